This is an optimization exercise on Yosys and OpenROAD, whose aim is small area, a short achievable clock period and few clock cycles, not a production implementation. At most, simulation tests tie the RTL to the original design; equivalence was not proved. The runs stand in the order in which they began. Some may have run side by side, so a run need not build on the results above it, and the first need not be the original design. Some runs may be left out. An edit can pass the tests and still lose a function that they never use. The RTL of run 3 was laid out without a check of its function.

`flow/design.v`:
```
module bbm_crc8 (
    input  wire        clk,
    input  wire        rst_n,
    input  wire        start,
    input  wire [71:0] data,      
    input  wire [7:0]  init,
    output reg         done,
    output reg  [7:0]  result
);
    reg [71:0] shreg;
    reg [3:0]  left;
    reg        running;
    function [7:0] crc_byte;
        input [7:0] c_in;
        input [7:0] d;
        integer     i;
        reg [7:0]   c;
        begin
            c = c_in ^ d;
            for (i = 0; i < 8; i = i + 1)
                c = c[7] ? ((c << 1) ^ 8'h07) : (c << 1);
            crc_byte = c;
        end
    endfunction
    always @(posedge clk) begin
        if (!rst_n) begin
            shreg   <= 72'd0;
            left    <= 4'd0;
            running <= 1'b0;
            done    <= 1'b0;
            result  <= 8'd0;
        end else begin
            done <= 1'b0;
            if (start) begin
                shreg   <= data;
                result  <= init;
                left    <= 4'd9;
                running <= 1'b1;
            end else if (running) begin
                result <= crc_byte(result, shreg[71:64]);
                shreg  <= {shreg[63:0], 8'd0};
                left   <= left - 4'd1;
                if (left == 4'd1) begin
                    running <= 1'b0;
                    done    <= 1'b1;
                end
            end
        end
    end
endmodule
module bbm_insert (
    input  wire [79:0] msg,       
    input  wire [15:0] mask,
    input  wire [6:0]  ofs,
    input  wire        pol,
    output wire [71:0] scr,       
    output wire        changed
);
    wire [3:0] k  = ofs[6:3];
    wire [7:0] mh = mask[15:8];
    wire [7:0] ml = mask[7:0];
    wire [8:0] diff;
    genvar i;
    generate
        for (i = 0; i < 9; i = i + 1) begin : lane
            wire [7:0] m = ((k == i) ? mh : 8'h00) | ((k + 4'd1 == i) ? ml : 8'h00);
            wire [7:0] o = msg[8*i +: 8];
            wire [7:0] f = pol ? (o | m) : (o & ~m);
            assign scr[71-8*i -: 8] = f;
            assign diff[i] = (f != o);
        end
    endgenerate
    assign changed = |diff;
endmodule
module bbm_maskgen (
    input  wire        clk,
    input  wire        rst_n,
    input  wire        load,       
    input  wire        seek,       
    input  wire [3:0]  load_b,
    input  wire [2:0]  seek_s,
    input  wire        advance,    
    input  wire [6:0]  adv_p,
    input  wire [3:0]  bank,       
    output reg  [15:0] mask
);
    function [15:0] mask0;
        input [3:0] b;
        begin
            mask0 = ~(16'hFFFF >> b);
        end
    endfunction
    always @(posedge clk) begin
        if (!rst_n)
            mask <= 16'h0000;
        else if (load)
            mask <= mask0(load_b);
        else if (seek)
            mask <= mask0(load_b) >> seek_s;
        else if (advance) begin
            if (adv_p[2:0] == 3'd7)
                mask <= mask0(bank);
            else
                mask <= mask >> 1;
        end
    end
endmodule
module bbm_scoreboard (
    input  wire         clk,
    input  wire         rst_n,
    input  wire         inc,
    input  wire [2:0]   inc_bank,    
    input  wire [2:0]   inc_sel,
    output wire         inc_wrap,    
    input  wire         clr,
    input  wire         clr_all,
    input  wire [2:0]   clr_bank,
    input  wire         wr,
    input  wire [2:0]   wr_bank,
    input  wire [2:0]   wr_sel,
    input  wire [31:0]  wr_data,
    input  wire [2:0]   rd_bank,
    input  wire [2:0]   rd_sel,
    output wire [31:0]  rd_data
);
    reg [31:0] acc [0:39];
    wire [5:0] inc_idx = inc_bank * 5 + inc_sel;
    wire [5:0] wr_idx  = wr_bank * 5 + wr_sel;
    wire [5:0] rd_idx  = rd_bank * 5 + rd_sel;
    wire [39:0] full;
    genvar g;
    generate
        for (g = 0; g < 40; g = g + 1) begin : fl
            assign full[g] = &acc[g];
        end
    endgenerate
    assign inc_wrap = full[inc_idx];
    assign rd_data  = (rd_sel < 3'd5) ? acc[rd_idx] : 32'd0;
    integer n;
    always @(posedge clk) begin
        if (!rst_n) begin
            for (n = 0; n < 40; n = n + 1)
                acc[n] <= 32'd0;
        end else begin
            for (n = 0; n < 40; n = n + 1) begin
                if (inc && inc_idx == n)
                    acc[n] <= acc[n] + 32'd1;
                else if (clr && (clr_all || clr_bank == n / 5))
                    acc[n] <= 32'd0;
                else if (wr && wr_sel < 3'd5 && wr_idx == n)
                    acc[n] <= wr_data;
            end
        end
    end
endmodule
module bbm_top (
    input  wire        clk,
    input  wire        rst_n,
    input  wire        bus_valid,
    input  wire        bus_we,
    input  wire [8:0]  bus_addr,
    input  wire [31:0] bus_wdata,
    output reg  [31:0] bus_rdata,
    output reg         bus_err,
    output wire        irq
);
    localparam [3:0] E_ILLEGAL_OP = 4'd1, E_BAD_BLEN = 4'd2, E_BAD_OFS = 4'd3,
                     E_RSVD_FIELD = 4'd4, E_BUSY_CMD = 4'd5, E_BUSY_WRITE = 4'd6;
    localparam [2:0] S_IDLE = 3'd0, S_SUB = 3'd1, S_CRCW = 3'd2,
                     S_SEAL = 3'd3, S_SEALW = 3'd4;
    localparam [1:0] C_NOEFF = 2'd1, C_MISSED = 2'd2, C_DETECTED = 2'd3;
    reg [2:0]  state;
    reg [1:0]  ctrl;           
    reg        st_done, st_err, st_ovf;
    reg [3:0]  st_errcode;
    reg [7:0]  init_q;
    reg [79:0] msg;            
    reg [6:0]  seq_ofs;
    reg        seq_pol;
    reg [3:0]  seq_bank;
    reg [6:0]  seq_end;
    reg [1:0]  last_cls0, last_cls1;
    reg [7:0]  last_rcrc0, last_rcrc1;
    reg [6:0]  last_lofs;
    wire busy = (state != S_IDLE);
    assign irq = (st_done & ctrl[0]) | ((st_err | st_ovf) & ctrl[1]);
    wire [31:0] w      = bus_wdata;
    wire [3:0]  w_op   = w[3:0];
    wire [3:0]  w_bl   = w[7:4];
    wire [6:0]  w_of   = w[14:8];
    wire        w_all  = w[15];
    wire        bl_ok  = (w_bl >= 4'd1) && (w_bl <= 4'd8);
    reg [3:0] cmd_code;
    always @(*) begin
        cmd_code = 4'd0;
        if (busy)
            cmd_code = E_BUSY_CMD;
        else if (w[31:16] != 16'd0)
            cmd_code = E_RSVD_FIELD;
        else begin
            case (w_op)
                4'h0, 4'h2:
                    if (w[15:4] != 12'd0) cmd_code = E_RSVD_FIELD;
                4'h1:
                    if (w_of != 7'd0) cmd_code = E_RSVD_FIELD;
                    else if (w_all) begin
                        if (w_bl != 4'd0) cmd_code = E_RSVD_FIELD;
                    end else if (!bl_ok) cmd_code = E_BAD_BLEN;
                4'h3:
                    if (w[15:8] != 8'd0) cmd_code = E_RSVD_FIELD;
                    else if (!bl_ok) cmd_code = E_BAD_BLEN;
                4'h4:
                    if (w_all) cmd_code = E_RSVD_FIELD;
                    else if (!bl_ok) cmd_code = E_BAD_BLEN;
                    else if (w_of > 7'd79) cmd_code = E_BAD_OFS;
                default:
                    cmd_code = E_ILLEGAL_OP;
            endcase
        end
    end
    wire       aligned  = (bus_addr[1:0] == 2'b00);
    wire       host_wr  = bus_valid && bus_we && aligned;
    wire [6:0] word     = bus_addr[8:2];
    wire       a_ctrl   = (word == 7'h01);
    wire       a_status = (word == 7'h02);
    wire       a_cmd    = (word == 7'h03);
    wire       a_init   = (word == 7'h04);
    wire       a_msg    = (word >= 7'h08) && (word <= 7'h11);
    wire [3:0] msg_idx  = word[3:0] - 4'd8;
    wire       a_acc    = (bus_addr[8:7] == 2'b01) || (bus_addr[8:7] == 2'b10);
    wire [2:0] acc_bank = bus_addr[7:5] - 3'd4;    
    wire [2:0] acc_sel  = bus_addr[4:2];
    wire cmd_wr  = host_wr && a_cmd;
    wire cmd_acc = cmd_wr && (cmd_code == 4'd0);
    wire [15:0] mask;
    wire        mg_advance;
    wire [6:0]  mg_p;
    bbm_maskgen u_mask (
        .clk     (clk),
        .rst_n   (rst_n),
        .load    (cmd_acc && w_op == 4'h3),
        .seek    (cmd_acc && w_op == 4'h4),
        .load_b  (w_bl),
        .seek_s  (w_of[2:0]),
        .advance (mg_advance),
        .adv_p   (seq_ofs),
        .bank    (seq_bank),
        .mask    (mask)
    );
    wire [71:0] scr;
    wire        changed;
    bbm_insert u_ins (
        .msg     (msg),
        .mask    (mask),
        .ofs     (seq_ofs),
        .pol     (seq_pol),
        .scr     (scr),
        .changed (changed)
    );
    wire [71:0] msg_buf;
    genvar gi;
    generate
        for (gi = 0; gi < 9; gi = gi + 1) begin : mbuf
            assign msg_buf[71-8*gi -: 8] = msg[8*gi +: 8];
        end
    endgenerate
    wire       crc_start = (state == S_SUB && changed) || (state == S_SEAL);
    wire       crc_done;
    wire [7:0] crc_result;
    bbm_crc8 u_crc (
        .clk    (clk),
        .rst_n  (rst_n),
        .start  (crc_start),
        .data   ((state == S_SEAL) ? msg_buf : scr),
        .init   (init_q),
        .done   (crc_done),
        .result (crc_result)
    );
    wire       sub_fin = (state == S_SUB && !changed) || (state == S_CRCW && crc_done);
    wire [1:0] sub_cls = (state == S_SUB) ? C_NOEFF :
                         (crc_result == msg[79:72]) ? C_MISSED : C_DETECTED;
    wire [7:0] sub_r   = (state == S_SUB) ? 8'h00 : crc_result;
    wire [2:0] sub_sel = (sub_cls == C_NOEFF)  ? 3'd0 :
                         (sub_cls == C_MISSED) ? (seq_pol ? 3'd2 : 3'd1) :
                                                 (seq_pol ? 3'd4 : 3'd3);
    wire       last_of_offset = sub_fin && seq_pol;
    wire       cmd_complete   = last_of_offset && (seq_ofs + 7'd1 == seq_end);
    assign mg_advance = last_of_offset;
    wire        inc_wrap;
    wire [31:0] acc_rdata;
    bbm_scoreboard u_sb (
        .clk      (clk),
        .rst_n    (rst_n),
        .inc      (sub_fin),
        .inc_bank (seq_bank[2:0] - 3'd1),
        .inc_sel  (sub_sel),
        .inc_wrap (inc_wrap),
        .clr      (cmd_acc && w_op == 4'h1),
        .clr_all  (w_all),
        .clr_bank (w_bl[2:0] - 3'd1),
        .wr       (host_wr && a_acc && !busy),
        .wr_bank  (acc_bank),
        .wr_sel   (acc_sel),
        .wr_data  (bus_wdata),
        .rd_bank  (acc_bank),
        .rd_sel   (acc_sel),
        .rd_data  (acc_rdata)
    );
    reg [31:0] rdval;
    always @(*) begin
        rdval = 32'd0;
        if (a_acc)
            rdval = acc_rdata;
        else if (a_msg)
            rdval = {24'd0, msg[8*msg_idx +: 8]};
        else begin
            case (word)
                7'h00: rdval = 32'h42424D01;
                7'h01: rdval = {30'd0, ctrl};
                7'h02: rdval = {24'd0, st_errcode, st_ovf, st_err, st_done, busy};
                7'h04: rdval = {24'd0, init_q};
                7'h05: rdval = {seq_bank, seq_ofs[6:3], mask, seq_pol, seq_ofs};
                7'h06: rdval = {1'b0, last_lofs, last_rcrc1, last_rcrc0, 4'd0,
                                last_cls1, last_cls0};
                default: rdval = 32'd0;
            endcase
        end
    end
    always @(posedge clk) begin
        if (!rst_n) begin
            bus_rdata  <= 32'd0;
            bus_err    <= 1'b0;
            state      <= S_IDLE;
            ctrl       <= 2'd0;
            st_done    <= 1'b0;
            st_err     <= 1'b0;
            st_ovf     <= 1'b0;
            st_errcode <= 4'd0;
            init_q     <= 8'd0;
            msg        <= 80'd0;
            seq_ofs    <= 7'd0;
            seq_pol    <= 1'b0;
            seq_bank   <= 4'd0;
            seq_end    <= 7'd0;
            last_cls0  <= 2'd0;
            last_cls1  <= 2'd0;
            last_rcrc0 <= 8'd0;
            last_rcrc1 <= 8'd0;
            last_lofs  <= 7'd0;
        end else begin
            if (bus_valid) begin
                bus_rdata <= 32'd0;
                bus_err   <= 1'b0;
                if (!aligned)
                    bus_err <= 1'b1;
                else if (!bus_we)
                    bus_rdata <= rdval;
                else if (a_ctrl)
                    ctrl <= bus_wdata[1:0];
                else if (a_status) begin
                    if (bus_wdata[1]) st_done <= 1'b0;
                    if (bus_wdata[2]) begin
                        st_err     <= 1'b0;
                        st_errcode <= 4'd0;
                    end
                    if (bus_wdata[3]) st_ovf <= 1'b0;
                end else if (a_cmd) begin
                    if (cmd_code != 4'd0) begin
                        if (!st_err) begin
                            st_err     <= 1'b1;
                            st_errcode <= cmd_code;
                        end
                    end else begin
                        case (w_op)
                            4'h0, 4'h1: st_done <= 1'b1;     
                            4'h2: begin                      
                                st_done <= 1'b0;
                                state   <= S_SEAL;
                            end
                            default: begin                   
                                st_done    <= 1'b0;
                                state      <= S_SUB;
                                seq_bank   <= w_bl;
                                seq_pol    <= 1'b0;
                                seq_ofs    <= (w_op == 4'h3) ? 7'd0 : w_of;
                                seq_end    <= (w_op == 4'h3) ? 7'd80 : w_of + 7'd1;
                                last_cls0  <= 2'd0;
                                last_cls1  <= 2'd0;
                                last_rcrc0 <= 8'd0;
                                last_rcrc1 <= 8'd0;
                                last_lofs  <= 7'd0;
                            end
                        endcase
                    end
                end else if (a_init || a_msg || a_acc) begin
                    if (busy) begin
                        if (a_init || a_msg) begin
                            if (!st_err) begin
                                st_err     <= 1'b1;
                                st_errcode <= E_BUSY_WRITE;
                            end
                        end else if (acc_sel < 3'd5) begin
                            if (!st_err) begin
                                st_err     <= 1'b1;
                                st_errcode <= E_BUSY_WRITE;
                            end
                        end
                    end else if (a_init)
                        init_q <= bus_wdata[7:0];
                    else if (a_msg)
                        msg[8*msg_idx +: 8] <= bus_wdata[7:0];
                end
            end
            case (state)
                S_SUB:   if (changed) state <= S_CRCW;
                S_SEAL:  state <= S_SEALW;
                S_SEALW: if (crc_done) begin
                    msg[79:72] <= crc_result;
                    state      <= S_IDLE;
                    st_done    <= 1'b1;
                end
                default: ;
            endcase
            if (sub_fin) begin
                if (inc_wrap) st_ovf <= 1'b1;
                if (seq_pol) begin
                    last_cls1  <= sub_cls;
                    last_rcrc1 <= sub_r;
                end else begin
                    last_cls0  <= sub_cls;
                    last_rcrc0 <= sub_r;
                end
                last_lofs <= seq_ofs;
                if (!seq_pol)
                    seq_pol <= 1'b1;
                else begin
                    seq_pol <= 1'b0;
                    seq_ofs <= seq_ofs + 7'd1;
                end
                if (cmd_complete) begin
                    state   <= S_IDLE;
                    st_done <= 1'b1;
                end else
                    state <= S_SUB;
            end
        end
    end
endmodule
```
`flow/constraint.sdc`:
```
create_clock -name core_clock -period 10.0 [get_ports {clk}]
set_input_delay 2.0000 -clock core_clock [delete_from_list [all_inputs] [get_ports {clk}]]
set_output_delay 2.0000 -clock core_clock [all_outputs]
set_load 0.01 [all_outputs]
```
`flow/config.mk`:
```
export PLATFORM = sky130hd
export DESIGN_NAME = bbm_top
export DESIGN_NICKNAME = bbm_top
export VERILOG_FILES = /design/flow/design.v
export SDC_FILE = /design/flow/constraint.sdc
export NUM_CORES = 4
export LEC_CHECK = 0
export CAP_MARGIN = 20
export CORE_MARGIN = 2
export CORE_UTILIZATION = 15
export PLACE_DENSITY = 0.3
export SLEW_MARGIN = 20
```
`flow/run.sh`:
```
#!/bin/bash
# synth_recipe.tcl (not shown) runs the flow's synth.tcl, then flattens the netlist and writes it again
# the make line also repeats each setting of config.mk as NAME=value (left out here)
make -C /OpenROAD-flow-scripts/flow DESIGN_CONFIG=/design/flow/config.mk WORK_HOME=/design/flow/orfs CLKGATE_MAP_FILE= SYNTH_SCRIPT=/design/flow/synth_recipe.tcl finish
```
==> results of run 1 <==
[Yosys cell counts (all sizes together), types with 296 or more instances]
| master | n | area, sq um |
|---|---|---|
| a21oi | 1170 | 5870 |
| dfxtp | 1560 | 31200 |
| inv | 439 | 1650 |
| and3 | 487 | 3050 |
| nand4 | 317 | 1980 |
| a22oi | 633 | 4750 |
| nor4 | 478 | 3010 |
| nor3 | 632 | 3230 |
| nand2 | 1173 | 4420 |
| clkbuf | 950 | 3570 |
| nor2 | 867 | 3270 |
| o21ai | 1277 | 6390 |
| nand3 | 621 | 3180 |
| a211oi | 298 | 2240 |
| a31oi | 296 | 1860 |
[registers in the layout (all words and copies together), names as in the netlist, 3 cells and up]
name / count
bus_rdata: 32
init_q: 8
last_lofs: 7
last_rcrc0: 8
last_rcrc1: 8
msg: 80
seq_bank: 4
seq_end: 7
seq_ofs: 7
st_errcode: 3
state: 3
u_crc.left: 4
u_crc.result: 8
u_crc.shreg: 72
u_mask.mask: 16
u_sb.acc: 1280
[logic make-up (layout without fill, tap and decap cells)]
logic type                 count (synthesis)  in the layout  synth area share (%)
other                                      0            177                     0
and+or+nand+nor                         5362           5362                  27.1
adders and majority gates                 81             81                  1.00
buffers and inverters                   1584           1605                  5.98
AOI/OAI and AO/OA                       5165           5165                  32.8
DFF                                     1560           1560                  30.4
xor gates and xnor gates                  76             76                 0.647
muxes                                    188            188                  2.11
[routing by layer]
layer / vias up / GRT usage [%]
met3: 2012 / 8.49
met5: - / 0
met2: 8986 / 43.9
met4: 52 / 22.4
li1: 53900 / -
met1: 70400 / 39.8
[how the worst max path moves through the flow]
stage | to | slack (ns) | cells past startpoint
2_1_floorplan | u_sb.acc[8][28] | 4.29 | 15
3_5_place_dp | bus_rdata[25] | 1.19 | 18
4_1_cts | bus_rdata[25] | 2.29 | 18
3_3_place_gp | bus_rdata[25] | 1.21 | 18
5_1_grt | bus_rdata[25] | 2.11 | 18
6_report | bus_rdata[25] | 1.75 | 18
[area by class of cell]
type	count	share of cell area (%)
Multi-Input combinational cell	10900	53.2
Sequential cell	1560	25.0
Tap cell	9027	9.03
Clock buffer	350	5.43
Timing Repair Buffer	749	5.00
Inverter	441	1.33
Clock inverter	65	0.630
Antenna cell	177	0.354
[cell usage in the layout, fill, tap and decap left out, types with 60 or more instances in the layout]
cell type	Yosys	layout
or4_1	63	62
ha_1	79	78
nand2_1	1170	1161
inv_1	439	431
nor3_2	14	60
a211oi_1	298	296
a21oi_1	1169	1157
clkbuf_16	0	231
clkbuf_1	950	63
or3_1	99	99
nor2b_1	103	100
nor2_1	862	824
diode_2	0	177
nand3_1	611	610
o21ai_0	1234	1218
nand3b_1	76	76
dfxtp_1	1560	1554
a22oi_1	633	633
buf_4	6	650
nor3_1	618	561
a311oi_1	104	104
and4_1	144	144
mux2_2	70	70
o21a_1	247	247
nor4_1	476	460
a32oi_1	292	292
nand4_1	317	317
a22o_1	133	133
and3_1	487	485
and2_1	127	128
mux2i_1	102	102
a31oi_1	295	280
a221oi_1	135	135
[worst min-delay path, stage by stage (launching register included)]
cell and delay (ns):
dfxtp_1 0.31, nand2_1 0.05, nand2_1 0.04
[through the flow]
stage / std cells / cell area [sq um] / worst slack (ns)
finish: 23200 / 125000 / 1.75
global route: 23100 / 125000 / 2.11
CTS: 23100 / 125000 / 2.29
detailed placement: 22600 / 117000 / 1.19
global placement: 22600 / 117000 / 1.21
floorplan: 14000 / 103000 / 4.29
==> summary.md, run 1 <==
| Metric | Value |
|---|---|
| Via count of the first global-routing pass | `119,000` |
| Max Root-Sink Buffers | `4` |
| Synthesis Warnings | `5` |
| Die X-Extent | `832 microns` |
| Crit path kind | `input port to flop` |
| Post-route met1 wirelength | `466,000 microns` |
| End of the worst hold path | `last_rcrc0[7]` |
| Post-synth top flop | `dfxtp_1` |
| Count of vias placed by the detailed router | `135,000` |
| Final Hold Vio Count | `0` |
| Delay of the slowest cell on the worst path | `0.99 ns` |
| Number of distinct standard cells referenced by the synthesized netlist | `100` |
| Sequential cell area fraction in the yosys report | `30.4%` |
| RSZ-0062 raised after global routing | `false` |
| Detailed-route vias per instance | `5.82` |
| CTS clk-pin slew, worst paths | `0.07 ns` |
| Gpl congestion | `1.11` |
| Total CTS buffers | `230` |
| Multi-input gate area in the final layout | `66,600 sq um` |
| Crit path max-delay cell type | `nor3_2` |
| Area of the placeable core | `684,000 sq um` |
| Maximum number of pins on one net before global-route repair | `134` |
| FMAX | `121 MHz` |
| Global-route wire length before repair | `1,410,000 microns` |
| I/O pins | `79` |
| Crit path buffers/inverters | `5` |
| Max-slew headroom | `5.14%` |
| H-tree lvl count | `4` |
| Endpoint of the worst register-to-register path | `st_ovf` |
| Share of flip-flops with an asynchronous set or reset | `0%` |
| Worst Setup End Kind | `flop` |
| Area added between synthesis and finish | `21.6%` |
| Final core utilization | `18.3%` |
| Total of fill cells in the finished design | `77,600` |
| Synthesized instance count | `14,000` |
| Ratio of cells with drive above 1 in the final layout | `10.5%` |
| Post-synth design cell area | `103,000 sq um` |
| Worst-case register-to-register setup slack | `2.45 ns` |
| Shortest period the worst path allows | `8.25 ns` |
| Worst min-delay path startpoint | `last_rcrc0[7]` |
| TritonCTS clock tree | `built` |
| Detailed route wirelength on metal3 | `106,000 microns` |
| WL per Instance | `48.4 microns` |
| Number of rows in the core area | `304` |
| DRC errors left | `0` |
| Insertion delay to the later sink of the worst-skew pair | `1.07 ns` |
| DPL Wire Length | `871,000 microns` |
| Number of max-slew violations in the final report | `0` |
| Mean area per synthesized cell | `7.34 sq um` |
| CP required | `10.95 ns` |
| Hold path depth | `2` |
| Total area of sequential cells | `31,200 sq um` |
| Global Route Usage Sum | `30.9%` |
| Uppermost signal routing layer after detailed routing | `met5` |
| Post-CTS setup-driven buffer insertion count | `0` |
| Startpoint of the worst setup timing path | `bus_addr[7]` |
| Antenna violations before repair | `365` |
| Number of synthesized register bits | `1,560` |
| Max-cap violations | `0` |
| R2r worst-path depth | `18` |
| Worst Tran Pin Value | `1.42 ns` |
| Type of element launching the critical path | `input port` |
| Post-Syn Nets | `14,100` |
| Setup-violating endpoint count in the final report | `0` |
| Initial cell density of the core | `15.0%` |
| Arrival time of the worst setup path | `9.20 ns` |
| Reg2Reg Launch Point | `state[1]` |
| Routed Antenna Nets | `0` |
| Pre-Repair DR Iteration Count | `8` |
| Sum of routed wire length over all layers | `1,120,000 microns` |
| CP cell instances | `clkdlybuf4s50_1 -> inv_1 -> ha_1 -> ha_1 -> inv_1 -> fa_1 -> xor2_1 -> a211oi_1 -> nand2b_1 -> nor3_2 -> buf_4 -> a22oi_1 -> and4_1 -> nand4_1 -> nor3_2 -> buf_4 -> o21ai_0 -> a32o_1` |
| IO Port Bufs | `78` |
| CP top delay family | `simple AND/OR/NAND/NOR gates` |
| Die Y | `832 microns` |
| Full die area | `692,000 sq um` |
| Worst Hold Slack | `0.438 ns` |
| TritonCTS Sinks | `1,560` |
| Final period utilization | `82.5%` |
| Post-synth EDFFs | `0` |
| Clock root buffer | `clkbuf_16` |
| Peak fanout along the critical path | `36` |
| Number of DRC markers after the initial detailed-route iteration | `22,000` |
| Final nets | `14,000` |
| Final sum of negative setup slack | `0 ns` |
| Met2 wire length | `456,000 microns` |
| Number of cells upsized or downsized after cts | `0` |
| Final global-route overflow total | `0` |
| Outcome | `complete, no violations` |
| Count of hold-fix buffers inserted at cts | `0` |
| Type of the tightest min-delay check | `flop to flop` |
| Max Clock Skew | `0.101 ns` |
Testbench counts, summed over its fixed seeds: cycles 311,992.
Power of run 1 is not shown: the default activity estimate is doubtful for this run.
==> inputs of run 2 (changes only) <==
==> flow/design.v (replaced) <==
module bbm_crc8 (
    input  wire [71:0] data,      
    input  wire [7:0]  init,
    output wire [7:0]  result
);
    function [7:0] crc9;
        input [71:0] d;
        input [7:0]  c_in;
        integer      i;
        reg [7:0]    c;
        begin
            c = c_in;
            for (i = 71; i >= 0; i = i - 1)
                c = (c[7] ^ d[i]) ? ((c << 1) ^ 8'h07) : (c << 1);
            crc9 = c;
        end
    endfunction
    assign result = crc9(data, init);
endmodule
module bbm_insert (
    input  wire [79:0] msg,       
    input  wire [3:0]  b,
    input  wire [6:0]  ofs,
    input  wire        pol,
    input  wire        en,
    output wire [71:0] scr,       
    output wire        changed
);
    wire [15:0] mask = ~(16'hFFFF >> b) >> ofs[2:0];
    wire [3:0]  k  = ofs[6:3];
    wire [7:0]  mh = mask[15:8];
    wire [7:0]  ml = mask[7:0];
    wire [8:0] diff;
    genvar i;
    generate
        for (i = 0; i < 9; i = i + 1) begin : lane
            wire       hi = en && (k == i);
            wire       lo = (i > 0) && en && (k + 4'd1 == i);
            wire [7:0] m  = (hi ? mh : 8'h00) | (lo ? ml : 8'h00);
            wire [7:0] o  = msg[8*i +: 8];
            assign scr[71-8*i -: 8] = pol ? (o | m) : (o & ~m);
            assign diff[i] = |(m & (pol ? ~o : o));
        end
    endgenerate
    assign changed = |diff;
endmodule
module bbm_maskgen (
    input  wire [79:0] msg,       
    input  wire [3:0]  b,
    output wire [6:0]  n0,        
    output wire [6:0]  n1         
);
    wire [71:0] s;
    genvar p, q;
    generate
        for (p = 0; p < 72; p = p + 1) begin : sb
            assign s[p] = msg[8*(p/8) + 7 - (p%8)];
        end
    endgenerate
    wire [7:0] m;                 
    generate
        for (p = 0; p < 8; p = p + 1) begin : th
            assign m[p] = (b > p);
        end
    endgenerate
    wire [71:0] c0, c1;
    generate
        for (q = 0; q < 72; q = q + 1) begin : win
            wire [7:0] w1, w0;
            for (p = 0; p < 8; p = p + 1) begin : bit_
                if (q + p < 72) begin : in_
                    assign w1[p] = s[q+p];
                    assign w0[p] = ~s[q+p];
                end else begin : out_
                    assign w1[p] = 1'b0;
                    assign w0[p] = 1'b0;
                end
            end
            assign c0[q] = |(w1 & m);
            assign c1[q] = |(w0 & m);
        end
    endgenerate
    bbm_pop72 u_p0 (.x(c0), .y(n0));
    bbm_pop72 u_p1 (.x(c1), .y(n1));
endmodule
module bbm_pop72 (
    input  wire [71:0] x,
    output wire [6:0] y
);
    wire s1;
    wire c2;
    wire s3;
    wire c4;
    wire s5;
    wire c6;
    wire s7;
    wire c8;
    wire s9;
    wire c10;
    wire s11;
    wire c12;
    wire s13;
    wire c14;
    wire s15;
    wire c16;
    wire s17;
    wire c18;
    wire s19;
    wire c20;
    wire s21;
    wire c22;
    wire s23;
    wire c24;
    wire s25;
    wire c26;
    wire s27;
    wire c28;
    wire s29;
    wire c30;
    wire s31;
    wire c32;
    wire s33;
    wire c34;
    wire s35;
    wire c36;
    wire s37;
    wire c38;
    wire s39;
    wire c40;
    wire s41;
    wire c42;
    wire s43;
    wire c44;
    wire s45;
    wire c46;
    wire s47;
    wire c48;
    wire s49;
    wire c50;
    wire s51;
    wire c52;
    wire s53;
    wire c54;
    wire s55;
    wire c56;
    wire s57;
    wire c58;
    wire s59;
    wire c60;
    wire s61;
    wire c62;
    wire s63;
    wire c64;
    wire s65;
    wire c66;
    wire s67;
    wire c68;
    wire s69;
    wire c70;
    wire s71;
    wire c72;
    wire s73;
    wire c74;
    wire s75;
    wire c76;
    wire s77;
    wire c78;
    wire s79;
    wire c80;
    wire s81;
    wire c82;
    wire s83;
    wire c84;
    wire s85;
    wire c86;
    wire s87;
    wire c88;
    wire s89;
    wire c90;
    wire s91;
    wire c92;
    wire s93;
    wire c94;
    wire s95;
    wire c96;
    wire s97;
    wire c98;
    wire s99;
    wire c100;
    wire s101;
    wire c102;
    wire s103;
    wire c104;
    wire s105;
    wire c106;
    wire s107;
    wire c108;
    wire s109;
    wire c110;
    wire s111;
    wire c112;
    wire s113;
    wire c114;
    wire s115;
    wire c116;
    wire s117;
    wire c118;
    wire s119;
    wire c120;
    wire s121;
    wire c122;
    wire s123;
    wire c124;
    wire s125;
    wire c126;
    wire s127;
    wire c128;
    wire s129;
    wire c130;
    wire s131;
    wire c132;
    wire s133;
    wire c134;
    assign s1 = x[0] ^ x[1] ^ x[2];
    assign c2 = (x[0] & x[1]) | (x[0] & x[2]) | (x[1] & x[2]);
    assign s3 = x[3] ^ x[4] ^ x[5];
    assign c4 = (x[3] & x[4]) | (x[3] & x[5]) | (x[4] & x[5]);
    assign s5 = x[6] ^ x[7] ^ x[8];
    assign c6 = (x[6] & x[7]) | (x[6] & x[8]) | (x[7] & x[8]);
    assign s7 = x[9] ^ x[10] ^ x[11];
    assign c8 = (x[9] & x[10]) | (x[9] & x[11]) | (x[10] & x[11]);
    assign s9 = x[12] ^ x[13] ^ x[14];
    assign c10 = (x[12] & x[13]) | (x[12] & x[14]) | (x[13] & x[14]);
    assign s11 = x[15] ^ x[16] ^ x[17];
    assign c12 = (x[15] & x[16]) | (x[15] & x[17]) | (x[16] & x[17]);
    assign s13 = x[18] ^ x[19] ^ x[20];
    assign c14 = (x[18] & x[19]) | (x[18] & x[20]) | (x[19] & x[20]);
    assign s15 = x[21] ^ x[22] ^ x[23];
    assign c16 = (x[21] & x[22]) | (x[21] & x[23]) | (x[22] & x[23]);
    assign s17 = x[24] ^ x[25] ^ x[26];
    assign c18 = (x[24] & x[25]) | (x[24] & x[26]) | (x[25] & x[26]);
    assign s19 = x[27] ^ x[28] ^ x[29];
    assign c20 = (x[27] & x[28]) | (x[27] & x[29]) | (x[28] & x[29]);
    assign s21 = x[30] ^ x[31] ^ x[32];
    assign c22 = (x[30] & x[31]) | (x[30] & x[32]) | (x[31] & x[32]);
    assign s23 = x[33] ^ x[34] ^ x[35];
    assign c24 = (x[33] & x[34]) | (x[33] & x[35]) | (x[34] & x[35]);
    assign s25 = x[36] ^ x[37] ^ x[38];
    assign c26 = (x[36] & x[37]) | (x[36] & x[38]) | (x[37] & x[38]);
    assign s27 = x[39] ^ x[40] ^ x[41];
    assign c28 = (x[39] & x[40]) | (x[39] & x[41]) | (x[40] & x[41]);
    assign s29 = x[42] ^ x[43] ^ x[44];
    assign c30 = (x[42] & x[43]) | (x[42] & x[44]) | (x[43] & x[44]);
    assign s31 = x[45] ^ x[46] ^ x[47];
    assign c32 = (x[45] & x[46]) | (x[45] & x[47]) | (x[46] & x[47]);
    assign s33 = x[48] ^ x[49] ^ x[50];
    assign c34 = (x[48] & x[49]) | (x[48] & x[50]) | (x[49] & x[50]);
    assign s35 = x[51] ^ x[52] ^ x[53];
    assign c36 = (x[51] & x[52]) | (x[51] & x[53]) | (x[52] & x[53]);
    assign s37 = x[54] ^ x[55] ^ x[56];
    assign c38 = (x[54] & x[55]) | (x[54] & x[56]) | (x[55] & x[56]);
    assign s39 = x[57] ^ x[58] ^ x[59];
    assign c40 = (x[57] & x[58]) | (x[57] & x[59]) | (x[58] & x[59]);
    assign s41 = x[60] ^ x[61] ^ x[62];
    assign c42 = (x[60] & x[61]) | (x[60] & x[62]) | (x[61] & x[62]);
    assign s43 = x[63] ^ x[64] ^ x[65];
    assign c44 = (x[63] & x[64]) | (x[63] & x[65]) | (x[64] & x[65]);
    assign s45 = x[66] ^ x[67] ^ x[68];
    assign c46 = (x[66] & x[67]) | (x[66] & x[68]) | (x[67] & x[68]);
    assign s47 = x[69] ^ x[70] ^ x[71];
    assign c48 = (x[69] & x[70]) | (x[69] & x[71]) | (x[70] & x[71]);
    assign s49 = s1 ^ s3 ^ s5;
    assign c50 = (s1 & s3) | (s1 & s5) | (s3 & s5);
    assign s51 = s7 ^ s9 ^ s11;
    assign c52 = (s7 & s9) | (s7 & s11) | (s9 & s11);
    assign s53 = s13 ^ s15 ^ s17;
    assign c54 = (s13 & s15) | (s13 & s17) | (s15 & s17);
    assign s55 = s19 ^ s21 ^ s23;
    assign c56 = (s19 & s21) | (s19 & s23) | (s21 & s23);
    assign s57 = s25 ^ s27 ^ s29;
    assign c58 = (s25 & s27) | (s25 & s29) | (s27 & s29);
    assign s59 = s31 ^ s33 ^ s35;
    assign c60 = (s31 & s33) | (s31 & s35) | (s33 & s35);
    assign s61 = s37 ^ s39 ^ s41;
    assign c62 = (s37 & s39) | (s37 & s41) | (s39 & s41);
    assign s63 = s43 ^ s45 ^ s47;
    assign c64 = (s43 & s45) | (s43 & s47) | (s45 & s47);
    assign s65 = c2 ^ c4 ^ c6;
    assign c66 = (c2 & c4) | (c2 & c6) | (c4 & c6);
    assign s67 = c8 ^ c10 ^ c12;
    assign c68 = (c8 & c10) | (c8 & c12) | (c10 & c12);
    assign s69 = c14 ^ c16 ^ c18;
    assign c70 = (c14 & c16) | (c14 & c18) | (c16 & c18);
    assign s71 = c20 ^ c22 ^ c24;
    assign c72 = (c20 & c22) | (c20 & c24) | (c22 & c24);
    assign s73 = c26 ^ c28 ^ c30;
    assign c74 = (c26 & c28) | (c26 & c30) | (c28 & c30);
    assign s75 = c32 ^ c34 ^ c36;
    assign c76 = (c32 & c34) | (c32 & c36) | (c34 & c36);
    assign s77 = c38 ^ c40 ^ c42;
    assign c78 = (c38 & c40) | (c38 & c42) | (c40 & c42);
    assign s79 = c44 ^ c46 ^ c48;
    assign c80 = (c44 & c46) | (c44 & c48) | (c46 & c48);
    assign s81 = s49 ^ s51 ^ s53;
    assign c82 = (s49 & s51) | (s49 & s53) | (s51 & s53);
    assign s83 = s55 ^ s57 ^ s59;
    assign c84 = (s55 & s57) | (s55 & s59) | (s57 & s59);
    assign s85 = s61 ^ s63;
    assign c86 = s61 & s63;
    assign s87 = c50 ^ c52 ^ c54;
    assign c88 = (c50 & c52) | (c50 & c54) | (c52 & c54);
    assign s89 = c56 ^ c58 ^ c60;
    assign c90 = (c56 & c58) | (c56 & c60) | (c58 & c60);
    assign s91 = c62 ^ c64 ^ s65;
    assign c92 = (c62 & c64) | (c62 & s65) | (c64 & s65);
    assign s93 = s67 ^ s69 ^ s71;
    assign c94 = (s67 & s69) | (s67 & s71) | (s69 & s71);
    assign s95 = s73 ^ s75 ^ s77;
    assign c96 = (s73 & s75) | (s73 & s77) | (s75 & s77);
    assign s97 = c66 ^ c68 ^ c70;
    assign c98 = (c66 & c68) | (c66 & c70) | (c68 & c70);
    assign s99 = c72 ^ c74 ^ c76;
    assign c100 = (c72 & c74) | (c72 & c76) | (c74 & c76);
    assign s101 = c78 ^ c80;
    assign c102 = c78 & c80;
    assign s103 = s81 ^ s83 ^ s85;
    assign c104 = (s81 & s83) | (s81 & s85) | (s83 & s85);
    assign s105 = c82 ^ c84 ^ c86;
    assign c106 = (c82 & c84) | (c82 & c86) | (c84 & c86);
    assign s107 = s87 ^ s89 ^ s91;
    assign c108 = (s87 & s89) | (s87 & s91) | (s89 & s91);
    assign s109 = s93 ^ s95 ^ s79;
    assign c110 = (s93 & s95) | (s93 & s79) | (s95 & s79);
    assign s111 = c88 ^ c90 ^ c92;
    assign c112 = (c88 & c90) | (c88 & c92) | (c90 & c92);
    assign s113 = c94 ^ c96 ^ s97;
    assign c114 = (c94 & c96) | (c94 & s97) | (c96 & s97);
    assign s115 = s99 ^ s101;
    assign c116 = s99 & s101;
    assign s117 = c98 ^ c100 ^ c102;
    assign c118 = (c98 & c100) | (c98 & c102) | (c100 & c102);
    assign s119 = c104 ^ s105 ^ s107;
    assign c120 = (c104 & s105) | (c104 & s107) | (s105 & s107);
    assign s121 = c106 ^ c108 ^ c110;
    assign c122 = (c106 & c108) | (c106 & c110) | (c108 & c110);
    assign s123 = s111 ^ s113 ^ s115;
    assign c124 = (s111 & s113) | (s111 & s115) | (s113 & s115);
    assign s125 = c112 ^ c114 ^ c116;
    assign c126 = (c112 & c114) | (c112 & c116) | (c114 & c116);
    assign s127 = c120 ^ s121 ^ s123;
    assign c128 = (c120 & s121) | (c120 & s123) | (s121 & s123);
    assign s129 = c122 ^ c124 ^ s125;
    assign c130 = (c122 & c124) | (c122 & s125) | (c124 & s125);
    assign s131 = c128 ^ s129 ^ s117;
    assign c132 = (c128 & s129) | (c128 & s117) | (s129 & s117);
    assign s133 = c130 ^ c126 ^ c118;
    assign c134 = (c130 & c126) | (c130 & c118) | (c126 & c118);
    wire [5:0] va = {c134, c132, s131, s127, s119, s103};
    wire [5:0] vb = {1'b0, s133, 1'b0, 1'b0, s109, 1'b0};
    wire [6:0] sum = va + vb;
    assign y = sum[6:0];
endmodule
module bbm_scoreboard (
    input  wire         clk,
    input  wire         rst_n,
    input  wire [2:0]   bank,
    input  wire         upd,
    input  wire [7:0]   d0,
    input  wire         d1,
    input  wire         d2,
    input  wire [6:0]   d3,
    input  wire [6:0]   d4,
    output wire         wrap,        
    input  wire         clr,
    input  wire         clr_all,
    input  wire [2:0]   clr_bank,
    input  wire         wr,
    input  wire [2:0]   wr_sel,
    input  wire [31:0]  wr_data,
    input  wire [2:0]   rd_sel,
    output reg  [31:0]  rd_data
);
    wire [1279:0] acc;            
    function [31:0] pick;
        input [1279:0] a;
        input [2:0]    bk;
        input integer  j;
        begin
            case (bk)
                3'd0: pick = a[32*(0*5+j) +: 32];
                3'd1: pick = a[32*(1*5+j) +: 32];
                3'd2: pick = a[32*(2*5+j) +: 32];
                3'd3: pick = a[32*(3*5+j) +: 32];
                3'd4: pick = a[32*(4*5+j) +: 32];
                3'd5: pick = a[32*(5*5+j) +: 32];
                3'd6: pick = a[32*(6*5+j) +: 32];
                default: pick = a[32*(7*5+j) +: 32];
            endcase
        end
    endfunction
    wire [31:0] cur0 = pick(acc, bank, 0);
    wire [31:0] cur1 = pick(acc, bank, 1);
    wire [31:0] cur2 = pick(acc, bank, 2);
    wire [31:0] cur3 = pick(acc, bank, 3);
    wire [31:0] cur4 = pick(acc, bank, 4);
    always @(*) begin
        case (rd_sel)
            3'd0: rd_data = cur0;
            3'd1: rd_data = cur1;
            3'd2: rd_data = cur2;
            3'd3: rd_data = cur3;
            3'd4: rd_data = cur4;
            default: rd_data = 32'd0;
        endcase
    end
    wire [32:0] sum0 = {1'b0, cur0} + {25'd0, d0};
    wire [32:0] sum1 = {1'b0, cur1} + {32'd0, d1};
    wire [32:0] sum2 = {1'b0, cur2} + {32'd0, d2};
    wire [32:0] sum3 = {1'b0, cur3} + {26'd0, d3};
    wire [32:0] sum4 = {1'b0, cur4} + {26'd0, d4};
    assign wrap = upd && (sum0[32] | sum1[32] | sum2[32] | sum3[32] | sum4[32]);
    wire [31:0] nv [0:4];
    assign nv[0] = !rst_n || clr ? 32'd0 : upd ? sum0[31:0] : wr_data;
    assign nv[1] = !rst_n || clr ? 32'd0 : upd ? sum1[31:0] : wr_data;
    assign nv[2] = !rst_n || clr ? 32'd0 : upd ? sum2[31:0] : wr_data;
    assign nv[3] = !rst_n || clr ? 32'd0 : upd ? sum3[31:0] : wr_data;
    assign nv[4] = !rst_n || clr ? 32'd0 : upd ? sum4[31:0] : wr_data;
    genvar g;
    generate
        for (g = 0; g < 40; g = g + 1) begin : ctr
            wire in_bank = (bank == g / 5);
            wire we = !rst_n
                   || (clr && (clr_all || clr_bank == g / 5))
                   || (upd && in_bank)
                   || (wr && in_bank && wr_sel == g % 5);
            reg [31:0] r;
            always @(posedge clk)
                if (we)
                    r <= nv[g % 5];
            assign acc[32*g +: 32] = r;
        end
    endgenerate
endmodule
module bbm_top (
    input  wire        clk,
    input  wire        rst_n,
    input  wire        bus_valid,
    input  wire        bus_we,
    input  wire [8:0]  bus_addr,
    input  wire [31:0] bus_wdata,
    output reg  [31:0] bus_rdata,
    output reg         bus_err,
    output wire        irq
);
    localparam [3:0] E_ILLEGAL_OP = 4'd1, E_BAD_BLEN = 4'd2, E_BAD_OFS = 4'd3,
                     E_RSVD_FIELD = 4'd4, E_BUSY_CMD = 4'd5, E_BUSY_WRITE = 4'd6;
    localparam [2:0] S_IDLE = 3'd0, S_SEAL = 3'd1, S_EV1 = 3'd2,
                     S_COMMIT = 3'd3, S_SLOW = 3'd4;
    localparam [1:0] C_NOEFF = 2'd1, C_MISSED = 2'd2, C_DETECTED = 2'd3;
    reg [2:0]  state;
    reg [1:0]  ctrl;           
    reg        st_done, st_err, st_ovf;
    reg [3:0]  st_errcode;
    reg [7:0]  init_q;
    reg [79:0] msg;            
    reg [6:0]  seq_ofs;        
    reg        seq_pol;
    reg [3:0]  seq_bank;
    reg        seq_one;        
    reg        fast;           
    reg [6:0]  cnt0, cnt1;     
    reg [4:0]  pend;           
    reg [1:0]  last_cls0, last_cls1;
    reg [7:0]  last_rcrc0, last_rcrc1;
    wire busy = (state != S_IDLE);
    assign irq = (st_done & ctrl[0]) | ((st_err | st_ovf) & ctrl[1]);
    wire [31:0] w      = bus_wdata;
    wire [3:0]  w_op   = w[3:0];
    wire [3:0]  w_bl   = w[7:4];
    wire [6:0]  w_of   = w[14:8];
    wire        w_all  = w[15];
    wire        bl_ok  = (w_bl >= 4'd1) && (w_bl <= 4'd8);
    reg [3:0] cmd_code;
    always @(*) begin
        cmd_code = 4'd0;
        if (busy)
            cmd_code = E_BUSY_CMD;
        else if (w[31:16] != 16'd0)
            cmd_code = E_RSVD_FIELD;
        else begin
            case (w_op)
                4'h0, 4'h2:
                    if (w[15:4] != 12'd0) cmd_code = E_RSVD_FIELD;
                4'h1:
                    if (w_of != 7'd0) cmd_code = E_RSVD_FIELD;
                    else if (w_all) begin
                        if (w_bl != 4'd0) cmd_code = E_RSVD_FIELD;
                    end else if (!bl_ok) cmd_code = E_BAD_BLEN;
                4'h3:
                    if (w[15:8] != 8'd0) cmd_code = E_RSVD_FIELD;
                    else if (!bl_ok) cmd_code = E_BAD_BLEN;
                4'h4:
                    if (w_all) cmd_code = E_RSVD_FIELD;
                    else if (!bl_ok) cmd_code = E_BAD_BLEN;
                    else if (w_of > 7'd79) cmd_code = E_BAD_OFS;
                default:
                    cmd_code = E_ILLEGAL_OP;
            endcase
        end
    end
    wire       aligned  = (bus_addr[1:0] == 2'b00);
    wire       host_wr  = bus_valid && bus_we && aligned;
    wire [6:0] word     = bus_addr[8:2];
    wire       a_ctrl   = (word == 7'h01);
    wire       a_status = (word == 7'h02);
    wire       a_cmd    = (word == 7'h03);
    wire       a_init   = (word == 7'h04);
    wire       a_msg    = (word >= 7'h08) && (word <= 7'h11);
    wire [3:0] msg_idx  = word[3:0] - 4'd8;
    wire       a_acc    = (bus_addr[8:7] == 2'b01) || (bus_addr[8:7] == 2'b10);
    wire [2:0] acc_bank = {~bus_addr[7], bus_addr[6:5]};    
    wire [2:0] acc_sel  = bus_addr[4:2];
    wire cmd_wr  = host_wr && a_cmd;
    wire cmd_acc = cmd_wr && (cmd_code == 4'd0);
    wire        ins_en = (state == S_SLOW);
    wire [71:0] scr;
    wire        changed;
    bbm_insert u_ins (
        .msg     (msg),
        .b       (seq_bank),
        .ofs     (seq_ofs),
        .pol     (seq_pol),
        .en      (ins_en),
        .scr     (scr),
        .changed (changed)
    );
    wire [7:0] crc_result;
    bbm_crc8 u_crc (
        .data   (scr),
        .init   (init_q),
        .result (crc_result)
    );
    wire crc_match = (crc_result == msg[79:72]);
    wire [6:0] n0, n1;
    bbm_maskgen u_win (
        .msg (msg),
        .b   (seq_bank),
        .n0  (n0),
        .n1  (n1)
    );
    wire [1:0] sub_cls = !changed ? C_NOEFF : crc_match ? C_MISSED : C_DETECTED;
    wire [7:0] sub_r   = changed ? crc_result : 8'h00;
    wire [4:0] sub_sel = !changed ? 5'b00001 :
                         crc_match ? (seq_pol ? 5'b00100 : 5'b00010) :
                                     (seq_pol ? 5'b10000 : 5'b01000);
    wire       sub_last = seq_pol && (seq_one || seq_ofs == 7'd79);
    wire        upd = (state == S_COMMIT) || (state == S_SLOW);
    wire [7:0]  fd0 = 8'd160 - {1'b0, cnt0} - {1'b0, cnt1};
    wire        sb_wrap;
    wire [31:0] acc_rdata;
    bbm_scoreboard u_sb (
        .clk      (clk),
        .rst_n    (rst_n),
        .bank     (busy ? seq_bank[2:0] - 3'd1 : acc_bank),
        .upd      (upd),
        .d0       (fast ? fd0 : {7'd0, pend[0]}),
        .d1       (pend[1]),
        .d2       (pend[2]),
        .d3       (fast ? cnt0 : {6'd0, pend[3]}),
        .d4       (fast ? cnt1 : {6'd0, pend[4]}),
        .wrap     (sb_wrap),
        .clr      (cmd_acc && w_op == 4'h1),
        .clr_all  (w_all),
        .clr_bank (w_bl[2:0] - 3'd1),
        .wr       (host_wr && a_acc && !busy),
        .wr_sel   (acc_sel),
        .wr_data  (bus_wdata),
        .rd_sel   (acc_sel),
        .rd_data  (acc_rdata)
    );
    wire [15:0] cur_mask = ~(16'hFFFF >> seq_bank) >> seq_ofs[2:0];
    wire [6:0]  last_lofs = (seq_ofs == 7'd0) ? 7'd0 : seq_ofs - 7'd1;
    reg [31:0] rdval;
    always @(*) begin
        rdval = 32'd0;
        if (a_acc)
            rdval = acc_rdata;
        else if (a_msg)
            rdval = {24'd0, msg[8*msg_idx +: 8]};
        else begin
            case (word)
                7'h00: rdval = 32'h42424D01;
                7'h01: rdval = {30'd0, ctrl};
                7'h02: rdval = {24'd0, st_errcode, st_ovf, st_err, st_done, busy};
                7'h04: rdval = {24'd0, init_q};
                7'h05: rdval = {seq_bank, seq_ofs[6:3], cur_mask, 1'b0, seq_ofs};
                7'h06: rdval = {1'b0, last_lofs, last_rcrc1, last_rcrc0, 4'd0,
                                last_cls1, last_cls0};
                default: rdval = 32'd0;
            endcase
        end
    end
    always @(posedge clk) begin
        bus_rdata <= (bus_valid && !bus_we && aligned) ? rdval : 32'd0;
        bus_err   <= bus_valid && !aligned;
        if (!rst_n) begin
            state      <= S_IDLE;
            ctrl       <= 2'd0;
            st_done    <= 1'b0;
            st_err     <= 1'b0;
            st_ovf     <= 1'b0;
            st_errcode <= 4'd0;
            init_q     <= 8'd0;
            msg        <= 80'd0;
            seq_ofs    <= 7'd0;
            seq_pol    <= 1'b0;
            seq_bank   <= 4'd0;
            seq_one    <= 1'b0;
            fast       <= 1'b0;
            cnt0       <= 7'd0;
            cnt1       <= 7'd0;
            pend       <= 5'd0;
            last_cls0  <= 2'd0;
            last_cls1  <= 2'd0;
            last_rcrc0 <= 8'd0;
            last_rcrc1 <= 8'd0;
        end else begin
            if (host_wr) begin
                if (a_ctrl)
                    ctrl <= bus_wdata[1:0];
                else if (a_status) begin
                    if (bus_wdata[1]) st_done <= 1'b0;
                    if (bus_wdata[2]) begin
                        st_err     <= 1'b0;
                        st_errcode <= 4'd0;
                    end
                    if (bus_wdata[3]) st_ovf <= 1'b0;
                end else if (a_cmd) begin
                    if (cmd_code != 4'd0) begin
                        if (!st_err) begin
                            st_err     <= 1'b1;
                            st_errcode <= cmd_code;
                        end
                    end else begin
                        case (w_op)
                            4'h0, 4'h1: st_done <= 1'b1;     
                            4'h2: begin                      
                                st_done <= 1'b0;
                                state   <= S_SEAL;
                            end
                            default: begin                   
                                st_done    <= 1'b0;
                                state      <= S_EV1;
                                seq_bank   <= w_bl;
                                seq_pol    <= 1'b0;
                                seq_one    <= (w_op == 4'h4);
                                seq_ofs    <= (w_op == 4'h3) ? 7'd0 : w_of;
                                last_cls0  <= C_NOEFF;
                                last_cls1  <= C_NOEFF;
                                last_rcrc0 <= 8'd0;
                                last_rcrc1 <= 8'd0;
                            end
                        endcase
                    end
                end else if (a_init || a_msg || (a_acc && acc_sel < 3'd5)) begin
                    if (busy) begin
                        if (!st_err) begin
                            st_err     <= 1'b1;
                            st_errcode <= E_BUSY_WRITE;
                        end
                    end else if (a_init)
                        init_q <= bus_wdata[7:0];
                    else if (a_msg)
                        msg[8*msg_idx +: 8] <= bus_wdata[7:0];
                end
            end
            case (state)
                S_SEAL: begin
                    msg[79:72] <= crc_result;
                    state      <= S_IDLE;
                    st_done    <= 1'b1;
                end
                S_EV1: begin
                    cnt0 <= n0;
                    cnt1 <= n1;
                    pend <= 5'd0;
                    if (!seq_one && crc_match) begin
                        fast  <= 1'b1;
                        state <= S_COMMIT;
                    end else begin
                        fast  <= 1'b0;
                        state <= S_SLOW;
                    end
                end
                S_SLOW: begin
                    pend <= sub_sel;
                    if (seq_pol) begin
                        last_cls1  <= sub_cls;
                        last_rcrc1 <= sub_r;
                        seq_pol    <= 1'b0;
                        seq_ofs    <= seq_ofs + 7'd1;
                    end else begin
                        last_cls0  <= sub_cls;
                        last_rcrc0 <= sub_r;
                        seq_pol    <= 1'b1;
                    end
                    if (sub_last)
                        state <= S_COMMIT;
                end
                S_COMMIT: begin
                    if (fast)
                        seq_ofs <= 7'd80;
                    state   <= S_IDLE;
                    st_done <= 1'b1;
                end
                default: ;
            endcase
            if (sb_wrap)
                st_ovf <= 1'b1;
        end
    end
endmodule
==> summary.md, run 2 <==
| Metric | Value |
|---|---|
| Worst Tran Pin Value | `1.24 ns (-0.180 ns)` |
| Via count of the first global-routing pass | `63,200 (-47%)` |
| Leading post-synthesis cells by instance count | `edfxtp_1, nand2_1, a21oi_1` |
| RSZ-0062 raised after global routing | `false` |
| Most common cell in the synthesized netlist | `edfxtp_1` |
| Shortest period the worst path allows | `8.89 ns (+0.641 ns)` |
| Final global-route overflow total | `0 (unchanged)` |
| Ratio of cells with drive above 1 in the final layout | `11.5% (+1.0 points)` |
| Routed Antenna Nets | `0 (unchanged)` |
| Post-synth top flop | `edfxtp_1` |
| Outcome | `complete, no violations` |
| Total CTS buffers | `177 (-23%)` |
| Global Route Usage Sum | `15.5% (-15 points)` |
| Global-route wire length before repair | `578,000 microns (-59%)` |
| Largest register by flop count | `u_sb.ctr.r` |
| Post-synth design cell area | `79,300 sq um (-23%)` |
| Full die area | `534,000 sq um (-23%)` |
| Max reg flops | `1,280 (unchanged)` |
| DRC errors left | `0 (unchanged)` |
| Mean area per synthesized cell | `10.5 sq um (+44%)` |
| Placed Cells | `14,300 (-37%)` |
| Clock root buffer | `clkbuf_16` |
| Library cell occupying the most area in the post-synthesis netlist | `edfxtp_1` |
| Most common cell after layout, fill and taps aside | `edfxtp_1` |
| Area after detailed placement | `90,300 sq um (-23%)` |
| Count of vias placed by the detailed router | `65,500 (-52%)` |
| WL per Instance | `29.3 microns (-40%)` |
| Synth top area share | `48.5% (+18 points)` |
| Max-slew headroom | `17.1% (+12 points)` |
| Crit path kind | `flop to flop` |
| Number of DRC markers after the initial detailed-route iteration | `8,224 (-63%)` |
| I/O pins | `79 (unchanged)` |
| Sequential cell area fraction in the yosys report | `53.2% (+23 points)` |
| Max-cap violations | `0 (unchanged)` |
| TritonCTS Sinks | `1,465 (-6.1%)` |
| Area added between synthesis and finish | `21.4%` |
| Final core utilization | `18.2% (-0.032 points)` |
| DPL Wire Length | `287,000 microns (-67%)` |
| Die X-Extent | `731 microns (-12%)` |
| Maximum number of pins on one net before global-route repair | `113 (-16%)` |
| Post-CTS setup-driven buffer insertion count | `0 (unchanged)` |
| Post-synth EDFFs | `1,280 (+1,280)` |
| CTS clk-pin slew, worst paths | `0.06 ns (about the same)` |
| Synthesized instance count | `7,524 (-46%)` |
| Arrival time of the worst setup path | `9.62 ns (+0.42 ns)` |
| Type of the tightest min-delay check | `flop to flop` |
| Gpl congestion | `0.875 (-21%)` |
| CP required | `10.73 ns (-0.22 ns)` |
| H-tree lvl count | `4 (unchanged)` |
| Synthesis Warnings | `3 (-2)` |
| Total of fill cells in the finished design | `57,700 (-26%)` |
| Pre-Repair DR Iteration Count | `9 (+1)` |
| Initial cell density of the core | `15.0% (about the same)` |
| Post-Syn Nets | `7,768 (-45%)` |
| Insertion delay to the later sink of the worst-skew pair | `0.90 ns (-0.17 ns)` |
| Die Y | `731 microns (-12%)` |
| IO Port Bufs | `78 (unchanged)` |
| Cells taking the most area after synthesis | `edfxtp_1, a21oi_1, dfxtp_1` |
| Final nets | `7,740 (-45%)` |
| Count of hold-fix buffers inserted at cts | `0 (unchanged)` |
| Max Clock Skew | `0.0770 ns (-0.0240 ns)` |
| Number of max-slew violations in the final report | `0 (unchanged)` |
| Max Root-Sink Buffers | `4 (unchanged)` |
| Fin area | `96,200 sq um (-23%)` |
| Detailed-route vias per instance | `4.47 (-23%)` |
| Setup-violating endpoint count in the final report | `0 (unchanged)` |
| Top library cells by usage in the layout, fill and taps aside | `edfxtp_1, nand2_1, a21oi_1` |
| Number of distinct standard cells referenced by the synthesized netlist | `97 (-3.0%)` |
| FMAX | `112 MHz (-7.2%)` |
| Sum of routed wire length over all layers | `429,000 microns (-62%)` |
| Number of rows in the core area | `267 (-12%)` |
| Final Hold Vio Count | `0 (unchanged)` |
| Final non-filler cell total | `14,700 (-37%)` |
| Area of the placeable core | `527,000 sq um (-23%)` |
| Number of cells upsized or downsized after cts | `0 (unchanged)` |
| Type of element launching the critical path | `flop` |
| Worst Setup End Kind | `flop` |
| TritonCTS clock tree | `built` |
| Final period utilization | `88.9% (+6.4 points)` |
| Biggest registers after layout | `u_sb.ctr.r (1280), msg (80), bus_rdata (32)` |
| Share of flip-flops with an asynchronous set or reset | `0% (unchanged)` |
| Final sum of negative setup slack | `0 ns (unchanged)` |
| Antenna violations before repair | `54 (-85%)` |
| Peak fanout along the critical path | `11 (-69%)` |
| Number of synthesized register bits | `1,465 (-6.1%)` |
[run 2: through the flow]
| stage | setup WS (ns) | hold WS, ns |
|---|---|---|
| finish | 1.11 | 0.466 |
| global route | 0.632 | 0.475 |
| global placement | 1.26 | 0.454 |
| floorplan | 0.0119 | 0.421 |
| detailed placement | 1.09 | 0.459 |
| CTS | 1.25 | 0.468 |
[run 2: final timing paths]
kind                       from            end  slack [ns]  cells after the start
setup / recovery    seq_bank[1]       state[1]        1.11                     21
hold / removal    st_errcode[0]  st_errcode[0]        0.47                      2
setup reg to reg    seq_bank[1]       state[1]        1.11                     21
hold reg to reg   st_errcode[0]  st_errcode[0]        0.47                      2
[run 2: logic make-up (layout without fill, tap and decap cells)]
logic type | after synthesis | in the layout | synth area share [%]
AOI/OAI and AO/OA | 2155 | 2155 | 17.4
xor gates and xnor gates | 360 | 360 | 5.19
adders and majority gates | 201 | 201 | 4.42
buffers and inverters | 920 | 1035 | 4.37
DFF | 1465 | 1465 | 53.2
muxes | 164 | 164 | 3.14
other | 0 | 23 | 0
and+or+nand+nor | 2259 | 2259 | 12.3
[run 2: worst max-delay path: stages (launching register included)]
cell and delay [ns]:
dfxtp_1 0.48, inv_1 0.32, ha_2 0.35, nand2b_1 0.15, a211oi_1 0.80, nor4_1 0.12, nor3_1 0.87, mux2i_1 0.34
xnor2_1 0.43, xnor3_1 0.57, xnor3_1 0.42, xnor3_2 0.46, xnor2_2 0.30, xnor3_1 0.51, xor3_1 0.51, xnor3_1 0.47
xnor2_1 0.29, xnor2_1 0.17, mux2i_1 0.25, o2111ai_2 0.34, o41a_1 0.49, a21oi_1 0.13
[run 2: area by class of cell]
cell class / count / area [sq um] / share of cell area [%]
clock inverter: 111 / 1240 / 1.29
tap: 6994 / 8750 / 9.09
timing repair buffer: 451 / 3810 / 3.96
clock buffer: 211 / 4620 / 4.80
sequential: 1465 / 42200 / 43.8
inverter: 262 / 986 / 1.02
multi-input combinational: 5139 / 34600 / 36.0
antenna: 23 / 57.6 / 0.0598
[run 2: per-layer routing]
metal / track usage [%] / vias up / part of all wire [%]
li1: - / 27900 / -
met1: 21.8 / 34300 / 46
met2: 24.2 / 2805 / 45
met3: 2.58 / 468 / 6.3
met4: 4.57 / 10 / 3.1
met5: 0 / - / 0.017
Testbench counts for the RTL of run 2, summed over its fixed seeds: cycles 4,064.
Power of run 2 is not shown: the default activity estimate is doubtful for this run.
==> inputs of run 3 (changes only) <==
--- a/flow/design.v
+++ b/flow/design.v
@@ -18,37 +18,52 @@
     assign result = crc9(data, init);
 endmodule
 module bbm_insert (
+    input  wire        clk,
+    input  wire        run,       
     input  wire [79:0] msg,       
     input  wire [3:0]  b,
     input  wire [6:0]  ofs,
     input  wire        pol,
-    input  wire        en,
-    output wire [71:0] scr,       
-    output wire        changed
+    input  wire [7:0]  init,
+    output wire        last,      
+    output wire [7:0]  r,         
+    output wire        changed    
 );
-    wire [15:0] mask = ~(16'hFFFF >> b) >> ofs[2:0];
-    wire [3:0]  k  = ofs[6:3];
-    wire [7:0]  mh = mask[15:8];
-    wire [7:0]  ml = mask[7:0];
-    wire [8:0] diff;
-    genvar i;
+    reg [6:0] pos;
+    reg [7:0] crc;
+    reg       chg;
+    wire [71:0] s;
+    genvar p;
     generate
-        for (i = 0; i < 9; i = i + 1) begin : lane
-            wire       hi = en && (k == i);
-            wire       lo = (i > 0) && en && (k + 4'd1 == i);
-            wire [7:0] m  = (hi ? mh : 8'h00) | (lo ? ml : 8'h00);
-            wire [7:0] o  = msg[8*i +: 8];
-            assign scr[71-8*i -: 8] = pol ? (o | m) : (o & ~m);
-            assign diff[i] = |(m & (pol ? ~o : o));
+        for (p = 0; p < 72; p = p + 1) begin : sb
+            assign s[p] = msg[8*(p/8) + 7 - (p%8)];
         end
     endgenerate
-    assign changed = |diff;
+    wire       bit_p = s[pos];
+    wire [7:0] rel  = {1'b0, pos} - {1'b0, ofs};
+    wire       inw   = !rel[7] && (rel[6:0] < {3'd0, b});
+    wire       sbit  = inw ? pol : bit_p;
+    wire [7:0] crc_n = (crc[7] ^ sbit) ? ({crc[6:0], 1'b0} ^ 8'h07) : {crc[6:0], 1'b0};
+    assign last    = (pos == 7'd71);
+    assign r       = crc_n;
+    assign changed = chg | (inw && (bit_p != pol));
+    always @(posedge clk) begin
+        if (!run || last) begin
+            pos <= 7'd0;
+            crc <= init;
+            chg <= 1'b0;
+        end else begin
+            pos <= pos + 7'd1;
+            crc <= crc_n;
+            chg <= changed;
+        end
+    end
 endmodule
 module bbm_maskgen (
     input  wire [79:0] msg,       
     input  wire [3:0]  b,
     output wire [6:0]  n0,        
-    output wire [6:0]  n1         
+    output wire [6:0]  nm         
 );
     wire [71:0] s;
     genvar p, q;
@@ -57,31 +72,30 @@
             assign s[p] = msg[8*(p/8) + 7 - (p%8)];
         end
     endgenerate
-    wire [7:0] m;                 
+    wire [70:0] x = s[70:0] ^ s[71:1];
+    wire [6:0] m;                 
     generate
-        for (p = 0; p < 8; p = p + 1) begin : th
-            assign m[p] = (b > p);
+        for (p = 0; p < 7; p = p + 1) begin : th
+            assign m[p] = (b > p + 1);
         end
     endgenerate
-    wire [71:0] c0, c1;
+    wire [71:0] c0, mixed;
     generate
         for (q = 0; q < 72; q = q + 1) begin : win
-            wire [7:0] w1, w0;
-            for (p = 0; p < 8; p = p + 1) begin : bit_
-                if (q + p < 72) begin : in_
-                    assign w1[p] = s[q+p];
-                    assign w0[p] = ~s[q+p];
+            wire [6:0] t;
+            for (p = 0; p < 7; p = p + 1) begin : tr
+                if (q + p < 71) begin : in_
+                    assign t[p] = x[q+p];
                 end else begin : out_
-                    assign w1[p] = 1'b0;
-                    assign w0[p] = 1'b0;
+                    assign t[p] = 1'b0;
                 end
             end
-            assign c0[q] = |(w1 & m);
-            assign c1[q] = |(w0 & m);
+            assign mixed[q] = |(t & m);
+            assign c0[q]    = mixed[q] | s[q];
         end
     endgenerate
     bbm_pop72 u_p0 (.x(c0), .y(n0));
-    bbm_pop72 u_p1 (.x(c1), .y(n1));
+    bbm_pop72 u_pm (.x(mixed), .y(nm));
 endmodule
 module bbm_pop72 (
     input  wire [71:0] x,
@@ -363,76 +377,60 @@
 module bbm_scoreboard (
     input  wire         clk,
     input  wire         rst_n,
-    input  wire [2:0]   bank,
-    input  wire         upd,
+    input  wire [7:0]   bsel,
+    input  wire [4:0]   upd,
     input  wire [7:0]   d0,
     input  wire         d1,
     input  wire         d2,
     input  wire [6:0]   d3,
     input  wire [6:0]   d4,
     output wire         wrap,        
+    output wire         nearwrap,    
     input  wire         clr,
     input  wire         clr_all,
     input  wire [2:0]   clr_bank,
     input  wire         wr,
+    input  wire [2:0]   wr_bank,
     input  wire [2:0]   wr_sel,
     input  wire [31:0]  wr_data,
-    input  wire [2:0]   rd_sel,
-    output reg  [31:0]  rd_data
+    input  wire [4:0]   rd_sel,
+    output wire [31:0]  rd_data
 );
     wire [1279:0] acc;            
-    function [31:0] pick;
-        input [1279:0] a;
-        input [2:0]    bk;
-        input integer  j;
-        begin
-            case (bk)
-                3'd0: pick = a[32*(0*5+j) +: 32];
-                3'd1: pick = a[32*(1*5+j) +: 32];
-                3'd2: pick = a[32*(2*5+j) +: 32];
-                3'd3: pick = a[32*(3*5+j) +: 32];
-                3'd4: pick = a[32*(4*5+j) +: 32];
-                3'd5: pick = a[32*(5*5+j) +: 32];
-                3'd6: pick = a[32*(6*5+j) +: 32];
-                default: pick = a[32*(7*5+j) +: 32];
-            endcase
-        end
-    endfunction
-    wire [31:0] cur0 = pick(acc, bank, 0);
-    wire [31:0] cur1 = pick(acc, bank, 1);
-    wire [31:0] cur2 = pick(acc, bank, 2);
-    wire [31:0] cur3 = pick(acc, bank, 3);
-    wire [31:0] cur4 = pick(acc, bank, 4);
+    reg [31:0] cur [0:4];
+    integer i, j;
     always @(*) begin
-        case (rd_sel)
-            3'd0: rd_data = cur0;
-            3'd1: rd_data = cur1;
-            3'd2: rd_data = cur2;
-            3'd3: rd_data = cur3;
-            3'd4: rd_data = cur4;
-            default: rd_data = 32'd0;
-        endcase
+        for (j = 0; j < 5; j = j + 1) begin
+            cur[j] = 32'd0;
+            for (i = 0; i < 8; i = i + 1)
+                cur[j] = cur[j] | ({32{bsel[i]}} & acc[32*(5*i+j) +: 32]);
+        end
     end
-    wire [32:0] sum0 = {1'b0, cur0} + {25'd0, d0};
-    wire [32:0] sum1 = {1'b0, cur1} + {32'd0, d1};
-    wire [32:0] sum2 = {1'b0, cur2} + {32'd0, d2};
-    wire [32:0] sum3 = {1'b0, cur3} + {26'd0, d3};
-    wire [32:0] sum4 = {1'b0, cur4} + {26'd0, d4};
-    assign wrap = upd && (sum0[32] | sum1[32] | sum2[32] | sum3[32] | sum4[32]);
+    assign rd_data = ({32{rd_sel[0]}} & cur[0]) | ({32{rd_sel[1]}} & cur[1]) |
+                     ({32{rd_sel[2]}} & cur[2]) | ({32{rd_sel[3]}} & cur[3]) |
+                     ({32{rd_sel[4]}} & cur[4]);
+    wire [32:0] sum0 = {1'b0, cur[0]} + {25'd0, d0};
+    wire [32:0] sum1 = {1'b0, cur[1]} + {32'd0, d1};
+    wire [32:0] sum2 = {1'b0, cur[2]} + {32'd0, d2};
+    wire [32:0] sum3 = {1'b0, cur[3]} + {26'd0, d3};
+    wire [32:0] sum4 = {1'b0, cur[4]} + {26'd0, d4};
+    assign wrap = (upd[0] & sum0[32]) | (upd[1] & sum1[32]) | (upd[2] & sum2[32]) |
+                  (upd[3] & sum3[32]) | (upd[4] & sum4[32]);
+    assign nearwrap = (&cur[0][31:8]) | (&cur[3][31:8]) | (&cur[4][31:8]);
+    wire zero = !rst_n || clr;
     wire [31:0] nv [0:4];
-    assign nv[0] = !rst_n || clr ? 32'd0 : upd ? sum0[31:0] : wr_data;
-    assign nv[1] = !rst_n || clr ? 32'd0 : upd ? sum1[31:0] : wr_data;
-    assign nv[2] = !rst_n || clr ? 32'd0 : upd ? sum2[31:0] : wr_data;
-    assign nv[3] = !rst_n || clr ? 32'd0 : upd ? sum3[31:0] : wr_data;
-    assign nv[4] = !rst_n || clr ? 32'd0 : upd ? sum4[31:0] : wr_data;
+    assign nv[0] = zero ? 32'd0 : upd[0] ? sum0[31:0] : wr_data;
+    assign nv[1] = zero ? 32'd0 : upd[1] ? sum1[31:0] : wr_data;
+    assign nv[2] = zero ? 32'd0 : upd[2] ? sum2[31:0] : wr_data;
+    assign nv[3] = zero ? 32'd0 : upd[3] ? sum3[31:0] : wr_data;
+    assign nv[4] = zero ? 32'd0 : upd[4] ? sum4[31:0] : wr_data;
     genvar g;
     generate
         for (g = 0; g < 40; g = g + 1) begin : ctr
-            wire in_bank = (bank == g / 5);
             wire we = !rst_n
                    || (clr && (clr_all || clr_bank == g / 5))
-                   || (upd && in_bank)
-                   || (wr && in_bank && wr_sel == g % 5);
+                   || (upd[g % 5] && bsel[g / 5])
+                   || (wr && wr_bank == g / 5 && wr_sel == g % 5);
             reg [31:0] r;
             always @(posedge clk)
                 if (we)
@@ -448,7 +446,7 @@
     input  wire        bus_we,
     input  wire [8:0]  bus_addr,
     input  wire [31:0] bus_wdata,
-    output reg  [31:0] bus_rdata,
+    output wire [31:0] bus_rdata,
     output reg         bus_err,
     output wire        irq
 );
@@ -468,10 +466,16 @@
     reg [3:0]  seq_bank;
     reg        seq_one;        
     reg        fast;           
+    reg [2:0]  pn;             
     reg [6:0]  cnt0, cnt1;     
     reg [4:0]  pend;           
     reg [1:0]  last_cls0, last_cls1;
     reg [7:0]  last_rcrc0, last_rcrc1;
+    reg        rd_q;
+    reg [6:0]  rd_word;
+    reg [7:0]  rd_status;
+    reg [7:0]  sb_bsel;        
+    reg [4:0]  rd_csel;        
     wire busy = (state != S_IDLE);
     assign irq = (st_done & ctrl[0]) | ((st_err | st_ovf) & ctrl[1]);
     wire [31:0] w      = bus_wdata;
@@ -522,76 +526,106 @@
     wire [2:0] acc_sel  = bus_addr[4:2];
     wire cmd_wr  = host_wr && a_cmd;
     wire cmd_acc = cmd_wr && (cmd_code == 4'd0);
-    wire        ins_en = (state == S_SLOW);
-    wire [71:0] scr;
-    wire        changed;
+    wire [71:0] msg_buf;
+    genvar gi;
+    generate
+        for (gi = 0; gi < 9; gi = gi + 1) begin : mbuf
+            assign msg_buf[71-8*gi -: 8] = msg[8*gi +: 8];
+        end
+    endgenerate
+    wire [7:0] crc_result;
+    bbm_crc8 u_crc (
+        .data   (msg_buf),
+        .init   (init_q),
+        .result (crc_result)
+    );
+    wire crc_match = (crc_result == msg[79:72]);
+    wire       ins_last;
+    wire [7:0] ins_r;
+    wire       changed;
     bbm_insert u_ins (
+        .clk     (clk),
+        .run     (state == S_SLOW),
         .msg     (msg),
         .b       (seq_bank),
         .ofs     (seq_ofs),
         .pol     (seq_pol),
-        .en      (ins_en),
-        .scr     (scr),
+        .init    (init_q),
+        .last    (ins_last),
+        .r       (ins_r),
         .changed (changed)
     );
-    wire [7:0] crc_result;
-    bbm_crc8 u_crc (
-        .data   (scr),
-        .init   (init_q),
-        .result (crc_result)
-    );
-    wire crc_match = (crc_result == msg[79:72]);
-    wire [6:0] n0, n1;
+    wire ins_match = (ins_r == msg[79:72]);
+    wire [6:0] n0, nm;
     bbm_maskgen u_win (
         .msg (msg),
         .b   (seq_bank),
         .n0  (n0),
-        .n1  (n1)
+        .nm  (nm)
     );
-    wire [1:0] sub_cls = !changed ? C_NOEFF : crc_match ? C_MISSED : C_DETECTED;
-    wire [7:0] sub_r   = changed ? crc_result : 8'h00;
+    wire [1:0] sub_cls = !changed ? C_NOEFF : ins_match ? C_MISSED : C_DETECTED;
+    wire [7:0] sub_r   = changed ? ins_r : 8'h00;
     wire [4:0] sub_sel = !changed ? 5'b00001 :
-                         crc_match ? (seq_pol ? 5'b00100 : 5'b00010) :
+                         ins_match ? (seq_pol ? 5'b00100 : 5'b00010) :
                                      (seq_pol ? 5'b10000 : 5'b01000);
     wire       sub_last = seq_pol && (seq_one || seq_ofs == 7'd79);
-    wire        upd = (state == S_COMMIT) || (state == S_SLOW);
-    wire [7:0]  fd0 = 8'd160 - {1'b0, cnt0} - {1'b0, cnt1};
+    wire [2:0]  eb       = seq_bank[2:0] - 3'd1;
+    wire        hcw      = host_wr && a_acc && !busy;
+    wire        clr_cmd  = cmd_acc && w_op == 4'h1;
+    wire        clr_eb   = clr_cmd && (w_all || (w_bl[2:0] - 3'd1) == eb);
+    wire        clr_oth  = clr_cmd && !(w_all || (w_bl[2:0] - 3'd1) == eb);
+    wire [2:0]  pn_sel   = {acc_sel == 3'd4, acc_sel == 3'd3, acc_sel == 3'd0};
+    wire [2:0]  pn_drop  = {3{clr_eb}}  | ({3{hcw && acc_bank == eb}} & pn_sel);
+    wire [2:0]  pn_hold  = {3{clr_oth}} | ({3{hcw && acc_bank != eb}} & pn_sel);
+    wire [2:0]  pn_go    = pn & ~pn_drop & ~pn_hold;
+    wire [2:0]  pn_next  = pn & pn_hold;
+    wire        busy_upd = (state == S_COMMIT) || (state == S_SLOW);
+    wire [4:0]  upd      = {5{busy_upd}} | {pn_go[2], pn_go[1], 2'b00, pn_go[0]};
+    wire [7:0]  fd0 = 8'd88 - {1'b0, cnt1};
+    wire [6:0]  fd4 = 7'd72 + cnt1 - cnt0;
     wire        sb_wrap;
+    wire        sb_nearwrap;
     wire [31:0] acc_rdata;
     bbm_scoreboard u_sb (
         .clk      (clk),
         .rst_n    (rst_n),
-        .bank     (busy ? seq_bank[2:0] - 3'd1 : acc_bank),
+        .bsel     (sb_bsel),
+        .wr_bank  (acc_bank),
         .upd      (upd),
         .d0       (fast ? fd0 : {7'd0, pend[0]}),
         .d1       (pend[1]),
         .d2       (pend[2]),
         .d3       (fast ? cnt0 : {6'd0, pend[3]}),
-        .d4       (fast ? cnt1 : {6'd0, pend[4]}),
+        .d4       (fast ? fd4 : {6'd0, pend[4]}),
         .wrap     (sb_wrap),
-        .clr      (cmd_acc && w_op == 4'h1),
+        .nearwrap (sb_nearwrap),
+        .clr      (clr_cmd),
         .clr_all  (w_all),
         .clr_bank (w_bl[2:0] - 3'd1),
         .wr       (host_wr && a_acc && !busy),
         .wr_sel   (acc_sel),
         .wr_data  (bus_wdata),
-        .rd_sel   (acc_sel),
+        .rd_sel   (rd_csel),
         .rd_data  (acc_rdata)
     );
     wire [15:0] cur_mask = ~(16'hFFFF >> seq_bank) >> seq_ofs[2:0];
     wire [6:0]  last_lofs = (seq_ofs == 7'd0) ? 7'd0 : seq_ofs - 7'd1;
+    wire [6:0]  rw       = rd_word;
+    wire        r_acc    = (rw[6:5] == 2'b01) || (rw[6:5] == 2'b10);
+    wire        r_msg    = (rw >= 7'h08) && (rw <= 7'h11);
+    wire [3:0]  r_idx    = rw[3:0] - 4'd8;
     reg [31:0] rdval;
     always @(*) begin
         rdval = 32'd0;
-        if (a_acc)
-            rdval = acc_rdata;
-        else if (a_msg)
-            rdval = {24'd0, msg[8*msg_idx +: 8]};
+        if (r_acc)
+            rdval = 32'd0;
+        else if (r_msg)
+            rdval = {24'd0, msg[8*r_idx +: 8]};
         else begin
-            case (word)
+            case (rw)
                 7'h00: rdval = 32'h42424D01;
                 7'h01: rdval = {30'd0, ctrl};
-                7'h02: rdval = {24'd0, st_errcode, st_ovf, st_err, st_done, busy};
+                7'h02: rdval = {24'd0, rd_status};
                 7'h04: rdval = {24'd0, init_q};
                 7'h05: rdval = {seq_bank, seq_ofs[6:3], cur_mask, 1'b0, seq_ofs};
                 7'h06: rdval = {1'b0, last_lofs, last_rcrc1, last_rcrc0, 4'd0,
@@ -600,9 +634,17 @@
             endcase
         end
     end
+    assign bus_rdata = rd_q ? (rdval | acc_rdata) : 32'd0;
     always @(posedge clk) begin
-        bus_rdata <= (bus_valid && !bus_we && aligned) ? rdval : 32'd0;
         bus_err   <= bus_valid && !aligned;
+        rd_q      <= bus_valid && !bus_we && aligned;
+        rd_word   <= word;
+        rd_status <= {st_errcode, st_ovf, st_err, st_done, busy};
+        rd_csel   <= {5{a_acc}} & (5'b00001 << acc_sel);
+        if (cmd_acc && (w_op == 4'h3 || w_op == 4'h4))
+            sb_bsel <= 8'b1 << (w_bl[2:0] - 3'd1);
+        else if (!busy && pn_next == 3'd0)
+            sb_bsel <= 8'b1 << acc_bank;
         if (!rst_n) begin
             state      <= S_IDLE;
             ctrl       <= 2'd0;
@@ -617,6 +659,7 @@
             seq_bank   <= 4'd0;
             seq_one    <= 1'b0;
             fast       <= 1'b0;
+            pn         <= 3'd0;
             cnt0       <= 7'd0;
             cnt1       <= 7'd0;
             pend       <= 5'd0;
@@ -682,17 +725,26 @@
                 end
                 S_EV1: begin
                     cnt0 <= n0;
-                    cnt1 <= n1;
+                    cnt1 <= nm;
                     pend <= 5'd0;
                     if (!seq_one && crc_match) begin
-                        fast  <= 1'b1;
-                        state <= S_COMMIT;
+                        fast    <= 1'b1;
+                        seq_ofs <= 7'd80;
+                        if (sb_nearwrap)
+                            state <= S_COMMIT;
+                        else begin
+                            pn      <= 3'b111;
+                            state   <= S_IDLE;
+                            st_done <= 1'b1;
+                        end
                     end else begin
                         fast  <= 1'b0;
                         state <= S_SLOW;
                     end
                 end
-                S_SLOW: begin
+                S_SLOW: if (!ins_last)
+                    pend <= 5'd0;
+                else begin
                     pend <= sub_sel;
                     if (seq_pol) begin
                         last_cls1  <= sub_cls;
@@ -708,12 +760,10 @@
                         state <= S_COMMIT;
                 end
                 S_COMMIT: begin
-                    if (fast)
-                        seq_ofs <= 7'd80;
                     state   <= S_IDLE;
                     st_done <= 1'b1;
                 end
-                default: ;
+                default: pn <= pn_next;
             endcase
             if (sb_wrap)
                 st_ovf <= 1'b1;
--- a/flow/config.mk
+++ b/flow/config.mk
@@ -7,6 +7,7 @@
 export LEC_CHECK = 0
 export CAP_MARGIN = 20
 export CORE_MARGIN = 2
-export CORE_UTILIZATION = 15
-export PLACE_DENSITY = 0.3
+export CORE_UTILIZATION = 40
+export PLACE_DENSITY = 0.55
+export SETUP_SLACK_MARGIN = 5
 export SLEW_MARGIN = 20
==> summary.md, run 3 <==
| Metric | Value |
|---|---|
| Placed Cells | `7,956 (-44%)` |
| Max-cap violations | `0 (unchanged)` |
| Pre-Repair DR Iteration Count | `11 (+2)` |
| Ratio of cells with drive above 1 in the final layout | `32.6% (+21 points)` |
| WL per Instance | `37.0 microns (+26%)` |
| Sequential cell area fraction in the yosys report | `58.3% (+5.1 points)` |
| Global Route Usage Sum | `33.8% (+18 points)` |
| Worst Hold Slack | `0.357 ns (-0.110 ns)` |
| Gpl congestion | `0.970 (+11%)` |
| Outcome | `complete, no violations` |
| Pre-CTS worst setup slack | `2.63 ns (+1.53 ns)` |
| Delay of the slowest cell on the worst path | `0.53 ns (-0.34 ns)` |
| Synthesis Warnings | `5 (+2)` |
| Area added between synthesis and finish | `32.6%` |
| DPL Wire Length | `181,000 microns (-37%)` |
| Post-synth top flop | `edfxtp_1` |
| Clock root buffer | `clkbuf_16` |
| Final nets | `6,837 (-12%)` |
| Hold path depth | `0 (-2)` |
| Die X-Extent | `431 microns (-41%)` |
| Area of the placeable core | `181,000 sq um (-66%)` |
| Synth top area share | `53.0% (+4.5 points)` |
| Peak fanout along the critical path | `5 (-6)` |
| Final period utilization | `61.2% (-28 points)` |
| Post-Syn Nets | `6,064 (-22%)` |
| Insertion delay to the later sink of the worst-skew pair | `0.83 ns (-0.07 ns)` |
| H-tree lvl count | `4 (unchanged)` |
| Shortest period the worst path allows | `6.12 ns (-2.78 ns)` |
| Final Hold Vio Count | `0 (unchanged)` |
| Count of vias placed by the detailed router | `60,800 (-7.1%)` |
| Worst min-delay path startpoint | `st_errcode[2]` |
| Max reg flops | `1,280 (unchanged)` |
| End of the worst hold path | `rd_status[6]` |
| Worst Tran Pin Value | `1.29 ns (+0.0484 ns)` |
| Routed Antenna Nets | `0 (unchanged)` |
| DRC errors left | `0 (unchanged)` |
| Detailed-route vias per instance | `6.70 (+50%)` |
| Number of synthesized register bits | `1,480 (+1.0%)` |
| Arrival time of the worst setup path | `6.85 ns (-2.77 ns)` |
| Setup-violating endpoint count in the final report | `0 (unchanged)` |
| Number of max-slew violations in the final report | `0 (unchanged)` |
| Number of rows in the core area | `156 (-42%)` |
| Worst Setup End Kind | `flop` |
| Type of the tightest min-delay check | `flop to flop` |
| Total of fill cells in the finished design | `14,800 (-74%)` |
| Post-synth design cell area | `73,000 sq um (-8.0%)` |
| Number of distinct standard cells referenced by the synthesized netlist | `83 (-14%)` |
| Sum of routed wire length over all layers | `336,000 microns (-22%)` |
| TritonCTS clock tree | `built` |
| CTS clk-pin slew, worst paths | `0.06 ns (about the same)` |
| Global-route wire length before repair | `443,000 microns (-23%)` |
| Synthesized instance count | `5,802 (-23%)` |
| Max Root-Sink Buffers | `3 (-1)` |
| Share of flip-flops with an asynchronous set or reset | `0% (unchanged)` |
| Leading post-synthesis cells by instance count | `edfxtp_1, a22oi_1, nor2_1` |
| Worst-case register-to-register setup slack | `3.88 ns (+2.78 ns)` |
| Most common cell after layout, fill and taps aside | `edfxtp_1` |
| Cells taking the most area after synthesis | `edfxtp_1, a22oi_1, dfxtp_1` |
| Count of hold-fix buffers inserted at cts | `0 (unchanged)` |
| Most common cell in the synthesized netlist | `edfxtp_1` |
| Maximum number of pins on one net before global-route repair | `75 (-34%)` |
| Max-slew headroom | `13.9% (-3.2 points)` |
| Number of DRC markers after the initial detailed-route iteration | `10,600 (+29%)` |
| Initial cell density of the core | `40.3% (+25 points)` |
| Crit path max-delay cell type | `fa_1` |
| Mean area per synthesized cell | `12.6 sq um (+19%)` |
| Max Clock Skew | `0.0545 ns (-0.0225 ns)` |
| Antenna violations before repair | `15 (-72%)` |
| Largest register by flop count | `u_sb.ctr.r` |
| Final sum of negative setup slack | `0 ns (unchanged)` |
| Full die area | `186,000 sq um (-65%)` |
| Biggest registers after layout | `u_sb.ctr.r (1280), msg (80)` |
| Reg2Reg Launch Point | `seq_bank[1]` |
| IO Port Bufs | `78 (unchanged)` |
| Final non-filler cell total | `9,074 (-38%)` |
| I/O pins | `79 (unchanged)` |
| RSZ-0062 raised after global routing | `true` |
| Top library cells by usage in the layout, fill and taps aside | `edfxtp_1, a22oi_1, buf_4` |
| Via count of the first global-routing pass | `55,900 (-12%)` |
| Crit path kind | `flop to flop` |
| Final worst-path setup slack | `3.88 ns (+2.78 ns)` |
| TritonCTS Sinks | `1,480 (+1.0%)` |
| Library cell occupying the most area in the post-synthesis netlist | `edfxtp_1` |
| CP required | `10.73 ns (about the same)` |
| Final global-route overflow total | `0 (unchanged)` |
| Endpoint of the worst register-to-register path | `cnt0[6]` |
| Die Y | `431 microns (-41%)` |
| R2r worst-path depth | `28 (+33%)` |
| Post-synth EDFFs | `1,288 (+0.63%)` |
| FMAX | `164 MHz (+45%)` |
| Library cell appearing most often on the critical path | `fa_2` |
| Type of element launching the critical path | `flop` |
| Total CTS buffers | `159 (-10%)` |
-- run 3: per-layer routing --
| metal | wire length, microns | track usage [%] | vias to the layer above |
|---|---|---|---|
| met5 | 153 | 0.0260 | - |
| met4 | 31400 | 24.0 | 16 |
| met3 | 45400 | 10.3 | 1458 |
| met2 | 143000 | 50.7 | 5029 |
| met1 | 116000 | 41.7 | 30200 |
| li1 | - | - | 24100 |
-- run 3: repair_timing --
action,CTS,global route
setup endpoints to repair,2703,2377
pin swaps,318,324
gates cloned,91,37
resized for setup,990,477
setup buffers,466,229
-- run 3: stage by stage --
| step | instance area, sq um | util, % |
|---|---|---|
| after detailed placement | 77000 | 42.5 |
| after floorplan | 73800 | - |
| after global placement | 77000 | 42.5 |
| after global routing | 96800 | 53.5 |
| after CTS | 92200 | 50.9 |
| final | 96800 | 53.5 |
-- run 3: cell families (layout without fill, tap and decap cells) --
kind of cell | Yosys count | in the layout | synth area share, %
other cells | 0 | 5 | 0
simple gates | 1237 | 1241 | 8.18
compound gates | 1615 | 1651 | 15.5
buf+inv | 641 | 1498 | 3.37
flops | 1480 | 1480 | 58.3
mux | 129 | 129 | 2.45
xor+xnor | 483 | 483 | 7.10
fa+ha+maj | 217 | 217 | 5.08
-- run 3: worst max path at each step --
stage	to	cells after the start	startpoint	slack (ns)
after global placement	cnt0[6]	28	seq_bank[3]	2.54
after floorplan	cnt0[5]	24	seq_bank[1]	4.31
after CTS	cnt0[6]	24	seq_bank[0]	4.06
final	cnt0[6]	28	seq_bank[1]	3.88
after detailed placement	cnt0[6]	28	seq_bank[3]	2.63
after global routing	cnt0[6]	28	seq_bank[0]	3.79
-- run 3: cell type report --
| cell class | instances | area (sq um) | area share (%) |
|---|---|---|---|
| clock buffers | 201 | 4230 | 4.37 |
| diodes | 5 | 12.5 | 0.0129 |
| inverters | 203 | 826 | 0.853 |
| flip-flops and latches | 1480 | 42700 | 44.1 |
| well taps | 2370 | 2970 | 3.06 |
| clock inverters | 84 | 901 | 0.931 |
| multi-input cells | 3721 | 33300 | 34.4 |
| repair buffers | 1010 | 11800 | 12.2 |
-- run 3: critical path, delay by kind of cell (launching register included) --
| family | cells | cell delay (ns) |
|---|---|---|
| AND/OR/NAND/NOR | 6 | 0.99 |
| adder cells (fa/ha/maj) | 8 | 3.31 |
| buffers and inverters | 9 | 0.80 |
| AO/OA/AOI/OAI | 5 | 0.53 |
| flip-flops | 1 | 0.37 |
Power of run 3 is not shown: the default activity estimate is doubtful for this run.
==> inputs of run 4 (changes only) <==
==> flow/design.v (replaced) <==
module bbm_crc8 (
    input  wire [71:0] data,      
    input  wire [7:0]  init,
    output wire [7:0]  result
);
    function [7:0] crc9;
        input [71:0] d;
        input [7:0]  c_in;
        integer      i;
        reg [7:0]    c;
        begin
            c = c_in;
            for (i = 71; i >= 0; i = i - 1)
                c = (c[7] ^ d[i]) ? ((c << 1) ^ 8'h07) : (c << 1);
            crc9 = c;
        end
    endfunction
    assign result = crc9(data, init);
endmodule
module bbm_insert (
    input  wire        clk,
    input  wire        run,       
    input  wire [79:0] msg,       
    input  wire [3:0]  b,
    input  wire [6:0]  ofs,
    input  wire        pol,
    input  wire [7:0]  init,
    output wire        last,      
    output wire [7:0]  r,         
    output wire        changed    
);
    reg [6:0] pos;
    reg [7:0] crc;
    reg       chg;
    wire [71:0] s;
    genvar p;
    generate
        for (p = 0; p < 72; p = p + 1) begin : sb
            assign s[p] = msg[8*(p/8) + 7 - (p%8)];
        end
    endgenerate
    wire       bit_p = s[pos];
    wire [7:0] rel  = {1'b0, pos} - {1'b0, ofs};
    wire       inw   = !rel[7] && (rel[6:0] < {3'd0, b});
    wire       sbit  = inw ? pol : bit_p;
    wire [7:0] crc_n = (crc[7] ^ sbit) ? ({crc[6:0], 1'b0} ^ 8'h07) : {crc[6:0], 1'b0};
    assign last    = (pos == 7'd71);
    assign r       = crc_n;
    assign changed = chg | (inw && (bit_p != pol));
    always @(posedge clk) begin
        if (!run || last) begin
            pos <= 7'd0;
            crc <= init;
            chg <= 1'b0;
        end else begin
            pos <= pos + 7'd1;
            crc <= crc_n;
            chg <= changed;
        end
    end
endmodule
module bbm_maskgen (
    input  wire [79:0] msg,       
    input  wire [6:0]  m,         
    output wire [11:0] n0,        
    output wire [11:0] n1,        
    output wire [11:0] nn         
);
    wire [71:0] s;
    genvar p, q;
    generate
        for (p = 0; p < 72; p = p + 1) begin : sb
            assign s[p] = msg[8*(p/8) + 7 - (p%8)];
        end
    endgenerate
    wire [70:0] x = s[70:0] ^ s[71:1];
    wire [71:0] c0, c1, same, mixed;
    generate
        for (q = 0; q < 72; q = q + 1) begin : win
            wire [6:0] t;
            for (p = 0; p < 7; p = p + 1) begin : tr
                if (q + p < 71) begin : in_
                    assign t[p] = x[q+p];
                end else begin : out_
                    assign t[p] = 1'b0;
                end
            end
            assign mixed[q] = |(t & m);
            assign c0[q]    = mixed[q] | s[q];
            assign c1[q]    = mixed[q] | ~s[q];
            assign same[q]  = ~mixed[q];
        end
    endgenerate
    bbm_csa72 u_p0 (.x(c0), .y(n0));
    bbm_csa72 u_p1 (.x(c1), .y(n1));
    bbm_csa72 u_pn (.x(same), .y(nn));
endmodule
module bbm_csa72 (
    input  wire [71:0] x,
    output wire [11:0] y
);
    wire ws1;
    wire wc2;
    wire ws3;
    wire wc4;
    wire ws5;
    wire wc6;
    wire ws7;
    wire wc8;
    wire ws9;
    wire wc10;
    wire ws11;
    wire wc12;
    wire ws13;
    wire wc14;
    wire ws15;
    wire wc16;
    wire ws17;
    wire wc18;
    wire ws19;
    wire wc20;
    wire ws21;
    wire wc22;
    wire ws23;
    wire wc24;
    wire ws25;
    wire wc26;
    wire ws27;
    wire wc28;
    wire ws29;
    wire wc30;
    wire ws31;
    wire wc32;
    wire ws33;
    wire wc34;
    wire ws35;
    wire wc36;
    wire ws37;
    wire wc38;
    wire ws39;
    wire wc40;
    wire ws41;
    wire wc42;
    wire ws43;
    wire wc44;
    wire ws45;
    wire wc46;
    wire ws47;
    wire wc48;
    wire ws49;
    wire wc50;
    wire ws51;
    wire wc52;
    wire ws53;
    wire wc54;
    wire ws55;
    wire wc56;
    wire ws57;
    wire wc58;
    wire ws59;
    wire wc60;
    wire ws61;
    wire wc62;
    wire ws63;
    wire wc64;
    wire ws65;
    wire wc66;
    wire ws67;
    wire wc68;
    wire ws69;
    wire wc70;
    wire ws71;
    wire wc72;
    wire ws73;
    wire wc74;
    wire ws75;
    wire wc76;
    wire ws77;
    wire wc78;
    wire ws79;
    wire wc80;
    wire ws81;
    wire wc82;
    wire ws83;
    wire wc84;
    wire ws85;
    wire wc86;
    wire ws87;
    wire wc88;
    wire ws89;
    wire wc90;
    wire ws91;
    wire wc92;
    wire ws93;
    wire wc94;
    wire ws95;
    wire wc96;
    wire ws97;
    wire wc98;
    wire ws99;
    wire wc100;
    wire ws101;
    wire wc102;
    wire ws103;
    wire wc104;
    wire ws105;
    wire wc106;
    wire ws107;
    wire wc108;
    wire ws109;
    wire wc110;
    wire ws111;
    wire wc112;
    wire ws113;
    wire wc114;
    wire ws115;
    wire wc116;
    wire ws117;
    wire wc118;
    wire ws119;
    wire wc120;
    wire ws121;
    wire wc122;
    wire ws123;
    wire wc124;
    wire ws125;
    wire wc126;
    assign ws1 = x[0] ^ x[1] ^ x[2];
    assign wc2 = (x[0] & x[1]) | (x[0] & x[2]) | (x[1] & x[2]);
    assign ws3 = x[3] ^ x[4] ^ x[5];
    assign wc4 = (x[3] & x[4]) | (x[3] & x[5]) | (x[4] & x[5]);
    assign ws5 = x[6] ^ x[7] ^ x[8];
    assign wc6 = (x[6] & x[7]) | (x[6] & x[8]) | (x[7] & x[8]);
    assign ws7 = x[9] ^ x[10] ^ x[11];
    assign wc8 = (x[9] & x[10]) | (x[9] & x[11]) | (x[10] & x[11]);
    assign ws9 = x[12] ^ x[13] ^ x[14];
    assign wc10 = (x[12] & x[13]) | (x[12] & x[14]) | (x[13] & x[14]);
    assign ws11 = x[15] ^ x[16] ^ x[17];
    assign wc12 = (x[15] & x[16]) | (x[15] & x[17]) | (x[16] & x[17]);
    assign ws13 = x[18] ^ x[19] ^ x[20];
    assign wc14 = (x[18] & x[19]) | (x[18] & x[20]) | (x[19] & x[20]);
    assign ws15 = x[21] ^ x[22] ^ x[23];
    assign wc16 = (x[21] & x[22]) | (x[21] & x[23]) | (x[22] & x[23]);
    assign ws17 = x[24] ^ x[25] ^ x[26];
    assign wc18 = (x[24] & x[25]) | (x[24] & x[26]) | (x[25] & x[26]);
    assign ws19 = x[27] ^ x[28] ^ x[29];
    assign wc20 = (x[27] & x[28]) | (x[27] & x[29]) | (x[28] & x[29]);
    assign ws21 = x[30] ^ x[31] ^ x[32];
    assign wc22 = (x[30] & x[31]) | (x[30] & x[32]) | (x[31] & x[32]);
    assign ws23 = x[33] ^ x[34] ^ x[35];
    assign wc24 = (x[33] & x[34]) | (x[33] & x[35]) | (x[34] & x[35]);
    assign ws25 = x[36] ^ x[37] ^ x[38];
    assign wc26 = (x[36] & x[37]) | (x[36] & x[38]) | (x[37] & x[38]);
    assign ws27 = x[39] ^ x[40] ^ x[41];
    assign wc28 = (x[39] & x[40]) | (x[39] & x[41]) | (x[40] & x[41]);
    assign ws29 = x[42] ^ x[43] ^ x[44];
    assign wc30 = (x[42] & x[43]) | (x[42] & x[44]) | (x[43] & x[44]);
    assign ws31 = x[45] ^ x[46] ^ x[47];
    assign wc32 = (x[45] & x[46]) | (x[45] & x[47]) | (x[46] & x[47]);
    assign ws33 = x[48] ^ x[49] ^ x[50];
    assign wc34 = (x[48] & x[49]) | (x[48] & x[50]) | (x[49] & x[50]);
    assign ws35 = x[51] ^ x[52] ^ x[53];
    assign wc36 = (x[51] & x[52]) | (x[51] & x[53]) | (x[52] & x[53]);
    assign ws37 = x[54] ^ x[55] ^ x[56];
    assign wc38 = (x[54] & x[55]) | (x[54] & x[56]) | (x[55] & x[56]);
    assign ws39 = x[57] ^ x[58] ^ x[59];
    assign wc40 = (x[57] & x[58]) | (x[57] & x[59]) | (x[58] & x[59]);
    assign ws41 = x[60] ^ x[61] ^ x[62];
    assign wc42 = (x[60] & x[61]) | (x[60] & x[62]) | (x[61] & x[62]);
    assign ws43 = x[63] ^ x[64] ^ x[65];
    assign wc44 = (x[63] & x[64]) | (x[63] & x[65]) | (x[64] & x[65]);
    assign ws45 = x[66] ^ x[67] ^ x[68];
    assign wc46 = (x[66] & x[67]) | (x[66] & x[68]) | (x[67] & x[68]);
    assign ws47 = x[69] ^ x[70] ^ x[71];
    assign wc48 = (x[69] & x[70]) | (x[69] & x[71]) | (x[70] & x[71]);
    assign ws49 = ws1 ^ ws3 ^ ws5;
    assign wc50 = (ws1 & ws3) | (ws1 & ws5) | (ws3 & ws5);
    assign ws51 = ws7 ^ ws9 ^ ws11;
    assign wc52 = (ws7 & ws9) | (ws7 & ws11) | (ws9 & ws11);
    assign ws53 = ws13 ^ ws15 ^ ws17;
    assign wc54 = (ws13 & ws15) | (ws13 & ws17) | (ws15 & ws17);
    assign ws55 = ws19 ^ ws21 ^ ws23;
    assign wc56 = (ws19 & ws21) | (ws19 & ws23) | (ws21 & ws23);
    assign ws57 = ws25 ^ ws27 ^ ws29;
    assign wc58 = (ws25 & ws27) | (ws25 & ws29) | (ws27 & ws29);
    assign ws59 = ws31 ^ ws33 ^ ws35;
    assign wc60 = (ws31 & ws33) | (ws31 & ws35) | (ws33 & ws35);
    assign ws61 = ws37 ^ ws39 ^ ws41;
    assign wc62 = (ws37 & ws39) | (ws37 & ws41) | (ws39 & ws41);
    assign ws63 = ws43 ^ ws45 ^ ws47;
    assign wc64 = (ws43 & ws45) | (ws43 & ws47) | (ws45 & ws47);
    assign ws65 = wc2 ^ wc4 ^ wc6;
    assign wc66 = (wc2 & wc4) | (wc2 & wc6) | (wc4 & wc6);
    assign ws67 = wc8 ^ wc10 ^ wc12;
    assign wc68 = (wc8 & wc10) | (wc8 & wc12) | (wc10 & wc12);
    assign ws69 = wc14 ^ wc16 ^ wc18;
    assign wc70 = (wc14 & wc16) | (wc14 & wc18) | (wc16 & wc18);
    assign ws71 = wc20 ^ wc22 ^ wc24;
    assign wc72 = (wc20 & wc22) | (wc20 & wc24) | (wc22 & wc24);
    assign ws73 = wc26 ^ wc28 ^ wc30;
    assign wc74 = (wc26 & wc28) | (wc26 & wc30) | (wc28 & wc30);
    assign ws75 = wc32 ^ wc34 ^ wc36;
    assign wc76 = (wc32 & wc34) | (wc32 & wc36) | (wc34 & wc36);
    assign ws77 = wc38 ^ wc40 ^ wc42;
    assign wc78 = (wc38 & wc40) | (wc38 & wc42) | (wc40 & wc42);
    assign ws79 = wc44 ^ wc46 ^ wc48;
    assign wc80 = (wc44 & wc46) | (wc44 & wc48) | (wc46 & wc48);
    assign ws81 = ws49 ^ ws51 ^ ws53;
    assign wc82 = (ws49 & ws51) | (ws49 & ws53) | (ws51 & ws53);
    assign ws83 = ws55 ^ ws57 ^ ws59;
    assign wc84 = (ws55 & ws57) | (ws55 & ws59) | (ws57 & ws59);
    assign ws85 = ws61 ^ ws63;
    assign wc86 = ws61 & ws63;
    assign ws87 = wc50 ^ wc52 ^ wc54;
    assign wc88 = (wc50 & wc52) | (wc50 & wc54) | (wc52 & wc54);
    assign ws89 = wc56 ^ wc58 ^ wc60;
    assign wc90 = (wc56 & wc58) | (wc56 & wc60) | (wc58 & wc60);
    assign ws91 = wc62 ^ wc64 ^ ws65;
    assign wc92 = (wc62 & wc64) | (wc62 & ws65) | (wc64 & ws65);
    assign ws93 = ws67 ^ ws69 ^ ws71;
    assign wc94 = (ws67 & ws69) | (ws67 & ws71) | (ws69 & ws71);
    assign ws95 = ws73 ^ ws75 ^ ws77;
    assign wc96 = (ws73 & ws75) | (ws73 & ws77) | (ws75 & ws77);
    assign ws97 = wc66 ^ wc68 ^ wc70;
    assign wc98 = (wc66 & wc68) | (wc66 & wc70) | (wc68 & wc70);
    assign ws99 = wc72 ^ wc74 ^ wc76;
    assign wc100 = (wc72 & wc74) | (wc72 & wc76) | (wc74 & wc76);
    assign ws101 = wc78 ^ wc80;
    assign wc102 = wc78 & wc80;
    assign ws103 = ws81 ^ ws83 ^ ws85;
    assign wc104 = (ws81 & ws83) | (ws81 & ws85) | (ws83 & ws85);
    assign ws105 = wc82 ^ wc84 ^ wc86;
    assign wc106 = (wc82 & wc84) | (wc82 & wc86) | (wc84 & wc86);
    assign ws107 = ws87 ^ ws89 ^ ws91;
    assign wc108 = (ws87 & ws89) | (ws87 & ws91) | (ws89 & ws91);
    assign ws109 = ws93 ^ ws95 ^ ws79;
    assign wc110 = (ws93 & ws95) | (ws93 & ws79) | (ws95 & ws79);
    assign ws111 = wc88 ^ wc90 ^ wc92;
    assign wc112 = (wc88 & wc90) | (wc88 & wc92) | (wc90 & wc92);
    assign ws113 = wc94 ^ wc96 ^ ws97;
    assign wc114 = (wc94 & wc96) | (wc94 & ws97) | (wc96 & ws97);
    assign ws115 = ws99 ^ ws101;
    assign wc116 = ws99 & ws101;
    assign ws117 = wc98 ^ wc100 ^ wc102;
    assign wc118 = (wc98 & wc100) | (wc98 & wc102) | (wc100 & wc102);
    assign ws119 = wc104 ^ ws105 ^ ws107;
    assign wc120 = (wc104 & ws105) | (wc104 & ws107) | (ws105 & ws107);
    assign ws121 = wc106 ^ wc108 ^ wc110;
    assign wc122 = (wc106 & wc108) | (wc106 & wc110) | (wc108 & wc110);
    assign ws123 = ws111 ^ ws113 ^ ws115;
    assign wc124 = (ws111 & ws113) | (ws111 & ws115) | (ws113 & ws115);
    assign ws125 = wc112 ^ wc114 ^ wc116;
    assign wc126 = (wc112 & wc114) | (wc112 & wc116) | (wc114 & wc116);
    assign y[0] = ws103;
    assign y[1] = ws119;
    assign y[2] = ws109;
    assign y[3] = wc120;
    assign y[4] = ws121;
    assign y[5] = ws123;
    assign y[6] = wc122;
    assign y[7] = wc124;
    assign y[8] = ws125;
    assign y[9] = ws117;
    assign y[10] = wc126;
    assign y[11] = wc118;
endmodule
module bbm_commit (
    input  wire [11:0] p0, p3, p4,
    input  wire        k16,
    input  wire        i0, i3, i4,
    input  wire [7:0]  lo0, lo3, lo4,
    output wire [8:0]  s0, s3, s4
);
    wire s0_s1;
    wire s0_c2;
    wire s0_s3;
    wire s0_c4;
    wire s0_s5;
    wire s0_c6;
    wire s0_s7;
    wire s0_c8;
    wire s0_s9;
    wire s0_c10;
    wire s0_s11;
    wire s0_c12;
    wire s0_s13;
    wire s0_c14;
    wire s0_s15;
    wire s0_c16;
    wire s0_s17;
    wire s0_c18;
    wire s0_s19;
    wire s0_c20;
    wire s0_s21;
    wire s0_c22;
    assign s0_s1 = p0[0] ^ i0 ^ lo0[0];
    assign s0_c2 = (p0[0] & i0) | (p0[0] & lo0[0]) | (i0 & lo0[0]);
    assign s0_s3 = p0[1] ^ p0[2] ^ lo0[1];
    assign s0_c4 = (p0[1] & p0[2]) | (p0[1] & lo0[1]) | (p0[2] & lo0[1]);
    assign s0_s5 = p0[3] ^ p0[4] ^ p0[5];
    assign s0_c6 = (p0[3] & p0[4]) | (p0[3] & p0[5]) | (p0[4] & p0[5]);
    assign s0_s7 = p0[6] ^ p0[7] ^ p0[8];
    assign s0_c8 = (p0[6] & p0[7]) | (p0[6] & p0[8]) | (p0[7] & p0[8]);
    assign s0_s9 = p0[9] ^ lo0[3];
    assign s0_c10 = p0[9] & lo0[3];
    assign s0_s11 = p0[10] ^ p0[11] ^ k16;
    assign s0_c12 = (p0[10] & p0[11]) | (p0[10] & k16) | (p0[11] & k16);
    assign s0_s13 = s0_c4 ^ s0_s5 ^ lo0[2];
    assign s0_c14 = (s0_c4 & s0_s5) | (s0_c4 & lo0[2]) | (s0_s5 & lo0[2]);
    assign s0_s15 = s0_c6 ^ s0_s7 ^ s0_s9;
    assign s0_c16 = (s0_c6 & s0_s7) | (s0_c6 & s0_s9) | (s0_s7 & s0_s9);
    assign s0_s17 = s0_c8 ^ s0_c10 ^ s0_s11;
    assign s0_c18 = (s0_c8 & s0_c10) | (s0_c8 & s0_s11) | (s0_c10 & s0_s11);
    assign s0_s19 = s0_c16 ^ s0_s17 ^ lo0[4];
    assign s0_c20 = (s0_c16 & s0_s17) | (s0_c16 & lo0[4]) | (s0_s17 & lo0[4]);
    assign s0_s21 = s0_c18 ^ s0_c12 ^ lo0[5];
    assign s0_c22 = (s0_c18 & s0_c12) | (s0_c18 & lo0[5]) | (s0_c12 & lo0[5]);
    wire [9:0] s0_a = {1'b0, 1'b0, lo0[7], s0_c22, s0_c20, s0_s19, s0_c14, s0_s13, s0_c2, s0_s1};
    wire [9:0] s0_b = {1'b0, 1'b0, 1'b0, lo0[6], s0_s21, 1'b0, s0_s15, 1'b0, s0_s3, 1'b0};
    wire [9:0] s0_s = s0_a + s0_b;
    assign s0 = s0_s[8:0];
    wire s3_s1;
    wire s3_c2;
    wire s3_s3;
    wire s3_c4;
    wire s3_s5;
    wire s3_c6;
    wire s3_s7;
    wire s3_c8;
    wire s3_s9;
    wire s3_c10;
    wire s3_s11;
    wire s3_c12;
    wire s3_s13;
    wire s3_c14;
    wire s3_s15;
    wire s3_c16;
    wire s3_s17;
    wire s3_c18;
    wire s3_s19;
    wire s3_c20;
    assign s3_s1 = p3[0] ^ i3 ^ lo3[0];
    assign s3_c2 = (p3[0] & i3) | (p3[0] & lo3[0]) | (i3 & lo3[0]);
    assign s3_s3 = p3[1] ^ p3[2] ^ lo3[1];
    assign s3_c4 = (p3[1] & p3[2]) | (p3[1] & lo3[1]) | (p3[2] & lo3[1]);
    assign s3_s5 = p3[3] ^ p3[4] ^ p3[5];
    assign s3_c6 = (p3[3] & p3[4]) | (p3[3] & p3[5]) | (p3[4] & p3[5]);
    assign s3_s7 = p3[6] ^ p3[7] ^ p3[8];
    assign s3_c8 = (p3[6] & p3[7]) | (p3[6] & p3[8]) | (p3[7] & p3[8]);
    assign s3_s9 = p3[9] ^ lo3[3];
    assign s3_c10 = p3[9] & lo3[3];
    assign s3_s11 = p3[10] ^ p3[11] ^ lo3[4];
    assign s3_c12 = (p3[10] & p3[11]) | (p3[10] & lo3[4]) | (p3[11] & lo3[4]);
    assign s3_s13 = s3_c4 ^ s3_s5 ^ lo3[2];
    assign s3_c14 = (s3_c4 & s3_s5) | (s3_c4 & lo3[2]) | (s3_s5 & lo3[2]);
    assign s3_s15 = s3_c6 ^ s3_s7 ^ s3_s9;
    assign s3_c16 = (s3_c6 & s3_s7) | (s3_c6 & s3_s9) | (s3_s7 & s3_s9);
    assign s3_s17 = s3_c8 ^ s3_c10 ^ s3_s11;
    assign s3_c18 = (s3_c8 & s3_c10) | (s3_c8 & s3_s11) | (s3_c10 & s3_s11);
    assign s3_s19 = s3_c18 ^ s3_c12 ^ lo3[5];
    assign s3_c20 = (s3_c18 & s3_c12) | (s3_c18 & lo3[5]) | (s3_c12 & lo3[5]);
    wire [9:0] s3_a = {1'b0, 1'b0, lo3[7], s3_c20, s3_s19, s3_c16, s3_c14, s3_s13, s3_c2, s3_s1};
    wire [9:0] s3_b = {1'b0, 1'b0, 1'b0, lo3[6], 1'b0, s3_s17, s3_s15, 1'b0, s3_s3, 1'b0};
    wire [9:0] s3_s = s3_a + s3_b;
    assign s3 = s3_s[8:0];
    wire s4_s1;
    wire s4_c2;
    wire s4_s3;
    wire s4_c4;
    wire s4_s5;
    wire s4_c6;
    wire s4_s7;
    wire s4_c8;
    wire s4_s9;
    wire s4_c10;
    wire s4_s11;
    wire s4_c12;
    wire s4_s13;
    wire s4_c14;
    wire s4_s15;
    wire s4_c16;
    wire s4_s17;
    wire s4_c18;
    wire s4_s19;
    wire s4_c20;
    assign s4_s1 = p4[0] ^ i4 ^ lo4[0];
    assign s4_c2 = (p4[0] & i4) | (p4[0] & lo4[0]) | (i4 & lo4[0]);
    assign s4_s3 = p4[1] ^ p4[2] ^ lo4[1];
    assign s4_c4 = (p4[1] & p4[2]) | (p4[1] & lo4[1]) | (p4[2] & lo4[1]);
    assign s4_s5 = p4[3] ^ p4[4] ^ p4[5];
    assign s4_c6 = (p4[3] & p4[4]) | (p4[3] & p4[5]) | (p4[4] & p4[5]);
    assign s4_s7 = p4[6] ^ p4[7] ^ p4[8];
    assign s4_c8 = (p4[6] & p4[7]) | (p4[6] & p4[8]) | (p4[7] & p4[8]);
    assign s4_s9 = p4[9] ^ lo4[3];
    assign s4_c10 = p4[9] & lo4[3];
    assign s4_s11 = p4[10] ^ p4[11] ^ lo4[4];
    assign s4_c12 = (p4[10] & p4[11]) | (p4[10] & lo4[4]) | (p4[11] & lo4[4]);
    assign s4_s13 = s4_c4 ^ s4_s5 ^ lo4[2];
    assign s4_c14 = (s4_c4 & s4_s5) | (s4_c4 & lo4[2]) | (s4_s5 & lo4[2]);
    assign s4_s15 = s4_c6 ^ s4_s7 ^ s4_s9;
    assign s4_c16 = (s4_c6 & s4_s7) | (s4_c6 & s4_s9) | (s4_s7 & s4_s9);
    assign s4_s17 = s4_c8 ^ s4_c10 ^ s4_s11;
    assign s4_c18 = (s4_c8 & s4_c10) | (s4_c8 & s4_s11) | (s4_c10 & s4_s11);
    assign s4_s19 = s4_c18 ^ s4_c12 ^ lo4[5];
    assign s4_c20 = (s4_c18 & s4_c12) | (s4_c18 & lo4[5]) | (s4_c12 & lo4[5]);
    wire [9:0] s4_a = {1'b0, 1'b0, lo4[7], s4_c20, s4_s19, s4_c16, s4_c14, s4_s13, s4_c2, s4_s1};
    wire [9:0] s4_b = {1'b0, 1'b0, 1'b0, lo4[6], 1'b0, s4_s17, s4_s15, 1'b0, s4_s3, 1'b0};
    wire [9:0] s4_s = s4_a + s4_b;
    assign s4 = s4_s[8:0];
endmodule
module bbm_scoreboard (
    input  wire         clk,
    input  wire         rst_n,
    input  wire [7:0]   bsel,
    input  wire         upd,
    input  wire [8:0]   s0,
    input  wire         d1,
    input  wire         d2,
    input  wire [8:0]   s3,
    input  wire [8:0]   s4,
    output wire [7:0]   lo0,
    output wire [7:0]   lo3,
    output wire [7:0]   lo4,
    output wire         wrap,        
    input  wire         clr,
    input  wire         clr_all,
    input  wire [2:0]   clr_bank,
    input  wire         wr,
    input  wire [2:0]   wr_bank,
    input  wire [2:0]   wr_sel,
    input  wire [31:0]  wr_data,
    input  wire [4:0]   rd_sel,
    output wire [31:0]  rd_data
);
    wire [1279:0] acc;            
    reg [31:0] cur [0:4];
    integer i, j;
    always @(*) begin
        for (j = 0; j < 5; j = j + 1) begin
            cur[j] = 32'd0;
            for (i = 0; i < 8; i = i + 1)
                cur[j] = cur[j] | ({32{bsel[i]}} & acc[32*(5*i+j) +: 32]);
        end
    end
    assign rd_data = ({32{rd_sel[0]}} & cur[0]) | ({32{rd_sel[1]}} & cur[1]) |
                     ({32{rd_sel[2]}} & cur[2]) | ({32{rd_sel[3]}} & cur[3]) |
                     ({32{rd_sel[4]}} & cur[4]);
    assign lo0 = cur[0][7:0];
    assign lo3 = cur[3][7:0];
    assign lo4 = cur[4][7:0];
    wire [24:0] hi0, hi3, hi4;
    wire [32:0] sum1, sum2;
    bbm_inc #(24) u_i0 (.x(cur[0][31:8]), .c(s0[8]), .y(hi0));
    bbm_inc #(24) u_i3 (.x(cur[3][31:8]), .c(s3[8]), .y(hi3));
    bbm_inc #(24) u_i4 (.x(cur[4][31:8]), .c(s4[8]), .y(hi4));
    bbm_inc #(32) u_i1 (.x(cur[1]), .c(d1), .y(sum1));
    bbm_inc #(32) u_i2 (.x(cur[2]), .c(d2), .y(sum2));
    wire [32:0] sum0 = {hi0, s0[7:0]};
    wire [32:0] sum3 = {hi3, s3[7:0]};
    wire [32:0] sum4 = {hi4, s4[7:0]};
    assign wrap = upd && (sum0[32] | sum1[32] | sum2[32] | sum3[32] | sum4[32]);
    wire zero = !rst_n || clr;
    wire [31:0] nv [0:4];
    assign nv[0] = zero ? 32'd0 : upd ? sum0[31:0] : wr_data;
    assign nv[1] = zero ? 32'd0 : upd ? sum1[31:0] : wr_data;
    assign nv[2] = zero ? 32'd0 : upd ? sum2[31:0] : wr_data;
    assign nv[3] = zero ? 32'd0 : upd ? sum3[31:0] : wr_data;
    assign nv[4] = zero ? 32'd0 : upd ? sum4[31:0] : wr_data;
    genvar g;
    generate
        for (g = 0; g < 40; g = g + 1) begin : ctr
            wire we = !rst_n
                   || (clr && (clr_all || clr_bank == g / 5))
                   || (upd && bsel[g / 5])
                   || (wr && wr_bank == g / 5 && wr_sel == g % 5);
            reg [31:0] r;
            always @(posedge clk)
                if (we)
                    r <= nv[g % 5];
            assign acc[32*g +: 32] = r;
        end
    endgenerate
endmodule
module bbm_inc #(
    parameter W = 32
) (
    input  wire [W-1:0] x,
    input  wire         c,
    output wire [W:0]   y
);
    genvar i;
    generate
        for (i = 0; i <= W; i = i + 1) begin : b
            if (i == 0) begin : lsb
                assign y[0] = x[0] ^ c;
            end else if (i == W) begin : co
                assign y[W] = c & (&x);
            end else begin : mid
                assign y[i] = x[i] ^ (c & (&x[i-1:0]));
            end
        end
    endgenerate
endmodule
module bbm_top (
    input  wire        clk,
    input  wire        rst_n,
    input  wire        bus_valid,
    input  wire        bus_we,
    input  wire [8:0]  bus_addr,
    input  wire [31:0] bus_wdata,
    output reg  [31:0] bus_rdata,
    output reg         bus_err,
    output wire        irq
);
    localparam [3:0] E_ILLEGAL_OP = 4'd1, E_BAD_BLEN = 4'd2, E_BAD_OFS = 4'd3,
                     E_RSVD_FIELD = 4'd4, E_BUSY_CMD = 4'd5, E_BUSY_WRITE = 4'd6;
    localparam [2:0] S_IDLE = 3'd0, S_SEAL = 3'd1, S_EV1 = 3'd2,
                     S_COMMIT = 3'd3, S_SLOW = 3'd4;
    localparam [1:0] C_NOEFF = 2'd1, C_MISSED = 2'd2, C_DETECTED = 2'd3;
    reg [2:0]  state;
    reg [1:0]  ctrl;           
    reg        st_done, st_err, st_ovf;
    reg [3:0]  st_errcode;
    reg [7:0]  init_q;
    reg [79:0] msg;            
    reg [6:0]  seq_ofs;        
    reg        seq_pol;
    reg [3:0]  seq_bank;
    reg        seq_one;        
    reg [11:0] cnt0;           
    reg [11:0] cnt1;           
    reg [11:0] cntn;           
    reg        cnt16;          
    reg [6:0]  seq_m;          
    reg [7:0]  eng_bsel;       
    reg [7:0]  lo0_q, lo3_q, lo4_q;  
    reg [4:0]  pend;           
    reg [1:0]  last_cls0, last_cls1;
    reg [7:0]  last_rcrc0, last_rcrc1;
    wire busy = (state != S_IDLE);
    assign irq = (st_done & ctrl[0]) | ((st_err | st_ovf) & ctrl[1]);
    wire [31:0] w      = bus_wdata;
    wire [3:0]  w_op   = w[3:0];
    wire [3:0]  w_bl   = w[7:4];
    wire [6:0]  w_of   = w[14:8];
    wire        w_all  = w[15];
    wire        bl_ok  = (w_bl >= 4'd1) && (w_bl <= 4'd8);
    reg [3:0] cmd_code;
    always @(*) begin
        cmd_code = 4'd0;
        if (busy)
            cmd_code = E_BUSY_CMD;
        else if (w[31:16] != 16'd0)
            cmd_code = E_RSVD_FIELD;
        else begin
            case (w_op)
                4'h0, 4'h2:
                    if (w[15:4] != 12'd0) cmd_code = E_RSVD_FIELD;
                4'h1:
                    if (w_of != 7'd0) cmd_code = E_RSVD_FIELD;
                    else if (w_all) begin
                        if (w_bl != 4'd0) cmd_code = E_RSVD_FIELD;
                    end else if (!bl_ok) cmd_code = E_BAD_BLEN;
                4'h3:
                    if (w[15:8] != 8'd0) cmd_code = E_RSVD_FIELD;
                    else if (!bl_ok) cmd_code = E_BAD_BLEN;
                4'h4:
                    if (w_all) cmd_code = E_RSVD_FIELD;
                    else if (!bl_ok) cmd_code = E_BAD_BLEN;
                    else if (w_of > 7'd79) cmd_code = E_BAD_OFS;
                default:
                    cmd_code = E_ILLEGAL_OP;
            endcase
        end
    end
    wire       aligned  = (bus_addr[1:0] == 2'b00);
    wire       host_wr  = bus_valid && bus_we && aligned;
    wire [6:0] word     = bus_addr[8:2];
    wire       a_ctrl   = (word == 7'h01);
    wire       a_status = (word == 7'h02);
    wire       a_cmd    = (word == 7'h03);
    wire       a_init   = (word == 7'h04);
    wire       a_msg    = (word >= 7'h08) && (word <= 7'h11);
    wire [3:0] msg_idx  = word[3:0] - 4'd8;
    wire       a_acc    = (bus_addr[8:7] == 2'b01) || (bus_addr[8:7] == 2'b10);
    wire [2:0] acc_bank = {~bus_addr[7], bus_addr[6:5]};    
    wire [2:0] acc_sel  = bus_addr[4:2];
    wire cmd_wr  = host_wr && a_cmd;
    wire cmd_acc = cmd_wr && (cmd_code == 4'd0);
    wire clr_ok  = cmd_wr && !busy && (w[31:16] == 16'd0) && (w_op == 4'h1) &&
                   (w_of == 7'd0) && (w_all ? (w_bl == 4'd0) : bl_ok);
    wire [71:0] msg_buf;
    genvar gi;
    generate
        for (gi = 0; gi < 9; gi = gi + 1) begin : mbuf
            assign msg_buf[71-8*gi -: 8] = msg[8*gi +: 8];
        end
    endgenerate
    wire [7:0] crc_result;
    bbm_crc8 u_crc (
        .data   (msg_buf),
        .init   (init_q),
        .result (crc_result)
    );
    reg  [7:0] crc_q;
    wire crc_match = (crc_q == msg[79:72]);
    wire       ins_last;
    wire [7:0] ins_r;
    wire       changed;
    bbm_insert u_ins (
        .clk     (clk),
        .run     (state == S_SLOW),
        .msg     (msg),
        .b       (seq_bank),
        .ofs     (seq_ofs),
        .pol     (seq_pol),
        .init    (init_q),
        .last    (ins_last),
        .r       (ins_r),
        .changed (changed)
    );
    wire ins_match = (ins_r == msg[79:72]);
    wire [11:0] n0, n1, nn;
    bbm_maskgen u_win (
        .msg (msg),
        .m   (seq_m),
        .n0  (n0),
        .n1  (n1),
        .nn  (nn)
    );
    wire [1:0] sub_cls = !changed ? C_NOEFF : ins_match ? C_MISSED : C_DETECTED;
    wire [7:0] sub_r   = changed ? ins_r : 8'h00;
    wire [4:0] sub_sel = !changed ? 5'b00001 :
                         ins_match ? (seq_pol ? 5'b00100 : 5'b00010) :
                                     (seq_pol ? 5'b10000 : 5'b01000);
    wire       sub_last = seq_pol && (seq_one || seq_ofs == 7'd79);
    wire        upd = (state == S_COMMIT) || (state == S_SLOW);
    wire [7:0]  lo0, lo3, lo4;
    wire [8:0]  s0, s3, s4;
    bbm_commit u_cm (
        .p0   (cntn),
        .p3   (cnt0),
        .p4   (cnt1),
        .k16  (cnt16),
        .i0   (pend[0]),
        .i3   (pend[3]),
        .i4   (pend[4]),
        .lo0  (lo0_q),
        .lo3  (lo3_q),
        .lo4  (lo4_q),
        .s0   (s0),
        .s3   (s3),
        .s4   (s4)
    );
    wire        sb_wrap;
    wire [31:0] acc_rdata;
    bbm_scoreboard u_sb (
        .clk      (clk),
        .rst_n    (rst_n),
        .bsel     (busy ? eng_bsel : (8'b1 << acc_bank)),
        .wr_bank  (acc_bank),
        .upd      (upd),
        .s0       (s0),
        .d1       (pend[1]),
        .d2       (pend[2]),
        .s3       (s3),
        .s4       (s4),
        .lo0      (lo0),
        .lo3      (lo3),
        .lo4      (lo4),
        .wrap     (sb_wrap),
        .clr      (clr_ok),
        .clr_all  (w_all),
        .clr_bank (w_bl[2:0] - 3'd1),
        .wr       (host_wr && a_acc && !busy),
        .wr_sel   (acc_sel),
        .wr_data  (bus_wdata),
        .rd_sel   ({5{a_acc}} & (5'b00001 << acc_sel)),
        .rd_data  (acc_rdata)
    );
    wire [15:0] cur_mask = ~(16'hFFFF >> seq_bank) >> seq_ofs[2:0];
    wire [6:0]  last_lofs = (seq_ofs == 7'd0) ? 7'd0 : seq_ofs - 7'd1;
    reg [31:0] rdval;
    always @(*) begin
        rdval = 32'd0;
        if (a_acc)
            rdval = 32'd0;
        else if (a_msg)
            rdval = {24'd0, msg[8*msg_idx +: 8]};
        else begin
            case (word)
                7'h00: rdval = 32'h42424D01;
                7'h01: rdval = {30'd0, ctrl};
                7'h02: rdval = {24'd0, st_errcode, st_ovf, st_err, st_done, busy};
                7'h04: rdval = {24'd0, init_q};
                7'h05: rdval = {seq_bank, seq_ofs[6:3], cur_mask, 1'b0, seq_ofs};
                7'h06: rdval = {1'b0, last_lofs, last_rcrc1, last_rcrc0, 4'd0,
                                last_cls1, last_cls0};
                default: rdval = 32'd0;
            endcase
        end
    end
    wire ev_fast = (state == S_EV1) && !seq_one && crc_match;
    always @(posedge clk) begin
        bus_err   <= bus_valid && !aligned;
        bus_rdata <= (bus_valid && !bus_we && aligned) ? (rdval | acc_rdata) : 32'd0;
        cnt0      <= {12{ev_fast}} & n0;
        cnt1      <= {12{ev_fast}} & n1;
        cntn      <= {12{ev_fast}} & nn;
        cnt16     <= ev_fast;
        crc_q     <= crc_result;
        lo0_q     <= lo0;
        lo3_q     <= lo3;
        lo4_q     <= lo4;
        if (cmd_acc && (w_op == 4'h3 || w_op == 4'h4)) begin
            eng_bsel <= 8'b1 << (w_bl[2:0] - 3'd1);
            seq_m    <= {w_bl > 4'd7, w_bl > 4'd6, w_bl > 4'd5, w_bl > 4'd4,
                         w_bl > 4'd3, w_bl > 4'd2, w_bl > 4'd1};
        end
        if (!rst_n) begin
            state      <= S_IDLE;
            ctrl       <= 2'd0;
            st_done    <= 1'b0;
            st_err     <= 1'b0;
            st_ovf     <= 1'b0;
            st_errcode <= 4'd0;
            init_q     <= 8'd0;
            msg        <= 80'd0;
            seq_ofs    <= 7'd0;
            seq_pol    <= 1'b0;
            seq_bank   <= 4'd0;
            seq_one    <= 1'b0;
            pend       <= 5'd0;
            last_cls0  <= 2'd0;
            last_cls1  <= 2'd0;
            last_rcrc0 <= 8'd0;
            last_rcrc1 <= 8'd0;
        end else begin
            if (host_wr) begin
                if (a_ctrl)
                    ctrl <= bus_wdata[1:0];
                else if (a_status) begin
                    if (bus_wdata[1]) st_done <= 1'b0;
                    if (bus_wdata[2]) begin
                        st_err     <= 1'b0;
                        st_errcode <= 4'd0;
                    end
                    if (bus_wdata[3]) st_ovf <= 1'b0;
                end else if (a_cmd) begin
                    if (cmd_code != 4'd0) begin
                        if (!st_err) begin
                            st_err     <= 1'b1;
                            st_errcode <= cmd_code;
                        end
                    end else begin
                        case (w_op)
                            4'h0, 4'h1: st_done <= 1'b1;     
                            4'h2: begin                      
                                st_done <= 1'b0;
                                state   <= S_SEAL;
                            end
                            default: begin                   
                                st_done    <= 1'b0;
                                state      <= S_EV1;
                                seq_bank   <= w_bl;
                                seq_pol    <= 1'b0;
                                seq_one    <= (w_op == 4'h4);
                                seq_ofs    <= (w_op == 4'h3) ? 7'd0 : w_of;
                                last_cls0  <= C_NOEFF;
                                last_cls1  <= C_NOEFF;
                                last_rcrc0 <= 8'd0;
                                last_rcrc1 <= 8'd0;
                            end
                        endcase
                    end
                end else if (a_init || a_msg || (a_acc && acc_sel < 3'd5)) begin
                    if (busy) begin
                        if (!st_err) begin
                            st_err     <= 1'b1;
                            st_errcode <= E_BUSY_WRITE;
                        end
                    end else if (a_init)
                        init_q <= bus_wdata[7:0];
                    else begin : msg_wr
                        integer i;
                        for (i = 0; i < 10; i = i + 1)
                            if (word == 7'h08 + i)
                                msg[8*i +: 8] <= bus_wdata[7:0];
                    end
                end
            end
            case (state)
                S_SEAL: begin
                    msg[79:72] <= crc_q;
                    state      <= S_IDLE;
                    st_done    <= 1'b1;
                end
                S_EV1: begin
                    pend <= 5'd0;
                    if (!seq_one && crc_match) begin
                        seq_ofs <= 7'd80;
                        state   <= S_COMMIT;
                    end else begin
                        state <= S_SLOW;
                    end
                end
                S_SLOW: if (!ins_last)
                    pend <= 5'd0;
                else begin
                    pend <= sub_sel;
                    if (seq_pol) begin
                        last_cls1  <= sub_cls;
                        last_rcrc1 <= sub_r;
                        seq_pol    <= 1'b0;
                        seq_ofs    <= seq_ofs + 7'd1;
                    end else begin
                        last_cls0  <= sub_cls;
                        last_rcrc0 <= sub_r;
                        seq_pol    <= 1'b1;
                    end
                    if (sub_last)
                        state <= S_COMMIT;
                end
                S_COMMIT: begin
                    state   <= S_IDLE;
                    st_done <= 1'b1;
                end
                default: ;
            endcase
            if (sb_wrap)
                st_ovf <= 1'b1;
        end
    end
endmodule
==> flow/flow/run.sh (new file) <==
#!/bin/bash
# The standard layout (standard.sh, all steps), with one change: the
# buffers it puts on the input and output ports are buf_4 cells. By default
# ORFS picks the smallest buffer by area, a delay cell that adds 0.5 ns to
# every path from an input or to an output.
set -euo pipefail
export BUFFER_PORTS_ARGS="-buffer_cell sky130_fd_sc_hd__buf_4"
bash standard.sh > standard.log 2>&1
==> flow/standard.sh (new file) <==
#!/bin/bash
# synth_recipe.tcl (not shown) runs the flow's synth.tcl, then flattens the netlist and writes it again
# the make line also repeats each setting of config.mk as NAME=value (left out here)
make -C /OpenROAD-flow-scripts/flow DESIGN_CONFIG=/design/flow/config.mk WORK_HOME=/design/flow/orfs CLKGATE_MAP_FILE= SYNTH_SCRIPT=/design/flow/synth_recipe.tcl "${@:-finish}"
--- a/flow/config.mk
+++ b/flow/config.mk
@@ -7,7 +7,8 @@
 export LEC_CHECK = 0
 export CAP_MARGIN = 20
 export CORE_MARGIN = 2
-export CORE_UTILIZATION = 40
-export PLACE_DENSITY = 0.55
+export CORE_UTILIZATION = 50
+export PLACE_DENSITY = 0.62
 export SETUP_SLACK_MARGIN = 5
 export SLEW_MARGIN = 20
+export TNS_END_PERCENT = 10
removed: flow/run.sh
==> summary.md, run 4 <==
| Metric | Value |
|---|---|
| Count of vias placed by the detailed router | `54,400 (-11%)` |
| Mean area per synthesized cell | `12.7 sq um (+1.4%)` |
| H-tree lvl count | `4 (unchanged)` |
| Leading post-synthesis cells by instance count | `edfxtp_1, a22oi_1, nand2_1` |
| Global Route Usage Sum | `35.1% (+1.3 points)` |
| Total of fill cells in the finished design | `11,900 (-20%)` |
| Highest-utilization routing layer at the global route stage | `met2` |
| DPL Wire Length | `172,000 microns (-4.8%)` |
| Sequential cell area fraction in the yosys report | `59.4% (+1.1 points)` |
| Count of hold-fix buffers inserted at cts | `0 (unchanged)` |
| Total CTS buffers | `163 (+2.5%)` |
| Worst Tran Pin Value | `1.28 ns (-0.00673 ns)` |
| Final sum of negative setup slack | `0 ns (unchanged)` |
| Final nets | `6,148 (-10%)` |
| RSZ-0062 raised after global routing | `true` |
| Clock root buffer | `clkbuf_16` |
| Synthesis Warnings | `6 (+1)` |
| Via count of the first global-routing pass | `51,300 (-8.1%)` |
| Pre-Repair DR Iteration Count | `12 (+1)` |
| Multi-input gate area in the final layout | `28,700 sq um (-14%)` |
| Sum of routed wire length over all layers | `273,000 microns (-19%)` |
| FMAX | `181 MHz (+11%)` |
| Post-Syn Nets | `6,117 (+0.87%)` |
| Number of rows in the core area | `141 (-9.6%)` |
| Post-synth EDFFs | `1,295 (+0.54%)` |
| Die Y | `389 microns (-9.8%)` |
| Max-slew headroom | `14.3% (+0.45 points)` |
| Share of flip-flops with an asynchronous set or reset | `0% (unchanged)` |
| Largest register by flop count | `u_sb.ctr.r` |
| Global-route wire length before repair | `380,000 microns (-14%)` |
| Type of the tightest min-delay check | `flop to flop` |
| Library cell occupying the most area in the post-synthesis netlist | `edfxtp_1` |
| TritonCTS clock tree | `built` |
| Met2 global-route usage | `54.2% (+3.5 points)` |
| Type of element launching the critical path | `input port` |
| Post-synth top flop | `edfxtp_1` |
| Ratio of cells with drive above 1 in the final layout | `13.9% (-19 points)` |
| Synth top area share | `52.5% (-0.54 points)` |
| Final global-route overflow total | `0 (unchanged)` |
| Crit path kind | `input port to flop` |
| Worst Setup End Kind | `flop` |
| Post-synth design cell area | `74,100 sq um (+1.6%)` |
| Insertion delay to the later sink of the worst-skew pair | `0.83 ns (about the same)` |
| Number of distinct standard cells referenced by the synthesized netlist | `88 (+6.0%)` |
| Number of synthesized register bits | `1,550 (+4.7%)` |
| Final Hold Vio Count | `0 (unchanged)` |
| Die X-Extent | `389 microns (-9.8%)` |
| Setup-violating endpoint count in the final report | `0 (unchanged)` |
| Max Root-Sink Buffers | `3 (unchanged)` |
| Most common cell in the synthesized netlist | `edfxtp_1` |
| DRC errors left | `0 (unchanged)` |
| Final period utilization | `55.2% (-5.9 points)` |
| Synthesized instance count | `5,814 (+0.21%)` |
| Arrival time of the worst setup path | `6.17 ns (-0.68 ns)` |
| Max Clock Skew | `0.0764 ns (+0.0219 ns)` |
| Initial cell density of the core | `50.2% (+9.9 points)` |
| Outcome | `complete, no violations` |
| Gpl congestion | `1.00 (+3.4%)` |
| Cells taking the most area after synthesis | `edfxtp_1, a22oi_1, dfxtp_1` |
| Area of the placeable core | `147,000 sq um (-18%)` |
| Max reg flops | `1,280 (unchanged)` |
| I/O pins | `79 (unchanged)` |
| Full die area | `151,000 sq um (-19%)` |
| Met3 layer usage reported by global route | `8.20% (-2.1 points)` |
| Maximum number of pins on one net before global-route repair | `108 (+44%)` |
| Met1 Resource Use GR | `44.4% (+2.7 points)` |
| Number of max-slew violations in the final report | `0 (unchanged)` |
| WL per Instance | `34.5 microns (-6.7%)` |
| Max-cap violations | `0 (unchanged)` |
| CTS clk-pin slew, worst paths | `0.06 ns (about the same)` |
| Shortest period the worst path allows | `5.52 ns (-0.592 ns)` |
| Most common cell after layout, fill and taps aside | `edfxtp_1` |
| Detailed-route vias per instance | `6.87 (+2.6%)` |
| IO Port Bufs | `78 (unchanged)` |
| Routed Antenna Nets | `0 (unchanged)` |
| Area added between synthesis and finish | `14.0%` |
| Peak fanout along the critical path | `19 (+14)` |
| TritonCTS Sinks | `1,550 (+4.7%)` |
| Antenna violations before repair | `13 (-2)` |
| Total area of sequential cells | `44,000 sq um (+3.2%)` |
| Top library cells by usage in the layout, fill and taps aside | `edfxtp_1, a22oi_1, nand2_1` |
| Number of DRC markers after the initial detailed-route iteration | `8,482 (-20%)` |
| Biggest registers after layout | `u_sb.ctr.r (1280), msg (80), bus_rdata (32)` |
| CP required | `10.65 ns (-0.08 ns)` |
run 4: cell families (layout without fill, tap and decap cells):
| logic type | Yosys count | after routing | synth area share [%] |
|---|---|---|---|
| multiplexers | 97 | 99 | 1.92 |
| XOR/XNOR | 341 | 341 | 4.75 |
| flip-flops | 1550 | 1550 | 59.4 |
| buffers and inverters | 696 | 853 | 3.63 |
| adder cells (fa/ha/maj) | 260 | 260 | 6.49 |
| AND/OR/NAND/NOR | 1285 | 1286 | 8.66 |
| other | 0 | 7 | 0 |
| AO/OA/AOI/OAI | 1585 | 1585 | 15.2 |
run 4: what timing repair did:
item,CTS,global route
resized for setup,98,84
cloned,9,6
setup buffers,44,33
pin swaps,23,19
setup endpoints to repair,1869,680
run 4: critical path, stage by stage:
cell	delay, ns
buf_4	0.32
nor2b_1	0.53
nor2b_1	0.63
nand2_1	0.69
o21ai_0	1.17
a2111oi_0	0.18
nor2_1	0.60
run 4: path summary, 6_finish.rpt:
kind,start,to,slack (ns),depth (start not counted)
worst min register to register,last_cls0[0],last_cls0[0],0.48,2
worst max register to register,cntn[10],u_sb.ctr[20].r[18],5.07,14
worst min-delay path,last_cls0[0],last_cls0[0],0.48,2
worst max-delay path,bus_addr[4],bus_rdata[9],4.48,7
run 4: per-stage QoR:
stage               setup WS, ns  instance area, sq um  cells  hold WS, ns  util, %
detailed placement          2.84                 77300   7517        0.468     52.4
floorplan                   4.74                 75200   5814        0.432        -
CTS                         4.90                 83600   7864        0.479     56.7
global placement            2.82                 77300   7513        0.461     52.4
finish                      4.48                 84500   7911        0.480     57.3
global route                4.80                 84400   7904        0.504     57.3
run 4: routing by layer:
layer / vias to the layer above / part of all wire, %
li1: 22400 / -
met3: 807 / 11
met4: 12 / 7.8
met1: 27200 / 36
met2: 3940 / 45
met5: - / 0.026
run 4: layout make-up:
| type | count | area share (%) |
|---|---|---|
| diodes | 7 | 0.0207 |
| clock buffers | 202 | 5.09 |
| clock inverters | 92 | 1.19 |
| inverters | 263 | 1.21 |
| multi-input cells | 3571 | 34.0 |
| flip-flops and latches | 1550 | 52.1 |
| well taps | 1930 | 2.86 |
| repair buffers | 296 | 3.53 |
Testbench counts for the RTL of run 4, summed over its fixed seeds: cycles 4,064.
Power of run 4 is not shown: the default activity estimate is doubtful for this run.
==> inputs of run 5 (changes only) <==
==> flow/run.sh (new file) <==
#!/bin/bash
# synth_recipe.tcl (not shown) runs the flow's synth.tcl, then flattens the netlist and writes it again
# the make line also repeats each setting of config.mk as NAME=value (left out here)
make -C /OpenROAD-flow-scripts/flow DESIGN_CONFIG=/design/flow/config.mk WORK_HOME=/design/flow/orfs CLKGATE_MAP_FILE= SYNTH_SCRIPT=/design/flow/synth_recipe.tcl finish
removed: flow/flow/run.sh
removed: flow/standard.sh
==> summary.md, run 5 <==
| Metric | Value |
|---|---|
| Outcome | `complete, no violations` |
| Total CTS buffers | `163 (unchanged)` |
| Number of max-slew violations in the final report | `0 (unchanged)` |
| FMAX | `192 MHz (+6.2%)` |
| IO Port Bufs | `78 (unchanged)` |
| Sum of routed wire length over all layers | `278,000 microns (+1.9%)` |
| Area added between synthesis and finish | `15.7%` |
| Post-synth top flop | `edfxtp_1` |
| Peak fanout along the critical path | `57 (+38)` |
| DPL Wire Length | `173,000 microns (+0.33%)` |
| Max-cap violations | `0 (unchanged)` |
| Biggest registers after layout | `u_sb.ctr.r (1280), msg (80), bus_rdata (32)` |
| Cells taking the most area after synthesis | `edfxtp_1, a22oi_1, dfxtp_1` |
| Max-slew headroom | `25.2% (+11 points)` |
| Area of the placeable core | `147,000 sq um (unchanged)` |
| Endpoint of the worst register-to-register path | `cnt0[1]` |
| Worst-case register-to-register setup slack | `4.95 ns (-0.12 ns)` |
| Synth top area share | `52.5% (unchanged)` |
| Full die area | `151,000 sq um (unchanged)` |
| Setup-violating endpoint count in the final report | `0 (unchanged)` |
| CTS clk-pin slew, worst paths | `0.06 ns (about the same)` |
| Detailed-route vias per instance | `6.87 (-0.11%)` |
| Most common cell after layout, fill and taps aside | `edfxtp_1` |
| Type of element launching the critical path | `input port` |
| WL per Instance | `34.9 microns (+1.1%)` |
| Crit path kind | `input port to flop` |
| Gpl congestion | `1.00 (-0.17%)` |
| I/O pins | `79 (unchanged)` |
| Reg2Reg Launch Point | `seq_m[2]` |
| Final global-route overflow total | `0 (unchanged)` |
| Worst Setup End Kind | `flop` |
| Synthesis Warnings | `6 (unchanged)` |
| Startpoint of the worst setup timing path | `bus_addr[8]` |
| DRC errors left | `0 (unchanged)` |
| CP cell instances | `clkdlybuf4s50_1 -> nor2_1 -> nand2_2 -> nor2_4 -> nand4_1 -> nor4_4 -> buf_4 -> buf_4 -> nand2b_4 -> buf_12 -> a21oi_1` |
| Ratio of cells with drive above 1 in the final layout | `13.9% (about the same)` |
| Number of distinct standard cells referenced by the synthesized netlist | `88 (unchanged)` |
| Number of synthesized register bits | `1,550 (unchanged)` |
| Die X-Extent | `389 microns (unchanged)` |
| RSZ-0062 raised after global routing | `true` |
| Largest register by flop count | `u_sb.ctr.r` |
| Max reg flops | `1,280 (unchanged)` |
| Sequential cell area fraction in the yosys report | `59.4% (unchanged)` |
| Max Clock Skew | `0.0363 ns (-0.0401 ns)` |
| Library cell occupying the most area in the post-synthesis netlist | `edfxtp_1` |
| H-tree lvl count | `4 (unchanged)` |
| Clock root buffer | `clkbuf_16` |
| Global Route Usage Sum | `36.1% (+0.96 points)` |
| Pre-Repair DR Iteration Count | `14 (+2)` |
| Most common cell in the synthesized netlist | `edfxtp_1` |
| TritonCTS Sinks | `1,550 (unchanged)` |
| Leading post-synthesis cells by instance count | `edfxtp_1, a22oi_1, nand2_1` |
| Insertion delay to the later sink of the worst-skew pair | `0.83 ns (about the same)` |
| Crit path max-delay cell type | `clkdlybuf4s50_1` |
| Delay of the slowest cell on the worst path | `0.59 ns (-0.58 ns)` |
| Top library cells by usage in the layout, fill and taps aside | `edfxtp_1, a22oi_1, nand2_1` |
| Shortest period the worst path allows | `5.20 ns (-0.321 ns)` |
| Synthesized instance count | `5,814 (unchanged)` |
| Post-Syn Nets | `6,117 (unchanged)` |
| Initial cell density of the core | `50.2% (unchanged)` |
| Mean area per synthesized cell | `12.7 sq um (unchanged)` |
| TritonCTS clock tree | `built` |
| Count of hold-fix buffers inserted at cts | `0 (unchanged)` |
| Die Y | `389 microns (unchanged)` |
| Type of the tightest min-delay check | `flop to flop` |
| Number of rows in the core area | `141 (unchanged)` |
| Final nets | `6,197 (+0.80%)` |
| Number of DRC markers after the initial detailed-route iteration | `8,413 (-0.81%)` |
| Post-synth design cell area | `74,100 sq um (unchanged)` |
| Library cell appearing most often on the critical path | `buf_4` |
| Final period utilization | `52.0% (-3.2 points)` |
| Post-synth EDFFs | `1,295 (unchanged)` |
| CP required | `10.44 ns (-0.21 ns)` |
| Total of fill cells in the finished design | `11,700 (-1.6%)` |
| Final Hold Vio Count | `0 (unchanged)` |
| Count of vias placed by the detailed router | `54,700 (+0.66%)` |
| Worst Tran Pin Value | `1.12 ns (-0.167 ns)` |
| Maximum number of pins on one net before global-route repair | `76 (-30%)` |
| Timing endpoint of the critical path | `u_sb.ctr[18].r[23]` |
| Max Root-Sink Buffers | `3 (unchanged)` |
| R2r worst-path depth | `16 (+2)` |
| Global-route wire length before repair | `389,000 microns (+2.2%)` |
| Arrival time of the worst setup path | `5.64 ns (-0.53 ns)` |
| Share of flip-flops with an asynchronous set or reset | `0% (unchanged)` |
| Antenna violations before repair | `18 (+5)` |
| Via count of the first global-routing pass | `52,000 (+1.2%)` |
| Routed Antenna Nets | `0 (unchanged)` |
| Final sum of negative setup slack | `0 ns (unchanged)` |
[run 5: cells by family after synthesis]
group	count (synthesis)	synth area share (%)
compound gates	1585	15.2
flops	1550	59.4
simple gates	1285	8.66
buf+inv	696	3.63
xor+xnor	341	4.75
fa+ha+maj	260	6.49
mux	97	1.92
[run 5: worst max-delay path: cells and delay by family]
family                 cells  cell delay (ns)
and+or+nand+nor            6             1.89
buffers and inverters      4             1.38
AOI/OAI and AO/OA          1             0.25
[run 5: area by class of cell]
class | instances | area, sq um | share of cell area [%]
antenna | 8 | 20.0 | 0.0234
clock buffer | 217 | 4500 | 5.25
clock inverter | 88 | 1030 | 1.20
inverter | 263 | 1020 | 1.19
multi-input combinational | 3572 | 28800 | 33.6
sequential | 1550 | 44000 | 51.4
tap | 1930 | 2410 | 2.82
timing repair buffer | 344 | 3910 | 4.56
[run 5: worst min path at each step]
stage	from	endpoint	slack [ns]	cells past startpoint
after detailed placement	last_cls0[0]	last_cls0[0]	0.47	2
after global routing	last_cls0[0]	last_cls0[0]	0.50	2
after CTS	last_cls0[0]	last_cls0[0]	0.48	2
after floorplan	st_errcode[1]	st_errcode[1]	0.43	2
after global placement	last_rcrc1[1]	last_rcrc1[1]	0.47	2
final	last_cls1[0]	last_cls1[0]	0.49	2
[run 5: metal layers]
metal	wire (microns)	share of wire [%]	vias up	track usage [%]
met4	22800	8.2	16	24.5
li1	-	-	22500	-
met1	98700	35	27300	45.3
met5	119	0.043	-	0
met3	32100	12	874	8.78
met2	124000	45	3980	55.6
[run 5: stage by stage]
stage               hold WS [ns]  instances  area (sq um)  setup slack, ns  utilization, %
CTS                        0.484       7947         85200             4.74            57.7
global placement           0.473       7536         77700             2.42            52.7
finish                     0.492       7972         85700             4.80            58.1
detailed placement         0.474       7537         77700             2.29            52.7
global route               0.503       7965         85700             4.75            58.1
floorplan                  0.432       5814         75200             4.74               -
[run 5: timing repair]
item | CTS | global route
cloned | 24 | 2
gates resized for setup | 154 | 92
pin swaps | 47 | 11
setup buffers | 81 | 15
setup endpoints to repair | 2706 | 2579
Power of run 5 is not shown: the default activity estimate is doubtful for this run.
==> inputs of run 6 (changes only) <==
--- a/flow/config.mk
+++ b/flow/config.mk
@@ -7,8 +7,9 @@
 export LEC_CHECK = 0
 export CAP_MARGIN = 20
 export CORE_MARGIN = 2
-export CORE_UTILIZATION = 50
-export PLACE_DENSITY = 0.62
+export CORE_UTILIZATION = 55
+export CTS_BUF_LIST = sky130_fd_sc_hd__clkbuf_4 sky130_fd_sc_hd__clkbuf_8
+export PLACE_DENSITY = 0.66
 export SETUP_SLACK_MARGIN = 5
 export SLEW_MARGIN = 20
 export TNS_END_PERCENT = 10
==> summary.md, run 6 <==
| Metric | Value |
|---|---|
| Outcome | `complete, no violations` |
| TritonCTS clock tree | `built` |
| Most common cell in the synthesized netlist | `edfxtp_1` |
| Synthesized instance count | `5,814 (unchanged)` |
| Global Route Usage Sum | `38.8% (+2.7 points)` |
| Number of synthesized register bits | `1,550 (unchanged)` |
| H-tree lvl count | `4 (unchanged)` |
| Max Root-Sink Buffers | `3 (unchanged)` |
| Worst Tran Pin Value | `1.33 ns (+0.216 ns)` |
| Share of flip-flops with an asynchronous set or reset | `0% (unchanged)` |
| Largest register by flop count | `u_sb.ctr.r` |
| Worst Hold Slack | `0.458 ns (-0.0342 ns)` |
| Ratio of cells with drive above 1 in the final layout | `16.6% (+2.8 points)` |
| Pre-Repair DR Iteration Count | `16 (+2)` |
| Area of the placeable core | `134,000 sq um (-9.4%)` |
| Mean area per synthesized cell | `12.7 sq um (unchanged)` |
| Max-slew headroom | `10.1% (-15 points)` |
| Final nets | `6,284 (+1.4%)` |
| Sequential cell area fraction in the yosys report | `59.4% (unchanged)` |
| R2r worst-path depth | `14 (-2)` |
| Area added between synthesis and finish | `15.0%` |
| Final sum of negative setup slack | `0 ns (unchanged)` |
| Fin area | `85,200 sq um (-0.54%)` |
| Global-route wire length before repair | `379,000 microns (-2.4%)` |
| Clock root buffer | `clkbuf_8` |
| Max reg flops | `1,280 (unchanged)` |
| Insertion delay to the later sink of the worst-skew pair | `1.02 ns (+0.19 ns)` |
| TritonCTS Sinks | `1,550 (unchanged)` |
| Final period utilization | `52.5% (+0.43 points)` |
| Number of distinct standard cells referenced by the synthesized netlist | `88 (unchanged)` |
| Number of max-slew violations in the final report | `0 (unchanged)` |
| Biggest registers after layout | `u_sb.ctr.r (1280), msg (80), bus_rdata (32)` |
| Top library cells by usage in the layout, fill and taps aside | `edfxtp_1, a22oi_1, nand2_1` |
| Post-synth design cell area | `74,100 sq um (unchanged)` |
| Library cell occupying the most area in the post-synthesis netlist | `edfxtp_1` |
| Via count of the first global-routing pass | `52,700 (+1.5%)` |
| Post-synth top flop | `edfxtp_1` |
| DPL Wire Length | `166,000 microns (-3.7%)` |
| Reg2Reg Launch Point | `state[1]` |
| Die X-Extent | `371 microns (-4.6%)` |
| Shortest period the worst path allows | `5.25 ns (+0.0434 ns)` |
| Number of rows in the core area | `134 (-5.0%)` |
| FMAX | `191 MHz (-0.83%)` |
| Worst min-delay path startpoint | `st_errcode[1]` |
| Type of the tightest min-delay check | `flop to flop` |
| Sum of routed wire length over all layers | `272,000 microns (-2.1%)` |
| Max Clock Skew | `0.0711 ns (+0.0348 ns)` |
| Post-Syn Nets | `6,117 (unchanged)` |
| Routed Antenna Nets | `0 (unchanged)` |
| Arrival time of the worst setup path | `5.86 ns (+0.22 ns)` |
| Initial cell density of the core | `55.5% (+5.2 points)` |
| Hold path depth | `2 (unchanged)` |
| Detailed-route vias per instance | `6.96 (+1.4%)` |
| Synthesis Warnings | `6 (unchanged)` |
| Most common cell after layout, fill and taps aside | `edfxtp_1` |
| Max-cap violations | `0 (unchanged)` |
| Pre-CTS worst setup slack | `2.50 ns (+0.204 ns)` |
| End of the worst hold path | `st_errcode[1]` |
| Endpoint of the worst register-to-register path | `u_sb.ctr[36].r[11]` |
| CP required | `10.61 ns (+0.17 ns)` |
| I/O pins | `79 (unchanged)` |
| Final Hold Vio Count | `0 (unchanged)` |
| IO Port Bufs | `78 (unchanged)` |
| Total CTS buffers | `239 (+47%)` |
| Peak fanout along the critical path | `32 (-44%)` |
| RSZ-0062 raised after global routing | `true` |
| Full die area | `138,000 sq um (-9.0%)` |
| Setup-violating endpoint count in the final report | `0 (unchanged)` |
| Number of DRC markers after the initial detailed-route iteration | `9,372 (+11%)` |
| Maximum number of pins on one net before global-route repair | `106 (+39%)` |
| Gpl congestion | `1.04 (+4.0%)` |
| WL per Instance | `34.3 microns (-1.8%)` |
| Type of element launching the critical path | `input port` |
| CTS clk-pin slew, worst paths | `0.06 ns (about the same)` |
| Leading post-synthesis cells by instance count | `edfxtp_1, a22oi_1, nand2_1` |
| Final worst-path setup slack | `4.75 ns (-0.0434 ns)` |
| Cells taking the most area after synthesis | `edfxtp_1, a22oi_1, dfxtp_1` |
| Die Y | `371 microns (-4.6%)` |
| Area after detailed placement | `77,500 sq um (-0.24%)` |
| Crit path kind | `input port to flop` |
| Antenna violations before repair | `15 (-3)` |
| Synth top area share | `52.5% (unchanged)` |
| Final global-route overflow total | `0 (unchanged)` |
| Worst Setup End Kind | `flop` |
| Worst-case register-to-register setup slack | `5.07 ns (+0.12 ns)` |
| Post-synth EDFFs | `1,295 (unchanged)` |
| Count of hold-fix buffers inserted at cts | `0 (unchanged)` |
| Count of vias placed by the detailed router | `55,300 (+1.1%)` |
| DRC errors left | `0 (unchanged)` |
-- run 6: cell counts after synthesis --
No cell type changed its count.
-- run 6: cell type report --
cell class / instances / area [sq um]
Fill cell: 10100 / 48400
Sequential cell: 1550 / 44000
Multi-Input combinational cell: 3573 / 28900
Clock buffer: 356 / 4300
Timing Repair Buffer: 354 / 4100
Tap cell: 1768 / 2210
Inverter: 263 / 1030
Clock inverter: 79 / 627
Antenna cell: 7 / 17.5
-- run 6: cell families after synthesis --
family	synth area share (%)
AND/OR/NAND/NOR	8.66
XOR/XNOR	4.75
buffers and inverters	3.63
AO/OA/AOI/OAI	15.2
multiplexers	1.92
flip-flops	59.4
adder cells (fa/ha/maj)	6.49
-- run 6: layer usage --
metal,GRT usage [%],part of all wire [%],up-vias
li1,-,-,22700
met1,48.3,35,27400
met2,59.4,45,4303
met3,9.98,12,906
met4,27.0,8.5,8
met5,0,0.021,-
-- run 6: worst max-delay path, cell delays in order --
cell	delay, ns
clkdlybuf4s50_1	0.65
inv_1	0.08
ha_1	0.65
clkinv_2	0.42
nor3_1	0.53
nand3_1	0.61
o21ai_4	0.30
buf_4	0.54
-- run 6: what timing repair did --
| action | CTS | global route |
|---|---|---|
| hold endpoints to repair | 0 | 0 |
| cloned | 22 | 9 |
| resized for setup | 134 | 153 |
| pin swaps | 30 | 37 |
| endpoints found under the setup margin | 2597 | 2516 |
| setup buffers | 56 | 51 |
-- run 6: worst max-delay path by stage --
stage	startpoint	end	slack, ns	cells after the start
final	bus_addr[8]	u_sb.ctr[35].r[26]	4.75	8
after global routing	bus_addr[8]	u_sb.ctr[19].r[7]	4.83	8
after CTS	seq_m[0]	cnt0[1]	4.72	14
after detailed placement	bus_addr[7]	u_sb.ctr[14].r[31]	2.50	15
after global placement	bus_addr[7]	u_sb.ctr[34].r[30]	2.22	14
after floorplan	bus_addr[6]	u_sb.ctr[12].r[20]	4.74	14
-- run 6: through the flow --
step                util, %  std cells
global placement       58.0       7366
detailed placement     58.0       7370
floorplan                 -       5814
finish                 63.8       7950
global route           63.8       7945
CTS                    62.9       7883
Power of run 6 is not shown: the default activity estimate is doubtful for this run.

==> port drivers added, routing unchanged <==
The results above use ideal ports. As a check the final layouts listed here were re-extracted and re-timed, cells and wires unchanged. Step 1: set_driving_cell puts a clkbuf_16 on clk and a buf_2 on each other input, an assumption about the parent block. Step 2 moves the port delays by t, midway between the first and last clock arrival at a register: inputs arrive t later, outputs are due t later. That takes back most of the time a late clock gives input paths. Slacks: no drivers / after step 1 / after step 2; pairs: no drivers / after step 1.
run | t, ns | slack for setup (ns) | worst register clock-pin slew, ns
run 1 | 1.158 | 1.749 / 1.854 / 0.696 | 0.10 / 0.10
run 2 | 0.968 | 1.108 / 1.108 / 0.819 | 0.10 / 0.10
run 3 | 0.888 | 3.884 / 3.831 / 3.884 | 0.07 / 0.07
run 4 | 0.879 | 4.476 / 4.515 / 3.636 | 0.07 / 0.07
run 5 | 0.889 | 4.798 / 4.782 / 3.893 | 0.07 / 0.07
run 6 | 1.059 | 4.754 / 4.741 / 3.682 | 0.08 / 0.08
After both steps setup and hold are still met in every run listed. For run 6, which loses most, drivers alone change the setup slack by -0.013 ns; drivers and shift together by -1.072 ns.
